This design comes from an exercise in tuning for a short achievable clock period and few clock cycles on the open sky130 flow, not from production work. Function was checked by simulation only, so behaviour that the tests miss may differ from the original. Runs are listed by start time; runs that overlapped did not see each other's results, and the first one shown may already differ from the original design. Not every run is shown, and edits may drop behaviour that the tests do not exercise. Power and IR drop assume default switching activity.

[design/flow/design.v]
module tho_core (
    input  wire        clk,
    input  wire        rst,           
    input  wire [7:0]  prog_len,      
    output wire [7:0]  imem_addr,     
    input  wire [15:0] imem_data,     
    output reg         retire_valid,  
    output reg         out_valid,     
    output reg  [3:0]  out_data,      
    output reg  [1:0]  run_state,     
    output reg  [3:0]  fault_op,
    output reg  [7:0]  fault_pc,
    output reg  [3:0]  acc,
    output reg         zf,
    output reg         cf,
    output reg  [7:0]  pc,
    output wire [63:0] mem            
);
    localparam [1:0] RS_RUNNING = 2'd0,
                     RS_HALTED  = 2'd1,
                     RS_ENDED   = 2'd2,
                     RS_FAULTED = 2'd3;
    localparam [3:0] OP_NOP = 4'd0,
                     OP_LDA = 4'd1,
                     OP_STA = 4'd2,
                     OP_STO = 4'd3,
                     OP_ADD = 4'd4,
                     OP_SUB = 4'd5,
                     OP_JMP = 4'd6,
                     OP_JIC = 4'd7,
                     OP_JNC = 4'd8,
                     OP_JIZ = 4'd9,
                     OP_JNZ = 4'd10,
                     OP_OUT = 4'd11,
                     OP_HLT = 4'd12;
    localparam S_FETCH = 1'b0,
               S_EXEC  = 1'b1;
    reg        state;
    reg [63:0] dmem;
    assign mem       = dmem;
    assign imem_addr = pc;
    wire [3:0] op = imem_data[15:12];
    wire [3:0] p1 = imem_data[11:8];
    wire [3:0] p2 = imem_data[7:4];
    wire [3:0] mval = dmem[{p1, 2'b00} +: 4];
    wire [4:0] sum  = {1'b0, acc} + {1'b0, mval};
    wire [4:0] diff = {1'b0, acc} - {1'b0, mval};    
    wire [7:0] pc_inc    = pc + 8'd1;
    wire [7:0] jmp_target = {4'd0, p1};
    always @(posedge clk) begin
        if (rst) begin
            state        <= S_FETCH;
            pc           <= 8'd0;
            acc          <= 4'd0;
            zf           <= 1'b1;
            cf           <= 1'b0;
            dmem         <= 64'd0;
            run_state    <= RS_RUNNING;
            fault_op     <= 4'd0;
            fault_pc     <= 8'd0;
            retire_valid <= 1'b0;
            out_valid    <= 1'b0;
            out_data     <= 4'd0;
        end else begin
            retire_valid <= 1'b0;
            out_valid    <= 1'b0;
            case (state)
                S_FETCH: begin
                    if (run_state == RS_RUNNING) begin
                        if (pc >= prog_len)
                            run_state <= RS_ENDED;
                        else
                            state <= S_EXEC;
                    end
                end
                S_EXEC: begin
                    state        <= S_FETCH;
                    retire_valid <= 1'b1;
                    pc           <= pc_inc;
                    case (op)
                        OP_NOP: ;
                        OP_LDA: begin
                            acc <= mval;
                            zf  <= (mval == 4'd0);
                            cf  <= 1'b0;
                        end
                        OP_STA: dmem[{p1, 2'b00} +: 4] <= acc;
                        OP_STO: dmem[{p1, 2'b00} +: 4] <= p2;
                        OP_ADD: begin
                            acc <= sum[3:0];
                            zf  <= (sum[3:0] == 4'd0);
                            cf  <= sum[4];
                        end
                        OP_SUB: begin
                            acc <= diff[3:0];
                            zf  <= (diff[3:0] == 4'd0);
                            cf  <= diff[4];
                        end
                        OP_JMP: pc <= jmp_target;
                        OP_JIC: if (cf)  pc <= jmp_target;
                        OP_JNC: if (!cf) pc <= jmp_target;
                        OP_JIZ: if (zf)  pc <= jmp_target;
                        OP_JNZ: if (!zf) pc <= jmp_target;
                        OP_OUT: begin
                            out_valid <= 1'b1;
                            out_data  <= acc;
                        end
                        OP_HLT: begin
                            pc        <= pc;
                            run_state <= RS_HALTED;
                        end
                        default: begin
                            retire_valid <= 1'b0;
                            pc           <= pc;
                            run_state    <= RS_FAULTED;
                            fault_op     <= op;
                            fault_pc     <= pc;
                        end
                    endcase
                end
            endcase
        end
    end
endmodule
[design/flow/run.sh]
#!/bin/bash
# synth_recipe.tcl (not shown) runs the flow's synth.tcl, then flattens the netlist and writes it again
# the make line also repeats each setting of config.mk as NAME=value (left out here)
make -C /OpenROAD-flow-scripts/flow DESIGN_CONFIG=/design/flow/config.mk WORK_HOME=/design/flow/orfs CLKGATE_MAP_FILE= SYNTH_SCRIPT=/design/flow/synth_recipe.tcl finish
[design/flow/config.mk]
export PLATFORM = sky130hd
export DESIGN_NAME = tho_core
export DESIGN_NICKNAME = tho_core
export VERILOG_FILES = /design/flow/design.v
export SDC_FILE = /design/flow/constraint.sdc
export NUM_CORES = 4
export LEC_CHECK = 0
export CAP_MARGIN = 20
export CORE_MARGIN = 2
export CORE_UTILIZATION = 40
export SLEW_MARGIN = 20
[design/flow/constraint.sdc]
create_clock -name core_clock -period 4.5 [get_ports {clk}]
set_input_delay 0.9000 -clock core_clock [delete_from_list [all_inputs] [get_ports {clk}]]
set_output_delay 0.9000 -clock core_clock [all_outputs]
set_load 0.01 [all_outputs]
==> results of run 1 <==
critical path: cells and delay by family:
family                   cells  cell delay (ps)
adder cells (fa/ha/maj)      1              390
buffers and inverters        2              880
multiplexers                 1              480
AND/OR/NAND/NOR              2              500
AO/OA/AOI/OAI                6             1140
cells in the final DEF, fill, tap and decap left out, drive strengths merged, types with 5 or more instances in the layout:
cell type,synthesis,layout
clkdlybuf4s50,0,126
nor2,109,109
dfxtp,99,99
nand2,52,52
a22oi,52,52
a21oi,29,29
mux2i,25,25
ha,22,22
inv,21,22
buf,18,16
o21ai,15,15
clkbuf,23,13
mux4,12,12
nor2b,10,10
mux2,9,9
nand2b,6,6
nand3,6,6
and2,5,5
nor3,5,5
logic make-up after synthesis:
logic type      share of synthesized area
mux                                0.1236
flops                              0.3846
buf+inv                           0.05584
xor+xnor                         0.006799
fa+ha+maj                         0.06118
simple gates                       0.1916
compound gates                     0.1765
where the power goes:
part / total (mW) / internal (mW) / switching (mW)
sequential: 0.900 / 0.885 / 0.0152
clock: 0.726 / 0.393 / 0.333
combinational: 0.220 / 0.0958 / 0.124
area by class of cell:
class | instances | area, um^2 | area share
Clock buffer | 13 | 250.2 | 0.03667
Multi-Input combinational cell | 421 | 2884 | 0.4226
Clock inverter | 3 | 22.52 | 0.003300
Inverter | 21 | 78.83 | 0.01155
Sequential cell | 99 | 1982 | 0.2904
Tap cell | 172 | 215.2 | 0.03154
Timing Repair Buffer | 142 | 1391 | 0.2039
path summary, 6_finish.rpt:
kind                                                from                       end  slack (ps)  cells after the start
worst max-delay path                        imem_data[8]           zf$_SDFFE_PP1P_         490                     12
worst max register to register     dmem[13]$_SDFFE_PP0P_           zf$_SDFFE_PP1P_        1540                     11
worst min-delay path            fault_pc[3]$_SDFFE_PP0P_  fault_pc[3]$_SDFFE_PP0P_         450                      2
worst min register to register  fault_pc[3]$_SDFFE_PP0P_  fault_pc[3]$_SDFFE_PP0P_         450                      2
layer usage:
metal / vias to the layer above / share of wire
met5: - / 0
met4: 0 / 0.024
met3: 25 / 0.063
met2: 197 / 0.48
met1: 2283 / 0.44
li1: 2283 / -
state kept, by name, summed over array words and instances, names as in the netlist:
register / flops
dmem: 64
pc: 8
run_state: 2
acc: 4
out_data: 4
retire_valid: 1
cf: 1
fault_op: 4
fault_pc: 8
state: 1
zf: 1
out_valid: 1
per-stage QoR:
stage	cells	total power [mW]	hold slack, ps
4_1_cts	871	1.862	455.5
6_report	871	1.847	454.6
2_1_floorplan	582	1.055	480.5
3_5_place_dp	855	1.137	446.4
5_1_grt	871	1.918	483.4
3_3_place_gp	855	1.133	441.8
==> impl_results.md, run 1 <==
- Outcome: complete, no violations
- PortBufs: approximately 130
- Top Usage Layer GRT: met2
- Slew headroom: 0.4429
- Hold crit path type: reg2reg
- Mapped Area: a little over 0.005 mm^2
- N_diodes: 0
- Area leader, netlist: dfxtp_1
- Final instance area: between 0.006 and 0.007 mm^2
- Fin Clk Skew: around 5 ps
- Routed via count: 4788
- Drt first-iter violations: roughly 390
- Period utilization: 0.8908
- Synth Register Bits: 99
- Peak supply drop: around 150 uV
- Post-Syn Instances: 582
- Vias in the first global route: around 4600
- Final WS setup: between 400 and 500 ps
- Slowest CP cell: clkdlybuf4s50_1
- Synth top area cells: dfxtp_1, nor2_1, a22oi_1, ha_1, mux2i_1
- DP Area: 0.006551 mm^2
- Clock sink count: 99
- Root buffer cell: clkbuf_16
- Seq/Total Area, Yosys: 0.3846
- Worst path required time: 4780 ps
- Initial antenna violation count: 0
- # rows: between 40 and 50
- Io pins: ~130
- CTS tree: done
- First-pass GRT wire length: roughly 25000 um
- GR Util met1: 0.2984
- Clk Latency, worst-skew pair: 350 ps
- Syn. warnings: 1
- Number of fill cells: 1207
- Final hold violations: 0
- GRT Util Overall: 0.2269
- Netlist cell types: around 60
- H-tree depth: 3
- Share of the synthesized area in the top cell type: 0.3846
- Leak: 2.621 nW
- Placer congestion estimate: about 0.88
- Final Critical Period: around 4000 ps
- EDFF count, synth: 0
- DRT Wirelength: 15850 um
- Initial Utilization: 0.4084
- Slew @ Worst Pin: approximately 830 ps
- Async SR Flop Fraction: 0
- Setup Buffers After CTS: 0
- Main synth FF type: dfxtp_1
- Setup TNS: 0 ps
- Most common cell in the netlist: nor2_1
- CP Class: in2reg
- Pre-antenna DRT Iters: 5
- Final antenna-violating net count: 0
- CTS max path bufs: 2
- PD cells: 270.6 mW/mm^2
- Startpoint Class: primary input
- Maxcap violations: 0
- Clock slew at reported path FFs: roughly 60 ps
- GR Overflow Total: 0
- Setup Viol. Count Final: 0
- Area delta synth->final: 32.41%
- Worst slack at placement: 212.8 ps
- Nets@finish: between 700 and 800
- Hold_buf cts: 0
- Global routing usage on met3: 0.03924
- Width of the die: approximately 120 um
- RSZ-0062 raised after global routing: no
- CTS Buf Count: 9
- Core Footprint: 0.01262 mm^2
- Total die area: around 0.014 mm^2
- Syn avg cell area: between 8 and 9 um^2
- Critical path cell sequence: clkdlybuf4s50_1 > buf_4 > mux4_2 > and2_1 > o21ba_1 > a221oi_2 > ha_1 > o21ai_0 > nor3b_1 > o221ai_1 > a21bo_2 > a31oi_1
- Worst EP arrival: between 4000 and 5000 ps
- Crit path max fanout: 7
- Routed len/inst: around 18 um
- Final core occ: 0.5408
- Residual DRC count: 0
- Share of layout cells above drive strength 1: 0.08298
- Commonest cells post-synth: nor2_1, dfxtp_1, a22oi_1, nand2_1, a21oi_1
- Number of vias per cell: around 5.5
- Die height: between 100 and 150 um
- Post-DP HPWL: roughly 12000 um
- Setup crit end kind: register
- Resize count post-CTS: 0
- Largest stage delay, worst path: about 680 ps
- Achievable Freq: around 250 MHz
- Fin. max-slew vios: 0
- Met2 track demand over resource: 0.3662
- Largest net degree at the start of global routing: 58
Testbench counts, summed over its fixed seeds: cycles 144,962.
==> run 2: changes to the inputs <==
==> design/flow/design.v (replaced) <==
module tho_core (
    input  wire        clk,
    input  wire        rst,           
    input  wire [7:0]  prog_len,      
    output wire [7:0]  imem_addr,     
    input  wire [15:0] imem_data,     
    output reg         retire_valid,  
    output reg         out_valid,     
    output reg  [3:0]  out_data,      
    output reg  [1:0]  run_state,     
    output reg  [3:0]  fault_op,
    output reg  [7:0]  fault_pc,
    output reg  [3:0]  acc,
    output reg         zf,
    output reg         cf,
    output reg  [7:0]  pc,
    output wire [63:0] mem            
);
    localparam [1:0] RS_RUNNING = 2'd0,
                     RS_HALTED  = 2'd1,
                     RS_ENDED   = 2'd2,
                     RS_FAULTED = 2'd3;
    localparam NB = 8;
    reg [63:0] dmem;
    reg [7:0]  fa;         
    reg        wv;         
    reg        pc_ge;      
    reg [15:0] tge;        
    reg [7:0]  plen;
    reg        rst_d, rst_dd;
    reg [NB-1:0] bv;
    reg [7:0]    btag [0:NB-1];
    reg [3:0]    bop  [0:NB-1];
    reg [3:0]    btgt [0:NB-1];
    reg [NB-1:0] rr;         
    reg          cur_hit;    
    assign mem       = dmem;
    assign imem_addr = fa;
    wire [3:0] op = imem_data[15:12];
    wire [3:0] p1 = imem_data[11:8];
    wire [3:0] p2 = imem_data[7:4];
    wire running = (run_state == RS_RUNNING);
    wire exec    = running & wv & ~pc_ge;
    reg [3:0] r_lda [0:15];
    reg [3:0] r_add [0:15];
    reg [3:0] r_sub [0:15];
    reg [15:0] z_lda, z_add, z_sub, c_add, c_sub;
    integer i;
    always @(*) begin
        for (i = 0; i < 16; i = i + 1) begin
            r_lda[i] = dmem[4*i +: 4];
            {c_add[i], r_add[i]} = {1'b0, acc} + {1'b0, dmem[4*i +: 4]};
            {c_sub[i], r_sub[i]} = {1'b0, acc} - {1'b0, dmem[4*i +: 4]};
            z_lda[i] = (r_lda[i] == 4'd0);
            z_add[i] = (r_add[i] == 4'd0);
            z_sub[i] = (r_sub[i] == 4'd0);
        end
    end
    wire is_lda = (op == 4'd1);
    wire is_sta = (op == 4'd2);
    wire is_sto = (op == 4'd3);
    wire is_add = (op == 4'd4);
    wire is_sub = (op == 4'd5);
    wire is_out = (op == 4'd11);
    wire is_hlt = (op == 4'd12);
    wire is_ill = (op >= 4'd13);
    wire is_jmp = (op >= 4'd6) && (op <= 4'd10);
    wire cond_ok = (op == 4'd6) | ((op == 4'd7) & cf) | ((op == 4'd8) & ~cf) |
                   ((op == 4'd9) & zf) | ((op == 4'd10) & ~zf);
    wire taken = exec & cond_ok;
    wire [7:0] pc_inc  = pc + 8'd1;
    wire       inc_ge  = (pc_inc >= plen);
    wire [7:0] next_pc = cond_ok ? {4'd0, p1} : pc_inc;
    wire       next_ge = cond_ok ? tge[p1] : inc_ge;
    wire alu_wr = exec & (is_lda | is_add | is_sub);
    wire zf_n = ~alu_wr ? zf : is_lda ? z_lda[p1] : is_add ? z_add[p1] : z_sub[p1];
    wire cf_n = ~alu_wr ? cf : is_lda ? 1'b0      : is_add ? c_add[p1] : c_sub[p1];
    wire [3:0] acc_n = is_lda ? r_lda[p1] : is_add ? r_add[p1] : r_sub[p1];
    reg [NB-1:0] hit_v;
    reg [3:0]    ptgt;
    reg [3:0]    pk;           
    integer e;
    always @(*) begin
        ptgt = 4'd0;
        pk   = 4'd0;
        for (e = 0; e < NB; e = e + 1) begin
            hit_v[e] = bv[e] & (btag[e] == fa);
            if (hit_v[e]) begin
                ptgt = ptgt | btgt[e];
                case (bop[e])
                    4'd6:  pk = pk | 4'b1111;
                    4'd7:  pk = pk | 4'b1010;    
                    4'd8:  pk = pk | 4'b0101;    
                    4'd9:  pk = pk | 4'b1100;    
                    default: pk = pk | 4'b0011;  
                endcase
            end
        end
    end
    wire       phit   = |hit_v;
    wire       ptaken = pk[{zf_n, cf_n}];
    wire [7:0] fa_inc = fa + 8'd1;
    wire [7:0] pred   = ptaken ? {4'd0, ptgt} : fa_inc;
    wire match = cond_ok ? (fa == {4'd0, p1}) : (fa == pc_inc);
    always @(posedge clk) begin
        rst_d  <= rst;
        rst_dd <= rst_d;
        if (rst) begin
            pc           <= 8'd0;
            acc          <= 4'd0;
            zf           <= 1'b1;
            cf           <= 1'b0;
            dmem         <= 64'd0;
            run_state    <= RS_RUNNING;
            fault_op     <= 4'd0;
            fault_pc     <= 8'd0;
            retire_valid <= 1'b0;
            out_valid    <= 1'b0;
            out_data     <= 4'd0;
            plen         <= prog_len;
            pc_ge        <= (prog_len == 8'd0);
            for (i = 0; i < 16; i = i + 1)
                tge[i] <= (i[7:0] >= prog_len);
            bv           <= {NB{1'b0}};
            rr           <= {{(NB-1){1'b0}}, 1'b1};
            cur_hit      <= 1'b0;
            if (!rst_d) begin
                fa <= 8'd0;
                wv <= 1'b0;
            end else if (!rst_dd) begin
                fa <= 8'd1;
                wv <= 1'b1;
            end else begin
                fa <= 8'd0;
                wv <= 1'b0;
            end
        end else begin
            retire_valid <= 1'b0;
            out_valid    <= 1'b0;
            if (running) begin
                cur_hit <= phit;
                if (pc_ge) begin
                    run_state <= RS_ENDED;
                end else if (!wv) begin
                    wv <= 1'b1;
                    fa <= pred;
                end else if (is_ill) begin
                    run_state <= RS_FAULTED;
                    fault_op  <= op;
                    fault_pc  <= pc;
                end else begin
                    retire_valid <= 1'b1;
                    if (is_hlt) begin
                        run_state <= RS_HALTED;
                    end else begin
                        pc <= next_pc;
                        if (next_ge)
                            run_state <= RS_ENDED;
                        wv <= match;
                        fa <= match ? pred : next_pc;
                    end
                    if (is_lda | is_add | is_sub) begin
                        acc <= acc_n;
                        zf  <= zf_n;
                        cf  <= cf_n;
                    end
                    if (is_sta | is_sto)
                        dmem[{p1, 2'b00} +: 4] <= is_sto ? p2 : acc;
                    if (is_out) begin
                        out_valid <= 1'b1;
                        out_data  <= acc;
                    end
                    if (is_jmp & ~cur_hit) begin
                        for (e = 0; e < NB; e = e + 1) begin
                            if (rr[e]) begin
                                bv[e]   <= 1'b1;
                                btag[e] <= pc;
                                bop[e]  <= op;
                                btgt[e] <= p1;
                            end
                        end
                        rr <= {rr[NB-2:0], rr[NB-1]};
                    end
                end
            end
        end
    end
endmodule
==> run 2 against run 1 <==
Compared with the run above:
- register-to-register slack worse by 1200 ps
- flip-flop and latch count up 179
- sequential share of layout area is 3.0 points higher
- via count increased to 3.5 times the previous value
- final area grew to 3.3 times the previous value
- first-iteration DRC count grew to 4.6 times the previous value
- critical path depth is 4 higher
- still clean on timing, DRC and antenna
- synthesized cell count grew to 3.3 times the previous value
- synthesized area rose to 3.5 times the previous value
- cell count grew to 3.2 times the previous value
- largest cell class unchanged
- wire length rose to 4.7 times the previous value
==> impl_results.md, run 2 <==
- Post-synthesis adder-cell area fraction: 0.1334 (was 0.06118)
- Post-DP HPWL: 55840 um (was 11620 um)
- Initial Utilization: 0.4032 (was 0.4084)
- Drt first-iter violations: 1817 (was 392)
- Period utilization: 0.9485 (was 0.8908)
- Total die area: 0.04727 mm^2 (was 0.01381 mm^2)
- CP Class: in2reg (unchanged)
- Crit path max fanout: 21 (was 7)
- Power Total: 6.078 mW (was 1.847 mW)
- Largest family of logic cells by synthesized area: compound AO/OA/AOI/OAI gates (was simple AND/OR/NAND/NOR gates)
- Hold crit path type: reg2reg (unchanged)
- Number of vias per cell: 5.990 (was 5.497)
- CTS Buf Count: 31 (was 9)
- Async SR Flop Fraction: 0 (unchanged)
- Top Registers: btag: 64 flops, dmem: 64 flops (was dmem: 64 flops, fault_pc: 8 flops, pc: 8 flops)
- DRT Wirelength: 74110 um (was 15850 um)
- Root buffer cell: clkbuf_16 (unchanged)
- Most common cell after layout, fill and taps aside: buf_4 (was clkdlybuf4s50_1)
- First-pass GRT wire length: 107000 um (was 24910 um)
- Seq/Total Area, Yosys: 0.3939 (was 0.3846)
- Outcome: complete, no violations (unchanged)
- PortBufs: 127 (unchanged)
- Netlist cell types: 84 (was 61)
- Simple-gate portion of the synthesized area: 0.1731 (was 0.1916)
- Startpoint Class: primary input (unchanged)
- # rows: 78 (was 41)
- GR Overflow Total: 0 (unchanged)
- Fin. max-slew vios: 0 (unchanged)
- Placer congestion estimate: 1.080 (was 0.8810)
- Area delta synth->final: 22.86% (was 32.41%)
- Slew @ Worst Pin: 1017 ps (was 832.6 ps)
- Post-Syn Instances: 1898 (was 582)
- Core Footprint: 0.04519 mm^2 (was 0.01262 mm^2)
- DP Area: 0.02134 mm^2 (was 0.006551 mm^2)
- Dpl cells: 2713 (was 855)
- Routed len/inst: 26.72 um (was 18.20 um)
- WHS Path Cells: 0 (was 2)
- CTS max path bufs: 3 (was 2)
- Final instance area: 0.02238 mm^2 (was 0.006824 mm^2)
- FF+latch area: 0.007183 mm^2 (was 0.001982 mm^2)
- Die height: 217.4 um (was 117.5 um)
- Fin Clk Skew: 26.03 ps (was 5.017 ps)
- Synth top area cells: edfxtp_1, dfxtp_1, ha_1, xnor2_1, fa_1 (was dfxtp_1, nor2_1, a22oi_1, ha_1, mux2i_1)
- Residual DRC count: 0 (unchanged)
- Main synth FF type: edfxtp_1 (was dfxtp_1)
- Final hold violations: 0 (unchanged)
- Final antenna-violating net count: 0 (unchanged)
- CTS tree: done (unchanged)
- EDFF count, synth: 161 (was 0)
- Syn. warnings: 7 (was 1)
- Mapped Area: 0.01822 mm^2 (was 0.005154 mm^2)
- Compound-Gate Fraction of Synth Area: 0.1744 (was 0.1765)
- Most frequent cells in the layout: buf_4, nor2_1, edfxtp_1, ha_1, nand2_1 (was clkdlybuf4s50_1, nor2_1, dfxtp_1, nand2_1, a22oi_1)
- Width of the die: 217.4 um (was 117.5 um)
- XOR/XNOR share of the synthesized area: 0.06394 (was 0.006798)
- Mux cell area share after synthesis: 0.01689 (was 0.1236)
- Io pins: 132 (unchanged)
- Maxcap violations: 0 (unchanged)
- Pre-antenna DRT Iters: 5 (unchanged)
- Number of fill cells: 4132 (was 1207)
- Nets@finish: 2350 (was 744)
- Leak: 8.404 nW (was 2.621 nW)
- Most common cell in the netlist: nor2_1 (unchanged)
- Syn avg cell area: 9.599 um^2 (was 8.855 um^2)
- Peak supply drop: 330.3 uV (was 153.9 uV)
- Worst EP arrival: 4590 ps (was 4290 ps)
- GRT Util Overall: 0.3088 (was 0.2269)
- N_diodes: 0 (unchanged)
- Largest net degree at the start of global routing: 108 (was 58)
- PD cells: 271.6 mW/mm^2 (was 270.6 mW/mm^2)
- Worst Reg-to-Reg Cells: 14 (was 11)
- Setup crit end kind: register (unchanged)
- Final core occ: 0.4954 (was 0.5408)
- Vias in the first global route: 15950 (was 4555)
- Share of layout cells above drive strength 1: 0.1182 (was 0.08298)
- Clk Latency, worst-skew pair: 610 ps (was 350 ps)
- Commonest cells post-synth: nor2_1, edfxtp_1, ha_1, nand2_1, dfxtp_1 (was nor2_1, dfxtp_1, a22oi_1, nand2_1, a21oi_1)
- Share of the synthesized area in the top cell type: 0.2654 (was 0.3846)
- Synth Register Bits: 278 (was 99)
- Hold_buf cts: 0 (unchanged)
- Initial antenna violation count: 3 (was 0)
- Slew headroom: 0.3195 (was 0.4429)
- Multi-input logic area: 0.01025 mm^2 (was 0.002884 mm^2)
- Routed via count: 16620 (was 4788)
- Clock slew at reported path FFs: 60 ps (about the same)
- Achievable Freq: 234.3 MHz (was 249.5 MHz)
- H-tree depth: 1 (was 3)
- Worst path required time: 4820 ps (was 4780 ps)
- Final Critical Period: 4268 ps (was 4009 ps)
- Setup Viol. Count Final: 0 (unchanged)
- Fin cells: 2774 (was 871)
- Area leader, netlist: edfxtp_1 (was dfxtp_1)
- RSZ-0062 raised after global routing: no (unchanged)
- Clock sink count: 278 (was 99)
==> run 2: cell count changes in the layout (fill, tap and decap cells not counted), moves of 24 or more <==
cell / previous run / this run
inv_1: 19 / 113
nor4_1: 0 / 24
nor3_1: 4 / 59
buf_4: 14 / 169
o22ai_1: 2 / 41
xnor2_1: 2 / 108
nor2_1: 109 / 168
fa_1: 2 / 28
nand2_1: 52 / 133
ha_1: 22 / 143
nand3_1: 6 / 40
edfxtp_1: 0 / 161
a21oi_1: 28 / 84
o21ai_0: 15 / 70
==> run 2: layout make-up <==
type / count / area share
clock buffer: 53 / 0.04108
clock inverter: 5 / 0.004025
tap: 600 / 0.03354
timing repair buffer: 306 / 0.1226
multi-input combinational: 1415 / 0.4579
sequential: 278 / 0.3209
inverter: 117 / 0.01996
==> run 2: where the power goes <==
part | switching, mW | internal [mW] | total, mW
registers | 0.0248 | 2.72 | 2.74
clock network | 1.04 | 1.50 | 2.54
logic | 0.488 | 0.312 | 0.800
==> run 2: cells by family (layout without fill, tap and decap cells) <==
| logic type | Yosys count | count (layout) |
|---|---|---|
| and+or+nand+nor | 621 | 621 |
| AOI/OAI and AO/OA | 462 | 462 |
| DFF | 278 | 278 |
| buffers and inverters | 205 | 481 |
| adders and majority gates | 175 | 175 |
| xor gates and xnor gates | 133 | 133 |
| muxes | 24 | 24 |
==> run 2: through the flow <==
stage               setup WS, ps  hold slack, ps  TNS, ps
global placement          -216.5           334.4    -1424
finish                     231.9           352.0        0
floorplan                 -60.02           330.8   -60.02
global route               32.64           366.0        0
CTS                        99.34           355.8        0
detailed placement        -288.6           345.1    -2004
==> run 2: routing by layer <==
layer / wire length, um / track usage / up-vias
li1: - / - / 7498
met1: 31670 / 0.4232 / 8132
met2: 33010 / 0.4806 / 817
met3: 6439 / 0.06416 / 166
met4: 2962 / 0.1144 / 4
met5: 27 / 0 / -
==> run 2: repair_timing <==
action                     in CTS  in global routing
gates resized for setup         0                  1
setup endpoints to repair       0                  8
setup buffers                   0                  3
==> run 2: path summary, 6_finish.rpt <==
path | from | to | slack (ps)
setup / recovery | imem_data[14] | fa[3]$_SDFFCE_PP0P_ | 230
hold / removal | rst_d$_DFF_P_ | rst_dd$_DFF_P_ | 350
setup reg to reg | acc[2]$_SDFFE_PP0P_ | fa[3]$_SDFFCE_PP0P_ | 310
hold reg to reg | rst_d$_DFF_P_ | rst_dd$_DFF_P_ | 350
==> run 2: worst max-delay path, stage by stage <==
cell and delay, ps:
clkdlybuf4s50_1 480, buf_4 300, nor4b_4 380, buf_4 210
buf_12 150, o21ai_0 110, a211oi_1 410, buf_4 180
nand4_1 100, o31ai_2 400, buf_4 190, nand4_1 90
o2bb2ai_1 230, buf_4 220, or4_1 140, a31oi_1 60
Testbench counts for the RTL of run 2, summed over its fixed seeds: cycles 74,192.
==> run 3: changes to the inputs <==
--- a/design/flow/design.v
+++ b/design/flow/design.v
@@ -21,5 +21,6 @@
                      RS_ENDED   = 2'd2,
                      RS_FAULTED = 2'd3;
-    localparam NB = 8;
+    localparam NB = 2;
+    localparam EXACT = 0;   
     reg [63:0] dmem;
     reg [7:0]  fa;         
@@ -99,5 +100,5 @@
     end
     wire       phit   = |hit_v;
-    wire       ptaken = pk[{zf_n, cf_n}];
+    wire       ptaken = EXACT ? pk[{zf_n, cf_n}] : pk[{zf, cf}];
     wire [7:0] fa_inc = fa + 8'd1;
     wire [7:0] pred   = ptaken ? {4'd0, ptgt} : fa_inc;
--- a/design/flow/config.mk
+++ b/design/flow/config.mk
@@ -9,3 +9,4 @@
 export CORE_MARGIN = 2
 export CORE_UTILIZATION = 40
+export SETUP_SLACK_MARGIN = 2.7
 export SLEW_MARGIN = 20
==> run 3 against run 2 <==
Compared with the run above:
- still clean
- combinational power increased by 35%
- register-to-register slack better by 1200 ps
- global-route usage rose by 6.6 points
- total power is 30% lower
- hold slack better by 30 ps
- critical path type is now reg2reg
- largest power group unchanged
==> impl_results.md, run 3 <==
- Area delta synth->final: 64.08% (was 22.86%)
- Initial Utilization: 0.4057 (was 0.4032)
- Most frequent cells in the layout: buf_4, buf_6, nor2_1, nand2_1, ha_1 (was buf_4, nor2_1, edfxtp_1, ha_1, nand2_1)
- FF+latch area: 0.004373 mm^2 (was 0.007183 mm^2)
- Clock slew at reported path FFs: 80 ps (was 60 ps)
- Share of layout cells above drive strength 1: 0.4859 (was 0.1182)
- Width of the die: 190.9 um (was 217.4 um)
- Root buffer cell: clkbuf_16 (unchanged)
- PD cells: 186.2 mW/mm^2 (was 271.6 mW/mm^2)
- Async SR Flop Fraction: 0 (unchanged)
- Post-synthesis adder-cell area fraction: 0.1738 (was 0.1334)
- Sw Share: 0.3210 (was 0.2553)
- XOR/XNOR share of the synthesized area: 0.06462 (was 0.06394)
- Crit path max fanout: 6 (was 21)
- Comb power frac: 0.253 (was 0.132)
- Core Footprint: 0.03446 mm^2 (was 0.04519 mm^2)
- Fin. max-slew vios: 0 (unchanged)
- Hold crit path type: reg2reg (unchanged)
- Clk network pwr share: 0.369 (was 0.417)
- Largest net degree at the start of global routing: 70 (was 108)
- CTS tree: done (unchanged)
- Post-DP HPWL: 42380 um (was 55840 um)
- Die height: 190.9 um (was 217.4 um)
- P_int: 2.900 mW (was 4.526 mW)
- Period utilization: 0.6646 (was 0.9485)
- Post-Syn Instances: 1623 (was 1898)
- Number of vias per cell: 6.369 (was 5.990)
- Final instance area: 0.02294 mm^2 (was 0.02238 mm^2)
- Switching Power: 1.371 mW (was 1.552 mW)
- # rows: 68 (was 78)
- Worst slack at placement: 388.1 ps (was -288.6 ps)
- Final antenna-violating net count: 0 (unchanged)
- GRT Util Overall: 0.3751 (was 0.3088)
- Final WS setup: 1509 ps (was 231.9 ps)
- Fin Clk Skew: 18.64 ps (was 26.03 ps)
- Io pins: 132 (unchanged)
- Peak supply drop: 289.8 uV (was 330.3 uV)
- Leak: 9.179 nW (was 8.404 nW)
- Largest Register: dmem
- Drt first-iter violations: 2308 (was 1817)
- Minimum setup slack among reg-to-reg paths: 1510 ps (was 310 ps)
- Outcome: complete, no violations (unchanged)
- Slew headroom: 0.3981 (was 0.3195)
- PortBufs: 127 (unchanged)
- Compound-Gate Fraction of Synth Area: 0.2039 (was 0.1744)
- Main synth FF type: dfxtp_1 (was edfxtp_1)
- Syn. warnings: 7 (unchanged)
- Achievable Freq: 334.4 MHz (was 234.3 MHz)
- Final core occ: 0.6657 (was 0.4954)
- Largest family of logic cells by synthesized area: compound AO/OA/AOI/OAI gates (unchanged)
- Slew @ Worst Pin: 902.9 ps (was 1017 ps)
- Seq/Total Area, Yosys: 0.2900 (was 0.3939)
- Pre-antenna DRT Iters: 6 (was 5)
- Routed len/inst: 27.90 um (was 26.72 um)
- Simple-gate portion of the synthesized area: 0.1808 (was 0.1731)
- Synth top area cells: dfxtp_1, edfxtp_1, ha_1, nor2_1, fa_1 (was edfxtp_1, dfxtp_1, ha_1, xnor2_1, fa_1)
- Maxcap violations: 0 (unchanged)
- Clk Latency, worst-skew pair: 470 ps (was 610 ps)
- Total die area: 0.03646 mm^2 (was 0.04727 mm^2)
- GR Overflow Total: 0 (unchanged)
- Max FFs per register: between 60 and 70
- Initial antenna violation count: 0 (was 3)
- Setup crit end kind: register (unchanged)
- Syn avg cell area: 8.613 um^2 (was 9.599 um^2)
- Startpoint Class: register (was primary input)
- Multi-input logic area: 0.01140 mm^2 (was 0.01025 mm^2)
- DRT Wirelength: 71150 um (was 74110 um)
- Setup Viol. Count Final: 0 (unchanged)
- Routed via count: 16240 (was 16620)
- Mapped Area: 0.01398 mm^2 (was 0.01822 mm^2)
- Most common cell after layout, fill and taps aside: buf_4 (unchanged)
- First-pass GRT wire length: 100400 um (was 107000 um)
- Vias in the first global route: 15440 (was 15950)
- Top Registers: dmem: 64 flops, btag: 16 flops, tge: 15 flops (was btag: 64 flops, dmem: 64 flops)
- H-tree depth: 4 (was 1)
- CP Class: reg2reg (was in2reg)
- DP Area: 0.01607 mm^2 (was 0.02134 mm^2)
- Worst Reg-to-Reg Cells: 12 (was 14)
- Final hold violations: 0 (unchanged)
- Worst path required time: 4820 ps (about the same)
- Residual DRC count: 0 (unchanged)
- Clock sink count: 170 (was 278)
- Share of the synthesized area in the top cell type: 0.1504 (was 0.2654)
- Setup TNS: 0 ps (unchanged)
- Netlist cell types: 81 (was 84)
- Seq pwr share: 0.379 (was 0.451)
- RSZ-0062 raised after global routing: yes (was no)
- Area leader, netlist: dfxtp_1 (was edfxtp_1)
- Final Critical Period: 2991 ps (was 4268 ps)
- CTS max path bufs: 2 (was 3)
- EDFF count, synth: 65 (was 161)
- Commonest cells post-synth: nor2_1, ha_1, nand2_1, inv_1, dfxtp_1 (was nor2_1, edfxtp_1, ha_1, nand2_1, dfxtp_1)
- Placer congestion estimate: 1.062 (was 1.080)
- Most common cell in the netlist: nor2_1 (unchanged)
- Worst EP arrival: 3310 ps (was 4590 ps)
- CTS Buf Count: 17 (was 31)
- WHS Path Cells: 0 (unchanged)
- N_diodes: 0 (unchanged)
- Nets@finish: 2283 (was 2350)
- Mux cell area share after synthesis: 0.02631 (was 0.01689)
- Number of fill cells: 2589 (was 4132)
- Synth Register Bits: 170 (was 278)
[run 3: changes by cell type after synthesis, moves of 14 or more]
cell / delta
edfxtp_1: -96
xnor2_1: -67
xor2_1: +32
a211oi_1: +22
nor2_1: +22
a21o_1: -19
nor3_1: -19
and2_1: -16
o21ai_0: -16
buf_2: +15
o22ai_1: -14
[run 3: layout make-up]
class                      count  share of cell area
clock inverter                13            0.006982
sequential                   170              0.1906
tap                          455             0.02482
multi-input combinational   1257              0.4971
timing repair buffer         525              0.2419
clock buffer                  19             0.01887
inverter                     111             0.01969
[run 3: stage by stage]
stage	power (mW)	std cells	hold slack, ps
3_5_place_dp	2.347	2171	357.3
6_report	4.271	2550	382.4
3_3_place_gp	2.342	2171	356.5
2_1_floorplan	2.108	1623	350.9
4_1_cts	4.139	2503	368.2
5_1_grt	4.375	2550	388.3
[run 3: critical path, cell delays in order (launching register included)]
cell and delay (ps):
dfxtp_4 400, buf_12 180, buf_8 120, ha_1 150, inv_1 60, fa_2 610, o22ai_1 140, a22oi_2 180
o221ai_2 150, or3_1 340, a31oi_2 220, o32a_1 200, a211oi_2 80
[run 3: path summary, 6_finish.rpt]
path	startpoint	end
setup reg to reg	acc[0]$_SDFFE_PP0P_	acc[1]$_SDFFE_PP0P_
hold reg to reg	rst_d$_DFF_P_	rst_dd$_DFF_P_
hold / removal	rst_d$_DFF_P_	rst_dd$_DFF_P_
setup / recovery	acc[0]$_SDFFE_PP0P_	acc[1]$_SDFFE_PP0P_
[run 3: what timing repair did]
item | 4_1_cts | 5_1_grt
endpoints found under the setup margin | 269 | 256
cloned | 15 | 2
gates resized for setup | 1188 | 211
setup buffers | 285 | 45
hold buffers | 0 | 0
pin swaps | 123 | 92
[run 3: logic make-up (layout without fill, tap and decap cells)]
| group | Yosys count | after routing |
|---|---|---|
| and+or+nand+nor | 538 | 545 |
| AOI/OAI and AO/OA | 406 | 407 |
| buffers and inverters | 204 | 668 |
| adders and majority gates | 175 | 175 |
| DFF | 170 | 170 |
| xor gates and xnor gates | 100 | 100 |
| muxes | 30 | 30 |
[run 3: per-layer routing]
| metal | GRT usage | vias up | routed length (um) |
|---|---|---|---|
| met5 | 0 | - | 0 |
| met4 | 0.1676 | 0 | 3816 |
| met3 | 0.1092 | 256 | 8386 |
| met2 | 0.5622 | 1101 | 30850 |
| met1 | 0.4988 | 8021 | 28110 |
| li1 | - | 6864 | - |
[run 3: power groups by stage]
stage | clock network [mW] | registers [mW] | logic [mW]
floorplan | 0 | 1.69 | 0.414
global placement | 0 | 1.72 | 0.623
detailed placement | 0 | 1.72 | 0.626
CTS | 1.58 | 1.61 | 0.948
global route | 1.64 | 1.62 | 1.11
finish | 1.57 | 1.62 | 1.08
Testbench counts for the RTL of run 3, summed over its fixed seeds: cycles 74,218.
==> run 4: changes to the inputs <==
==> design/flow/design.v (replaced) <==
module tho_alu_cell (
    input  wire [3:0] m,        
    input  wire [3:0] a,        
    input  wire [3:0] na,       
    output wire [5:0] yl,       
    output wire [5:0] ya,       
    output wire [5:0] ys        
);
    wire [4:0] s = {1'b0, a} + {1'b0, m};
    wire [4:0] d = {1'b0, a} - {1'b0, m};
    assign yl = {1'b0, m == 4'd0, m};
    assign ya = {s[4], m == na, s[3:0]};
    assign ys = {d[4], m == a, d[3:0]};
endmodule
module tho_sel16 #(parameter W = 6) (
    input  wire [15:0]     oh,
    input  wire [16*W-1:0] d,
    output reg  [W-1:0]    y
);
    integer k;
    always @(*) begin
        y = {W{1'b0}};
        for (k = 0; k < 16; k = k + 1)
            y = y | ({W{oh[k]}} & d[W*k +: W]);
    end
endmodule
module tho_core (
    input  wire        clk,
    input  wire        rst,           
    input  wire [7:0]  prog_len,      
    output wire [7:0]  imem_addr,     
    input  wire [15:0] imem_data,     
    output reg         retire_valid,  
    output reg         out_valid,     
    output reg  [3:0]  out_data,      
    output reg  [1:0]  run_state,     
    output reg  [3:0]  fault_op,
    output reg  [7:0]  fault_pc,
    output reg  [3:0]  acc,
    output reg         zf,
    output reg         cf,
    output reg  [7:0]  pc,
    output wire [63:0] mem            
);
    localparam [1:0] RS_RUNNING = 2'd0,
                     RS_HALTED  = 2'd1,
                     RS_ENDED   = 2'd2,
                     RS_FAULTED = 2'd3;
    localparam NB = 2;
    reg [63:0] dmem;
    reg [7:0]  fa;         
    reg        wv;         
    reg [7:0]  pc1;        
    reg        pc_ge;      
    reg [15:0] tge;        
    reg [7:0]  plm1;       
    reg        rst_d, rst_dd;
    reg [NB-1:0] bv;
    reg [7:0]    btag [0:NB-1];
    reg [3:0]    bop  [0:NB-1];
    reg [3:0]    btgt [0:NB-1];
    reg [NB-1:0] rr;         
    reg          cur_hit;    
    assign mem       = dmem;
    assign imem_addr = fa;
    wire [3:0] op = imem_data[15:12];
    wire [3:0] p1 = imem_data[11:8];
    wire [3:0] p2 = imem_data[7:4];
    wire running = (run_state == RS_RUNNING);
    wire exec    = running & wv & ~pc_ge;
    wire [3:0] na = ~acc + 4'd1;
    wire [16*6-1:0] cl, ca, cs;
    genvar g;
    generate
        for (g = 0; g < 16; g = g + 1) begin : alu_cell
            tho_alu_cell u (.m(dmem[4*g +: 4]), .a(acc), .na(na),
                            .yl(cl[6*g +: 6]), .ya(ca[6*g +: 6]), .ys(cs[6*g +: 6]));
        end
    endgenerate
    wire [15:0] p1h = 16'd1 << p1;          
    wire [5:0] ql, qa, qs;
    tho_sel16 #(.W(6)) sl (.oh(p1h), .d(cl), .y(ql));
    tho_sel16 #(.W(6)) sa (.oh(p1h), .d(ca), .y(qa));
    tho_sel16 #(.W(6)) ss (.oh(p1h), .d(cs), .y(qs));
    wire sel_ge;
    tho_sel16 #(.W(1)) sg (.oh(p1h), .d(tge), .y(sel_ge));
    wire is_lda = (op == 4'd1);
    wire is_sta = (op == 4'd2);
    wire is_sto = (op == 4'd3);
    wire is_add = (op == 4'd4);
    wire is_sub = (op == 4'd5);
    wire is_out = (op == 4'd11);
    wire is_hlt = (op == 4'd12);
    wire is_ill = (op >= 4'd13);
    wire is_jmp = (op >= 4'd6) && (op <= 4'd10);
    wire is_alu = is_lda | is_add | is_sub;
    wire is_adv = (op <= 4'd11);            
    wire [5:0] alu_n = ({6{is_lda}} & ql) | ({6{is_add}} & qa) | ({6{is_sub}} & qs);
    wire [15:0] tk = {5'd0, ~zf, zf, ~cf, cf, 1'b1, 6'd0};
    wire        jt = tk[op];
    wire       inc_ge = (pc == plm1);                    
    wire       seq_ok = (fa == pc1);                     
    wire       tgt_ok = (fa[7:4] == 4'd0) & (fa[3:0] == p1);
    wire [7:0] next_pc = jt ? {4'd0, p1} : pc1;
    wire [7:0] next_pc1 = jt ? ({4'd0, p1} + 8'd1) : (pc1 + 8'd1);
    wire       next_ge = jt ? sel_ge : inc_ge;
    reg [NB-1:0] hit_v;
    reg [3:0]    ptgt;
    reg          ptk;
    integer e, i;
    always @(*) begin
        ptgt = 4'd0;
        ptk  = 1'b0;
        for (e = 0; e < NB; e = e + 1) begin
            hit_v[e] = bv[e] & (btag[e] == fa);
            ptgt = ptgt | ({4{hit_v[e]}} & btgt[e]);
            ptk  = ptk  | (hit_v[e] & tk[bop[e]]);
        end
    end
    wire       phit = |hit_v;
    wire [7:0] pred = ptk ? {4'd0, ptgt} : (fa + 8'd1);
    wire [7:0] fa_seq = (wv & ~seq_ok) ? pc1 : pred;
    wire [7:0] fa_tgt = (wv & ~tgt_ok) ? {4'd0, p1} : pred;
    wire [7:0] fa_n   = jt ? fa_tgt : fa_seq;
    wire       wv_n   = ~wv | (jt ? tgt_ok : seq_ok);
    always @(posedge clk) begin
        rst_d  <= rst;
        rst_dd <= rst_d;
        if (rst) begin
            pc           <= 8'd0;
            pc1          <= 8'd1;
            acc          <= 4'd0;
            zf           <= 1'b1;
            cf           <= 1'b0;
            dmem         <= 64'd0;
            run_state    <= RS_RUNNING;
            fault_op     <= 4'd0;
            fault_pc     <= 8'd0;
            retire_valid <= 1'b0;
            out_valid    <= 1'b0;
            out_data     <= 4'd0;
            plm1         <= prog_len - 8'd1;
            pc_ge        <= (prog_len == 8'd0);
            for (i = 0; i < 16; i = i + 1)
                tge[i] <= (i[7:0] >= prog_len);
            bv           <= {NB{1'b0}};
            rr           <= {{(NB-1){1'b0}}, 1'b1};
            cur_hit      <= 1'b0;
            if (!rst_d) begin
                fa <= 8'd0;
                wv <= 1'b0;
            end else if (!rst_dd) begin
                fa <= 8'd1;
                wv <= 1'b1;
            end else begin
                fa <= 8'd0;
                wv <= 1'b0;
            end
        end else begin
            fa      <= fa_n;
            wv      <= wv_n;
            cur_hit <= phit;
            retire_valid <= exec & (is_adv | is_hlt);
            out_valid    <= exec & is_out;
            if (exec & is_out)
                out_data <= acc;
            if (exec & is_adv) begin
                pc  <= next_pc;
                pc1 <= next_pc1;
            end
            if (exec & is_alu) begin
                acc <= alu_n[3:0];
                zf  <= alu_n[4];
                cf  <= alu_n[5];
            end
            for (i = 0; i < 16; i = i + 1)
                if (exec & (is_sta | is_sto) & p1h[i])
                    dmem[4*i +: 4] <= is_sto ? p2 : acc;
            if (running) begin
                if (pc_ge)
                    run_state <= RS_ENDED;
                else if (exec & is_ill)
                    run_state <= RS_FAULTED;
                else if (exec & is_hlt)
                    run_state <= RS_HALTED;
                else if (exec & next_ge)
                    run_state <= RS_ENDED;
            end
            if (exec & is_ill) begin
                fault_op <= op;
                fault_pc <= pc;
            end
            if (exec & is_jmp & ~cur_hit) begin
                for (e = 0; e < NB; e = e + 1) begin
                    if (rr[e]) begin
                        bv[e]   <= 1'b1;
                        btag[e] <= pc;
                        bop[e]  <= op;
                        btgt[e] <= p1;
                    end
                end
                rr <= {rr[NB-2:0], rr[NB-1]};
            end
        end
    end
endmodule
==> run 4 against run 3 <==
Compared with the run above:
- largest power group unchanged
- sequential power grew 4%
- first-iteration DRC count shrank 22%
- flip-flop and latch count grew 8
- setup slack gained 240 ps
- hold slack lost 8.0 ps
- clock skew grew 2.2 ps
- total power shrank 1.4%
- cell count shrank 2.8%
==> impl_results.md, run 4 <==
- Final instance area: 0.02233 mm^2 (was 0.02294 mm^2)
- EDFF count, synth: 56 (was 65)
- Placer congestion estimate: 1.048 (was 1.062)
- Synth top area cells: dfxtp_1, ha_1, edfxtp_1, xnor2_1, fa_1 (was dfxtp_1, edfxtp_1, ha_1, nor2_1, fa_1)
- Crit path max fanout: 8 (was 6)
- Synth Register Bits: 178 (was 170)
- Share of layout cells above drive strength 1: 0.4765 (was 0.4859)
- Clock slew at reported path FFs: 90 ps (was 80 ps)
- Drt first-iter violations: 1796 (was 2308)
- Slew headroom: 0.5203 (was 0.3981)
- Worst path required time: 4820 ps (about the same)
- Fin Clk Skew: 20.82 ps (was 18.64 ps)
- Power Total: 4.213 mW (was 4.271 mW)
- Setup TNS: 0 ps (unchanged)
- DRT Wirelength: 72500 um (was 71150 um)
- GR Overflow Total: 0 (unchanged)
- Width of the die: 191.8 um (was 190.9 um)
- Post-DP HPWL: 45160 um (was 42380 um)
- Hold crit path type: reg2reg (unchanged)
- Worst slack at placement: 448.9 ps (was 388.1 ps)
- Residual DRC count: 0 (unchanged)
- CTS Buf Count: 17 (unchanged)
- Syn. warnings: 6 (was 7)
- Crit Reg-Reg Startpoint: acc[0]$_SDFFE_PP0P_ (unchanged)
- Syn avg cell area: 8.938 um^2 (was 8.613 um^2)
- Die height: 191.8 um (was 190.9 um)
- Outcome: complete, no violations (unchanged)
- Max FFs per register: 64 (unchanged)
- PD cells: 188.7 mW/mm^2 (was 186.2 mW/mm^2)
- Pre-antenna DRT Iters: 6 (unchanged)
- Peak supply drop: 271.7 uV (was 289.8 uV)
- Netlist cell types: 79 (was 81)
- Share of the synthesized area in the top cell type: 0.1732 (was 0.1504)
- PortBufs: 127 (unchanged)
- Startpoint Class: register (unchanged)
- GRT Util Overall: 0.3835 (was 0.3751)
- Area delta synth->final: 58.30% (was 64.08%)
- Io pins: 132 (unchanged)
- Initial Utilization: 0.4073 (was 0.4057)
- Number of fill cells: 2821 (was 2589)
- Final core occ: 0.6447 (was 0.6657)
- Worst EP arrival: 3070 ps (was 3310 ps)
- Nets@finish: 2209 (was 2283)
- Hold slack final: 374.4 ps (was 382.4 ps)
- Commonest cells post-synth: nor2_1, ha_1, dfxtp_1, inv_1, xnor2_1 (was nor2_1, ha_1, nand2_1, inv_1, dfxtp_1)
- End point of the critical path: zf$_SDFFE_PP1P_ (was acc[1]$_SDFFE_PP0P_)
- CP Class: reg2reg (unchanged)
- Number of vias per cell: 6.092 (was 6.369)
- CP startpoint: acc[0]$_SDFFE_PP0P_ (unchanged)
- Maxcap violations: 0 (unchanged)
- Achievable Freq: 363.9 MHz (was 334.4 MHz)
- Largest Register: dmem (unchanged)
- Routed via count: 15100 (was 16240)
- Clock sink count: 178 (was 170)
- Area leader, netlist: dfxtp_1 (unchanged)
- Dpl cells: 2125 (was 2171)
- Final hold violations: 0 (unchanged)
- H-tree depth: 4 (unchanged)
- # rows: 68 (unchanged)
- Slew @ Worst Pin: 712.9 ps (was 902.9 ps)
- Routed len/inst: 29.26 um (was 27.90 um)
- Hold_buf cts: 0 (unchanged)
- RSZ-0062 raised after global routing: yes (unchanged)
- Clk Latency, worst-skew pair: 470 ps (about the same)
- Final WS setup: 1752 ps (was 1509 ps)
- Initial antenna violation count: 0 (unchanged)
- CTS tree: done (unchanged)
- Root buffer cell: clkbuf_16 (unchanged)
- Worst Reg-to-Reg Cells: 10 (was 12)
- N_diodes: 0 (unchanged)
- Fin cells: 2478 (was 2550)
- Most common cell after layout, fill and taps aside: buf_6 (was buf_4)
- Minimum setup slack among reg-to-reg paths: 1750 ps (was 1510 ps)
- Vias in the first global route: 14360 (was 15440)
- Top Registers: dmem: 64 flops, btag: 16 flops, tge: 16 flops (was dmem: 64 flops, btag: 16 flops, tge: 15 flops)
- Main synth FF type: dfxtp_1 (unchanged)
- Crit Reg-Reg Endpoint: zf$_SDFFE_PP1P_ (was acc[1]$_SDFFE_PP0P_)
- CTS max path bufs: 2 (unchanged)
- Most common cell in the netlist: nor2_1 (unchanged)
- Largest net degree at the start of global routing: 104 (was 70)
- Period utilization: 0.6106 (was 0.6646)
- Post-Syn Instances: 1578 (was 1623)
- Setup crit end kind: register (unchanged)
- DP Area: 0.01638 mm^2 (was 0.01607 mm^2)
- Core Footprint: 0.03463 mm^2 (was 0.03446 mm^2)
- Final antenna-violating net count: 0 (unchanged)
- Async SR Flop Fraction: 0 (unchanged)
- Final Critical Period: 2748 ps (was 2991 ps)
- Leak: 9.304 nW (was 9.179 nW)
- Mapped Area: 0.01410 mm^2 (was 0.01398 mm^2)
- Seq/Total Area, Yosys: 0.2924 (was 0.2900)
- Fin. max-slew vios: 0 (unchanged)
- Total die area: 0.03678 mm^2 (was 0.03646 mm^2)
- First-pass GRT wire length: 99660 um (was 100400 um)
- Setup Viol. Count Final: 0 (unchanged)
- Most frequent cells in the layout: buf_6, buf_4, nor2_1, ha_1, inv_1 (was buf_4, buf_6, nor2_1, nand2_1, ha_1)
[run 4: cell types whose count changed after synthesis, sizes merged, moves of 15 or more]
cell    change
nand2      -63
xnor2      +56
a211oi     +42
a22oi      -31
nor2       -31
nor3       -28
a21o       +27
dfxtp      +17
o21bai     +16
nor2b      -15
[run 4: routing by layer]
metal	up-vias	GRT usage	part of all wire
li1	6619	-	-
met1	7365	0.5148	0.41
met2	898	0.5646	0.43
met3	215	0.09739	0.10
met4	0	0.2030	0.057
met5	-	0	0
[run 4: repair_timing]
action | CTS | global route
gates resized for setup | 1114 | 170
gates cloned | 14 | 2
pin swaps | 138 | 99
setup endpoints to repair | 279 | 260
setup buffers | 257 | 48
[run 4: report_power, final]
part           switching [mW]  internal, mW  total, mW
sequential             0.0412          1.65       1.69
clock                   0.746         0.773       1.52
combinational           0.558         0.447       1.00
total                    1.35          2.87       4.21
[run 4: cells by family after synthesis]
family          after synthesis  share of synthesized area
simple gates                448                     0.1706
compound gates              417                     0.2029
buf+inv                     197                    0.05758
flops                       178                     0.2924
fa+ha+maj                   173                     0.1705
xor+xnor                    145                    0.09138
mux                          20                    0.01464
[run 4: critical path, stage by stage (launching register included)]
cell and delay [ps]:
dfxtp_4 460, inv_8 70, buf_4 140, ha_4 350, buf_4 160, xor2_2 230, nor4_1 120, or4_1 560
a21boi_1 160, nor3_2 200, o311ai_1 120
[run 4: how the worst min path moves through the flow]
stage / slack [ps] / to / startpoint / depth (start not counted)
4_1_cts: 370 / rst_dd$_DFF_P_ / rst_d$_DFF_P_ / 0
6_report: 370 / rst_dd$_DFF_P_ / rst_d$_DFF_P_ / 0
3_3_place_gp: 330 / rst_dd$_DFF_P_ / rst_d$_DFF_P_ / 0
2_1_floorplan: 330 / rst_dd$_DFF_P_ / rst_d$_DFF_P_ / 0
3_5_place_dp: 340 / rst_dd$_DFF_P_ / rst_d$_DFF_P_ / 0
5_1_grt: 390 / rst_dd$_DFF_P_ / rst_d$_DFF_P_ / 0
[run 4: cell type report]
| type | instances | area (um^2) | area share |
|---|---|---|---|
| inverters | 109 | 441.7 | 0.01978 |
| multi-input cells | 1207 | 11000 | 0.4926 |
| clock inverters | 10 | 91.34 | 0.004091 |
| repair buffers | 497 | 5276 | 0.2363 |
| clock buffers | 22 | 475.5 | 0.02130 |
| well taps | 455 | 569.3 | 0.02550 |
| flip-flops and latches | 178 | 4474 | 0.2004 |
Testbench counts for the RTL of run 4, summed over its fixed seeds: cycles 74,218.
==> run 5: changes to the inputs <==
--- a/design/flow/design.v
+++ b/design/flow/design.v
@@ -1,15 +1,88 @@
+module tho_xor2  (input wire a, b, output wire y);       assign y = a ^ b;             endmodule
+module tho_xnor2 (input wire a, b, output wire y);       assign y = ~(a ^ b);          endmodule
+module tho_and2  (input wire a, b, output wire y);       assign y = a & b;             endmodule
+module tho_or2   (input wire a, b, output wire y);       assign y = a | b;             endmodule
+module tho_andn  (input wire a, b, output wire y);       assign y = a & ~b;            endmodule
+module tho_orn   (input wire a, b, output wire y);       assign y = a | ~b;            endmodule
+module tho_nor2  (input wire a, b, output wire y);       assign y = ~(a | b);          endmodule
+module tho_nand2 (input wire a, b, output wire y);       assign y = ~(a & b);          endmodule
+module tho_nand3 (input wire a, b, c, output wire y);    assign y = ~(a & b & c);      endmodule
+module tho_nand4 (input wire a, b, c, d, output wire y); assign y = ~(a & b & c & d);  endmodule
+module tho_and4  (input wire a, b, c, d, output wire y); assign y = a & b & c & d;     endmodule
+module tho_nor4  (input wire a, b, c, d, output wire y); assign y = ~(a | b | c | d);  endmodule
+module tho_a21o  (input wire a, b, c, output wire y);    assign y = (a & b) | c;       endmodule
+module tho_a21oi (input wire a, b, c, output wire y);    assign y = ~((a & b) | c);    endmodule
+module tho_a221o (input wire a, b, c, d, e, output wire y);
+    assign y = (a & b) | (c & d) | e;
+endmodule
+module tho_aoi222 (input wire a, b, c, d, e, f, output wire y);
+    assign y = ~((a & b) | (c & d) | (e & f));
+endmodule
 module tho_alu_cell (
     input  wire [3:0] m,        
     input  wire [3:0] a,        
-    input  wire [3:0] na,       
-    output wire [5:0] yl,       
-    output wire [5:0] ya,       
-    output wire [5:0] ys        
-);
-    wire [4:0] s = {1'b0, a} + {1'b0, m};
-    wire [4:0] d = {1'b0, a} - {1'b0, m};
-    assign yl = {1'b0, m == 4'd0, m};
-    assign ya = {s[4], m == na, s[3:0]};
-    assign ys = {d[4], m == a, d[3:0]};
+    output wire [5:0] yl,
+    output wire [5:0] ya,
+    output wire [5:0] ys
+);
+    wire [3:0] pa, ga, ta;
+    wire ta21, c2, c3, s1, s2, s3;
+    genvar k;
+    generate for (k = 0; k < 4; k = k + 1) begin : bit_a
+        tho_xor2 xp (.a(a[k]), .b(m[k]), .y(pa[k]));
+        tho_and2 xg (.a(a[k]), .b(m[k]), .y(ga[k]));
+        tho_or2  xt (.a(a[k]), .b(m[k]), .y(ta[k]));
+    end endgenerate
+    tho_and2  at21 (.a(ta[2]), .b(ta[1]), .y(ta21));
+    tho_xor2  as1  (.a(pa[1]), .b(ga[0]), .y(s1));
+    tho_a21o  ac2  (.a(ta[1]), .b(ga[0]), .c(ga[1]), .y(c2));
+    tho_xor2  as2  (.a(pa[2]), .b(c2), .y(s2));
+    tho_a221o ac3  (.a(ta[2]), .b(ga[1]), .c(ta21), .d(ga[0]), .e(ga[2]), .y(c3));
+    tho_xor2  as3  (.a(pa[3]), .b(c3), .y(s3));
+    wire ca, za;
+    tho_a21o  ac4  (.a(ta[3]), .b(c3), .c(ga[3]), .y(ca));
+    tho_nor4  aza  (.a(pa[0]), .b(s1), .c(s2), .d(s3), .y(za));
+    assign ya = {ca, za, s3, s2, s1, pa[0]};
+    wire [3:0] ps, gs, ts;
+    wire ts21, e2, e3, d1, d2, d3;
+    generate for (k = 0; k < 4; k = k + 1) begin : bit_s
+        tho_xnor2 xp (.a(a[k]), .b(m[k]), .y(ps[k]));    
+        tho_andn  xg (.a(a[k]), .b(m[k]), .y(gs[k]));    
+        tho_orn   xt (.a(a[k]), .b(m[k]), .y(ts[k]));    
+    end endgenerate
+    tho_and2  st21 (.a(ts[2]), .b(ts[1]), .y(ts21));
+    tho_xor2  sd1  (.a(ps[1]), .b(ts[0]), .y(d1));
+    tho_a21o  sc2  (.a(ts[1]), .b(ts[0]), .c(gs[1]), .y(e2));
+    tho_xor2  sd2  (.a(ps[2]), .b(e2), .y(d2));
+    tho_a221o sc3  (.a(ts[2]), .b(gs[1]), .c(ts21), .d(ts[0]), .e(gs[2]), .y(e3));
+    tho_xor2  sd3  (.a(ps[3]), .b(e3), .y(d3));
+    wire bs, zs, d0;
+    tho_a21oi sc4  (.a(ts[3]), .b(e3), .c(gs[3]), .y(bs));    
+    tho_and4  szs  (.a(ps[0]), .b(ps[1]), .c(ps[2]), .d(ps[3]), .y(zs));
+    tho_xor2  sd0  (.a(a[0]), .b(m[0]), .y(d0));
+    assign ys = {bs, zs, d3, d2, d1, d0};
+    wire zl;
+    tho_nor4  lz (.a(m[0]), .b(m[1]), .c(m[2]), .d(m[3]), .y(zl));
+    assign yl = {1'b0, zl, m};
+endmodule
+module tho_alu_bit (
+    input  wire [15:0] sl, sa, ss,    
+    input  wire [15:0] dl, da, ds,    
+    input  wire        h,             
+    output wire        y
+);
+    wire [15:0] t;
+    wire [3:0]  n;
+    wire        u0, u1;
+    genvar k;
+    generate for (k = 0; k < 16; k = k + 1) begin : term
+        tho_aoi222 g (.a(sl[k]), .b(dl[k]), .c(sa[k]), .d(da[k]), .e(ss[k]), .f(ds[k]), .y(t[k]));
+    end
+    for (k = 0; k < 4; k = k + 1) begin : quad
+        tho_nand4 g (.a(t[4*k]), .b(t[4*k+1]), .c(t[4*k+2]), .d(t[4*k+3]), .y(n[k]));
+    end endgenerate
+    tho_nor2  o0 (.a(n[0]), .b(n[1]), .y(u0));
+    tho_nor2  o1 (.a(n[2]), .b(n[3]), .y(u1));
+    tho_nand3 o2 (.a(u0), .b(u1), .c(h), .y(y));
 endmodule
 module tho_sel16 #(parameter W = 6) (
@@ -69,18 +142,14 @@
     wire running = (run_state == RS_RUNNING);
     wire exec    = running & wv & ~pc_ge;
-    wire [3:0] na = ~acc + 4'd1;
+    integer i;
     wire [16*6-1:0] cl, ca, cs;
     genvar g;
     generate
         for (g = 0; g < 16; g = g + 1) begin : alu_cell
-            tho_alu_cell u (.m(dmem[4*g +: 4]), .a(acc), .na(na),
+            tho_alu_cell u (.m(dmem[4*g +: 4]), .a(acc),
                             .yl(cl[6*g +: 6]), .ya(ca[6*g +: 6]), .ys(cs[6*g +: 6]));
         end
     endgenerate
     wire [15:0] p1h = 16'd1 << p1;          
-    wire [5:0] ql, qa, qs;
-    tho_sel16 #(.W(6)) sl (.oh(p1h), .d(cl), .y(ql));
-    tho_sel16 #(.W(6)) sa (.oh(p1h), .d(ca), .y(qa));
-    tho_sel16 #(.W(6)) ss (.oh(p1h), .d(cs), .y(qs));
     wire sel_ge;
     tho_sel16 #(.W(1)) sg (.oh(p1h), .d(tge), .y(sel_ge));
@@ -96,5 +165,29 @@
     wire is_alu = is_lda | is_add | is_sub;
     wire is_adv = (op <= 4'd11);            
-    wire [5:0] alu_n = ({6{is_lda}} & ql) | ({6{is_add}} & qa) | ({6{is_sub}} & qs);
+    wire       wr_alu = exec & is_alu & ~rst;
+    wire       hold   = ~(exec & is_alu) & ~rst;
+    wire [15:0] sl = {16{wr_alu & is_lda}} & p1h;
+    wire [15:0] sa = {16{wr_alu & is_add}} & p1h;
+    wire [15:0] ss = {16{wr_alu & is_sub}} & p1h;
+    wire [5:0] alu_d;
+    wire [5:0] alu_q = {cf, zf, acc};
+    generate
+        for (g = 0; g < 6; g = g + 1) begin : alu_out
+            wire [15:0] dl, da, ds;
+            wire        h;
+            genvar c;
+            for (c = 0; c < 16; c = c + 1) begin : col
+                assign dl[c] = cl[6*c + g];
+                assign da[c] = ca[6*c + g];
+                assign ds[c] = cs[6*c + g];
+            end
+            if (g == 4) begin : hz       
+                tho_a21oi hg (.a(hold), .b(alu_q[g]), .c(rst), .y(h));
+            end else begin : hn
+                tho_nand2 hg (.a(hold), .b(alu_q[g]), .y(h));
+            end
+            tho_alu_bit u (.sl(sl), .sa(sa), .ss(ss), .dl(dl), .da(da), .ds(ds), .h(h), .y(alu_d[g]));
+        end
+    endgenerate
     wire [15:0] tk = {5'd0, ~zf, zf, ~cf, cf, 1'b1, 6'd0};
     wire        jt = tk[op];
@@ -108,5 +201,5 @@
     reg [3:0]    ptgt;
     reg          ptk;
-    integer e, i;
+    integer e;
     always @(*) begin
         ptgt = 4'd0;
@@ -125,4 +218,9 @@
     wire       wv_n   = ~wv | (jt ? tgt_ok : seq_ok);
     always @(posedge clk) begin
+        acc <= alu_d[3:0];
+        zf  <= alu_d[4];
+        cf  <= alu_d[5];
+    end
+    always @(posedge clk) begin
         rst_d  <= rst;
         rst_dd <= rst_d;
@@ -130,7 +228,4 @@
             pc           <= 8'd0;
             pc1          <= 8'd1;
-            acc          <= 4'd0;
-            zf           <= 1'b1;
-            cf           <= 1'b0;
             dmem         <= 64'd0;
             run_state    <= RS_RUNNING;
@@ -169,9 +264,4 @@
                 pc1 <= next_pc1;
             end
-            if (exec & is_alu) begin
-                acc <= alu_n[3:0];
-                zf  <= alu_n[4];
-                cf  <= alu_n[5];
-            end
             for (i = 0; i < 16; i = i + 1)
                 if (exec & (is_sta | is_sto) & p1h[i])
--- a/design/flow/config.mk
+++ b/design/flow/config.mk
@@ -11,2 +11,3 @@
 export SETUP_SLACK_MARGIN = 2.7
 export SLEW_MARGIN = 20
+export SYNTH_HIERARCHICAL = 1
==> run 5 against run 4 <==
Compared with the run above:
- still clean
- cell count rose by 4.6%
- combinational power down 28%
- non-clock buffer count fell by 30
- synthesized area is 19% higher
- critical path type unchanged
- critical endpoint is now acc[3]$_DFF_P_
==> impl_results.md, run 5 <==
- Seq/Total Area, Yosys: 0.2453 (was 0.2924)
- Slew headroom: 0.5336 (was 0.5203)
- Placer congestion estimate: 0.8978 (was 1.048)
- Pre-antenna DRT Iters: 7 (was 6)
- Worst Reg-to-Reg Cells: 10 (unchanged)
- Width of the die: 209.0 um (was 191.8 um)
- Comb power frac: 0.185 (was 0.238)
- Final hold violations: 0 (unchanged)
- Seq pwr share: 0.437 (was 0.401)
- Share of the synthesized area in the top cell type: 0.1453 (was 0.1732)
- Fin Clk Skew: 18.51 ps (was 20.82 ps)
- XOR/XNOR share of the synthesized area: 0.1516 (was 0.09138)
- Main synth FF type: dfxtp_1 (unchanged)
- Critical path cell sequence: buf_12 > buf_6 > nand2b_1 > and2_1 > a221o_1 > xor2_1 > a222oi_1 > nand4_1 > nor2_2 > nand3_1 (was inv_8 > buf_4 > ha_4 > buf_4 > xor2_2 > nor4_1 > or4_1 > a21boi_1 > nor3_2 > o311ai_1)
- Period utilization: 0.5705 (was 0.6106)
- Simple-gate portion of the synthesized area: 0.2566 (was 0.1706)
- Slew @ Worst Pin: 699.6 ps (was 712.9 ps)
- CTS tree: done (unchanged)
- H-tree depth: 4 (unchanged)
- Hold crit path type: reg2reg (unchanged)
- GR Overflow Total: 0 (unchanged)
- WP depth: 10 (unchanged)
- Nets@finish: 2078 (was 2209)
- Final Critical Period: 2567 ps (was 2748 ps)
- Die height: 209.0 um (was 191.8 um)
- Maxcap violations: 0 (unchanged)
- Power Total: 3.901 mW (was 4.213 mW)
- CTS Buf Count: 17 (unchanged)
- Sw Share: 0.2983 (was 0.3192)
- Worst min-delay path endpoint: rst_dd$_DFF_P_ (unchanged)
- Root buffer cell: clkbuf_16 (unchanged)
- Max FFs per register: 64 (unchanged)
- Post-DP HPWL: 31520 um (was 45160 um)
- First-pass GRT wire length: 86100 um (was 99660 um)
- Number of fill cells: 3536 (was 2821)
- Area delta synth->final: 34.15% (was 58.30%)
- CTS max path bufs: 2 (unchanged)
- GRT Util Overall: 0.2517 (was 0.3835)
- Clk Latency, worst-skew pair: 450 ps (was 470 ps)
- RSZ-0062 raised after global routing: yes (unchanged)
- Share of layout cells above drive strength 1: 0.4915 (was 0.4765)
- Top Registers: dmem: 64 flops, btag: 16 flops, tge: 16 flops (unchanged)
- Routed via count: 14990 (was 15100)
- Synth Register Bits: 178 (unchanged)
- Buf/Inv on CP: 2 (was 3)
- Setup Viol. Count Final: 0 (unchanged)
- Commonest cells post-synth: buf_4, xor2_1, nor2_1, dfxtp_1, and2_1 (was nor2_1, ha_1, dfxtp_1, inv_1, xnor2_1)
- Mapped Area: 0.01681 mm^2 (was 0.01410 mm^2)
- Residual DRC count: 0 (unchanged)
- PortBufs: 127 (unchanged)
- WHS Path Cells: 0 (unchanged)
- Initial antenna violation count: 0 (unchanged)
- Fin. max-slew vios: 0 (unchanged)
- Worst EP arrival: 2890 ps (was 3070 ps)
- Initial Utilization: 0.4034 (was 0.4073)
- Peak supply drop: 251.3 uV (was 271.7 uV)
- Largest family of logic cells by synthesized area: simple AND/OR/NAND/NOR gates (was compound AO/OA/AOI/OAI gates)
- Worst path required time: 4830 ps (was 4820 ps)
- Total die area: 0.04368 mm^2 (was 0.03678 mm^2)
- Clock slew at reported path FFs: 80 ps (was 90 ps)
- Core Footprint: 0.04167 mm^2 (was 0.03463 mm^2)
- Post-Syn Instances: 1881 (was 1578)
- Slowest CP cell: dfxtp_4 (was or4_1)
- HP Start: rst_d$_DFF_P_ (unchanged)
- Setup crit end kind: register (unchanged)
- Area leader, netlist: dfxtp_1 (unchanged)
- Minimum setup slack among reg-to-reg paths: 1930 ps (was 1750 ps)
- Drt first-iter violations: 1660 (was 1796)
- CP Class: reg2reg (unchanged)
- Vias in the first global route: 14950 (was 14360)
- Most common cell after layout, fill and taps aside: buf_4 (was buf_6)
- Largest stage delay, worst path: 400 ps (was 560 ps)
- Final core occ: 0.5412 (was 0.6447)
- Most frequent cells in the layout: buf_4, buf_6, xor2_1, and2_1, a222oi_1 (was buf_6, buf_4, nor2_1, ha_1, inv_1)
- EDFF count, synth: 56 (unchanged)
- N_diodes: 0 (unchanged)
- Final WS setup: 1933 ps (was 1752 ps)
- Fin cells: 2592 (was 2478)
- Achievable Freq: 389.5 MHz (was 363.9 MHz)
- Hold slack final: 379.0 ps (was 374.4 ps)
- Syn. warnings: 11 (was 6)
- Crit Reg-Reg Startpoint: acc[2]$_DFF_P_ (was acc[0]$_SDFFE_PP0P_)
- Clk network pwr share: 0.378 (was 0.360)
- Mux cell area share after synthesis: 0.009603 (was 0.01464)
- Compound-Gate Fraction of Synth Area: 0.1763 (was 0.2029)
- # rows: 75 (was 68)
- Outcome: complete, no violations (unchanged)
- Syn avg cell area: 8.936 um^2 (was 8.938 um^2)
- Crit path max fanout: 9 (was 8)
- Largest net degree at the start of global routing: 80 (was 104)
- Setup TNS: 0 ps (unchanged)
- Leak: 9.577 nW (was 9.304 nW)
- Largest Register: dmem (unchanged)
- P_int: 2.738 mW (was 2.868 mW)
- PD cells: 173.0 mW/mm^2 (was 188.7 mW/mm^2)
- Netlist cell types: 68 (was 79)
- Final antenna-violating net count: 0 (unchanged)
- Synth top area cells: dfxtp_1, buf_4, xor2_1, edfxtp_1, a222oi_1 (was dfxtp_1, ha_1, edfxtp_1, xnor2_1, fa_1)
- DRT Wirelength: 57190 um (was 72500 um)
- Switching Power: 1.164 mW (was 1.345 mW)
- Routed len/inst: 22.07 um (was 29.26 um)
- Io pins: 132 (unchanged)
- DP Area: 0.01703 mm^2 (was 0.01638 mm^2)
- Crit Reg-Reg Endpoint: acc[3]$_DFF_P_ (was zf$_SDFFE_PP1P_)
- Startpoint Class: register (unchanged)
- Clock sink count: 178 (unchanged)
- Worst slack at placement: 768.0 ps (was 448.9 ps)
- Top delay family on crit path: simple AND/OR/NAND/NOR gates (unchanged)
- Number of vias per cell: 5.781 (was 6.092)
- Final instance area: 0.02255 mm^2 (was 0.02233 mm^2)
- Dpl cells: 2236 (was 2125)
- Async SR Flop Fraction: 0 (unchanged)
- Most common cell in the netlist: buf_4 (was nor2_1)
- Post-synthesis adder-cell area fraction: 0.008933 (was 0.1705)
## run 5: changes by cell type after synthesis, moves of 36 or more
cell and change:
a21oi_1 -57, a222oi_1 +90, and2_1 +89, buf_4 +285
ha_1 -129, inv_1 -83, nand2b_1 +50, nor2_1 +36
nor2b_4 +48, or2_1 +48, xor2_1 +149
## run 5: power by group through the flow
stage / Combinational [mW] / Clock (mW) / Sequential [mW]
final: 0.721 / 1.47 / 1.71
after detailed placement: 0.403 / 0 / 1.80
after global routing: 0.759 / 1.54 / 1.71
after CTS: 0.615 / 1.47 / 1.70
after floorplan: 0.326 / 0 / 1.77
after global placement: 0.398 / 0 / 1.80
## run 5: metal layers
layer,vias to the layer above,global-route usage,part of all wire
met5,-,0,0
met4,0,0.09926,0.039
met3,166,0.04028,0.070
met2,713,0.4330,0.49
met1,7284,0.3148,0.41
li1,6822,-,-
## run 5: repair_timing
action                                  4_1_cts  5_1_grt
resized for setup                          1065      121
gates cloned                                 11        0
pin swaps                                   184       81
setup buffers                               273       40
endpoints found under the setup margin      296      265
hold buffers                                  0        0
## run 5: worst max-delay path by stage
stage                    from             end  slack [ps]
2_1_floorplan  acc[2]$_DFF_P_      zf$_DFF_P_        2130
3_3_place_gp    imem_data[10]      zf$_DFF_P_         840
3_5_place_dp    imem_data[10]  acc[2]$_DFF_P_         770
4_1_cts        acc[2]$_DFF_P_      zf$_DFF_P_        2040
5_1_grt        acc[2]$_DFF_P_      zf$_DFF_P_        1870
6_report       acc[2]$_DFF_P_  acc[3]$_DFF_P_        1930
## run 5: cell families (layout without fill, tap and decap cells)
| family | Yosys count | count (layout) |
|---|---|---|
| flops | 178 | 178 |
| buf+inv | 358 | 525 |
| fa+ha+maj | 12 | 12 |
| compound gates | 349 | 350 |
| simple gates | 661 | 665 |
| other cells | 16 | 16 |
| xor+xnor | 291 | 291 |
| mux | 16 | 16 |
## run 5: cell type report
| cell class | instances | area (um^2) | share of cell area |
|---|---|---|---|
| multi-input cells | 1350 | 11860 | 0.5258 |
| repair buffers | 467 | 4865 | 0.2157 |
| clock inverters | 13 | 137.6 | 0.006104 |
| clock buffers | 19 | 432.9 | 0.01920 |
| well taps | 539 | 674.4 | 0.02991 |
| flip-flops and latches | 178 | 4476 | 0.1985 |
| inverters | 26 | 107.6 | 0.004772 |
## run 5: per-module statistics from Yosys, one instance, submodules excluded, a selection
module | cells | area (um^2) | flops+latches | copies in the design
tho_a21o | 1 | 7.507 | 0 | 48
tho_nand4 | 1 | 6.256 | 0 | 24
tho_nand2 | 1 | 3.754 | 0 | 5
tho_or2 | 1 | 6.256 | 0 | 48
tho_andn | 1 | 13.76 | 0 | 48
tho_and4 | 1 | 8.758 | 0 | 16
Testbench counts for the RTL of run 5, summed over its fixed seeds: cycles 74,218.
==> run 6: changes to the inputs <==
--- a/design/flow/design.v
+++ b/design/flow/design.v
@@ -19,70 +19,126 @@
     assign y = ~((a & b) | (c & d) | (e & f));
 endmodule
+module tho_and2b  (input wire an, b, output wire y);    assign y = ~an & b;           endmodule
+module tho_or2b   (input wire a, bn, output wire y);    assign y = a | ~bn;           endmodule
+module tho_and4x  (input wire a, b, c, d, output wire y); assign y = a & b & c & d;   endmodule
+module tho_or3    (input wire a, b, c, output wire y);  assign y = a | b | c;         endmodule
+module tho_nor3   (input wire a, b, c, output wire y);  assign y = ~(a | b | c);      endmodule
+module tho_nand2b (input wire an, b, output wire y);    assign y = ~(~an & b);        endmodule
+module tho_nor2b  (input wire a, bn, output wire y);    assign y = ~(a | ~bn);        endmodule
+module tho_o21ai  (input wire a1, a2, b1, output wire y); assign y = ~((a1 | a2) & b1); endmodule
+module tho_o21a   (input wire a1, a2, b1, output wire y); assign y = (a1 | a2) & b1;    endmodule
+module tho_a22oi  (input wire a, b, c, d, output wire y); assign y = ~((a & b) | (c & d)); endmodule
 module tho_alu_cell (
     input  wire [3:0] m,        
     input  wire [3:0] a,        
+    input  wire [3:1] ao,       
     output wire [5:0] yl,
     output wire [5:0] ya,
     output wire [5:0] ys
 );
-    wire [3:0] pa, ga, ta;
-    wire ta21, c2, c3, s1, s2, s3;
+    wire [3:0] p;                       
+    wire [3:0] g, t, ng;                
+    wire [3:0] h, u, nh;                
     genvar k;
-    generate for (k = 0; k < 4; k = k + 1) begin : bit_a
-        tho_xor2 xp (.a(a[k]), .b(m[k]), .y(pa[k]));
-        tho_and2 xg (.a(a[k]), .b(m[k]), .y(ga[k]));
-        tho_or2  xt (.a(a[k]), .b(m[k]), .y(ta[k]));
+    generate for (k = 0; k < 4; k = k + 1) begin : lv1
+        tho_xor2   xp (.a(a[k]), .b(m[k]), .y(p[k]));
+        tho_and2   xg (.a(a[k]), .b(m[k]), .y(g[k]));
+        tho_or2    xt (.a(a[k]), .b(m[k]), .y(t[k]));
+        tho_nand2  xn (.a(a[k]), .b(m[k]), .y(ng[k]));
+        tho_and2b  xh (.an(m[k]), .b(a[k]), .y(h[k]));
+        tho_or2b   xu (.a(a[k]), .bn(m[k]), .y(u[k]));
+        tho_nand2b xm (.an(m[k]), .b(a[k]), .y(nh[k]));
     end endgenerate
-    tho_and2  at21 (.a(ta[2]), .b(ta[1]), .y(ta21));
-    tho_xor2  as1  (.a(pa[1]), .b(ga[0]), .y(s1));
-    tho_a21o  ac2  (.a(ta[1]), .b(ga[0]), .c(ga[1]), .y(c2));
-    tho_xor2  as2  (.a(pa[2]), .b(c2), .y(s2));
-    tho_a221o ac3  (.a(ta[2]), .b(ga[1]), .c(ta21), .d(ga[0]), .e(ga[2]), .y(c3));
-    tho_xor2  as3  (.a(pa[3]), .b(c3), .y(s3));
-    wire ca, za;
-    tho_a21o  ac4  (.a(ta[3]), .b(c3), .c(ga[3]), .y(ca));
-    tho_nor4  aza  (.a(pa[0]), .b(s1), .c(s2), .d(s3), .y(za));
-    assign ya = {ca, za, s3, s2, s1, pa[0]};
-    wire [3:0] ps, gs, ts;
-    wire ts21, e2, e3, d1, d2, d3;
-    generate for (k = 0; k < 4; k = k + 1) begin : bit_s
-        tho_xnor2 xp (.a(a[k]), .b(m[k]), .y(ps[k]));    
-        tho_andn  xg (.a(a[k]), .b(m[k]), .y(gs[k]));    
-        tho_orn   xt (.a(a[k]), .b(m[k]), .y(ts[k]));    
-    end endgenerate
-    tho_and2  st21 (.a(ts[2]), .b(ts[1]), .y(ts21));
-    tho_xor2  sd1  (.a(ps[1]), .b(ts[0]), .y(d1));
-    tho_a21o  sc2  (.a(ts[1]), .b(ts[0]), .c(gs[1]), .y(e2));
-    tho_xor2  sd2  (.a(ps[2]), .b(e2), .y(d2));
-    tho_a221o sc3  (.a(ts[2]), .b(gs[1]), .c(ts21), .d(ts[0]), .e(gs[2]), .y(e3));
-    tho_xor2  sd3  (.a(ps[3]), .b(e3), .y(d3));
-    wire bs, zs, d0;
-    tho_a21oi sc4  (.a(ts[3]), .b(e3), .c(gs[3]), .y(bs));    
-    tho_and4  szs  (.a(ps[0]), .b(ps[1]), .c(ps[2]), .d(ps[3]), .y(zs));
-    tho_xor2  sd0  (.a(a[0]), .b(m[0]), .y(d0));
-    assign ys = {bs, zs, d3, d2, d1, d0};
+    wire q10, q21, q210, q32, q321, q3210;
+    wire c2, c3, c4, s1, s2, s3;
+    tho_nand2 k10   (.a(t[1]), .b(g[0]), .y(q10));
+    tho_nand2 k21   (.a(t[2]), .b(g[1]), .y(q21));
+    tho_nand3 k210  (.a(t[2]), .b(t[1]), .c(g[0]), .y(q210));
+    tho_nand2 k32   (.a(t[3]), .b(g[2]), .y(q32));
+    tho_nand3 k321  (.a(t[3]), .b(t[2]), .c(g[1]), .y(q321));
+    tho_nand4 k3210 (.a(t[3]), .b(t[2]), .c(t[1]), .d(g[0]), .y(q3210));
+    tho_nand2 kc2   (.a(ng[1]), .b(q10), .y(c2));
+    tho_nand3 kc3   (.a(ng[2]), .b(q21), .c(q210), .y(c3));
+    tho_nand4 kc4   (.a(ng[3]), .b(q32), .c(q321), .d(q3210), .y(c4));
+    tho_xnor2 as1   (.a(p[1]), .b(ng[0]), .y(s1));
+    tho_xor2  as2   (.a(p[2]), .b(c2), .y(s2));
+    tho_xor2  as3   (.a(p[3]), .b(c3), .y(s3));
+    wire za;
+    wire [3:1] zx;
+    tho_xor2  az1   (.a(p[1]), .b(ao[1]), .y(zx[1]));
+    tho_xor2  az2   (.a(p[2]), .b(ao[2]), .y(zx[2]));
+    tho_xor2  az3   (.a(p[3]), .b(ao[3]), .y(zx[3]));
+    tho_nor4  aza   (.a(p[0]), .b(zx[1]), .c(zx[2]), .d(zx[3]), .y(za));
+    assign ya = {c4, za, s3, s2, s1, p[0]};
+    wire r10, r21, r210, r32, r321, r3210;
+    wire e2, e3, bo, d1, d2, d3;
+    tho_nand2 j10   (.a(u[1]), .b(u[0]), .y(r10));
+    tho_nand2 j21   (.a(u[2]), .b(h[1]), .y(r21));
+    tho_nand3 j210  (.a(u[2]), .b(u[1]), .c(u[0]), .y(r210));
+    tho_nand2 j32   (.a(u[3]), .b(h[2]), .y(r32));
+    tho_nand3 j321  (.a(u[3]), .b(u[2]), .c(h[1]), .y(r321));
+    tho_nand4 j3210 (.a(u[3]), .b(u[2]), .c(u[1]), .d(u[0]), .y(r3210));
+    tho_nand2 je2   (.a(nh[1]), .b(r10), .y(e2));
+    tho_nand3 je3   (.a(nh[2]), .b(r21), .c(r210), .y(e3));
+    tho_and4x jbo   (.a(nh[3]), .b(r32), .c(r321), .d(r3210), .y(bo));    
+    tho_xnor2 sd1   (.a(p[1]), .b(u[0]), .y(d1));
+    tho_xnor2 sd2   (.a(p[2]), .b(e2), .y(d2));
+    tho_xnor2 sd3   (.a(p[3]), .b(e3), .y(d3));
+    wire zs;
+    tho_nor4  szs   (.a(p[0]), .b(p[1]), .c(p[2]), .d(p[3]), .y(zs));
+    assign ys = {bo, zs, d3, d2, d1, p[0]};
     wire zl;
     tho_nor4  lz (.a(m[0]), .b(m[1]), .c(m[2]), .d(m[3]), .y(zl));
     assign yl = {1'b0, zl, m};
 endmodule
+module tho_inv (input wire a, output wire y); assign y = ~a; endmodule
+module tho_sel_dec (
+    input  wire [3:0]  op, p1,
+    output wire [15:0] sl, sa, ss
+);
+    wire [3:0] np;
+    wire [15:0] dn;                   
+    wire nl, na, ns;                  
+    wire [3:0] no;
+    genvar k;
+    generate for (k = 0; k < 4; k = k + 1) begin : iv
+        tho_inv ip (.a(p1[k]), .y(np[k]));
+        tho_inv io (.a(op[k]), .y(no[k]));
+    end
+    for (k = 0; k < 16; k = k + 1) begin : dec
+        tho_nand4 d (.a(k & 1 ? p1[0] : np[0]), .b(k & 2 ? p1[1] : np[1]),
+                     .c(k & 4 ? p1[2] : np[2]), .d(k & 8 ? p1[3] : np[3]), .y(dn[k]));
+        tho_nor2  l (.a(nl), .b(dn[k]), .y(sl[k]));
+        tho_nor2  s1 (.a(na), .b(dn[k]), .y(sa[k]));
+        tho_nor2  s2 (.a(ns), .b(dn[k]), .y(ss[k]));
+    end endgenerate
+    tho_nand4 ol (.a(op[0]), .b(no[1]), .c(no[2]), .d(no[3]), .y(nl));    
+    tho_nand4 oa (.a(no[0]), .b(no[1]), .c(op[2]), .d(no[3]), .y(na));    
+    tho_nand4 os (.a(op[0]), .b(no[1]), .c(op[2]), .d(no[3]), .y(ns));    
+endmodule
 module tho_alu_bit (
     input  wire [15:0] sl, sa, ss,    
     input  wire [15:0] dl, da, ds,    
+    input  wire        nen,           
     input  wire        h,             
     output wire        y
 );
-    wire [15:0] t;
-    wire [3:0]  n;
-    wire        u0, u1;
+    wire [47:0] s = {ss, sa, sl};
+    wire [47:0] d = {ds, da, dl};
+    wire [23:0] t;
+    wire [5:0]  n;
+    wire [1:0]  v;
+    wire        x;
     genvar k;
-    generate for (k = 0; k < 16; k = k + 1) begin : term
-        tho_aoi222 g (.a(sl[k]), .b(dl[k]), .c(sa[k]), .d(da[k]), .e(ss[k]), .f(ds[k]), .y(t[k]));
+    generate for (k = 0; k < 24; k = k + 1) begin : pair
+        tho_a22oi g (.a(s[2*k]), .b(d[2*k]), .c(s[2*k+1]), .d(d[2*k+1]), .y(t[k]));
     end
-    for (k = 0; k < 4; k = k + 1) begin : quad
+    for (k = 0; k < 6; k = k + 1) begin : quad
         tho_nand4 g (.a(t[4*k]), .b(t[4*k+1]), .c(t[4*k+2]), .d(t[4*k+3]), .y(n[k]));
     end endgenerate
-    tho_nor2  o0 (.a(n[0]), .b(n[1]), .y(u0));
-    tho_nor2  o1 (.a(n[2]), .b(n[3]), .y(u1));
-    tho_nand3 o2 (.a(u0), .b(u1), .c(h), .y(y));
+    tho_nor3  o0 (.a(n[0]), .b(n[1]), .c(n[2]), .y(v[0]));
+    tho_nor3  o1 (.a(n[3]), .b(n[4]), .c(n[5]), .y(v[1]));
+    tho_a21o  o2 (.a(v[0]), .b(v[1]), .c(nen), .y(x));      
+    tho_nand2 o3 (.a(x), .b(h), .y(y));
 endmodule
 module tho_sel16 #(parameter W = 6) (
@@ -144,8 +200,12 @@
     integer i;
     wire [16*6-1:0] cl, ca, cs;
+    wire [3:1] ao;
+    assign ao[1] = acc[0];
+    tho_or2  ao2 (.a(acc[1]), .b(acc[0]), .y(ao[2]));
+    tho_or3  ao3 (.a(acc[2]), .b(acc[1]), .c(acc[0]), .y(ao[3]));
     genvar g;
     generate
         for (g = 0; g < 16; g = g + 1) begin : alu_cell
-            tho_alu_cell u (.m(dmem[4*g +: 4]), .a(acc),
+            tho_alu_cell u (.m(dmem[4*g +: 4]), .a(acc), .ao(ao),
                             .yl(cl[6*g +: 6]), .ya(ca[6*g +: 6]), .ys(cs[6*g +: 6]));
         end
@@ -165,9 +225,8 @@
     wire is_alu = is_lda | is_add | is_sub;
     wire is_adv = (op <= 4'd11);            
-    wire       wr_alu = exec & is_alu & ~rst;
     wire       hold   = ~(exec & is_alu) & ~rst;
-    wire [15:0] sl = {16{wr_alu & is_lda}} & p1h;
-    wire [15:0] sa = {16{wr_alu & is_add}} & p1h;
-    wire [15:0] ss = {16{wr_alu & is_sub}} & p1h;
+    wire [15:0] sl, sa, ss;
+    tho_sel_dec sd (.op(op), .p1(p1), .sl(sl), .sa(sa), .ss(ss));
+    wire       nen    = ~(exec & is_alu & ~rst);
     wire [5:0] alu_d;
     wire [5:0] alu_q = {cf, zf, acc};
@@ -187,5 +246,5 @@
                 tho_nand2 hg (.a(hold), .b(alu_q[g]), .y(h));
             end
-            tho_alu_bit u (.sl(sl), .sa(sa), .ss(ss), .dl(dl), .da(da), .ds(ds), .h(h), .y(alu_d[g]));
+            tho_alu_bit u (.sl(sl), .sa(sa), .ss(ss), .dl(dl), .da(da), .ds(ds), .nen(nen), .h(h), .y(alu_d[g]));
         end
     endgenerate
==> run 6 against run 5 <==
Compared with the run above:
- still clean on timing, DRC and antenna
- register-to-register slack better by 220 ps
- cell count up 17%
- flip-flop and latch count unchanged
- wire length up 24%
- critical path depth up 1
- hold slack worse by 12 ps
- clock skew down 7.1 ps
- count of clock-buffer cells in the layout down 2
- setup slack better by 220 ps
- synthesized area up 8.1%
- synthesized cell count up 17%
- combinational power down 8.2%
- critical endpoint unchanged
- highest routed layer is now met5
==> impl_results.md, run 6 <==
- Area delta synth->final: 40.05% (was 34.15%)
- Largest family of logic cells by synthesized area: simple AND/OR/NAND/NOR gates (unchanged)
- Leak: 10.17 nW (was 9.577 nW)
- Max FFs per register: 64 (unchanged)
- Crit path max fanout: 10 (was 9)
- Netlist cell types: 64 (was 68)
- Routed len/inst: 23.27 um (was 22.07 um)
- Worst path required time: 4860 ps (was 4830 ps)
- CTS Buf Count: 17 (unchanged)
- Async SR Flop Fraction: 0 (unchanged)
- Most frequent cells in the layout: nand2_1, buf_4, buf_6, a22oi_2, xor2_1 (was buf_4, buf_6, xor2_1, and2_1, a222oi_1)
- Die height: 217.1 um (was 209.0 um)
- Top Usage Layer GRT: met2 (unchanged)
- Nets@finish: 2467 (was 2078)
- Residual DRC count: 0 (unchanged)
- Number of fill cells: 3789 (was 3536)
- Post-DP HPWL: 40270 um (was 31520 um)
- Compound-Gate Fraction of Synth Area: 0.1605 (was 0.1763)
- Maxcap violations: 0 (unchanged)
- Routed via count: 17480 (was 14990)
- Clock sink count: 178 (unchanged)
- Clock slew at reported path FFs: 80 ps (about the same)
- Vias in the first global route: 16840 (was 14950)
- # rows: 78 (was 75)
- Clk network pwr share: 0.413 (was 0.378)
- Final instance area: 0.02544 mm^2 (was 0.02255 mm^2)
- Comb power frac: 0.165 (was 0.185)
- Setup crit end kind: register (unchanged)
- CTS max path bufs: 2 (unchanged)
- Hold slack final: 366.8 ps (was 379.0 ps)
- Most common cell after layout, fill and taps aside: nand2_1 (was buf_4)
- Outcome: complete, no violations (unchanged)
- Worst EP arrival: 2710 ps (was 2890 ps)
- XOR/XNOR share of the synthesized area: 0.1244 (was 0.1516)
- Initial Utilization: 0.4028 (was 0.4034)
- Startpoint Class: register (unchanged)
- Commonest cells post-synth: buf_4, nand2_1, nor2_1, xor2_1, a22oi_2 (was buf_4, xor2_1, nor2_1, dfxtp_1, and2_1)
- Slew headroom: 0.6243 (was 0.5336)
- P_int: 2.812 mW (was 2.738 mW)
- Number of vias per cell: 5.747 (was 5.781)
- Power Total: 4.002 mW (was 3.901 mW)
- Setup TNS: 0 ps (unchanged)
- Most common cell in the netlist: buf_4 (unchanged)
- Mux cell area share after synthesis: 0.006613 (was 0.009603)
- EDFF count, synth: 56 (unchanged)
- GR Overflow Total: 0 (unchanged)
- Pre-antenna DRT Iters: 6 (was 7)
- Achievable Freq: 425.7 MHz (was 389.5 MHz)
- Post-Syn Instances: 2210 (was 1881)
- Fin Clk Skew: 11.42 ps (was 18.51 ps)
- Total die area: 0.04713 mm^2 (was 0.04368 mm^2)
- Fin cells: 3042 (was 2592)
- Met2 track demand over resource: 0.4671 (was 0.4330)
- Hold_buf cts: 0 (unchanged)
- Syn avg cell area: 8.219 um^2 (was 8.936 um^2)
- Area leader, netlist: dfxtp_1 (unchanged)
- PD cells: 157.3 mW/mm^2 (was 173.0 mW/mm^2)
- Setup Viol. Count Final: 0 (unchanged)
- Period utilization: 0.5220 (was 0.5705)
- Share of the synthesized area in the top cell type: 0.1345 (was 0.1453)
- Largest net degree at the start of global routing: 71 (was 80)
- Final antenna-violating net count: 0 (unchanged)
- Share of layout cells above drive strength 1: 0.5192 (was 0.4915)
- Hold crit path type: reg2reg (unchanged)
- Width of the die: 217.1 um (was 209.0 um)
- Drt first-iter violations: 1603 (was 1660)
- PortBufs: 127 (unchanged)
- N_diodes: 0 (unchanged)
- Root buffer cell: clkbuf_16 (unchanged)
- CP Class: reg2reg (unchanged)
- Initial antenna violation count: 1 (was 0)
- Final hold violations: 0 (unchanged)
- Seq/Total Area, Yosys: 0.2270 (was 0.2453)
- Mapped Area: 0.01816 mm^2 (was 0.01681 mm^2)
- Main synth FF type: dfxtp_1 (unchanged)
- Slew @ Worst Pin: 561.7 ps (was 699.6 ps)
- Clk Latency, worst-skew pair: 470 ps (was 450 ps)
- H-tree depth: 4 (unchanged)
- First-pass GRT wire length: 101400 um (was 86100 um)
- Final Critical Period: 2349 ps (was 2567 ps)
- RSZ-0062 raised after global routing: yes (unchanged)
- Peak supply drop: 276.5 uV (was 251.3 uV)
- Placer congestion estimate: 0.9203 (was 0.8978)
- Syn. warnings: 11 (unchanged)
- DRT Wirelength: 70800 um (was 57190 um)
- Post-synthesis adder-cell area fraction: 0.008266 (was 0.008933)
- Synth top area cells: dfxtp_1, buf_4, a22oi_2, edfxtp_1, xor2_1 (was dfxtp_1, buf_4, xor2_1, edfxtp_1, a222oi_1)
- CTS tree: done (unchanged)
- Synth Register Bits: 178 (unchanged)
- Simple-gate portion of the synthesized area: 0.3346 (was 0.2566)
- Core Footprint: 0.04509 mm^2 (was 0.04167 mm^2)
- Largest Register: dmem (unchanged)
- Sw Share: 0.2974 (was 0.2983)
- Io pins: 132 (unchanged)
- Dpl cells: 2643 (was 2236)
- Fin. max-slew vios: 0 (unchanged)
- GR Util met1: 0.3419 (was 0.3148)
- Top Registers: dmem: 64 flops, btag: 16 flops, tge: 16 flops (unchanged)
- DP Area: 0.01868 mm^2 (was 0.01703 mm^2)
- GRT Util Overall: 0.2811 (was 0.2517)
- Switching Power: 1.190 mW (was 1.164 mW)
- Global routing usage on met3: 0.05297 (was 0.04028)
- Seq pwr share: 0.422 (was 0.437)
-- run 6: changes by cell type in the layout (fill, tap and decap cells not counted), sizes merged, moves of 22 or more --
| cell | previous run | this run |
|---|---|---|
| nor4 | 36 | 58 |
| a221o | 33 | 3 |
| xor2 | 197 | 173 |
| nand2 | 61 | 266 |
| nand2b | 71 | 119 |
| and2 | 104 | 61 |
| nand4 | 31 | 108 |
| buf | 450 | 509 |
| nand3 | 23 | 114 |
| a22oi | 7 | 151 |
| a21o | 50 | 10 |
| a222oi | 96 | 0 |
-- run 6: Yosys stat by module, one instance, submodules excluded, a selection --
module | cell area, um^2 | cells inside | flops+latches | times used
tho_nand2b | 6.256 | 1 | 0 | 48
tho_a21oi | 8.758 | 1 | 0 | 1
tho_or2b | 6.256 | 1 | 0 | 64
tho_nor2 | 3.754 | 1 | 0 | 48
tho_a22oi | 12.51 | 1 | 0 | 144
tho_nand4 | 6.256 | 1 | 0 | 103
tho_and2 | 6.256 | 1 | 0 | 48
tho_alu_cell | 138.9 | 19 | 0 | 16
tho_nand2 | 3.754 | 1 | 0 | 203
-- run 6: timing repair --
| action | CTS | global route |
|---|---|---|
| gates resized for setup | 1103 | 191 |
| gates cloned | 14 | 10 |
| setup buffers | 260 | 83 |
| setup endpoints to repair | 279 | 254 |
| pin swaps | 159 | 141 |
-- run 6: final timing paths --
| kind | startpoint | end | slack (ps) | cells past startpoint |
|---|---|---|---|---|
| max reg2reg | acc[1]$_DFF_P_ | acc[3]$_DFF_P_ | 2150 | 11 |
| max | acc[1]$_DFF_P_ | acc[3]$_DFF_P_ | 2150 | 11 |
| min reg2reg | rst_d$_DFF_P_ | rst_dd$_DFF_P_ | 370 | 0 |
| min | rst_d$_DFF_P_ | rst_dd$_DFF_P_ | 370 | 0 |
-- run 6: cell type report --
class	count	area, um^2	area share
clock inverter	15	211.5	0.008312
clock buffer	17	425.4	0.01672
timing repair buffer	534	5809	0.2284
multi-input combinational	1677	13660	0.5372
tap	600	750.7	0.02951
sequential	178	4478	0.1760
inverter	21	98.84	0.003886
-- run 6: routing by layer --
| layer | wire [um] | vias up | part of all wire |
|---|---|---|---|
| met4 | 4486 | 2 | 0.063 |
| li1 | - | 7916 | - |
| met3 | 5301 | 216 | 0.075 |
| met1 | 27560 | 8542 | 0.39 |
| met2 | 33440 | 806 | 0.47 |
| met5 | 13 | - | 0.00018 |
-- run 6: critical path, stage by stage (launching register included) --
cell and delay [ps]:
dfxtp_4 390, buf_12 160, buf_16 150, or2_4 250, nand3_2 70, nand3_2 80
xor2_1 170, a22oi_2 320, nand4_1 220, nor3_2 230, a21o_1 150, nand2_1 60
-- run 6: power by group through the flow --
stage / Combinational [mW] / Clock, mW / Sequential (mW)
6_report: 0.662 / 1.65 / 1.69
4_1_cts: 0.552 / 1.66 / 1.69
3_5_place_dp: 0.377 / 0 / 1.78
3_3_place_gp: 0.370 / 0 / 1.78
5_1_grt: 0.695 / 1.73 / 1.69
2_1_floorplan: 0.287 / 0 / 1.75
-- run 6: cell families after synthesis --
logic type | Yosys count
and+or+nand+nor | 1068
buffers and inverters | 361
AOI/OAI and AO/OA | 305
xor gates and xnor gates | 258
DFF | 178
other | 16
adders and majority gates | 12
muxes | 12
-- run 6: through the flow --
stage / utilization / worst slack [ps]
after floorplan: - / 2051
after global placement: 0.4142 / 899.6
after detailed placement: 0.4142 / 893.2
after CTS: 0.5242 / 2204
after global routing: 0.5642 / 2068
final: 0.5642 / 2151
Testbench counts for the RTL of run 6, summed over its fixed seeds: cycles 74,218.
==> run 7: changes to the inputs <==
--- a/design/flow/design.v
+++ b/design/flow/design.v
@@ -95,8 +95,9 @@
 module tho_sel_dec (
     input  wire [3:0]  op, p1,
-    output wire [15:0] sl, sa, ss
+    input  wire        nen,           
+    output wire [15:0] sl, sa, ss,
+    output wire [15:0] dn             
 );
     wire [3:0] np;
-    wire [15:0] dn;                   
     wire nl, na, ns;                  
     wire [3:0] no;
@@ -109,7 +110,7 @@
         tho_nand4 d (.a(k & 1 ? p1[0] : np[0]), .b(k & 2 ? p1[1] : np[1]),
                      .c(k & 4 ? p1[2] : np[2]), .d(k & 8 ? p1[3] : np[3]), .y(dn[k]));
-        tho_nor2  l (.a(nl), .b(dn[k]), .y(sl[k]));
-        tho_nor2  s1 (.a(na), .b(dn[k]), .y(sa[k]));
-        tho_nor2  s2 (.a(ns), .b(dn[k]), .y(ss[k]));
+        tho_nor3  l (.a(nl), .b(dn[k]), .c(nen), .y(sl[k]));
+        tho_nor3  s1 (.a(na), .b(dn[k]), .c(nen), .y(sa[k]));
+        tho_nor3  s2 (.a(ns), .b(dn[k]), .c(nen), .y(ss[k]));
     end endgenerate
     tho_nand4 ol (.a(op[0]), .b(no[1]), .c(no[2]), .d(no[3]), .y(nl));    
@@ -120,5 +121,4 @@
     input  wire [15:0] sl, sa, ss,    
     input  wire [15:0] dl, da, ds,    
-    input  wire        nen,           
     input  wire        h,             
     output wire        y
@@ -128,6 +128,5 @@
     wire [23:0] t;
     wire [5:0]  n;
-    wire [1:0]  v;
-    wire        x;
+    wire [2:0]  v;
     genvar k;
     generate for (k = 0; k < 24; k = k + 1) begin : pair
@@ -136,9 +135,9 @@
     for (k = 0; k < 6; k = k + 1) begin : quad
         tho_nand4 g (.a(t[4*k]), .b(t[4*k+1]), .c(t[4*k+2]), .d(t[4*k+3]), .y(n[k]));
+    end
+    for (k = 0; k < 3; k = k + 1) begin : half
+        tho_nor2 g (.a(n[2*k]), .b(n[2*k+1]), .y(v[k]));
     end endgenerate
-    tho_nor3  o0 (.a(n[0]), .b(n[1]), .c(n[2]), .y(v[0]));
-    tho_nor3  o1 (.a(n[3]), .b(n[4]), .c(n[5]), .y(v[1]));
-    tho_a21o  o2 (.a(v[0]), .b(v[1]), .c(nen), .y(x));      
-    tho_nand2 o3 (.a(x), .b(h), .y(y));
+    tho_nand4 o (.a(v[0]), .b(v[1]), .c(v[2]), .d(h), .y(y));
 endmodule
 module tho_sel16 #(parameter W = 6) (
@@ -154,4 +153,42 @@
     end
 endmodule
+module tho_memw (
+    input  wire       dn,        
+    input  wire       nw,        
+    input  wire       rst,
+    input  wire [3:0] wd,        
+    input  wire [3:0] m,         
+    output wire [3:0] y
+);
+    wire we, hd;
+    tho_nor2 w (.a(nw), .b(dn), .y(we));
+    tho_nor2 h (.a(we), .b(rst), .y(hd));
+    genvar k;
+    generate for (k = 0; k < 4; k = k + 1) begin : b
+        wire yn;
+        tho_a22oi g (.a(we), .b(wd[k]), .c(hd), .d(m[k]), .y(yn));
+        tho_inv   i (.a(yn), .y(y[k]));
+    end endgenerate
+endmodule
+module tho_ctl (
+    input  wire [3:0] op,
+    input  wire       exec, zf, cf,
+    input  wire       sel_ge,     
+    input  wire       inc_ge,     
+    input  wire       keep1,      
+    input  wire       rs0, rst,
+    output wire       rs1_n, rs0_n,
+    output wire       stop        
+);
+    wire ill = (op >= 4'd13);
+    wire hlt = (op == 4'd12);
+    wire adv = (op <= 4'd11);
+    wire jt  = (op == 4'd6) | ((op == 4'd7) & cf) | ((op == 4'd8) & ~cf) |
+               ((op == 4'd9) & zf) | ((op == 4'd10) & ~zf);
+    wire nge = jt ? sel_ge : inc_ge;
+    assign rs1_n = ~rst & (keep1 | (exec & (ill | (adv & nge))));
+    assign rs0_n = ~rst & (rs0 | (exec & (ill | hlt)));
+    assign stop  = exec & (ill | hlt | (adv & nge));
+endmodule
 module tho_core (
     input  wire        clk,
@@ -182,5 +219,6 @@
     reg [7:0]  pc1;        
     reg        pc_ge;      
-    reg [15:0] tge;        
+    reg        rn;         
+    reg [15:0] tlt;        
     reg [7:0]  plm1;       
     reg        rst_d, rst_dd;
@@ -197,5 +235,5 @@
     wire [3:0] p2 = imem_data[7:4];
     wire running = (run_state == RS_RUNNING);
-    wire exec    = running & wv & ~pc_ge;
+    wire exec    = rn & wv;
     integer i;
     wire [16*6-1:0] cl, ca, cs;
@@ -211,7 +249,4 @@
         end
     endgenerate
-    wire [15:0] p1h = 16'd1 << p1;          
-    wire sel_ge;
-    tho_sel16 #(.W(1)) sg (.oh(p1h), .d(tge), .y(sel_ge));
     wire is_lda = (op == 4'd1);
     wire is_sta = (op == 4'd2);
@@ -227,6 +262,7 @@
     wire       hold   = ~(exec & is_alu) & ~rst;
     wire [15:0] sl, sa, ss;
-    tho_sel_dec sd (.op(op), .p1(p1), .sl(sl), .sa(sa), .ss(ss));
-    wire       nen    = ~(exec & is_alu & ~rst);
+    wire [15:0] dn;
+    wire       nen    = ~(exec & ~rst);
+    tho_sel_dec sd (.op(op), .p1(p1), .nen(nen), .sl(sl), .sa(sa), .ss(ss), .dn(dn));
     wire [5:0] alu_d;
     wire [5:0] alu_q = {cf, zf, acc};
@@ -246,5 +282,5 @@
                 tho_nand2 hg (.a(hold), .b(alu_q[g]), .y(h));
             end
-            tho_alu_bit u (.sl(sl), .sa(sa), .ss(ss), .dl(dl), .da(da), .ds(ds), .nen(nen), .h(h), .y(alu_d[g]));
+            tho_alu_bit u (.sl(sl), .sa(sa), .ss(ss), .dl(dl), .da(da), .ds(ds), .h(h), .y(alu_d[g]));
         end
     endgenerate
@@ -256,5 +292,21 @@
     wire [7:0] next_pc = jt ? {4'd0, p1} : pc1;
     wire [7:0] next_pc1 = jt ? ({4'd0, p1} + 8'd1) : (pc1 + 8'd1);
-    wire       next_ge = jt ? sel_ge : inc_ge;
+    wire [15:0] gtk;
+    wire [3:0]  gq;
+    wire        sel_ge;
+    genvar gk;
+    generate
+        for (gk = 0; gk < 16; gk = gk + 1) begin : ge_t
+            tho_nor2 u (.a(dn[gk]), .b(tlt[gk]), .y(gtk[gk]));
+        end
+        for (gk = 0; gk < 4; gk = gk + 1) begin : ge_q
+            tho_nor4 u (.a(gtk[4*gk]), .b(gtk[4*gk+1]), .c(gtk[4*gk+2]), .d(gtk[4*gk+3]), .y(gq[gk]));
+        end
+    endgenerate
+    tho_nand4 ge_o (.a(gq[0]), .b(gq[1]), .c(gq[2]), .d(gq[3]), .y(sel_ge));
+    wire rs1_n, rs0_n, stop;
+    tho_ctl ctl (.op(op), .exec(exec), .zf(zf), .cf(cf), .sel_ge(sel_ge), .inc_ge(inc_ge),
+                 .keep1(run_state[1] | (pc_ge & ~run_state[0])), .rs0(run_state[0]), .rst(rst),
+                 .rs1_n(rs1_n), .rs0_n(rs0_n), .stop(stop));
     reg [NB-1:0] hit_v;
     reg [3:0]    ptgt;
@@ -276,5 +328,15 @@
     wire [7:0] fa_n   = jt ? fa_tgt : fa_seq;
     wire       wv_n   = ~wv | (jt ? tgt_ok : seq_ok);
+    wire        nw = ~(exec & (is_sta | is_sto));
+    wire [3:0]  wd = is_sto ? p2 : acc;
+    wire [63:0] dmem_d;
+    generate
+        for (g = 0; g < 16; g = g + 1) begin : mw
+            tho_memw u (.dn(dn[g]), .nw(nw), .rst(rst), .wd(wd), .m(dmem[4*g +: 4]), .y(dmem_d[4*g +: 4]));
+        end
+    endgenerate
     always @(posedge clk) begin
+        run_state <= {rs1_n, rs0_n};
+        dmem <= dmem_d;
         acc <= alu_d[3:0];
         zf  <= alu_d[4];
@@ -287,6 +349,4 @@
             pc           <= 8'd0;
             pc1          <= 8'd1;
-            dmem         <= 64'd0;
-            run_state    <= RS_RUNNING;
             fault_op     <= 4'd0;
             fault_pc     <= 8'd0;
@@ -296,6 +356,7 @@
             plm1         <= prog_len - 8'd1;
             pc_ge        <= (prog_len == 8'd0);
+            rn           <= (prog_len != 8'd0);
             for (i = 0; i < 16; i = i + 1)
-                tge[i] <= (i[7:0] >= prog_len);
+                tlt[i] <= (i[7:0] < prog_len);
             bv           <= {NB{1'b0}};
             rr           <= {{(NB-1){1'b0}}, 1'b1};
@@ -323,17 +384,6 @@
                 pc1 <= next_pc1;
             end
-            for (i = 0; i < 16; i = i + 1)
-                if (exec & (is_sta | is_sto) & p1h[i])
-                    dmem[4*i +: 4] <= is_sto ? p2 : acc;
-            if (running) begin
-                if (pc_ge)
-                    run_state <= RS_ENDED;
-                else if (exec & is_ill)
-                    run_state <= RS_FAULTED;
-                else if (exec & is_hlt)
-                    run_state <= RS_HALTED;
-                else if (exec & next_ge)
-                    run_state <= RS_ENDED;
-            end
+            if (stop)
+                rn <= 1'b0;
             if (exec & is_ill) begin
                 fault_op <= op;
==> run 7 against run 6 <==
Compared with the run above:
- largest cell class unchanged
- global-route usage is 0.99 points lower
- clock skew grew 6.1 ps
- synthesized area rose by 3.0%
- die area grew 2.9%
- non-clock buffer count fell by 99
- first-iteration DRC count grew 6.0%
- count of clock-buffer cells in the layout rose by 1
- largest power group unchanged
==> impl_results.md, run 7 <==
- Outcome: complete, no violations (unchanged)
- HP Start: rst_d$_DFF_P_ (unchanged)
- Final hold violations: 0 (unchanged)
- Peak supply drop: 275.4 uV (was 276.5 uV)
- Syn avg cell area: 8.610 um^2 (was 8.219 um^2)
- Async SR Flop Fraction: 0 (unchanged)
- Width of the die: 220.3 um (was 217.1 um)
- Period utilization: 0.5075 (was 0.5220)
- Post-DP HPWL: 39660 um (was 40270 um)
- Largest family of logic cells by synthesized area: simple AND/OR/NAND/NOR gates (unchanged)
- Crit Reg-Reg Startpoint: acc[2]$_DFF_P_ (was acc[1]$_DFF_P_)
- GRT Util Overall: 0.2712 (was 0.2811)
- Hold crit path type: reg2reg (unchanged)
- Final Critical Period: 2284 ps (was 2349 ps)
- Total die area: 0.04852 mm^2 (was 0.04713 mm^2)
- H-tree depth: 4 (unchanged)
- Simple-gate portion of the synthesized area: 0.3230 (was 0.3346)
- PortBufs: 127 (unchanged)
- Drt first-iter violations: 1699 (was 1603)
- CTS tree: done (unchanged)
- Leak: 10.45 nW (was 10.17 nW)
- Initial Utilization: 0.4036 (was 0.4028)
- Worst EP arrival: 2660 ps (was 2710 ps)
- Post-Syn Instances: 2173 (was 2210)
- CTS Buf Count: 17 (unchanged)
- Routed len/inst: 23.78 um (was 23.27 um)
- Root buffer cell: clkbuf_16 (unchanged)
- Share of layout cells above drive strength 1: 0.4880 (was 0.5192)
- Setup Viol. Count Final: 0 (unchanged)
- Clock sink count: 180 (was 178)
- Slew headroom: 0.5909 (was 0.6243)
- Share of the synthesized area in the top cell type: 0.1391 (was 0.1345)
- Fin Clk Skew: 17.56 ps (was 11.42 ps)
- Hold_buf cts: 0 (unchanged)
- Main synth FF type: dfxtp_1 (unchanged)
- Most frequent cells in the layout: nand2_1, buf_4, a22oi_2, buf_6, nand4_1 (was nand2_1, buf_4, buf_6, a22oi_2, xor2_1)
- Routed via count: 17310 (was 17480)
- Initial antenna violation count: 1 (unchanged)
- Compound-Gate Fraction of Synth Area: 0.1723 (was 0.1605)
- DRT Wirelength: 70020 um (was 70800 um)
- Clk Latency, worst-skew pair: 510 ps (was 470 ps)
- RSZ-0062 raised after global routing: yes (unchanged)
- Syn. warnings: 10 (was 11)
- Nets@finish: 2355 (was 2467)
- Most common cell in the netlist: buf_4 (unchanged)
- Setup crit end kind: register (unchanged)
- Maxcap violations: 0 (unchanged)
- EDFF count, synth: 58 (was 56)
- Final antenna-violating net count: 0 (unchanged)
- Die height: 220.3 um (was 217.1 um)
- Area delta synth->final: 32.24% (was 40.05%)
- Worst min-delay path endpoint: rst_dd$_DFF_P_ (unchanged)
- Io pins: 132 (unchanged)
- Crit path max fanout: 9 (was 10)
- Placer congestion estimate: 0.9460 (was 0.9203)
- Startpoint Class: register (unchanged)
- Top Registers: dmem: 64 flops, btag: 16 flops, tlt: 16 flops (was dmem: 64 flops, btag: 16 flops, tge: 16 flops)
- GR Overflow Total: 0 (unchanged)
- Mux cell area share after synthesis: 0.01264 (was 0.006613)
- Largest stage delay, worst path: 450 ps (was 390 ps)
- Clock slew at reported path FFs: 80 ps (about the same)
- Area leader, netlist: a22oi_2 (was dfxtp_1)
- XOR/XNOR share of the synthesized area: 0.1217 (was 0.1244)
- Pre-antenna DRT Iters: 7 (was 6)
- Setup TNS: 0 ps (unchanged)
- Number of fill cells: 3987 (was 3789)
- Critical path cell sequence: buf_12 > bufbuf_16 > buf_4 > nor2b_4 > nand2_1 > and4_1 > a22oi_2 > nand4_1 > nor2_1 > nand4_1 (was buf_12 > buf_16 > or2_4 > nand3_2 > nand3_2 > xor2_1 > a22oi_2 > nand4_1 > nor3_2 > a21o_1 > nand2_1)
- # rows: 79 (was 78)
- Core Footprint: 0.04636 mm^2 (was 0.04509 mm^2)
- Achievable Freq: 437.8 MHz (was 425.7 MHz)
- Crit Reg-Reg Endpoint: cf$_DFF_P_ (was acc[3]$_DFF_P_)
- PD cells: 163.7 mW/mm^2 (was 157.3 mW/mm^2)
- Synth Register Bits: 180 (was 178)
- Slew @ Worst Pin: 611.4 ps (was 561.7 ps)
- Worst Reg-to-Reg Cells: 10 (was 11)
- First-pass GRT wire length: 98780 um (was 101400 um)
- Power Total: 4.051 mW (was 4.002 mW)
- Mapped Area: 0.01871 mm^2 (was 0.01816 mm^2)
- Max FFs per register: 64 (unchanged)
- WHS Path Cells: 0 (unchanged)
- Largest Register: dmem (unchanged)
- Buf/Inv on CP: 3 (was 2)
- Residual DRC count: 0 (unchanged)
- CTS max path bufs: 2 (unchanged)
- Post-synthesis adder-cell area fraction: 0.004013 (was 0.008266)
- Number of vias per cell: 5.878 (was 5.747)
- Most common cell after layout, fill and taps aside: nand2_1 (unchanged)
- Top delay family on crit path: simple AND/OR/NAND/NOR gates (unchanged)
- Minimum setup slack among reg-to-reg paths: 2220 ps (was 2150 ps)
- Largest net degree at the start of global routing: 50 (was 71)
- Synth top area cells: a22oi_2, dfxtp_1, buf_4, edfxtp_1, xor2_1 (was dfxtp_1, buf_4, a22oi_2, edfxtp_1, xor2_1)
- Fin. max-slew vios: 0 (unchanged)
- Slowest CP cell: dfxtp_4 (unchanged)
- CP Class: reg2reg (unchanged)
- Commonest cells post-synth: buf_4, nand2_1, a22oi_2, xor2_1, dfxtp_1 (was buf_4, nand2_1, nor2_1, xor2_1, a22oi_2)
- Worst path required time: 4870 ps (was 4860 ps)
- Netlist cell types: 72 (was 64)
- Seq/Total Area, Yosys: 0.2236 (was 0.2270)
- Vias in the first global route: 16080 (was 16840)
- Worst path most repeated cell: nand4_1 (was nand3_2)
-- run 7: changes by cell type after synthesis, sizes merged, moves of 18 or more --
cell,change
a211oi,-43
a21oi,-39
a22oi,+59
clkbuf,-19
inv,+66
nand2,-25
nor2,-68
nor3,+36
xnor2,+18
-- run 7: report_power, final --
part	leakage [nW]	internal (mW)	switching (mW)
combinational	8.53	0.314	0.413
clock	0.296	0.768	0.839
sequential	1.63	1.68	0.0415
total	10.5	2.76	1.29
-- run 7: metrics by stage --
stage / utilization / hold slack, ps / worst slack (ps) / std cells / instance area [um^2]
2_1_floorplan: - / 330.8 / 1820 / 2173 / 19010
3_3_place_gp: 0.4070 / 335.1 / 655.3 / 2614 / 18870
3_5_place_dp: 0.4070 / 344.3 / 614.3 / 2614 / 18870
4_1_cts: 0.4962 / 357.6 / 2329 / 2835 / 23000
5_1_grt: 0.5336 / 367.9 / 2231 / 2943 / 24740
6_report: 0.5337 / 356.0 / 2216 / 2944 / 24740
-- run 7: worst max-delay path by stage --
stage	start	end	slack [ps]	depth (start not counted)
after floorplan	imem_data[15]	acc[1]$_DFF_P_	1820	7
after global placement	imem_data[11]	rn$_SDFFCE_PN0P_	660	10
after detailed placement	imem_data[11]	rn$_SDFFCE_PN0P_	610	10
after CTS	imem_data[9]	rn$_SDFFCE_PN0P_	2330	11
after global routing	acc[2]$_DFF_P_	zf$_DFF_P_	2230	9
final	acc[2]$_DFF_P_	cf$_DFF_P_	2220	10
-- run 7: modules after synthesis, one instance, submodules excluded, excerpt --
module     times used  flops+latches  cell area [um^2]
tho_nand2         197              0             3.754
tho_or3             1              0             6.256
tho_nand4         110              0             6.256
tho_ctl             1              0             162.7
tho_xor2          144              0             8.758
tho_and2b          32              0             13.76
tho_and2           48              0             6.256
tho_nand3          96              0             5.005
tho_nor3           48              0             10.01
tho_nor2           66              0             3.754
tho_nor4           52              0             12.51
tho_and4x          16              0             8.758
tho_or2            49              0             6.256
tho_inv            72              0             3.754
tho_a21oi           1              0             8.758
-- run 7: area by class of cell --
class	count	area, um^2	share of cell area
Antenna cell	1	2.502	0.0001011
Clock buffer	18	439.2	0.01775
Clock inverter	14	176.4	0.007131
Inverter	86	337.8	0.01365
Multi-Input combinational cell	1603	13760	0.5563
Sequential cell	180	4532	0.1832
Tap cell	607	759.5	0.03070
Timing Repair Buffer	435	4730	0.1912
-- run 7: layer usage --
metal | global-route usage | up-vias | part of all wire
li1 | - | 7715 | -
met1 | 0.3524 | 8505 | 0.40
met2 | 0.4276 | 844 | 0.46
met3 | 0.05856 | 241 | 0.087
met4 | 0.1302 | 0 | 0.054
met5 | 0 | - | 0
-- run 7: cells by family after synthesis --
kind of cell               count (synthesis)
and+or+nand+nor                         1002
adders and majority gates                  6
xor gates and xnor gates                 260
buffers and inverters                    401
other                                     16
DFF                                      180
muxes                                     23
AOI/OAI and AO/OA                        285
-- run 7: timing repair --
action                                  4_1_cts  5_1_grt
gates cloned                                 18        8
setup buffers                               171      100
pin swaps                                    60      106
endpoints found under the setup margin      290      260
resized for setup                          1021      151
-- run 7: worst register-to-register path: stages (launching register included) --
cell and delay [ps]:
dfxtp_4 450, buf_12 180, bufbuf_16 310, buf_4 140, nor2b_4 120, nand2_1 50, and4_1 170, a22oi_2 230
nand4_1 200, nor2_1 170, nand4_1 140
Testbench counts for the RTL of run 7, summed over its fixed seeds: cycles 74,218.
==> run 8: changes to the inputs <==
--- a/design/flow/design.v
+++ b/design/flow/design.v
@@ -118,9 +118,9 @@
     tho_nand4 os (.a(op[0]), .b(no[1]), .c(op[2]), .d(no[3]), .y(ns));    
 endmodule
-module tho_alu_bit (
-    input  wire [15:0] sl, sa, ss,    
-    input  wire [15:0] dl, da, ds,    
-    input  wire        h,             
-    output wire        y
+module tho_alu_bit #(parameter NC = 1) (
+    input  wire [15:0]   sl, sa, ss,    
+    input  wire [15:0]   dl, da, ds,    
+    input  wire [NC-1:0] h,             
+    output wire [NC-1:0] y              
 );
     wire [47:0] s = {ss, sa, sl};
@@ -139,5 +139,7 @@
         tho_nor2 g (.a(n[2*k]), .b(n[2*k+1]), .y(v[k]));
     end endgenerate
-    tho_nand4 o (.a(v[0]), .b(v[1]), .c(v[2]), .d(h), .y(y));
+    generate for (k = 0; k < NC; k = k + 1) begin : cp
+        tho_nand4 o (.a(v[0]), .b(v[1]), .c(v[2]), .d(h[k]), .y(y[k]));
+    end endgenerate
 endmodule
 module tho_sel16 #(parameter W = 6) (
@@ -173,5 +175,5 @@
 module tho_ctl (
     input  wire [3:0] op,
-    input  wire       exec, zf, cf,
+    input  wire       exec, jt,
     input  wire       sel_ge,     
     input  wire       inc_ge,     
@@ -184,6 +186,4 @@
     wire hlt = (op == 4'd12);
     wire adv = (op <= 4'd11);
-    wire jt  = (op == 4'd6) | ((op == 4'd7) & cf) | ((op == 4'd8) & ~cf) |
-               ((op == 4'd9) & zf) | ((op == 4'd10) & ~zf);
     wire nge = jt ? sel_ge : inc_ge;
     assign rs1_n = ~rst & (keep1 | (exec & (ill | (adv & nge))));
@@ -191,4 +191,24 @@
     assign stop  = exec & (ill | hlt | (adv & nge));
 endmodule
+module tho_jt (input wire [3:0] op, input wire zf, cf, output wire jt);
+    wire [3:0] no;
+    wire ncf, nzf, n6, n7, n8, n9, n10, u1, u2;
+    genvar k;
+    generate for (k = 0; k < 4; k = k + 1) begin : iv
+        tho_inv i (.a(op[k]), .y(no[k]));
+    end endgenerate
+    tho_inv   ic (.a(cf), .y(ncf));
+    tho_inv   iz (.a(zf), .y(nzf));
+    tho_nand4 d6  (.a(no[3]), .b(op[2]), .c(op[1]), .d(no[0]), .y(n6));
+    tho_nand4 d7  (.a(no[3]), .b(op[2]), .c(op[1]), .d(op[0]), .y(n7));
+    tho_nand4 d8  (.a(op[3]), .b(no[2]), .c(no[1]), .d(no[0]), .y(n8));
+    tho_nand4 d9  (.a(op[3]), .b(no[2]), .c(no[1]), .d(op[0]), .y(n9));
+    tho_nand4 d10 (.a(op[3]), .b(no[2]), .c(op[1]), .d(no[0]), .y(n10));
+    tho_o22a  c1  (.a1(n7), .a2(ncf), .b1(n8), .b2(cf), .y(u1));    
+    tho_o22a  c2  (.a1(n9), .a2(nzf), .b1(n10), .b2(zf), .y(u2));   
+    tho_nand3 o   (.a(n6), .b(u1), .c(u2), .y(jt));
+endmodule
+module tho_o22a (input wire a1, a2, b1, b2, output wire y); assign y = (a1 | a2) & (b1 | b2); endmodule
+module tho_mx2  (input wire s, a, b, output wire y);         assign y = s ? b : a;            endmodule
 module tho_core (
     input  wire        clk,
@@ -215,4 +235,5 @@
     localparam NB = 2;
     reg [63:0] dmem;
+    reg [15:0] accx;       
     reg [7:0]  fa;         
     reg        wv;         
@@ -238,12 +259,14 @@
     integer i;
     wire [16*6-1:0] cl, ca, cs;
-    wire [3:1] ao;
-    assign ao[1] = acc[0];
-    tho_or2  ao2 (.a(acc[1]), .b(acc[0]), .y(ao[2]));
-    tho_or3  ao3 (.a(acc[2]), .b(acc[1]), .c(acc[0]), .y(ao[3]));
+    wire [12:1] ao;
     genvar g;
     generate
+        for (g = 0; g < 4; g = g + 1) begin : alu_ao
+            assign ao[3*g+1] = accx[4*g];
+            tho_or2  ao2 (.a(accx[4*g+1]), .b(accx[4*g]), .y(ao[3*g+2]));
+            tho_or3  ao3 (.a(accx[4*g+2]), .b(accx[4*g+1]), .c(accx[4*g]), .y(ao[3*g+3]));
+        end
         for (g = 0; g < 16; g = g + 1) begin : alu_cell
-            tho_alu_cell u (.m(dmem[4*g +: 4]), .a(acc), .ao(ao),
+            tho_alu_cell u (.m(dmem[4*g +: 4]), .a(accx[4*(g/4) +: 4]), .ao(ao[3*(g/4)+1 +: 3]),
                             .yl(cl[6*g +: 6]), .ya(ca[6*g +: 6]), .ys(cs[6*g +: 6]));
         end
@@ -260,5 +283,5 @@
     wire is_alu = is_lda | is_add | is_sub;
     wire is_adv = (op <= 4'd11);            
-    wire       hold   = ~(exec & is_alu) & ~rst;
+    wire       nrst   = ~rst;
     wire [15:0] sl, sa, ss;
     wire [15:0] dn;
@@ -266,4 +289,5 @@
     tho_sel_dec sd (.op(op), .p1(p1), .nen(nen), .sl(sl), .sa(sa), .ss(ss), .dn(dn));
     wire [5:0] alu_d;
+    wire [15:0] accx_d;
     wire [5:0] alu_q = {cf, zf, acc};
     generate
@@ -277,14 +301,29 @@
                 assign ds[c] = cs[6*c + g];
             end
+            wire xa;                     
+            tho_nand2 hx (.a(exec), .b(is_alu), .y(xa));
             if (g == 4) begin : hz       
-                tho_a21oi hg (.a(hold), .b(alu_q[g]), .c(rst), .y(h));
-            end else begin : hn
-                tho_nand2 hg (.a(hold), .b(alu_q[g]), .y(h));
+                wire hq;
+                tho_nand2 hq0 (.a(alu_q[g]), .b(xa), .y(hq));
+                tho_and2  hg (.a(hq), .b(nrst), .y(h));
+                tho_alu_bit u (.sl(sl), .sa(sa), .ss(ss), .dl(dl), .da(da), .ds(ds), .h(h), .y(alu_d[g]));
+            end else if (g == 5) begin : hc
+                tho_nand3 hg (.a(alu_q[g]), .b(xa), .c(nrst), .y(h));
+                tho_alu_bit u (.sl(sl), .sa(sa), .ss(ss), .dl(dl), .da(da), .ds(ds), .h(h), .y(alu_d[g]));
+            end else begin : ha
+                wire [4:0] h5;
+                tho_nand3 hg0 (.a(acc[g]), .b(xa), .c(nrst), .y(h5[0]));
+                genvar c2;
+                for (c2 = 0; c2 < 4; c2 = c2 + 1) begin : hx
+                    tho_nand3 hg (.a(accx[4*c2 + g]), .b(xa), .c(nrst), .y(h5[c2+1]));
+                end
+                tho_alu_bit #(.NC(5)) u (.sl(sl), .sa(sa), .ss(ss), .dl(dl), .da(da), .ds(ds), .h(h5),
+                                         .y({accx_d[12+g], accx_d[8+g], accx_d[4+g], accx_d[g], alu_d[g]}));
             end
-            tho_alu_bit u (.sl(sl), .sa(sa), .ss(ss), .dl(dl), .da(da), .ds(ds), .h(h), .y(alu_d[g]));
         end
     endgenerate
     wire [15:0] tk = {5'd0, ~zf, zf, ~cf, cf, 1'b1, 6'd0};
-    wire        jt = tk[op];
+    wire        jt;
+    tho_jt tj (.op(op), .zf(zf), .cf(cf), .jt(jt));
     wire       inc_ge = (pc == plm1);                    
     wire       seq_ok = (fa == pc1);                     
@@ -306,5 +345,5 @@
     tho_nand4 ge_o (.a(gq[0]), .b(gq[1]), .c(gq[2]), .d(gq[3]), .y(sel_ge));
     wire rs1_n, rs0_n, stop;
-    tho_ctl ctl (.op(op), .exec(exec), .zf(zf), .cf(cf), .sel_ge(sel_ge), .inc_ge(inc_ge),
+    tho_ctl ctl (.op(op), .exec(exec), .jt(jt), .sel_ge(sel_ge), .inc_ge(inc_ge),
                  .keep1(run_state[1] | (pc_ge & ~run_state[0])), .rs0(run_state[0]), .rst(rst),
                  .rs1_n(rs1_n), .rs0_n(rs0_n), .stop(stop));
@@ -326,6 +365,12 @@
     wire [7:0] fa_seq = (wv & ~seq_ok) ? pc1 : pred;
     wire [7:0] fa_tgt = (wv & ~tgt_ok) ? {4'd0, p1} : pred;
-    wire [7:0] fa_n   = jt ? fa_tgt : fa_seq;
-    wire       wv_n   = ~wv | (jt ? tgt_ok : seq_ok);
+    wire       r2     = rst_d & ~rst_dd;
+    wire [8:0] f_seq  = rst ? {r2, 7'd0, r2} : {~wv | seq_ok, fa_seq};
+    wire [8:0] f_tgt  = rst ? {r2, 7'd0, r2} : {~wv | tgt_ok, fa_tgt};
+    wire [8:0] f_d;
+    genvar fk;
+    generate for (fk = 0; fk < 9; fk = fk + 1) begin : fmx
+        tho_mx2 m (.s(jt), .a(f_seq[fk]), .b(f_tgt[fk]), .y(f_d[fk]));
+    end endgenerate
     wire        nw = ~(exec & (is_sta | is_sto));
     wire [3:0]  wd = is_sto ? p2 : acc;
@@ -338,6 +383,10 @@
     always @(posedge clk) begin
         run_state <= {rs1_n, rs0_n};
+        fa <= f_d[7:0];
+        wv <= f_d[8];
+        rn <= rst ? (prog_len != 8'd0) : (rn & ~stop);
         dmem <= dmem_d;
         acc <= alu_d[3:0];
+        accx <= accx_d;
         zf  <= alu_d[4];
         cf  <= alu_d[5];
@@ -356,5 +405,4 @@
             plm1         <= prog_len - 8'd1;
             pc_ge        <= (prog_len == 8'd0);
-            rn           <= (prog_len != 8'd0);
             for (i = 0; i < 16; i = i + 1)
                 tlt[i] <= (i[7:0] < prog_len);
@@ -362,17 +410,5 @@
             rr           <= {{(NB-1){1'b0}}, 1'b1};
             cur_hit      <= 1'b0;
-            if (!rst_d) begin
-                fa <= 8'd0;
-                wv <= 1'b0;
-            end else if (!rst_dd) begin
-                fa <= 8'd1;
-                wv <= 1'b1;
-            end else begin
-                fa <= 8'd0;
-                wv <= 1'b0;
-            end
         end else begin
-            fa      <= fa_n;
-            wv      <= wv_n;
             cur_hit <= phit;
             retire_valid <= exec & (is_adv | is_hlt);
@@ -384,6 +420,4 @@
                 pc1 <= next_pc1;
             end
-            if (stop)
-                rn <= 1'b0;
             if (exec & is_ill) begin
                 fault_op <= op;
==> run 8 against run 7 <==
Compared with the run above:
- utilization shrank 1.6 points
- flip-flop and latch count grew 16
- sequential share of layout area grew 1.4 points
- synthesized cell count grew 3.7%
- via count grew 1.5%
==> impl_results.md, run 8 <==
- Outcome: complete, no violations (unchanged)
- Seq/Total Area, Yosys: 0.2317 (was 0.2236)
- Hold crit path type: reg2reg (unchanged)
- CP Class: in2reg (was reg2reg)
- Clk Latency, worst-skew pair: 480 ps (was 510 ps)
- Clock slew at reported path FFs: 90 ps (was 80 ps)
- Worst EP arrival: 2650 ps (was 2660 ps)
- EDFF count, synth: 57 (was 58)
- Worst path most repeated cell: nand4_1 (unchanged)
- Root buffer cell: clkbuf_16 (unchanged)
- Final core occ: 0.5182 (was 0.5337)
- Final hold violations: 0 (unchanged)
- Final WS setup: 2214 ps (was 2216 ps)
- Minimum setup slack among reg-to-reg paths: 2250 ps (was 2220 ps)
- Largest Register: dmem (unchanged)
- Worst min-delay path endpoint: rst_dd$_DFF_P_ (unchanged)
- Worst slack at placement: 785.6 ps (was 614.3 ps)
- Fin Clk Skew: 13.23 ps (was 17.56 ps)
- Crit Reg-Reg Endpoint: fa[0]$_DFF_P_ (was cf$_DFF_P_)
- Most common cell after layout, fill and taps aside: nand2_1 (unchanged)
- Leak: 10.71 nW (was 10.45 nW)
- Largest stage delay, worst path: 300 ps (was 450 ps)
- RSZ-0062 raised after global routing: yes (unchanged)
- Max FFs per register: 64 (unchanged)
- Top delay family on crit path: buffers and inverters (was simple AND/OR/NAND/NOR gates)
- Critical path cell sequence: buf_12 > buf_8 > nand4_1 > buf_4 > buf_16 > buf_6 > nor3_4 > buf_12 > a22oi_2 > nand4_1 > nor2_4 > nand4_1 (was buf_12 > bufbuf_16 > buf_4 > nor2b_4 > nand2_1 > and4_1 > a22oi_2 > nand4_1 > nor2_1 > nand4_1)
- Crit path max fanout: 8 (was 9)
- Slowest CP cell: nand4_1 (was dfxtp_4)
- Syn avg cell area: 8.609 um^2 (was 8.610 um^2)
- Post-Syn Instances: 2253 (was 2173)
- Most common cell in the netlist: buf_4 (unchanged)
- Slew headroom: 0.5267 (was 0.5909)
- Largest net degree at the start of global routing: 75 (was 50)
- Syn. warnings: 10 (unchanged)
- PortBufs: 127 (unchanged)
- Post-DP HPWL: 42690 um (was 39660 um)
- Fin. max-slew vios: 0 (unchanged)
- Worst path required time: 4860 ps (was 4870 ps)
- Initial Utilization: 0.4054 (was 0.4036)
- Hold_buf cts: 0 (unchanged)
- Mapped Area: 0.01940 mm^2 (was 0.01871 mm^2)
- Most frequent cells in the layout: nand2_1, buf_4, a22oi_2, nand4_1, buf_6 (was nand2_1, buf_4, a22oi_2, buf_6, nand4_1)
- Setup crit end kind: register (unchanged)
- GRT Util Overall: 0.2659 (was 0.2712)
- Number of fill cells: 4258 (was 3987)
- Peak supply drop: 302.2 uV (was 275.4 uV)
- First-pass GRT wire length: 102400 um (was 98780 um)
- Placer congestion estimate: 0.9001 (was 0.9460)
- Width of the die: 224.2 um (was 220.3 um)
- Sw Share: 0.3140 (was 0.3194)
- Setup Viol. Count Final: 0 (unchanged)
- Routed len/inst: 22.56 um (was 23.78 um)
- Netlist cell types: 62 (was 72)
- N_diodes: 0 (was 1)
- DRT Wirelength: 68270 um (was 70020 um)
- Drt first-iter violations: 1635 (was 1699)
- Seq pwr share: 0.432 (was 0.424)
- Comb power frac: 0.200 (was 0.180)
- Total die area: 0.05027 mm^2 (was 0.04852 mm^2)
- Clock sink count: 196 (was 180)
- Worst Reg-to-Reg Cells: 7 (was 10)
- Main synth FF type: dfxtp_1 (unchanged)
- Pre-antenna DRT Iters: 7 (unchanged)
- P_int: 3.007 mW (was 2.757 mW)
- Maxcap violations: 0 (unchanged)
- H-tree depth: 4 (unchanged)
- Period utilization: 0.5080 (was 0.5075)
- Core Footprint: 0.04785 mm^2 (was 0.04636 mm^2)
- Clk network pwr share: 0.368 (was 0.397)
- CTS max path bufs: 2 (unchanged)
- Area leader, netlist: dfxtp_1 (was a22oi_2)
- Share of the synthesized area in the top cell type: 0.1435 (was 0.1391)
- Die height: 224.2 um (was 220.3 um)
- Vias in the first global route: 16760 (was 16080)
- Buf/Inv on CP: 6 (was 3)
- Area delta synth->final: 27.82% (was 32.24%)
- Setup TNS: 0 ps (unchanged)
- PD cells: 176.8 mW/mm^2 (was 163.7 mW/mm^2)
- Synth top area cells: dfxtp_1, a22oi_2, buf_4, edfxtp_1, xor2_1 (was a22oi_2, dfxtp_1, buf_4, edfxtp_1, xor2_1)
- Initial antenna violation count: 0 (was 1)
- Residual DRC count: 0 (unchanged)
- FF+latch area: 0.004896 mm^2 (was 0.004532 mm^2)
- CTS Buf Count: 17 (unchanged)
- Synth Register Bits: 196 (was 180)
- Async SR Flop Fraction: 0 (unchanged)
- WHS Path Cells: 0 (unchanged)
- Share of layout cells above drive strength 1: 0.4575 (was 0.4880)
- Achievable Freq: 437.4 MHz (was 437.8 MHz)
- Final Critical Period: 2286 ps (was 2284 ps)
- Io pins: 132 (unchanged)
- HP Start: rst_d$_DFF_P_ (unchanged)
- Final antenna-violating net count: 0 (unchanged)
- Nets@finish: 2431 (was 2355)
- GR Overflow Total: 0 (unchanged)
- Startpoint Class: primary input (was register)
- CTS tree: done (unchanged)
- Slew @ Worst Pin: 709.9 ps (was 611.4 ps)
- Commonest cells post-synth: buf_4, nand2_1, a22oi_2, xor2_1 (was buf_4, nand2_1, a22oi_2, xor2_1, dfxtp_1)
- Number of vias per cell: 5.803 (was 5.878)
- Crit Reg-Reg Startpoint: bop[0][1]$_DFFE_PP_ (was acc[2]$_DFF_P_)
- Switching Power: 1.376 mW (was 1.294 mW)
- Multi-input logic area: 0.01382 mm^2 (was 0.01376 mm^2)
- # rows: 80 (was 79)
- Routed via count: 17560 (was 17310)
[run 8: cell types whose count changed in the layout (fill, tap and decap cells not counted), sizes merged, moves of 5 or more]
cell and delta:
dfxtp +17, inv +11, mux2 +11, nand2 -6, nand3 +21, nand4 +21, or3 +7, xor2 +5
[run 8: kinds of logic (layout without fill, tap and decap cells)]
family / Yosys count / count (layout) / share of synthesized area
and+or+nand+nor: 1051 / 1060 / 0.3269
buffers and inverters: 411 / 556 / 0.1360
AOI/OAI and AO/OA: 274 / 274 / 0.1582
xor gates and xnor gates: 261 / 261 / 0.1179
DFF: 196 / 196 / 0.2317
muxes: 37 / 41 / 0.02180
other: 16 / 16 / 0.003096
adders and majority gates: 7 / 7 / 0.004515
[run 8: worst reg2reg max path: cells and delay by family, from the launching register on]
| kind | cells | cell delay, ps |
|---|---|---|
| AO/OA/AOI/OAI | 2 | 580 |
| multiplexers | 2 | 500 |
| flip-flops | 1 | 430 |
| AND/OR/NAND/NOR | 3 | 690 |
[run 8: power by group through the flow]
| stage | combinational, mW | clock (mW) | sequential (mW) |
|---|---|---|---|
| 6_report | 0.875 | 1.61 | 1.89 |
| 2_1_floorplan | 0.400 | 0 | 1.95 |
| 5_1_grt | 0.923 | 1.70 | 1.90 |
| 3_3_place_gp | 0.527 | 0 | 2.00 |
| 3_5_place_dp | 0.537 | 0 | 2.00 |
| 4_1_cts | 0.799 | 1.64 | 1.89 |
[run 8: timing repair]
item | CTS | global route
pin swaps | 152 | 71
setup endpoints to repair | 322 | 259
gates resized for setup | 1036 | 76
setup buffers | 241 | 30
cloned | 17 | 1
[run 8: layout make-up]
type / instances / area share
sequential: 196 / 0.1975
tap: 615 / 0.03104
multi-input combinational: 1659 / 0.5575
clock buffer: 19 / 0.01746
timing repair buffer: 425 / 0.1737
inverter: 99 / 0.01630
clock inverter: 13 / 0.006561
[run 8: routing by layer]
metal	GRT usage	share of wire	vias up
met4	0.1186	0.050	0
met1	0.3526	0.42	8591
met3	0.04105	0.071	187
met5	0	0	-
li1	-	-	8014
met2	0.4275	0.46	768
[run 8: modules after synthesis, one instance, submodules excluded, excerpt]
module,flip-flops and latches,cells inside,times used
tho_nand2b,0,1,48
tho_and2,0,1,49
tho_core,196,555,1
tho_nor4,0,1,52
tho_or2,0,1,52
tho_nand2,0,1,199
tho_or3,0,1,4
tho_nor3,0,1,48
[run 8: stage by stage]
step / instance area, um^2 / hold WS [ps] / total power, mW / instances
2_1_floorplan: 19840 / 331.8 / 2.352 / 2253
3_3_place_gp: 19640 / 340.2 / 2.522 / 2705
3_5_place_dp: 19640 / 344.2 / 2.533 / 2705
4_1_cts: 24250 / 358.7 / 4.329 / 2995
5_1_grt: 24790 / 374.8 / 4.526 / 3026
6_report: 24790 / 358.7 / 4.383 / 3026
[run 8: worst max-delay path by stage]
| stage | startpoint | endpoint | cells after the start |
|---|---|---|---|
| after floorplan | imem_data[15] | accx[13]$_DFF_P_ | 7 |
| after global placement | imem_data[8] | acc[2]$_DFF_P_ | 8 |
| after detailed placement | imem_data[8] | acc[2]$_DFF_P_ | 8 |
| after CTS | bop[0][0]$_DFFE_PP_ | fa[0]$_DFF_P_ | 7 |
| after global routing | bop[0][0]$_DFFE_PP_ | fa[0]$_DFF_P_ | 7 |
| final | imem_data[14] | accx[6]$_DFF_P_ | 12 |
Testbench counts for the RTL of run 8, summed over its fixed seeds: cycles 74,218.
==> run 9: changes to the inputs <==
--- a/design/flow/config.mk
+++ b/design/flow/config.mk
@@ -8,6 +8,6 @@
 export CAP_MARGIN = 20
 export CORE_MARGIN = 2
-export CORE_UTILIZATION = 40
-export SETUP_SLACK_MARGIN = 2.7
+export CORE_UTILIZATION = 30
+export SETUP_SLACK_MARGIN = 3.0
 export SLEW_MARGIN = 20
 export SYNTH_HIERARCHICAL = 1
==> run 9 against run 8 <==
Compared with the run above:
- still clean
- first-iteration DRC count is 13% lower
- maximum frequency is 0.15% lower
- wire length is 5.7% higher
- sequential power hardly changed
- non-clock buffer count is 6 higher
- die area is 33% higher
- final area is 4.0% higher
- critical path depth stayed put
- clock skew is 5.4 ps higher
==> impl_results.md, run 9 <==
- N_diodes: 0 (unchanged)
- Startpoint Class: primary input (unchanged)
- Width of the die: 258.3 um (was 224.2 um)
- Post-synthesis adder-cell area fraction: 0.004516 (unchanged)
- Clock sink count: 196 (unchanged)
- Area leader, netlist: dfxtp_1 (unchanged)
- Maxcap violations: 0 (unchanged)
- RSZ-0062 raised after global routing: yes (unchanged)
- Top Usage Layer GRT: met2 (unchanged)
- Share of layout cells above drive strength 1: 0.4874 (was 0.4575)
- Initial Utilization: 0.3020 (was 0.4054)
- Setup TNS: 0 ps (unchanged)
- Number of vias per cell: 5.400 (was 5.803)
- Number of fill cells: 6151 (was 4258)
- Residual DRC count: 0 (unchanged)
- Routed len/inst: 22.06 um (was 22.56 um)
- Final hold violations: 0 (unchanged)
- Synth top area cells: dfxtp_1, a22oi_2, buf_4, edfxtp_1, xor2_1 (unchanged)
- Crit path max fanout: 8 (unchanged)
- First-pass GRT wire length: 106500 um (was 102400 um)
- Final antenna-violating net count: 0 (unchanged)
- H-tree depth: 4 (unchanged)
- Multi-input logic area: 0.01426 mm^2 (was 0.01382 mm^2)
- CTS max path bufs: 2 (unchanged)
- Max FFs per register: 64 (unchanged)
- Achievable Freq: 436.7 MHz (was 437.4 MHz)
- Largest Register: dmem (unchanged)
- CTS tree: done (unchanged)
- Total die area: 0.06670 mm^2 (was 0.05027 mm^2)
- Clock slew at reported path FFs: 90 ps (about the same)
- Mapped Area: 0.01940 mm^2 (unchanged)
- Die height: 258.3 um (was 224.2 um)
- Final WS setup: 2210 ps (was 2214 ps)
- Async SR Flop Fraction: 0 (unchanged)
- Met2 track demand over resource: 0.3409 (was 0.4275)
- XOR/XNOR share of the synthesized area: 0.1179 (unchanged)
- Nets@finish: 2437 (was 2431)
- Vias in the first global route: 17240 (was 16760)
- PD cells: 176.7 mW/mm^2 (was 176.8 mW/mm^2)
- PortBufs: 127 (unchanged)
- Clk Latency, worst-skew pair: 520 ps (was 480 ps)
- Most common cell in the netlist: buf_4 (unchanged)
- Pre-antenna DRT Iters: 6 (was 7)
- Syn. warnings: 10 (unchanged)
- Period utilization: 0.5088 (was 0.5080)
- Largest net degree at the start of global routing: 47 (was 75)
- Peak supply drop: 228.1 uV (was 302.2 uV)
- CP Class: in2reg (unchanged)
- Commonest cells post-synth: buf_4, nand2_1, a22oi_2, xor2_1 (unchanged)
- Post-Syn Instances: 2253 (unchanged)
- Post-DP HPWL: 44800 um (was 42690 um)
- Outcome: complete, no violations (unchanged)
- CTS Buf Count: 17 (unchanged)
- Slew @ Worst Pin: 627.8 ps (was 709.9 ps)
- Global routing usage on met3: 0.04040 (was 0.04105)
- Worst path required time: 4880 ps (was 4860 ps)
- Worst slack at placement: 781.0 ps (was 785.6 ps)
- Core Footprint: 0.06423 mm^2 (was 0.04785 mm^2)
- Routed via count: 17670 (was 17560)
- Leak: 10.88 nW (was 10.71 nW)
- Fin Clk Skew: 18.59 ps (was 13.23 ps)
- Fin. max-slew vios: 0 (unchanged)
- Hold_buf cts: 0 (unchanged)
- GR Overflow Total: 0 (unchanged)
- Netlist cell types: 62 (unchanged)
- Placer congestion estimate: 0.9045 (was 0.9001)
- Seq/Total Area, Yosys: 0.2317 (unchanged)
- Setup Viol. Count Final: 0 (unchanged)
- GR Util met1: 0.2677 (was 0.3526)
- Area delta synth->final: 32.94% (was 27.82%)
- Mux cell area share after synthesis: 0.02180 (unchanged)
- Compound-Gate Fraction of Synth Area: 0.1582 (unchanged)
- Most common cell after layout, fill and taps aside: nand2_1 (unchanged)
- FF+latch area: 0.004900 mm^2 (was 0.004896 mm^2)
- Syn avg cell area: 8.609 um^2 (unchanged)
- Initial antenna violation count: 0 (unchanged)
- Share of the synthesized area in the top cell type: 0.1435 (unchanged)
- Hold crit path type: reg2reg (unchanged)
- # rows: 93 (was 80)
- Final Critical Period: 2290 ps (was 2286 ps)
- Most frequent cells in the layout: nand2_1, a22oi_2, buf_4, buf_6, nand4_1 (was nand2_1, buf_4, a22oi_2, nand4_1, buf_6)
- Simple-gate portion of the synthesized area: 0.3269 (unchanged)
- EDFF count, synth: 57 (unchanged)
- DRT Wirelength: 72170 um (was 68270 um)
- Drt first-iter violations: 1422 (was 1635)
- Io pins: 132 (unchanged)
- Slew headroom: 0.5814 (was 0.5267)
- Minimum setup slack among reg-to-reg paths: 2220 ps (was 2250 ps)
- Setup crit end kind: register (unchanged)
- Root buffer cell: clkbuf_16 (unchanged)
- Largest family of logic cells by synthesized area: simple AND/OR/NAND/NOR gates (unchanged)
- Synth Register Bits: 196 (unchanged)
- Main synth FF type: dfxtp_1 (unchanged)
- Worst EP arrival: 2670 ps (was 2650 ps)
- GRT Util Overall: 0.2082 (was 0.2659)
[run 9: area by class of cell]
class,count,share of cell area
clock buffer,19,0.01844
clock inverter,13,0.007375
inverter,99,0.01635
multi-input combinational,1659,0.5529
sequential,196,0.1900
tap,855,0.04149
timing repair buffer,431,0.1734
[run 9: per-module statistics from Yosys, one instance, submodules excluded, excerpt]
| module | area, um^2 | times used |
|---|---|---|
| tho_o22a | 8.758 | 2 |
| tho_nor2 | 3.754 | 66 |
| tho_inv | 3.754 | 78 |
| tho_or3 | 6.256 | 4 |
| tho_nor4 | 12.51 | 52 |
| tho_and4x | 8.758 | 16 |
| tho_nand4 | 6.256 | 131 |
| tho_or2 | 6.256 | 52 |
| tho_nand2b | 6.256 | 48 |
| tho_ctl | 55.05 | 1 |
| tho_nor3 | 10.01 | 48 |
| tho_alu_cell | 138.9 | 16 |
[run 9: stage by stage]
step	cells	cell area [um^2]	power, mW	util	hold WS [ps]
global placement	2940	19940	2.521	0.3105	339.3
detailed placement	2940	19940	2.534	0.3105	341.9
global route	3272	25790	4.705	0.4015	375.6
finish	3272	25790	4.555	0.4015	363.3
CTS	3214	24630	4.465	0.3835	364.0
floorplan	2253	19900	2.356	-	331.8
[run 9: cells by family (layout without fill, tap and decap cells)]
group           count (synthesis)  after routing
simple gates                 1051           1060
xor+xnor                      261            261
fa+ha+maj                       7              7
compound gates                274            274
other cells                    16             16
mux                            37             41
flops                         196            196
buf+inv                       411            562
[run 9: critical path, stage by stage]
cell and delay, ps:
buf_8 90, buf_8 120, inv_4 40, nand4_1 120
buf_12 150, buf_16 170, nor3_4 60, buf_12 140
a22oi_2 220, nand4_1 280, nor2_4 240, nand4_1 130
[run 9: report_power, final]
part / total [mW] / internal (mW) / leakage, nW / switching [mW]
Combinational: 0.931 / 0.410 / 8.80 / 0.521
Sequential: 1.88 / 1.82 / 1.76 / 0.0605
Clock: 1.74 / 0.879 / 0.322 / 0.865
[run 9: layer usage]
metal / vias up / wire length [um]
li1: 8025 / -
met1: 8722 / 30300
met2: 753 / 33760
met3: 170 / 4975
met4: 0 / 3138
met5: - / 0
[run 9: path summary, 6_finish.rpt]
path                            depth (start not counted)         endpoint     startpoint
worst max-delay path                                   12  accx[3]$_DFF_P_  imem_data[15]
worst min register to register                          0   rst_dd$_DFF_P_  rst_d$_DFF_P_
worst max register to register                          7    fa[0]$_DFF_P_     zf$_DFF_P_
worst min-delay path                                    0   rst_dd$_DFF_P_  rst_d$_DFF_P_
[run 9: timing repair]
item	in CTS	in global routing
pin swaps	108	89
resized for setup	1109	134
setup endpoints to repair	324	287
gates cloned	15	4
setup buffers	227	54
==> run 10: changes to the inputs <==
--- a/design/flow/design.v
+++ b/design/flow/design.v
@@ -95,10 +95,10 @@
 module tho_sel_dec (
     input  wire [3:0]  op, p1,
-    input  wire        nen,           
+    input  wire        exec, rst,     
     output wire [15:0] sl, sa, ss,
     output wire [15:0] dn             
 );
     wire [3:0] np;
-    wire nl, na, ns;                  
+    wire [3:0] nl, na, ns, nen;       
     wire [3:0] no;
     genvar k;
@@ -106,15 +106,16 @@
         tho_inv ip (.a(p1[k]), .y(np[k]));
         tho_inv io (.a(op[k]), .y(no[k]));
+        tho_nand4 ol (.a(op[0]), .b(no[1]), .c(no[2]), .d(no[3]), .y(nl[k]));    
+        tho_nand4 oa (.a(no[0]), .b(no[1]), .c(op[2]), .d(no[3]), .y(na[k]));    
+        tho_nand4 os (.a(op[0]), .b(no[1]), .c(op[2]), .d(no[3]), .y(ns[k]));    
+        tho_orn   oe (.a(rst), .b(exec), .y(nen[k]));
     end
     for (k = 0; k < 16; k = k + 1) begin : dec
         tho_nand4 d (.a(k & 1 ? p1[0] : np[0]), .b(k & 2 ? p1[1] : np[1]),
                      .c(k & 4 ? p1[2] : np[2]), .d(k & 8 ? p1[3] : np[3]), .y(dn[k]));
-        tho_nor3  l (.a(nl), .b(dn[k]), .c(nen), .y(sl[k]));
-        tho_nor3  s1 (.a(na), .b(dn[k]), .c(nen), .y(sa[k]));
-        tho_nor3  s2 (.a(ns), .b(dn[k]), .c(nen), .y(ss[k]));
+        tho_nor3  l (.a(nl[k/4]), .b(dn[k]), .c(nen[k/4]), .y(sl[k]));
+        tho_nor3  s1 (.a(na[k/4]), .b(dn[k]), .c(nen[k/4]), .y(sa[k]));
+        tho_nor3  s2 (.a(ns[k/4]), .b(dn[k]), .c(nen[k/4]), .y(ss[k]));
     end endgenerate
-    tho_nand4 ol (.a(op[0]), .b(no[1]), .c(no[2]), .d(no[3]), .y(nl));    
-    tho_nand4 oa (.a(no[0]), .b(no[1]), .c(op[2]), .d(no[3]), .y(na));    
-    tho_nand4 os (.a(op[0]), .b(no[1]), .c(op[2]), .d(no[3]), .y(ns));    
 endmodule
 module tho_alu_bit #(parameter NC = 1) (
@@ -211,4 +212,42 @@
 module tho_o22a (input wire a1, a2, b1, b2, output wire y); assign y = (a1 | a2) & (b1 | b2); endmodule
 module tho_mx2  (input wire s, a, b, output wire y);         assign y = s ? b : a;            endmodule
+module tho_eq8 (input wire [7:0] a, b, output wire y); assign y = (a == b); endmodule
+module tho_and3 (input wire a, b, c, output wire y);  assign y = a & b & c; endmodule
+module tho_inc8 (input wire [7:0] a, output wire [7:0] y);
+    wire [7:1] c;
+    assign c[1] = a[0];
+    tho_and2  c2 (.a(a[0]), .b(a[1]), .y(c[2]));
+    tho_and3  c3 (.a(a[0]), .b(a[1]), .c(a[2]), .y(c[3]));
+    tho_and4x c4 (.a(a[0]), .b(a[1]), .c(a[2]), .d(a[3]), .y(c[4]));
+    tho_and2  c5 (.a(c[4]), .b(a[4]), .y(c[5]));
+    tho_and3  c6 (.a(c[4]), .b(a[4]), .c(a[5]), .y(c[6]));
+    tho_and4x c7 (.a(c[4]), .b(a[4]), .c(a[5]), .d(a[6]), .y(c[7]));
+    tho_inv   s0 (.a(a[0]), .y(y[0]));
+    genvar k;
+    generate for (k = 1; k < 8; k = k + 1) begin : s
+        tho_xor2 x (.a(a[k]), .b(c[k]), .y(y[k]));
+    end endgenerate
+endmodule
+module tho_tk (input wire [4:0] c, input wire zf, cf, output wire y);
+    assign y = c[0] | (c[1] & cf) | (c[2] & ~cf) | (c[3] & zf) | (c[4] & ~zf);
+endmodule
+module tho_predsel (
+    input  wire       eq0, eq1,         
+    input  wire       v0, v1,           
+    input  wire       rs,
+    input  wire [3:0] t0, t1,
+    input  wire [7:0] finc,
+    input  wire [7:0] ov,
+    input  wire       rst,
+    input  wire [7:0] rv,
+    output wire [7:0] y
+);
+    wire s0 = eq0 & v0, s1 = eq1 & v1;
+    wire sn = ~(s0 | s1);
+    wire [7:0] pr;
+    assign pr[3:0] = ({4{s0}} & t0) | ({4{s1}} & t1) | ({4{sn}} & finc[3:0]);
+    assign pr[7:4] = {4{sn}} & finc[7:4];
+    assign y = rst ? rv : (rs ? ov : pr);
+endmodule
 module tho_core (
     input  wire        clk,
@@ -246,5 +285,5 @@
     reg [NB-1:0] bv;
     reg [7:0]    btag [0:NB-1];
-    reg [3:0]    bop  [0:NB-1];
+    reg [4:0]    bcnd [0:NB-1];    
     reg [3:0]    btgt [0:NB-1];
     reg [NB-1:0] rr;         
@@ -286,6 +325,5 @@
     wire [15:0] sl, sa, ss;
     wire [15:0] dn;
-    wire       nen    = ~(exec & ~rst);
-    tho_sel_dec sd (.op(op), .p1(p1), .nen(nen), .sl(sl), .sa(sa), .ss(ss), .dn(dn));
+    tho_sel_dec sd (.op(op), .p1(p1), .exec(exec), .rst(rst), .sl(sl), .sa(sa), .ss(ss), .dn(dn));
     wire [5:0] alu_d;
     wire [15:0] accx_d;
@@ -348,24 +386,23 @@
                  .keep1(run_state[1] | (pc_ge & ~run_state[0])), .rs0(run_state[0]), .rst(rst),
                  .rs1_n(rs1_n), .rs0_n(rs0_n), .stop(stop));
-    reg [NB-1:0] hit_v;
-    reg [3:0]    ptgt;
-    reg          ptk;
     integer e;
-    always @(*) begin
-        ptgt = 4'd0;
-        ptk  = 1'b0;
-        for (e = 0; e < NB; e = e + 1) begin
-            hit_v[e] = bv[e] & (btag[e] == fa);
-            ptgt = ptgt | ({4{hit_v[e]}} & btgt[e]);
-            ptk  = ptk  | (hit_v[e] & tk[bop[e]]);
-        end
-    end
+    wire [NB-1:0] eq_v, hit_v, tk_v, vt_v;
+    genvar ge;
+    generate for (ge = 0; ge < NB; ge = ge + 1) begin : bl
+        tho_eq8  c (.a(btag[ge]), .b(fa), .y(eq_v[ge]));
+        tho_and2 h (.a(bv[ge]), .b(eq_v[ge]), .y(hit_v[ge]));
+        tho_tk   t (.c(bcnd[ge]), .zf(zf), .cf(cf), .y(tk_v[ge]));
+        tho_and2 s (.a(bv[ge]), .b(tk_v[ge]), .y(vt_v[ge]));
+    end endgenerate
     wire       phit = |hit_v;
-    wire [7:0] pred = ptk ? {4'd0, ptgt} : (fa + 8'd1);
-    wire [7:0] fa_seq = (wv & ~seq_ok) ? pc1 : pred;
-    wire [7:0] fa_tgt = (wv & ~tgt_ok) ? {4'd0, p1} : pred;
-    wire       r2     = rst_d & ~rst_dd;
-    wire [8:0] f_seq  = rst ? {r2, 7'd0, r2} : {~wv | seq_ok, fa_seq};
-    wire [8:0] f_tgt  = rst ? {r2, 7'd0, r2} : {~wv | tgt_ok, fa_tgt};
+    wire [7:0] finc, fa_seq, fa_tgt;
+    wire       r2  = rst_d & ~rst_dd;      
+    tho_inc8    fi (.a(fa), .y(finc));
+    tho_predsel ps (.eq0(eq_v[0]), .eq1(eq_v[1]), .v0(vt_v[0]), .v1(vt_v[1]), .rs(wv & ~seq_ok),
+                    .t0(btgt[0]), .t1(btgt[1]), .finc(finc), .ov(pc1), .rst(rst), .rv({7'd0, r2}), .y(fa_seq));
+    tho_predsel pt (.eq0(eq_v[0]), .eq1(eq_v[1]), .v0(vt_v[0]), .v1(vt_v[1]), .rs(wv & ~tgt_ok),
+                    .t0(btgt[0]), .t1(btgt[1]), .finc(finc), .ov({4'd0, p1}), .rst(rst), .rv({7'd0, r2}), .y(fa_tgt));
+    wire [8:0] f_seq  = {rst ? r2 : (~wv | seq_ok), fa_seq};
+    wire [8:0] f_tgt  = {rst ? r2 : (~wv | tgt_ok), fa_tgt};
     wire [8:0] f_d;
     genvar fk;
@@ -429,5 +466,5 @@
                         bv[e]   <= 1'b1;
                         btag[e] <= pc;
-                        bop[e]  <= op;
+                        bcnd[e] <= {op == 4'd10, op == 4'd9, op == 4'd8, op == 4'd7, op == 4'd6};
                         btgt[e] <= p1;
                     end
--- a/design/flow/config.mk
+++ b/design/flow/config.mk
@@ -8,6 +8,6 @@
 export CAP_MARGIN = 20
 export CORE_MARGIN = 2
-export CORE_UTILIZATION = 30
-export SETUP_SLACK_MARGIN = 3.0
+export CORE_UTILIZATION = 40
+export SETUP_SLACK_MARGIN = 2.7
 export SLEW_MARGIN = 20
 export SYNTH_HIERARCHICAL = 1
==> run 10 against run 9 <==
Compared with the run above:
- sequential power about the same
- maximum frequency increased by 5.9%
- non-clock buffer count decreased by 4
- count of clock-buffer cells in the layout increased by 2
- global-route usage increased by 6.0 points
- clock skew decreased by 1.1 ps
- hold slack improved by 5.5 ps
- flip-flop and latch count increased by 2
- largest cell class unchanged
- largest power group unchanged
==> impl_results.md, run 10 <==
- Initial Utilization: 0.4028 (was 0.3020)
- PortBufs: 127 (unchanged)
- Clock slew at reported path FFs: 90 ps (about the same)
- Crit path max fanout: 4 (was 8)
- Main synth FF type: dfxtp_1 (unchanged)
- RSZ-0062 raised after global routing: yes (unchanged)
- Share of the synthesized area in the top cell type: 0.1417 (was 0.1435)
- Root buffer cell: clkbuf_16 (unchanged)
- Synth Register Bits: 198 (was 196)
- Post-Syn Instances: 2281 (was 2253)
- Vias in the first global route: 16770 (was 17240)
- Largest net degree at the start of global routing: 53 (was 47)
- Residual DRC count: 0 (unchanged)
- DRT Wirelength: 70550 um (was 72170 um)
- N_diodes: 0 (unchanged)
- EDFF count, synth: 59 (was 57)
- Clk Latency, worst-skew pair: 510 ps (was 520 ps)
- Post-DP HPWL: 44680 um (was 44800 um)
- Hold crit path type: reg2reg (unchanged)
- Syn avg cell area: 8.609 um^2 (about the same)
- Syn. warnings: 13 (was 10)
- Worst EP arrival: 2560 ps (was 2670 ps)
- Total die area: 0.05088 mm^2 (was 0.06670 mm^2)
- Hold_buf cts: 0 (unchanged)
- PD cells: 176.7 mW/mm^2 (about the same)
- Placer congestion estimate: 0.9462 (was 0.9045)
- Area delta synth->final: 29.50% (was 32.94%)
- Mux cell area share after synthesis: 0.02147 (was 0.02180)
- Clock sink count: 198 (was 196)
- Hold slack final: 368.8 ps (was 363.3 ps)
- CTS max path bufs: 2 (unchanged)
- Power Total: 4.494 mW (was 4.555 mW)
- Maxcap violations: 0 (unchanged)
- Setup TNS: 0 ps (unchanged)
- Largest Register: dmem (unchanged)
- DP Area: 0.02010 mm^2 (was 0.01994 mm^2)
- Compound-Gate Fraction of Synth Area: 0.1636 (was 0.1582)
- First-pass GRT wire length: 102700 um (was 106500 um)
- Slew headroom: 0.5025 (was 0.5814)
- Width of the die: 225.6 um (was 258.3 um)
- Simple-gate portion of the synthesized area: 0.3285 (was 0.3269)
- Drt first-iter violations: 1460 (was 1422)
- Final Critical Period: 2163 ps (was 2290 ps)
- Max FFs per register: 64 (unchanged)
- Final instance area: 0.02543 mm^2 (was 0.02579 mm^2)
- Startpoint Class: primary input (unchanged)
- Routed len/inst: 22.58 um (was 22.06 um)
- Most frequent cells in the layout: nand2_1, a22oi_2, buf_4, buf_6, nand4_1 (unchanged)
- Minimum setup slack among reg-to-reg paths: 2380 ps (was 2220 ps)
- Period utilization: 0.4807 (was 0.5088)
- Netlist cell types: 60 (was 62)
- Peak supply drop: 291.3 uV (was 228.1 uV)
- Largest family of logic cells by synthesized area: simple AND/OR/NAND/NOR gates (unchanged)
- Worst path required time: 4900 ps (was 4880 ps)
- Most common cell in the netlist: buf_4 (unchanged)
- Pre-antenna DRT Iters: 6 (unchanged)
- Fin. max-slew vios: 0 (unchanged)
- Setup crit end kind: register (unchanged)
- Slew @ Worst Pin: 746.3 ps (was 627.8 ps)
- Most common cell after layout, fill and taps aside: nand2_1 (unchanged)
- CTS tree: done (unchanged)
- Die height: 225.6 um (was 258.3 um)
- Outcome: complete, no violations (unchanged)
- Area leader, netlist: dfxtp_1 (unchanged)
- Final hold violations: 0 (unchanged)
- Initial antenna violation count: 0 (unchanged)
- CTS Buf Count: 17 (unchanged)
- CP Class: in2reg (unchanged)
- Setup Viol. Count Final: 0 (unchanged)
- GR Overflow Total: 0 (unchanged)
- Post-synthesis adder-cell area fraction: 0.003186 (was 0.004516)
- Nets@finish: 2479 (was 2437)
- XOR/XNOR share of the synthesized area: 0.1155 (was 0.1179)
- Commonest cells post-synth: buf_4, nand2_1, a22oi_2, xor2_1, nand4_1 (was buf_4, nand2_1, a22oi_2, xor2_1)
- Achievable Freq: 462.3 MHz (was 436.7 MHz)
- Number of vias per cell: 5.688 (was 5.400)
- Share of layout cells above drive strength 1: 0.4604 (was 0.4874)
- Fin Clk Skew: 17.48 ps (was 18.59 ps)
- H-tree depth: 4 (unchanged)
- Leak: 11.00 nW (was 10.88 nW)
- GRT Util Overall: 0.2682 (was 0.2082)
- Seq/Total Area, Yosys: 0.2319 (was 0.2317)
- Io pins: 132 (unchanged)
- Synth top area cells: dfxtp_1, a22oi_2, buf_4, edfxtp_1, xor2_1 (unchanged)
- Core Footprint: 0.04875 mm^2 (was 0.06423 mm^2)
- Async SR Flop Fraction: 0 (unchanged)
- Routed via count: 17780 (was 17670)
- Mapped Area: 0.01964 mm^2 (was 0.01940 mm^2)
- Final antenna-violating net count: 0 (unchanged)
- # rows: 81 (was 93)
run 10: layer usage:
metal / routed length, um / GRT usage / vias up / part of all wire
li1: - / - / 8161 / -
met1: 28890 / 0.3405 / 8744 / 0.41
met3: 5195 / 0.05150 / 158 / 0.074
met4: 3011 / 0.1177 / 0 / 0.043
met5: 0 / 0 / - / 0
met2: 33450 / 0.4421 / 712 / 0.47
run 10: per-module statistics from Yosys, one instance, submodules excluded, a selection:
module	copies in the design	flip-flops and latches	cell area (um^2)
tho_ctl	1	0	55.05
tho_nand2	199	0	3.754
tho_inv	79	0	3.754
tho_xnor2	64	0	8.758
tho_and3	2	0	6.256
tho_core	1	198	6093
tho_a22oi	208	0	12.51
tho_or3	4	0	6.256
tho_alu_cell	16	0	138.9
tho_xor2	151	0	8.758
tho_nor3	48	0	10.01
tho_mx2	9	0	15.01
run 10: cells by family (layout without fill, tap and decap cells):
group / Yosys count / count (layout)
DFF: 198 / 198
AOI/OAI and AO/OA: 297 / 297
muxes: 37 / 41
xor gates and xnor gates: 259 / 259
and+or+nand+nor: 1066 / 1069
adders and majority gates: 5 / 5
other: 17 / 34
buffers and inverters: 402 / 558
run 10: cell type report:
class / count / area [um^2]
clock buffer: 21 / 493.0
clock inverter: 11 / 118.9
fill: 4332 / 23320
inverter: 96 / 416.7
multi-input combinational: 1705 / 14220
sequential: 198 / 4955
tap: 664 / 830.8
timing repair buffer: 427 / 4375
timing repair inverter: 3 / 22.52
run 10: repair_timing:
action / in CTS / in global routing
setup buffers: 241 / 27
endpoints found under the setup margin: 301 / 258
gates resized for setup: 1052 / 110
pin swaps: 96 / 72
cloned: 13 / 3
run 10: worst paths after layout:
check,start,endpoint,cells past startpoint
worst max-delay path,imem_data[13],dmem[42]$_DFF_P_,10
worst min-delay path,rst_d$_DFF_P_,rst_dd$_DFF_P_,0
worst min register to register,rst_d$_DFF_P_,rst_dd$_DFF_P_,0
worst max register to register,accx[4]$_DFF_P_,zf$_DFF_P_,8
run 10: power breakdown:
group / internal (mW) / switching (mW) / leakage, nW
registers: 1.84 / 0.0576 / 1.78
logic: 0.433 / 0.493 / 8.91
clock network: 0.818 / 0.849 / 0.301
total: 3.09 / 1.40 / 11.0
run 10: through the flow:
| stage | utilization | setup WS, ps | std cells |
|---|---|---|---|
| final | 0.5217 | 2337 | 3125 |
| after global routing | 0.5217 | 2286 | 3125 |
| after CTS | 0.5054 | 2402 | 3095 |
| after detailed placement | 0.4122 | 610.0 | 2809 |
| after global placement | 0.4122 | 728.2 | 2809 |
| after floorplan | - | 2133 | 2298 |
run 10: critical path, cell delays in order:
cell and delay [ps]:
buf_12 100, buf_8 110, clkinvlp_4 100, buf_6 140
or4_4 600, buf_6 170, nor2_4 140, nor2_4 60
a22oi_2 160, inv_1 70
Testbench counts for the RTL of run 10, summed over its fixed seeds: cycles 74,218.
==> run 11: changes to the inputs <==
--- a/design/flow/design.v
+++ b/design/flow/design.v
@@ -410,10 +410,19 @@
         tho_mx2 m (.s(jt), .a(f_seq[fk]), .b(f_tgt[fk]), .y(f_d[fk]));
     end endgenerate
-    wire        nw = ~(exec & (is_sta | is_sto));
-    wire [3:0]  wd = is_sto ? p2 : acc;
+    wire [3:0]  nw;
+    wire [3:0]  nop;
+    wire [3:0]  wd;
+    genvar wk;
+    generate for (wk = 0; wk < 4; wk = wk + 1) begin : wen
+        tho_inv   i (.a(op[wk]), .y(nop[wk]));
+    end
+    for (wk = 0; wk < 4; wk = wk + 1) begin : wcp
+        tho_nand4 n (.a(exec), .b(nop[3]), .c(nop[2]), .d(op[1]), .y(nw[wk]));
+        tho_mx2   m (.s(op[0]), .a(acc[wk]), .b(p2[wk]), .y(wd[wk]));
+    end endgenerate
     wire [63:0] dmem_d;
     generate
         for (g = 0; g < 16; g = g + 1) begin : mw
-            tho_memw u (.dn(dn[g]), .nw(nw), .rst(rst), .wd(wd), .m(dmem[4*g +: 4]), .y(dmem_d[4*g +: 4]));
+            tho_memw u (.dn(dn[g]), .nw(nw[g/4]), .rst(rst), .wd(wd), .m(dmem[4*g +: 4]), .y(dmem_d[4*g +: 4]));
         end
     endgenerate
==> run 11 against run 10 <==
Compared with the run above:
- sequential power is essentially flat
- critical path depth is the same
- hold slack lost 17 ps
- flip-flop and latch count is the same
- global-route usage shrank 1.6 points
- critical endpoint is now accx[11]$_DFF_P_
==> impl_results.md, run 11 <==
- Slew headroom: 0.5777 (was 0.5025)
- Slowest CP cell: nor2_2 (was or4_4)
- Pre-antenna DRT Iters: 6 (unchanged)
- Area delta synth->final: 31.31% (was 29.50%)
- Seq/Total Area, Yosys: 0.2307 (was 0.2319)
- Post-synthesis adder-cell area fraction: 0.003803 (was 0.003186)
- N_diodes: 0 (unchanged)
- Residual DRC count: 0 (unchanged)
- Final antenna-violating net count: 0 (unchanged)
- Maxcap violations: 0 (unchanged)
- Critical path cell sequence: buf_12 > clkinvlp_4 > buf_6 > nand4_1 > buf_6 > nor3_4 > a22oi_2 > nand4_1 > nor2_2 > nand4_1 (was buf_12 > buf_8 > clkinvlp_4 > buf_6 > or4_4 > buf_6 > nor2_4 > nor2_4 > a22oi_2 > inv_1)
- RSZ-0062 raised after global routing: yes (unchanged)
- Most common cell after layout, fill and taps aside: buf_4 (was nand2_1)
- Largest stage delay, worst path: 280 ps (was 600 ps)
- Simple-gate portion of the synthesized area: 0.3274 (was 0.3285)
- Fin. max-slew vios: 0 (unchanged)
- Worst path most repeated cell: nand4_1
- Root buffer cell: clkbuf_16 (unchanged)
- Power Total: 4.612 mW (was 4.494 mW)
- Peak supply drop: 232.4 uV (was 291.3 uV)
- Width of the die: 226.1 um (was 225.6 um)
- Clk network pwr share: 0.367 (was 0.371)
- Max FFs per register: 64 (unchanged)
- Period utilization: 0.5068 (was 0.4807)
- Post-DP HPWL: 43640 um (was 44680 um)
- Total die area: 0.05114 mm^2 (was 0.05088 mm^2)
- Post-Syn Instances: 2287 (was 2281)
- Synth top area cells: dfxtp_1, a22oi_2, buf_4, edfxtp_1, xor2_1 (unchanged)
- Most frequent cells in the layout: buf_4, nand2_1, a22oi_2, buf_6, nand4_1 (was nand2_1, a22oi_2, buf_4, buf_6, nand4_1)
- Most common cell in the netlist: buf_4 (unchanged)
- Comb power frac: 0.220 (was 0.206)
- Achievable Freq: 438.5 MHz (was 462.3 MHz)
- Initial Utilization: 0.4041 (was 0.4028)
- DRT Wirelength: 67770 um (was 70550 um)
- First-pass GRT wire length: 98770 um (was 102700 um)
- Synth Register Bits: 198 (unchanged)
- Io pins: 132 (unchanged)
- Share of layout cells above drive strength 1: 0.4683 (was 0.4604)
- Largest family of logic cells by synthesized area: simple AND/OR/NAND/NOR gates (unchanged)
- Nets@finish: 2545 (was 2479)
- Routed len/inst: 21.25 um (was 22.58 um)
- Slew @ Worst Pin: 633.4 ps (was 746.3 ps)
- Netlist cell types: 59 (was 60)
- Initial antenna violation count: 0 (unchanged)
- Worst path required time: 4870 ps (was 4900 ps)
- Main synth FF type: dfxtp_1 (unchanged)
- Seq pwr share: 0.414 (was 0.423)
- Syn avg cell area: 8.630 um^2 (was 8.609 um^2)
- Number of fill cells: 4351 (was 4332)
- Leak: 11.30 nW (was 11.00 nW)
- Drt first-iter violations: 1471 (was 1460)
- # rows: 81 (unchanged)
- CTS max path bufs: 2 (unchanged)
- Setup crit end kind: register (unchanged)
- Setup Viol. Count Final: 0 (unchanged)
- Outcome: complete, no violations (unchanged)
- Final hold violations: 0 (unchanged)
- Setup TNS: 0 ps (unchanged)
- CTS tree: done (unchanged)
- XOR/XNOR share of the synthesized area: 0.1158 (was 0.1155)
- Core Footprint: 0.04885 mm^2 (was 0.04875 mm^2)
- Compound-Gate Fraction of Synth Area: 0.1630 (was 0.1636)
- Commonest cells post-synth: buf_4, nand2_1, a22oi_2, xor2_1, nand4_1 (unchanged)
- Async SR Flop Fraction: 0 (unchanged)
- CTS Buf Count: 17 (unchanged)
- GR Overflow Total: 0 (unchanged)
- Final Critical Period: 2281 ps (was 2163 ps)
- Clock slew at reported path FFs: 90 ps (about the same)
- Routed via count: 17950 (was 17780)
- GRT Util Overall: 0.2521 (was 0.2682)
- Largest net degree at the start of global routing: 42 (was 53)
- Number of vias per cell: 5.627 (was 5.688)
- EDFF count, synth: 59 (unchanged)
- H-tree depth: 4 (unchanged)
- Fin Clk Skew: 31.74 ps (was 17.48 ps)
- Final core occ: 0.5306 (was 0.5217)
- Sw Share: 0.3141 (was 0.3116)
- Switching Power: 1.449 mW (was 1.400 mW)
- Syn. warnings: 13 (unchanged)
- Mux cell area share after synthesis: 0.02212 (was 0.02147)
- Placer congestion estimate: 0.9484 (was 0.9462)
- Area leader, netlist: dfxtp_1 (unchanged)
- Clk Latency, worst-skew pair: 520 ps (was 510 ps)
- Vias in the first global route: 16870 (was 16770)
- Share of the synthesized area in the top cell type: 0.1410 (was 0.1417)
- Clock sink count: 198 (unchanged)
- Worst EP arrival: 2650 ps (was 2560 ps)
- CP Class: in2reg (unchanged)
- PD cells: 177.9 mW/mm^2 (was 176.7 mW/mm^2)
- P_int: 3.163 mW (was 3.094 mW)
- Mapped Area: 0.01974 mm^2 (was 0.01964 mm^2)
- Buf/Inv on CP: 4 (was 6)
- Top delay family on crit path: simple AND/OR/NAND/NOR gates (unchanged)
- Startpoint Class: primary input (unchanged)
- Largest Register: dmem (unchanged)
- Crit path max fanout: 8 (was 4)
- Hold crit path type: reg2reg (unchanged)
- Die height: 226.1 um (was 225.6 um)
- PortBufs: 127 (unchanged)
## run 11: layout make-up
| type | count | area, um^2 | share of cell area |
|---|---|---|---|
| well taps | 664 | 830.8 | 0.03206 |
| clock buffers | 19 | 454.2 | 0.01752 |
| repair inverters | 2 | 15.01 | 0.0005793 |
| clock inverters | 13 | 170.2 | 0.006566 |
| flip-flops and latches | 198 | 4952 | 0.1911 |
| inverters | 100 | 460.4 | 0.01777 |
| multi-input cells | 1701 | 13990 | 0.5399 |
| repair buffers | 493 | 5041 | 0.1945 |
## run 11: Yosys stat by module, one instance, submodules excluded, excerpt
module,flops+latches,cells
tho_xnor2,0,1
tho_and3,0,1
tho_mx2,0,1
tho_core,198,444
tho_nor3,0,1
tho_nand4,0,1
tho_and4x,0,1
tho_tk,0,3
tho_a22oi,0,1
tho_and2b,0,1
tho_nor4,0,1
## run 11: worst register-to-register path, stage by stage, from the launching register on
cell	delay, ps
dfxtp_4	360
buf_12	150
or2_4	280
nand3_2	70
nand3_1	90
xor2_1	190
a22oi_2	290
nand4_1	300
nor2_4	250
nand4_1	110
## run 11: repair_timing
action,CTS,global route
setup buffers,263,74
hold buffers,0,0
cloned,9,3
endpoints found under the setup margin,313,246
gates resized for setup,1003,150
pin swaps,123,122
## run 11: final timing paths
check                    from          endpoint  slack (ps)  cells past startpoint
max             imem_data[10]  accx[11]$_DFF_P_        2220                     10
min             rst_d$_DFF_P_    rst_dd$_DFF_P_         350                      0
max reg2reg  accx[10]$_DFF_P_  accx[11]$_DFF_P_        2290                      9
min reg2reg     rst_d$_DFF_P_    rst_dd$_DFF_P_         350                      0
## run 11: metrics by stage
stage                     instance area, um^2  std cells  hold slack (ps)  worst slack [ps]
after CTS                               24630       3113            352.9              2364
after floorplan                         20430       2304            323.5              2127
after detailed placement                20380       2809            334.0             778.5
final                                   25920       3190            351.6              2219
after global placement                  20380       2809            329.6             858.7
after global routing                    25920       3190            364.7              2204
## run 11: power by group through the flow
stage	sequential, mW	clock (mW)	combinational (mW)
floorplan	1.99	0	0.434
global placement	2.02	0	0.598
detailed placement	2.02	0	0.611
CTS	1.90	1.72	0.903
global route	1.91	1.78	1.07
finish	1.91	1.69	1.01
## run 11: cell families (layout without fill, tap and decap cells)
logic type / count (synthesis) / after routing
other: 17 / 34
buffers and inverters: 408 / 627
AO/OA/AOI/OAI: 300 / 300
flip-flops: 198 / 198
multiplexers: 37 / 37
XOR/XNOR: 261 / 261
AND/OR/NAND/NOR: 1060 / 1063
adder cells (fa/ha/maj): 6 / 6
## run 11: routing by layer
metal,track usage,up-vias,share of wire
li1,-,8309,-
met1,0.3249,8751,0.41
met2,0.4128,708,0.48
met3,0.04111,181,0.063
met4,0.1157,0,0.047
met5,0,-,0
Testbench counts for the RTL of run 11, summed over its fixed seeds: cycles 74,218.
==> run 12: changes to the inputs <==
--- a/design/flow/design.v
+++ b/design/flow/design.v
@@ -112,9 +112,16 @@
     end
     for (k = 0; k < 16; k = k + 1) begin : dec
+        wire dl, da, ds;
         tho_nand4 d (.a(k & 1 ? p1[0] : np[0]), .b(k & 2 ? p1[1] : np[1]),
                      .c(k & 4 ? p1[2] : np[2]), .d(k & 8 ? p1[3] : np[3]), .y(dn[k]));
-        tho_nor3  l (.a(nl[k/4]), .b(dn[k]), .c(nen[k/4]), .y(sl[k]));
-        tho_nor3  s1 (.a(na[k/4]), .b(dn[k]), .c(nen[k/4]), .y(sa[k]));
-        tho_nor3  s2 (.a(ns[k/4]), .b(dn[k]), .c(nen[k/4]), .y(ss[k]));
+        tho_nand4 e0 (.a(k & 1 ? p1[0] : np[0]), .b(k & 2 ? p1[1] : np[1]),
+                      .c(k & 4 ? p1[2] : np[2]), .d(k & 8 ? p1[3] : np[3]), .y(dl));
+        tho_nand4 e1 (.a(k & 1 ? p1[0] : np[0]), .b(k & 2 ? p1[1] : np[1]),
+                      .c(k & 4 ? p1[2] : np[2]), .d(k & 8 ? p1[3] : np[3]), .y(da));
+        tho_nand4 e2 (.a(k & 1 ? p1[0] : np[0]), .b(k & 2 ? p1[1] : np[1]),
+                      .c(k & 4 ? p1[2] : np[2]), .d(k & 8 ? p1[3] : np[3]), .y(ds));
+        tho_nor3  l (.a(nl[k/4]), .b(dl), .c(nen[k/4]), .y(sl[k]));
+        tho_nor3  s1 (.a(na[k/4]), .b(da), .c(nen[k/4]), .y(sa[k]));
+        tho_nor3  s2 (.a(ns[k/4]), .b(ds), .c(nen[k/4]), .y(ss[k]));
     end endgenerate
 endmodule
==> run 12 against run 11 <==
Compared with the run above:
- clock power is 5% lower
- count of clock-buffer cells in the layout unchanged
- critical path type unchanged
- flip-flop and latch count did not move
- still clean on timing, DRC and antenna
- setup slack got worse by 63 ps
- utilization is 1.3 points lower
- maximum frequency decreased by 2.7%
==> impl_results.md, run 12 <==
- Post-DP HPWL: 44120 um (was 43640 um)
- Placer congestion estimate: 0.9250 (was 0.9484)
- Fin Clk Skew: 13.06 ps (was 31.74 ps)
- Setup TNS: 0 ps (unchanged)
- Hold slack final: 350.3 ps (was 351.6 ps)
- Seq pwr share: 0.421 (was 0.414)
- # rows: 82 (was 81)
- Total die area: 0.05190 mm^2 (was 0.05114 mm^2)
- Syn avg cell area: 8.582 um^2 (was 8.630 um^2)
- Top Usage Layer GRT: met2 (unchanged)
- Largest stage delay, worst path: 280 ps (about the same)
- RSZ-0062 raised after global routing: yes (unchanged)
- H-tree depth: 4 (unchanged)
- Critical path cell sequence: buf_12 > inv_1 > nand4_1 > buf_4 > nor3_4 > buf_12 > a22oi_2 > nand4_1 > nor2_2 > nand4_1 (was buf_12 > clkinvlp_4 > buf_6 > nand4_1 > buf_6 > nor3_4 > a22oi_2 > nand4_1 > nor2_2 > nand4_1)
- Share of layout cells above drive strength 1: 0.4359 (was 0.4683)
- Slowest CP cell: nor2_2 (unchanged)
- PortBufs: 127 (unchanged)
- Setup Viol. Count Final: 0 (unchanged)
- Final antenna-violating net count: 0 (unchanged)
- Outcome: complete, no violations (unchanged)
- Clock sink count: 198 (unchanged)
- Area delta synth->final: 28.44% (was 31.31%)
- Async SR Flop Fraction: 0 (unchanged)
- EDFF count, synth: 59 (unchanged)
- Crit path max fanout: 13 (was 8)
- Synth Register Bits: 198 (unchanged)
- Number of vias per cell: 5.795 (was 5.627)
- Worst path required time: 4820 ps (was 4870 ps)
- N_diodes: 0 (unchanged)
- Sw Share: 0.3157 (was 0.3141)
- Pre-antenna DRT Iters: 6 (unchanged)
- Share of the synthesized area in the top cell type: 0.1389 (was 0.1410)
- Leak: 11.15 nW (was 11.30 nW)
- Routed len/inst: 22.32 um (was 21.25 um)
- DP Area: 0.02040 mm^2 (was 0.02038 mm^2)
- Max FFs per register: 64 (unchanged)
- GRT Util Overall: 0.2621 (was 0.2521)
- Routed via count: 18540 (was 17950)
- Peak supply drop: 285.1 uV (was 232.4 uV)
- Clk Latency, worst-skew pair: 480 ps (was 520 ps)
- GR Overflow Total: 0 (unchanged)
- Die height: 227.8 um (was 226.1 um)
- Area leader, netlist: dfxtp_1 (unchanged)
- Top delay family on crit path: simple AND/OR/NAND/NOR gates (unchanged)
- Clock slew at reported path FFs: 80 ps (was 90 ps)
- Number of fill cells: 4319 (was 4351)
- Maxcap violations: 0 (unchanged)
- Achievable Freq: 426.6 MHz (was 438.5 MHz)
- Root buffer cell: clkbuf_16 (unchanged)
- Main synth FF type: dfxtp_1 (unchanged)
- Comb power frac: 0.227 (was 0.220)
- Initial Utilization: 0.4027 (was 0.4041)
- Drt first-iter violations: 1845 (was 1471)
- Vias in the first global route: 17840 (was 16870)
- Io pins: 132 (unchanged)
- Syn. warnings: 13 (unchanged)
- Fin. max-slew vios: 0 (unchanged)
- Global routing usage on met3: 0.05325 (was 0.04111)
- Width of the die: 227.8 um (was 226.1 um)
- Final hold violations: 0 (unchanged)
- P_int: 3.105 mW (was 3.163 mW)
- Seq/Total Area, Yosys: 0.2273 (was 0.2307)
- Most frequent cells in the layout: nand2_1, a22oi_2, buf_4, nand4_1, buf_6 (was buf_4, nand2_1, a22oi_2, buf_6, nand4_1)
- Startpoint Class: primary input (unchanged)
- Commonest cells post-synth: buf_4, nand2_1, a22oi_2, nand4_1, xor2_1 (was buf_4, nand2_1, a22oi_2, xor2_1, nand4_1)
- Hold crit path type: reg2reg (unchanged)
- Slew headroom: 0.6073 (was 0.5777)
- PD cells: 176.3 mW/mm^2 (was 177.9 mW/mm^2)
- Synth top area cells: dfxtp_1, a22oi_2, buf_4, edfxtp_1, xor2_1 (unchanged)
- Largest net degree at the start of global routing: 61 (was 42)
- Setup crit end kind: register (unchanged)
- Power Total: 4.537 mW (was 4.612 mW)
- CP Class: in2reg (unchanged)
- Mapped Area: 0.02004 mm^2 (was 0.01974 mm^2)
- DRT Wirelength: 71430 um (was 67770 um)
- Worst EP arrival: 2660 ps (was 2650 ps)
- Buf/Inv on CP: 4 (unchanged)
- Residual DRC count: 0 (unchanged)
- Netlist cell types: 59 (unchanged)
- Period utilization: 0.5209 (was 0.5068)
- Final instance area: 0.02574 mm^2 (was 0.02592 mm^2)
- GR Util met1: 0.3388 (was 0.3249)
- Most common cell in the netlist: buf_4 (unchanged)
- Clk network pwr share: 0.352 (was 0.367)
- Met2 track demand over resource: 0.4213 (was 0.4128)
- Switching Power: 1.432 mW (was 1.449 mW)
- Post-Syn Instances: 2335 (was 2287)
- First-pass GRT wire length: 106200 um (was 98770 um)
- Core Footprint: 0.04976 mm^2 (was 0.04885 mm^2)
- Largest Register: dmem (unchanged)
- Initial antenna violation count: 1 (was 0)
- CTS Buf Count: 17 (unchanged)
- Most common cell after layout, fill and taps aside: nand2_1 (was buf_4)
- Nets@finish: 2547 (was 2545)
- Slew @ Worst Pin: 589.1 ps (was 633.4 ps)
- Final core occ: 0.5172 (was 0.5306)
- Worst path most repeated cell: nand4_1 (unchanged)
- CTS tree: done (unchanged)
- Final Critical Period: 2344 ps (was 2281 ps)
- CTS max path bufs: 2 (unchanged)
run 12: power by group through the flow:
stage | Sequential (mW) | Combinational [mW] | Clock, mW
2_1_floorplan | 1.99 | 0.428 | 0
3_3_place_gp | 2.02 | 0.608 | 0
3_5_place_dp | 2.02 | 0.619 | 0
4_1_cts | 1.91 | 0.952 | 1.61
5_1_grt | 1.91 | 1.08 | 1.68
6_report | 1.91 | 1.03 | 1.60
run 12: repair_timing:
| item | 4_1_cts | 5_1_grt |
|---|---|---|
| hold buffers | 0 | 0 |
| pin swaps | 111 | 94 |
| endpoints found under the setup margin | 309 | 264 |
| gates cloned | 21 | 2 |
| setup buffers | 251 | 28 |
| gates resized for setup | 999 | 97 |
run 12: layout make-up:
| type | instances | area, um^2 | share of cell area |
|---|---|---|---|
| Timing Repair inverter | 5 | 37.54 | 0.001459 |
| Inverter | 100 | 446.7 | 0.01736 |
| Timing Repair Buffer | 442 | 4745 | 0.1844 |
| Tap cell | 672 | 840.8 | 0.03267 |
| Sequential cell | 198 | 4940 | 0.1919 |
| Clock inverter | 13 | 146.4 | 0.005688 |
| Multi-Input combinational cell | 1751 | 14130 | 0.5489 |
| Clock buffer | 19 | 454.2 | 0.01765 |
run 12: per-stage QoR:
step	setup WS, ps	instances
after floorplan	2111	2352
after global placement	880.1	2866
after detailed placement	812.8	2866
after CTS	2335	3170
after global routing	2092	3200
final	2156	3200
run 12: cell families (layout without fill, tap and decap cells):
kind of cell | after synthesis | count (layout) | share of synthesized area
mux | 37 | 38 | 0.02179
fa+ha+maj | 6 | 6 | 0.003746
flops | 198 | 198 | 0.2273
buf+inv | 408 | 579 | 0.1319
xor+xnor | 261 | 261 | 0.1141
simple gates | 1108 | 1112 | 0.3374
other cells | 17 | 34 | 0.003184
compound gates | 300 | 300 | 0.1605
run 12: routing by layer:
metal,vias to the layer above,wire length [um]
li1,8450,-
met1,9068,29550
met2,818,33020
met3,203,5611
met4,4,3213
met5,-,27
run 12: per-module statistics from Yosys (local to each module, per instance), excerpt:
module / copies in the design / cells inside / area, um^2 / flops+latches
tho_nor3: 48 / 1 / 10.01 / 0
tho_xnor2: 64 / 1 / 8.758 / 0
tho_eq8: 2 / 11 / 86.33 / 0
tho_inv: 81 / 1 / 3.754 / 0
tho_and4x: 18 / 1 / 8.758 / 0
tho_xor2: 151 / 1 / 8.758 / 0
tho_nor2: 66 / 1 / 3.754 / 0
tho_mx2: 13 / 1 / 15.01 / 0
tho_nand2b: 48 / 1 / 6.256 / 0
tho_a22oi: 208 / 1 / 12.51 / 0
tho_or2b: 64 / 1 / 6.256 / 0
tho_or2: 52 / 1 / 6.256 / 0
tho_alu_cell: 16 / 19 / 138.9 / 0
run 12: path summary, 6_finish.rpt:
check,startpoint,endpoint,slack [ps],depth (start not counted)
hold / removal,rst_d$_DFF_P_,rst_dd$_DFF_P_,350,0
hold reg to reg,rst_d$_DFF_P_,rst_dd$_DFF_P_,350,0
setup reg to reg,wv$_DFF_P_,accx[3]$_DFF_P_,2200,10
setup / recovery,imem_data[12],accx[3]$_DFF_P_,2160,10
run 12: worst register-to-register path, stage by stage (launching register included):
cell,delay (ps)
dfxtp_4,380
nand2_4,120
clkinv_8,110
buf_8,170
nand2b_4,190
buf_12,180
nor3_4,80
a22oi_2,200
nand4_1,250
nor2_2,290
nand4_1,170
Testbench counts for the RTL of run 12, summed over its fixed seeds: cycles 74,218.
==> run 13: changes to the inputs <==
--- a/design/flow/design.v
+++ b/design/flow/design.v
@@ -27,4 +27,5 @@
 module tho_nor2b  (input wire a, bn, output wire y);    assign y = ~(a | ~bn);        endmodule
 module tho_o21ai  (input wire a1, a2, b1, output wire y); assign y = ~((a1 | a2) & b1); endmodule
+module tho_o211ai (input wire a1, a2, b1, c1, output wire y); assign y = ~((a1 | a2) & b1 & c1); endmodule
 module tho_o21a   (input wire a1, a2, b1, output wire y); assign y = (a1 | a2) & b1;    endmodule
 module tho_a22oi  (input wire a, b, c, d, output wire y); assign y = ~((a & b) | (c & d)); endmodule
@@ -52,5 +53,5 @@
     wire q10, q21, q210, q32, q321, q3210;
     wire c2, c3, c4, s1, s2, s3;
-    tho_nand2 k10   (.a(t[1]), .b(g[0]), .y(q10));
+    tho_o211ai k10  (.a1(a[1]), .a2(m[1]), .b1(a[0]), .c1(m[0]), .y(q10));
     tho_nand2 k21   (.a(t[2]), .b(g[1]), .y(q21));
     tho_nand3 k210  (.a(t[2]), .b(t[1]), .c(g[0]), .y(q210));
@@ -112,16 +113,9 @@
     end
     for (k = 0; k < 16; k = k + 1) begin : dec
-        wire dl, da, ds;
         tho_nand4 d (.a(k & 1 ? p1[0] : np[0]), .b(k & 2 ? p1[1] : np[1]),
                      .c(k & 4 ? p1[2] : np[2]), .d(k & 8 ? p1[3] : np[3]), .y(dn[k]));
-        tho_nand4 e0 (.a(k & 1 ? p1[0] : np[0]), .b(k & 2 ? p1[1] : np[1]),
-                      .c(k & 4 ? p1[2] : np[2]), .d(k & 8 ? p1[3] : np[3]), .y(dl));
-        tho_nand4 e1 (.a(k & 1 ? p1[0] : np[0]), .b(k & 2 ? p1[1] : np[1]),
-                      .c(k & 4 ? p1[2] : np[2]), .d(k & 8 ? p1[3] : np[3]), .y(da));
-        tho_nand4 e2 (.a(k & 1 ? p1[0] : np[0]), .b(k & 2 ? p1[1] : np[1]),
-                      .c(k & 4 ? p1[2] : np[2]), .d(k & 8 ? p1[3] : np[3]), .y(ds));
-        tho_nor3  l (.a(nl[k/4]), .b(dl), .c(nen[k/4]), .y(sl[k]));
-        tho_nor3  s1 (.a(na[k/4]), .b(da), .c(nen[k/4]), .y(sa[k]));
-        tho_nor3  s2 (.a(ns[k/4]), .b(ds), .c(nen[k/4]), .y(ss[k]));
+        tho_nor3  l (.a(nl[k/4]), .b(dn[k]), .c(nen[k/4]), .y(sl[k]));
+        tho_nor3  s1 (.a(na[k/4]), .b(dn[k]), .c(nen[k/4]), .y(sa[k]));
+        tho_nor3  s2 (.a(ns[k/4]), .b(dn[k]), .c(nen[k/4]), .y(ss[k]));
     end endgenerate
 endmodule
@@ -136,5 +130,4 @@
     wire [23:0] t;
     wire [5:0]  n;
-    wire [2:0]  v;
     genvar k;
     generate for (k = 0; k < 24; k = k + 1) begin : pair
@@ -143,9 +136,10 @@
     for (k = 0; k < 6; k = k + 1) begin : quad
         tho_nand4 g (.a(t[4*k]), .b(t[4*k+1]), .c(t[4*k+2]), .d(t[4*k+3]), .y(n[k]));
-    end
-    for (k = 0; k < 3; k = k + 1) begin : half
-        tho_nor2 g (.a(n[2*k]), .b(n[2*k+1]), .y(v[k]));
     end endgenerate
     generate for (k = 0; k < NC; k = k + 1) begin : cp
+        wire [2:0] v;
+        tho_nor2  g0 (.a(n[0]), .b(n[1]), .y(v[0]));
+        tho_nor2  g1 (.a(n[2]), .b(n[3]), .y(v[1]));
+        tho_nor2  g2 (.a(n[4]), .b(n[5]), .y(v[2]));
         tho_nand4 o (.a(v[0]), .b(v[1]), .c(v[2]), .d(h[k]), .y(y[k]));
     end endgenerate
==> run 13 against run 12 <==
Compared with the run above:
- still clean
- non-clock buffer count grew 36
- setup slack gained 140 ps
- flip-flop and latch count is the same
- utilization grew 0.89 points
- hold slack gained 7.7 ps
- count of clock-buffer cells in the layout shrank 1
- global-route usage shrank 0.75 points
- highest routed layer is now met4
- wire length shrank 3.2%
- sequential share of layout area shrank 0.28 points
- clock skew grew 3.8 ps
==> impl_results.md, run 13 <==
- Routed len/inst: 21.37 um (was 22.32 um)
- Routed via count: 18480 (was 18540)
- GRT Util Overall: 0.2545 (was 0.2621)
- Io pins: 132 (unchanged)
- Syn. warnings: 13 (unchanged)
- Number of fill cells: 4409 (was 4319)
- Fin. max-slew vios: 0 (unchanged)
- Number of vias per cell: 5.713 (was 5.795)
- Largest Register: dmem (unchanged)
- Period utilization: 0.4897 (was 0.5209)
- Hold crit path type: reg2reg (unchanged)
- CTS max path bufs: 2 (unchanged)
- Global routing usage on met3: 0.04213 (was 0.05325)
- Setup crit end kind: register (unchanged)
- Clk network pwr share: 0.362 (was 0.352)
- Netlist cell types: 60 (was 59)
- Root buffer cell: clkbuf_16 (unchanged)
- Share of the synthesized area in the top cell type: 0.1387 (was 0.1389)
- FF+latch area: 0.004961 mm^2 (was 0.004940 mm^2)
- Power Total: 4.490 mW (was 4.537 mW)
- EDFF count, synth: 59 (unchanged)
- Multi-input logic area: 0.01444 mm^2 (was 0.01413 mm^2)
- GR Util met1: 0.3336 (was 0.3388)
- First-pass GRT wire length: 104100 um (was 106200 um)
- Achievable Freq: 453.8 MHz (was 426.6 MHz)
- P_int: 3.040 mW (was 3.105 mW)
- Maxcap violations: 0 (unchanged)
- DRT Wirelength: 69120 um (was 71430 um)
- Async SR Flop Fraction: 0 (unchanged)
- Outcome: complete, no violations (unchanged)
- Area delta synth->final: 30.78% (was 28.44%)
- Setup TNS: 0 ps (unchanged)
- Final Critical Period: 2204 ps (was 2344 ps)
- Most common cell in the netlist: buf_4 (unchanged)
- Die height: 227.9 um (was 227.8 um)
- Crit path max fanout: 8 (was 13)
- Drt first-iter violations: 1832 (was 1845)
- RSZ-0062 raised after global routing: yes (unchanged)
- Sw Share: 0.3228 (was 0.3157)
- Clk Latency, worst-skew pair: 500 ps (was 480 ps)
- PortBufs: 127 (unchanged)
- Comb power frac: 0.216 (was 0.227)
- Final antenna-violating net count: 0 (unchanged)
- Seq/Total Area, Yosys: 0.2271 (was 0.2273)
- Most common cell after layout, fill and taps aside: buf_4 (was nand2_1)
- Synth Register Bits: 198 (unchanged)
- # rows: 82 (unchanged)
- Residual DRC count: 0 (unchanged)
- Hold slack final: 358.0 ps (was 350.3 ps)
- N_diodes: 0 (unchanged)
- Slew headroom: 0.4612 (was 0.6073)
- Initial antenna violation count: 0 (was 1)
- Pre-antenna DRT Iters: 5 (was 6)
- Fin Clk Skew: 16.83 ps (was 13.06 ps)
- Width of the die: 227.9 um (was 227.8 um)
- Vias in the first global route: 17640 (was 17840)
- Met2 track demand over resource: 0.4221 (was 0.4213)
- Slew @ Worst Pin: 803.7 ps (was 589.1 ps)
- Most frequent cells in the layout: buf_4, nand2_1, a22oi_2, buf_6, nand4_1 (was nand2_1, a22oi_2, buf_4, nand4_1, buf_6)
- Worst path required time: 4880 ps (was 4820 ps)
- Main synth FF type: dfxtp_1 (unchanged)
- Clock slew at reported path FFs: 80 ps (about the same)
- Placer congestion estimate: 0.9547 (was 0.9250)
- Core Footprint: 0.04986 mm^2 (was 0.04976 mm^2)
- Setup Viol. Count Final: 0 (unchanged)
- CTS Buf Count: 17 (unchanged)
- Hold_buf cts: 0 (unchanged)
- Mapped Area: 0.02006 mm^2 (was 0.02004 mm^2)
- CP Class: in2reg (unchanged)
- Total die area: 0.05195 mm^2 (was 0.05190 mm^2)
- Initial Utilization: 0.4023 (was 0.4027)
- Nets@finish: 2581 (was 2547)
- Startpoint Class: primary input (unchanged)
- Synth top area cells: dfxtp_1, a22oi_2, buf_4, edfxtp_1, xor2_1 (unchanged)
- Post-DP HPWL: 44260 um (was 44120 um)
- Leak: 11.38 nW (was 11.15 nW)
- Clock sink count: 198 (unchanged)
- Max FFs per register: 64 (unchanged)
- CTS tree: done (unchanged)
- GR Overflow Total: 0 (unchanged)
- Top Usage Layer GRT: met2 (unchanged)
- Seq pwr share: 0.422 (was 0.421)
- Post-Syn Instances: 2335 (unchanged)
- Final hold violations: 0 (unchanged)
- Largest net degree at the start of global routing: 75 (was 61)
- Worst EP arrival: 2580 ps (was 2660 ps)
- Share of layout cells above drive strength 1: 0.4641 (was 0.4359)
- H-tree depth: 4 (unchanged)
- Peak supply drop: 228.5 uV (was 285.1 uV)
- Commonest cells post-synth: buf_4, nand2_1, a22oi_2, xor2_1, nor2_1 (was buf_4, nand2_1, a22oi_2, nand4_1, xor2_1)
- Switching Power: 1.449 mW (was 1.432 mW)
- Syn avg cell area: 8.590 um^2 (was 8.582 um^2)
- Area leader, netlist: dfxtp_1 (unchanged)
- PD cells: 171.2 mW/mm^2 (was 176.3 mW/mm^2)
[run 13: kinds of logic (layout without fill, tap and decap cells)]
logic type      count (synthesis)  count (layout)  synth area share
flops                         198             198            0.2271
xor+xnor                      261             261            0.1140
compound gates                316             316            0.1704
other cells                    17              34          0.003181
fa+ha+maj                       6               6          0.003743
mux                            37              37           0.02177
buf+inv                       408             613            0.1318
simple gates                 1092            1097            0.3281
[run 13: path summary, 6_finish.rpt]
check / startpoint / end / slack, ps / depth (start not counted)
worst min-delay path: rst_d$_DFF_P_ / rst_dd$_DFF_P_ / 360 / 0
worst max-delay path: imem_data[10] / acc[2]$_DFF_P_ / 2300 / 12
worst max register to register: dmem[46]$_DFF_P_ / acc[3]$_DFF_P_ / 2380 / 10
worst min register to register: rst_d$_DFF_P_ / rst_dd$_DFF_P_ / 360 / 0
[run 13: through the flow]
| step | setup WS [ps] | util | area (um^2) | cells |
|---|---|---|---|---|
| after floorplan | 2127 | - | 20710 | 2352 |
| after CTS | 2440 | 0.5083 | 25350 | 3175 |
| after global placement | 759.4 | 0.4163 | 20760 | 2876 |
| after detailed placement | 754.3 | 0.4163 | 20760 | 2876 |
| after global routing | 2265 | 0.5261 | 26230 | 3234 |
| final | 2296 | 0.5261 | 26230 | 3234 |
[run 13: Yosys stat by module (local to each module, per instance), a selection]
module,cell area [um^2],cells inside,flip-flops and latches
tho_nor2,3.754,1,0
tho_and4x,8.758,1,0
tho_mx2,15.01,1,0
tho_nand2b,6.256,1,0
tho_core,6102,444,198
tho_and2,6.256,1,0
[run 13: area by class of cell]
type / instances / share of cell area
multi-input cells: 1751 / 0.5504
flip-flops and latches: 198 / 0.1891
repair buffers: 478 / 0.1871
well taps: 672 / 0.03205
inverters: 100 / 0.01755
clock buffers: 18 / 0.01636
clock inverters: 14 / 0.006630
repair inverters: 3 / 0.0007632
[run 13: layer usage]
layer | share of wire | up-vias
met5 | 0 | -
met4 | 0.035 | 0
met3 | 0.075 | 148
met2 | 0.48 | 800
met1 | 0.41 | 9097
li1 | - | 8431
[run 13: critical path: stages]
cell,delay (ps)
buf_12,110
clkinvlp_4,190
buf_6,180
nand4_1,160
buf_6,180
nor3_4,60
buf_12,130
a22oi_2,140
nand4_1,140
buf_6,170
nor2_1,110
nand4_1,100
[run 13: repair_timing]
action,CTS,global route
hold endpoints to repair,0,0
gates cloned,12,1
pin swaps,128,110
endpoints found under the setup margin,334,263
gates resized for setup,1038,97
setup buffers,255,58
[run 13: power groups by stage]
| stage | Clock, mW | Combinational, mW | Sequential [mW] |
|---|---|---|---|
| finish | 1.62 | 0.970 | 1.90 |
| global route | 1.72 | 1.02 | 1.90 |
| detailed placement | 0 | 0.615 | 2.02 |
| global placement | 0 | 0.602 | 2.02 |
| floorplan | 0 | 0.431 | 1.99 |
| CTS | 1.66 | 0.883 | 1.90 |
Testbench counts for the RTL of run 13, summed over its fixed seeds: cycles 74,218.
==> run 14: changes to the inputs <==
--- a/design/flow/design.v
+++ b/design/flow/design.v
@@ -97,5 +97,6 @@
     input  wire [3:0]  op, p1,
     input  wire        exec, rst,     
-    output wire [15:0] sl, sa, ss,
+    output wire [15:0] sl, sa, ss,    
+    output wire [15:0] sl2, sa2, ss2,  
     output wire [15:0] dn             
 );
@@ -113,9 +114,19 @@
     end
     for (k = 0; k < 16; k = k + 1) begin : dec
+        wire dl, da, ds;
         tho_nand4 d (.a(k & 1 ? p1[0] : np[0]), .b(k & 2 ? p1[1] : np[1]),
                      .c(k & 4 ? p1[2] : np[2]), .d(k & 8 ? p1[3] : np[3]), .y(dn[k]));
-        tho_nor3  l (.a(nl[k/4]), .b(dn[k]), .c(nen[k/4]), .y(sl[k]));
-        tho_nor3  s1 (.a(na[k/4]), .b(dn[k]), .c(nen[k/4]), .y(sa[k]));
-        tho_nor3  s2 (.a(ns[k/4]), .b(dn[k]), .c(nen[k/4]), .y(ss[k]));
+        tho_nand4 e0 (.a(k & 1 ? p1[0] : np[0]), .b(k & 2 ? p1[1] : np[1]),
+                      .c(k & 4 ? p1[2] : np[2]), .d(k & 8 ? p1[3] : np[3]), .y(dl));
+        tho_nand4 e1 (.a(k & 1 ? p1[0] : np[0]), .b(k & 2 ? p1[1] : np[1]),
+                      .c(k & 4 ? p1[2] : np[2]), .d(k & 8 ? p1[3] : np[3]), .y(da));
+        tho_nand4 e2 (.a(k & 1 ? p1[0] : np[0]), .b(k & 2 ? p1[1] : np[1]),
+                      .c(k & 4 ? p1[2] : np[2]), .d(k & 8 ? p1[3] : np[3]), .y(ds));
+        tho_nor3  l  (.a(nl[k/4]), .b(dl), .c(nen[k/4]), .y(sl[k]));
+        tho_nor3  s1 (.a(na[k/4]), .b(da), .c(nen[k/4]), .y(sa[k]));
+        tho_nor3  s2 (.a(ns[k/4]), .b(ds), .c(nen[k/4]), .y(ss[k]));
+        tho_nor3  l2 (.a(nl[k/4]), .b(dl), .c(nen[k/4]), .y(sl2[k]));
+        tho_nor3  t1 (.a(na[k/4]), .b(da), .c(nen[k/4]), .y(sa2[k]));
+        tho_nor3  t2 (.a(ns[k/4]), .b(ds), .c(nen[k/4]), .y(ss2[k]));
     end endgenerate
 endmodule
@@ -326,5 +337,7 @@
     wire [15:0] sl, sa, ss;
     wire [15:0] dn;
-    tho_sel_dec sd (.op(op), .p1(p1), .exec(exec), .rst(rst), .sl(sl), .sa(sa), .ss(ss), .dn(dn));
+    wire [15:0] sl2, sa2, ss2;
+    tho_sel_dec sd (.op(op), .p1(p1), .exec(exec), .rst(rst), .sl(sl), .sa(sa), .ss(ss),
+                    .sl2(sl2), .sa2(sa2), .ss2(ss2), .dn(dn));
     wire [5:0] alu_d;
     wire [15:0] accx_d;
@@ -346,8 +359,8 @@
                 tho_nand2 hq0 (.a(alu_q[g]), .b(xa), .y(hq));
                 tho_and2  hg (.a(hq), .b(nrst), .y(h));
-                tho_alu_bit u (.sl(sl), .sa(sa), .ss(ss), .dl(dl), .da(da), .ds(ds), .h(h), .y(alu_d[g]));
+                tho_alu_bit u (.sl(sl2), .sa(sa2), .ss(ss2), .dl(dl), .da(da), .ds(ds), .h(h), .y(alu_d[g]));
             end else if (g == 5) begin : hc
                 tho_nand3 hg (.a(alu_q[g]), .b(xa), .c(nrst), .y(h));
-                tho_alu_bit u (.sl(sl), .sa(sa), .ss(ss), .dl(dl), .da(da), .ds(ds), .h(h), .y(alu_d[g]));
+                tho_alu_bit u (.sl(sl2), .sa(sa2), .ss(ss2), .dl(dl), .da(da), .ds(ds), .h(h), .y(alu_d[g]));
             end else begin : ha
                 wire [4:0] h5;
@@ -357,5 +370,5 @@
                     tho_nand3 hg (.a(accx[4*c2 + g]), .b(xa), .c(nrst), .y(h5[c2+1]));
                 end
-                tho_alu_bit #(.NC(5)) u (.sl(sl), .sa(sa), .ss(ss), .dl(dl), .da(da), .ds(ds), .h(h5),
+                tho_alu_bit #(.NC(5)) u (.sl(g < 3 ? sl : sl2), .sa(g < 3 ? sa : sa2), .ss(g < 3 ? ss : ss2), .dl(dl), .da(da), .ds(ds), .h(h5),
                                          .y({accx_d[12+g], accx_d[8+g], accx_d[4+g], accx_d[g], alu_d[g]}));
             end
==> run 14 against run 13 <==
Compared with the run above:
- still clean on timing, DRC and antenna
- via count rose by 5.1%
- global-route usage rose by 1.6 points
- flip-flop and latch count did not move
- first-iteration DRC count rose by 8.1%
- hold slack got worse by 2.9 ps
- sequential share of layout area fell by 0.59 points
- wire length rose by 9.3%
- count of clock-buffer cells in the layout rose by 1
- sequential power barely moved
- die area rose by 3.8%
- final area rose by 3.0%
- largest cell class unchanged
- largest power group unchanged
- highest routed layer unchanged
==> impl_results.md, run 14 <==
- Nets@finish: 2660 (was 2581)
- Worst slack at placement: 738.3 ps (was 754.3 ps)
- Achievable Freq: 471.7 MHz (was 453.8 MHz)
- Syn avg cell area: 8.572 um^2 (was 8.590 um^2)
- Setup TNS: 0 ps (unchanged)
- Synth top area cells: dfxtp_1, a22oi_2, buf_4, edfxtp_1, xor2_1 (unchanged)
- Netlist cell types: 60 (unchanged)
- Slew headroom: 0.5436 (was 0.4612)
- Drt first-iter violations: 1980 (was 1832)
- # rows: 83 (was 82)
- PD cells: 168.6 mW/mm^2 (was 171.2 mW/mm^2)
- Commonest cells post-synth: buf_4, nand2_1, a22oi_2, nand4_1, xor2_1 (was buf_4, nand2_1, a22oi_2, xor2_1, nor2_1)
- Vias in the first global route: 18620 (was 17640)
- Number of vias per cell: 5.847 (was 5.713)
- Largest Register: dmem (unchanged)
- Worst Reg-to-Reg Cells: 8 (was 10)
- Crit Reg-Reg Endpoint: zf$_DFF_P_ (was acc[3]$_DFF_P_)
- Post-DP HPWL: 46220 um (was 44260 um)
- Final WS setup: 2380 ps (was 2296 ps)
- Syn. warnings: 13 (unchanged)
- Hold_buf cts: 0 (unchanged)
- CTS Buf Count: 17 (unchanged)
- Clock sink count: 198 (unchanged)
- Routed via count: 19420 (was 18480)
- Root buffer cell: clkbuf_16 (unchanged)
- CP startpoint: imem_data[11] (was imem_data[10])
- Synth Register Bits: 198 (unchanged)
- Startpoint Class: primary input (unchanged)
- Mapped Area: 0.02084 mm^2 (was 0.02006 mm^2)
- Width of the die: 232.2 um (was 227.9 um)
- Maxcap violations: 0 (unchanged)
- Final hold violations: 0 (unchanged)
- Final antenna-violating net count: 0 (unchanged)
- Residual DRC count: 0 (unchanged)
- DRT Wirelength: 75520 um (was 69120 um)
- Outcome: complete, no violations (unchanged)
- CTS tree: done (unchanged)
- Dpl cells: 2975 (was 2876)
- Setup crit end kind: register (unchanged)
- CTS max path bufs: 2 (unchanged)
- Crit path max fanout: 16 (was 8)
- Pre-antenna DRT Iters: 5 (unchanged)
- Slew @ Worst Pin: 680.9 ps (was 803.7 ps)
- Seq/Total Area, Yosys: 0.2186 (was 0.2271)
- Placer congestion estimate: 0.9165 (was 0.9547)
- Post-Syn Instances: 2431 (was 2335)
- N_diodes: 0 (unchanged)
- RSZ-0062 raised after global routing: yes (unchanged)
- GRT Util Overall: 0.2708 (was 0.2545)
- Core Footprint: 0.05141 mm^2 (was 0.04986 mm^2)
- HP Start: rst_d$_DFF_P_ (unchanged)
- Fin Clk Skew: 15.78 ps (was 16.83 ps)
- Crit Reg-Reg Startpoint: accx[5]$_DFF_P_ (was dmem[46]$_DFF_P_)
- Share of the synthesized area in the top cell type: 0.1335 (was 0.1387)
- Minimum setup slack among reg-to-reg paths: 2450 ps (was 2380 ps)
- Largest net degree at the start of global routing: 47 (was 75)
- H-tree depth: 4 (unchanged)
- Most frequent cells in the layout: buf_4, nand2_1, a22oi_2, nand4_1, buf_6 (was buf_4, nand2_1, a22oi_2, buf_6, nand4_1)
- Worst path required time: 4910 ps (was 4880 ps)
- Initial antenna violation count: 0 (unchanged)
- Setup Viol. Count Final: 0 (unchanged)
- Main synth FF type: dfxtp_1 (unchanged)
- Most common cell in the netlist: buf_4 (unchanged)
- Max FFs per register: 64 (unchanged)
- PortBufs: 127 (unchanged)
- Share of layout cells above drive strength 1: 0.4623 (was 0.4641)
- CP Class: in2reg (unchanged)
- Initial Utilization: 0.4054 (was 0.4023)
- Die height: 232.2 um (was 227.9 um)
- Total die area: 0.05394 mm^2 (was 0.05195 mm^2)
- Io pins: 132 (unchanged)
- EDFF count, synth: 59 (unchanged)
- First-pass GRT wire length: 112100 um (was 104100 um)
- Final core occ: 0.5257 (was 0.5261)
- Period utilization: 0.4711 (was 0.4897)
- Leak: 11.41 nW (was 11.38 nW)
- Worst EP arrival: 2530 ps (was 2580 ps)
- Most common cell after layout, fill and taps aside: buf_4 (unchanged)
- Async SR Flop Fraction: 0 (unchanged)
- Final Critical Period: 2120 ps (was 2204 ps)
- GR Overflow Total: 0 (unchanged)
- Area leader, netlist: dfxtp_1 (unchanged)
- Worst min-delay path endpoint: rst_dd$_DFF_P_ (unchanged)
- WHS Path Cells: 0 (unchanged)
- Clk Latency, worst-skew pair: 500 ps (about the same)
- Hold crit path type: reg2reg (unchanged)
- Clock slew at reported path FFs: 90 ps (was 80 ps)
- Fin cells: 3321 (was 3234)
- Routed len/inst: 22.74 um (was 21.37 um)
- Area delta synth->final: 29.68% (was 30.78%)
- Fin. max-slew vios: 0 (unchanged)
- Peak supply drop: 376.2 uV (was 228.5 uV)
-- run 14: cell families (layout without fill, tap and decap cells) --
logic type      after synthesis  after routing  synth area share
compound gates              316            316            0.1640
xor+xnor                    261            261            0.1097
fa+ha+maj                     6              6          0.003602
buf+inv                     408            595            0.1269
flops                       198            198            0.2186
mux                          37             38           0.02095
other cells                  17             34          0.003062
simple gates               1188           1193            0.3533
-- run 14: per-module statistics from Yosys, one instance, submodules excluded, excerpt --
module        area, um^2  copies in the design
tho_o22a           8.758                     2
tho_xnor2          8.758                    64
tho_ctl            55.05                     1
tho_o211ai         12.51                    16
tho_nor2           3.754                   114
tho_alu_cell       138.9                    16
tho_nand2b         6.256                    48
tho_nor3           10.01                    96
tho_nand2          3.754                   183
tho_a22oi          12.51                   208
-- run 14: metal layers --
metal | wire [um] | GRT usage | vias to the layer above
met2 | 35160 | 0.4319 | 848
li1 | - | - | 8862
met1 | 30890 | 0.3524 | 9539
met3 | 6079 | 0.05440 | 170
met4 | 3388 | 0.1206 | 0
met5 | 0 | 0 | -
-- run 14: cell type report --
type | count | area (um^2)
Tap cell | 680 | 850.8
Sequential cell | 198 | 4951
Timing Repair Buffer | 458 | 4863
Clock inverter | 13 | 153.9
Multi-Input combinational cell | 1848 | 15250
Inverter | 100 | 475.5
Timing Repair inverter | 5 | 35.03
Clock buffer | 19 | 442.9
Fill cell | 4519 | 24380
-- run 14: repair_timing --
action	4_1_cts	5_1_grt
setup buffers	238	58
resized for setup	1065	115
endpoints found under the setup margin	333	235
gates cloned	12	6
hold endpoints to repair	0	0
pin swaps	160	96
-- run 14: power breakdown --
group	switching [mW]	internal, mW	leakage, nW
Combinational	0.585	0.467	9.33
Clock	0.835	0.762	0.292
Sequential	0.0637	1.84	1.78
-- run 14: critical path, stage by stage --
cell and delay [ps]:
buf_12 120, clkinvlp_4 110, buf_12 160, nand4_1 120
nor2_1 60, nor4_2 340, nand4_1 160, mux2_4 280
nand3_2 80, nand2_1 60, o22ai_1 110
-- run 14: how the worst max path moves through the flow --
stage	to	depth (start not counted)
after detailed placement	accx[3]$_DFF_P_	7
after floorplan	rn$_DFF_P_	9
final	rn$_DFF_P_	11
after CTS	rn$_DFF_P_	11
after global routing	rn$_DFF_P_	11
after global placement	accx[11]$_DFF_P_	7
-- run 14: metrics by stage --
| step | hold WS [ps] | power (mW) | cell area (um^2) |
|---|---|---|---|
| finish | 355.1 | 4.557 | 27020 |
| detailed placement | 336.8 | 2.682 | 21260 |
| CTS | 356.5 | 4.483 | 25950 |
| global route | 365.5 | 4.713 | 27020 |
| global placement | 329.3 | 2.669 | 21260 |
| floorplan | 323.5 | 2.450 | 21260 |
Testbench counts for the RTL of run 14, summed over its fixed seeds: cycles 74,218.

-- port drivers added, routing unchanged --
In the flow no input, the clock included, has a driving cell. The finished layouts below were timed again as built, in two steps.
Step 1, drivers: a clkbuf_16 drives clk and a buf_2 each remaining input, both assumed.
Step 2 moves the port delays by t, midway between the first and last clock arrival at a register: inputs arrive t later, outputs are due t later. That takes back most of the time a late clock gives input paths.
Three values: ideal, step 1, step 2; two values: the first two.
run | t, ns | slack for setup (ns) | slew at the worst register clock pin (ns) | cell pins on the clock port's net
run 1 | 0.393 | 0.491 / 0.505 / 0.113 | 0.07 / 0.07 | 1
run 2 | 0.655 | 0.232 / 0.263 / -0.392 | 0.06 / 0.06 | 1
run 3 | 0.518 | 1.509 / 1.509 / 0.996 | 0.08 / 0.08 | 1
run 4 | 0.520 | 1.752 / 1.752 / 1.243 | 0.09 / 0.09 | 1
run 5 | 0.493 | 1.933 / 1.926 / 1.644 | 0.08 / 0.08 | 1
run 6 | 0.515 | 2.151 / 2.151 / 1.636 | 0.08 / 0.08 | 1
run 7 | 0.558 | 2.216 / 2.216 / 1.720 | 0.09 / 0.09 | 1
run 8 | 0.532 | 2.214 / 2.222 / 1.691 | 0.09 / 0.09 | 1
run 9 | 0.563 | 2.210 / 2.199 / 1.636 | 0.09 / 0.09 | 1
run 10 | 0.559 | 2.337 / 2.325 / 1.766 | 0.09 / 0.09 | 1
run 11 | 0.559 | 2.219 / 2.184 / 1.625 | 0.11 / 0.11 | 1
run 12 | 0.527 | 2.156 / 2.125 / 1.598 | 0.08 / 0.08 | 1
run 13 | 0.552 | 2.296 / 2.287 / 1.735 | 0.09 / 0.09 | 1
run 14 | 0.546 | 2.380 / 2.356 / 1.810 | 0.09 / 0.09 | 1
With both steps, setup timing fails in run 2, where it was met with ideal ports. For run 2, which loses most, drivers alone change the setup slack by +0.031 ns; drivers and shift together by -0.624 ns.
